This is an optimization exercise on Yosys and OpenROAD, whose aim is small area and few clock cycles per item, not a production implementation. Where RTL was checked, it was by simulation tests only, not by an equivalence proof against the original. The runs stand in the order in which they began. Some may have run side by side, so a run need not build on the results above it, and the first need not be the original design. Some runs may be left out. An edit can pass the tests and still lose a function that they never use. For runs 8 and 9, only the layout was checked, not whether the RTL still works. Power figures rest on the tool's default switching activity, not on a simulated workload.

--- design/flow/run.sh ---
#!/bin/bash
# synth_recipe.tcl (not shown) runs the flow's synth.tcl, then flattens the netlist and writes it again
# the make line also repeats each setting of config.mk as NAME=value (left out here)
make -C /OpenROAD-flow-scripts/flow DESIGN_CONFIG=/design/flow/config.mk WORK_HOME=/design/flow/orfs CLKGATE_MAP_FILE= SYNTH_SCRIPT=/design/flow/synth_recipe.tcl finish
--- design/flow/config.mk ---
export PLATFORM = sky130hd
export DESIGN_NAME = lh_sensor_decoder
export DESIGN_NICKNAME = lh_sensor_decoder
export VERILOG_FILES = /design/flow/design.v
export SDC_FILE = /design/flow/constraint.sdc
export NUM_CORES = 4
export LEC_CHECK = 0
export CAP_MARGIN = 20
export CORE_MARGIN = 2
export CORE_UTILIZATION = 40
export SLEW_MARGIN = 20
--- design/flow/constraint.sdc ---
create_clock -name core_clock -period 16.0 [get_ports {clk}]
set_input_delay 3.2000 -clock core_clock [delete_from_list [all_inputs] [get_ports {clk}]]
set_output_delay 3.2000 -clock core_clock [all_outputs]
set_load 0.01 [all_outputs]
--- design/flow/design.v ---
module lh_sync_match #(
    parameter [31:0] CENTER0 = 32'd3000,
    parameter [31:0] STEP    = 32'd500,
    parameter [31:0] TOL     = 32'd200
) (
    input  wire [31:0] length,
    output reg         match,
    output reg  [2:0]  code
);
    integer k;
    reg [31:0] lo, hi;
    always @* begin
        match = 1'b0;
        code  = 3'd0;
        for (k = 0; k < 8; k = k + 1) begin
            lo = CENTER0 + STEP * k - TOL;
            hi = CENTER0 + STEP * k + TOL;
            if (length >= lo && length <= hi) begin
                match = 1'b1;
                code  = k[2:0];
            end
        end
    end
endmodule
module lh_angle #(
    parameter [31:0] T_OFFSET = 32'd192000,
    parameter [23:0] K        = 24'd8635890
) (
    input  wire [18:0]        delta,
    output wire signed [17:0] angle
);
    wire signed [20:0] d    = $signed({2'b00, delta}) - $signed(T_OFFSET[20:0]);
    wire signed [45:0] prod = d * $signed({1'b0, K});
    assign angle = prod[41:24];
endmodule
module lh_ootx_decoder (
    input  wire        clk,
    input  wire        rst,
    input  wire        bit_valid,
    input  wire        bit_in,
    output reg         wr_en,
    output reg  [6:0]  wr_addr,
    output reg  [15:0] wr_data,
    output reg         done,
    output reg  [8:0]  length,
    output reg         padding
);
    localparam [1:0] M_PREAMBLE = 2'd0, M_LENGTH = 2'd1, M_DATA = 2'd2;
    reg [1:0]  mode;
    reg [17:0] acc;
    reg [4:0]  nbits;
    reg [8:0]  rx_count;
    reg [1:0]  mode_n;
    reg [17:0] acc_n;
    reg [4:0]  nbits_n;
    reg [8:0]  rx_count_n;
    reg [8:0]  length_n;
    reg        padding_n;
    reg [17:0] shifted;
    reg [15:0] word;
    reg        sync;
    reg [16:0] total;
    reg [17:0] total_padded;
    always @* begin
        mode_n     = mode;
        acc_n      = acc;
        nbits_n    = nbits;
        rx_count_n = rx_count;
        length_n   = length;
        padding_n  = padding;
        wr_en      = 1'b0;
        wr_addr    = rx_count[7:1];
        wr_data    = 16'd0;
        done       = 1'b0;
        shifted      = {acc[16:0], bit_in};
        word         = shifted[16:1];
        sync         = shifted[0];
        total        = {1'b0, word} + 17'd4;
        total_padded = {1'b0, total} + {17'd0, total[0]};
        if (bit_valid) begin
            if (mode == M_PREAMBLE) begin
                if (nbits == 5'd17) begin
                    if (shifted == 18'h00001) begin
                        mode_n  = M_LENGTH;
                        acc_n   = 18'd0;
                        nbits_n = 5'd0;
                    end else begin
                        acc_n   = {1'b0, shifted[16:0]};
                        nbits_n = 5'd17;
                    end
                end else begin
                    acc_n   = shifted;
                    nbits_n = nbits + 5'd1;
                end
            end else begin
                if (nbits == 5'd16) begin
                    acc_n   = 18'd0;
                    nbits_n = 5'd0;
                    if (!sync) begin
                        mode_n = M_PREAMBLE;
                    end else if (mode == M_LENGTH) begin
                        if (total_padded > 18'd256) begin
                            mode_n = M_PREAMBLE;
                        end else begin
                            length_n   = total_padded[8:0];
                            padding_n  = total[0];
                            rx_count_n = 9'd0;
                            mode_n     = M_DATA;
                        end
                    end else begin
                        wr_en      = 1'b1;
                        wr_data    = word;
                        rx_count_n = rx_count + 9'd2;
                        if (rx_count + 9'd2 >= length) begin
                            done   = 1'b1;
                            mode_n = M_PREAMBLE;
                        end
                    end
                end else begin
                    acc_n   = shifted;
                    nbits_n = nbits + 5'd1;
                end
            end
        end
    end
    always @(posedge clk) begin
        if (rst) begin
            mode     <= M_PREAMBLE;
            acc      <= 18'd0;
            nbits    <= 5'd0;
            rx_count <= 9'd0;
            length   <= 9'd0;
            padding  <= 1'b0;
        end else begin
            mode     <= mode_n;
            acc      <= acc_n;
            nbits    <= nbits_n;
            rx_count <= rx_count_n;
            length   <= length_n;
            padding  <= padding_n;
        end
    end
endmodule
module lh_pulse_classifier #(
    parameter [31:0] T_SHORT  = 32'd720,
    parameter [31:0] T_GAP    = 32'd38400,
    parameter [31:0] T_WINDOW = 32'd384000
) (
    input  wire        clk,
    input  wire        rst,
    input  wire        step,           
    input  wire        fall_valid,
    input  wire [31:0] fall_ts,
    input  wire        rise_valid,
    input  wire [31:0] rise_ts,
    output reg  [2:0]  kind,
    output wire [31:0] length,
    output wire [31:0] duty,
    output wire [31:0] delta,
    output wire [1:0]  slot,
    output wire        skip,
    output wire        rotor,
    output wire        data,
    output wire        bit_fwd
);
    localparam [2:0] K_NONE = 3'd0, K_SWEEP_VALID = 3'd1, K_SWEEP_INVALID = 3'd2,
                     K_GUARD = 3'd3, K_SYNC = 3'd4, K_UNMATCHED = 3'd5;
    localparam [1:0] LH_UNKNOWN = 2'd2;
    reg [31:0] last_fall;
    reg [31:0] last_rise;
    reg [31:0] zero_time;
    reg        axis;
    reg [1:0]  lh_id;
    reg        got_sweep;
    reg        got_skip;
    reg        got_not_skip;
    wire [31:0] fall_ref = fall_valid ? fall_ts : last_fall;
    assign length = rise_ts - fall_ref;
    assign duty   = rise_ts - last_rise;
    wire [31:0] mid = rise_ts - {1'b0, length[31:1]};
    assign delta = mid - zero_time;
    wire is_sweep = length < T_SHORT;
    wire is_guard = (duty > T_GAP) || got_sweep;
    wire sweep_ok = !got_sweep && (lh_id != LH_UNKNOWN) && (delta <= T_WINDOW);
    wire       match;
    wire [2:0] code;
    lh_sync_match u_match (
        .length (length),
        .match  (match),
        .code   (code)
    );
    assign skip  = code[2];
    assign rotor = code[0];
    assign data  = code[1];
    assign slot  = {lh_id[0], axis};
    always @* begin
        if (!rise_valid)     kind = K_NONE;
        else if (is_sweep)   kind = sweep_ok ? K_SWEEP_VALID : K_SWEEP_INVALID;
        else if (is_guard)   kind = K_GUARD;
        else if (match)      kind = K_SYNC;
        else                 kind = K_UNMATCHED;
    end
    assign bit_fwd = (kind == K_SYNC) && !skip && got_skip;
    always @(posedge clk) begin
        if (rst) begin
            last_fall    <= 32'd0;
            last_rise    <= 32'd0;
            zero_time    <= 32'd0;
            axis         <= 1'b0;
            lh_id        <= LH_UNKNOWN;
            got_sweep    <= 1'b0;
            got_skip     <= 1'b0;
            got_not_skip <= 1'b0;
        end else if (step) begin
            if (fall_valid)
                last_fall <= fall_ts;
            if (rise_valid)
                last_rise <= rise_ts;
            case (kind)
                K_SWEEP_VALID, K_SWEEP_INVALID: begin
                    got_sweep    <= 1'b1;
                    got_skip     <= 1'b0;
                    got_not_skip <= 1'b0;
                    lh_id        <= LH_UNKNOWN;
                end
                K_GUARD: begin
                    got_sweep    <= 1'b0;
                    got_skip     <= 1'b0;
                    got_not_skip <= 1'b0;
                    lh_id        <= LH_UNKNOWN;
                end
                K_SYNC: begin
                    if (!skip) begin
                        zero_time    <= fall_ref;
                        axis         <= rotor;
                        got_not_skip <= 1'b1;
                        if (got_skip)
                            lh_id <= 2'd0;
                    end else begin
                        got_skip <= 1'b1;
                        if (got_not_skip)
                            lh_id <= 2'd1;
                    end
                end
                default: ;
            endcase
        end
    end
endmodule
module lh_sensor_decoder (
    input  wire               clk,
    input  wire               rst,
    input  wire               in_valid,
    output wire               in_ready,
    input  wire               in_fall_valid,
    input  wire [31:0]        in_fall_ts,
    input  wire               in_rise_valid,
    input  wire [31:0]        in_rise_ts,
    output reg                out_valid,
    output reg  [2:0]         out_kind,
    output reg  [31:0]        out_length,
    output reg  [31:0]        out_duty,
    output reg  [1:0]         out_slot,
    output reg  signed [17:0] out_angle,
    output reg                out_skip,
    output reg                out_rotor,
    output reg                out_data,
    output reg                out_bit_fwd,
    output reg                ob_we,
    output reg  [6:0]         ob_addr,
    output reg  [15:0]        ob_wdata,
    output reg                frame_done,
    output reg  [8:0]         frame_length,
    output reg                frame_padding
);
    assign in_ready = 1'b1;
    wire accept = in_valid && in_ready;
    wire [2:0]  kind;
    wire [31:0] length, duty, delta;
    wire [1:0]  slot;
    wire        skip, rotor, data, bit_fwd;
    lh_pulse_classifier u_cls (
        .clk        (clk),
        .rst        (rst),
        .step       (accept),
        .fall_valid (in_fall_valid),
        .fall_ts    (in_fall_ts),
        .rise_valid (in_rise_valid),
        .rise_ts    (in_rise_ts),
        .kind       (kind),
        .length     (length),
        .duty       (duty),
        .delta      (delta),
        .slot       (slot),
        .skip       (skip),
        .rotor      (rotor),
        .data       (data),
        .bit_fwd    (bit_fwd)
    );
    wire signed [17:0] angle;
    lh_angle u_angle (
        .delta (delta[18:0]),
        .angle (angle)
    );
    wire        wr_en, done, padding;
    wire [6:0]  wr_addr;
    wire [15:0] wr_data;
    wire [8:0]  flen;
    lh_ootx_decoder u_ootx (
        .clk       (clk),
        .rst       (rst),
        .bit_valid (accept && bit_fwd),
        .bit_in    (data),
        .wr_en     (wr_en),
        .wr_addr   (wr_addr),
        .wr_data   (wr_data),
        .done      (done),
        .length    (flen),
        .padding   (padding)
    );
    always @(posedge clk) begin
        if (rst) begin
            out_valid   <= 1'b0;
            out_bit_fwd <= 1'b0;
            ob_we       <= 1'b0;
            frame_done  <= 1'b0;
        end else begin
            out_valid   <= accept;
            out_bit_fwd <= accept && bit_fwd;
            ob_we       <= accept && wr_en;
            frame_done  <= accept && done;
        end
        if (accept) begin
            out_kind      <= kind;
            out_length    <= length;
            out_duty      <= duty;
            out_slot      <= slot;
            out_angle     <= angle;
            out_skip      <= skip;
            out_rotor     <= rotor;
            out_data      <= data;
            ob_addr       <= wr_addr;
            ob_wdata      <= wr_data;
            frame_length  <= flen;
            frame_padding <= padding;
        end
    end
endmodule
==> insert_results.sql, run 1 <==
INSERT INTO impl_metrics (metric_group, metric, value, unit) VALUES
('synth', 'synth_enable_flop_cells', '122', ''),
('timing', 'finalSetupTns', '0', 'ns'),
('synth', 'post-synth-top-area-fraction', '15.1', '%'),
('clock_network', 'clk_transition_reported_paths', '0.06', 'ns'),
('final_layout', 'drive_above_1_share', '6.03', '%'),
('timing', 'post-route-min-period', '15.10', 'ns'),
('min_path', 'min-delay-path-class', 'reg2reg', ''),
('place', 'gp_congestion', '0.931', ''),
('die', 'start_util', '40.6', '%'),
('synth', 'synthesis.instances', '2915', ''),
('worst_setup_path', 'critPathMostFrequentCell', 'sky130_fd_sc_hd__fa_1', ''),
('routing', 'detailroute.via_count', '21900', ''),
('status', 'run_status', 'complete, no violations', ''),
('routing', 'drt_pre_antenna_iters', '5', ''),
('synth', 'post_synth_and_or_nand_nor_area_fraction', '15.4', '%'),
('final_layout', 'syn2layout_area_growth', '15.9', '%'),
('clock_network', 'cts_max_path_buffers', '3', ''),
('synth', 'post_synth_mux_area_share', '3.17', '%'),
('synth', 'syn-mean-instance-area', '9.02', 'um2'),
('clock_network', 'cts_setup_buffers', '0', ''),
('worst_setup_path', 'setup.worst_path.end_class', 'flop', ''),
('clock_network', 'htree_depth', '2', ''),
('timing', 'clock.fmax', '66.2', 'MHz'),
('routing', 'drt_wl_total', '79700', 'um'),
('worst_setup_path', 'startpoint_type', 'input port', ''),
('synth', 'synth_largest_area_cell', 'sky130_fd_sc_hd__ha_1', ''),
('die', 'fp.dieArea', '0.0678', 'mm2'),
('synth', 'synth-main-ff-cell', 'sky130_fd_sc_hd__dfxtp_1', ''),
('grt', 'first_global_vias', '22100', ''),
('synth', 'synth-seq-cells', '269', ''),
('die', 'row_count', '93', ''),
('worst_setup_path', 'timing.critical_path.slowest_cell_delay', '0.57', 'ns'),
('worst_setup_path', 'critical_path.max_fanout', '8', ''),
('timing', 'hold_violations', '0', ''),
('flow_run', 'drv.max_cap_violation_count', '0', ''),
('final_layout', 'antenna_cells_inserted', '0', ''),
('synth', 'post_synthesis_xor_xnor_area_fraction', '3.59', '%'),
('routing', 'drcViolationCount', '0', ''),
('synth', 'yosysSeqAreaShare', '25.1', '%'),
('timing', 'maxSlewHeadroom', '31.1', '%'),
('routing', 'vias_per_cell', '5.50', ''),
('die', 'die_x', '260', 'um'),
('worst_setup_path', 'critical_path_class', 'in2reg', ''),
('synth', 'synth_top_cells_by_area', 'sky130_fd_sc_hd__ha_1 15%, sky130_fd_sc_hd__edfxtp_1 14%, sky130_fd_sc_hd__fa_1 12%, sky130_fd_sc_hd__dfxtp_1 11%, sky130_fd_sc_hd__inv_1 6.1%', ''),
('synth', 'postSynthNetCount', '3464', ''),
('die', 'die_y', '260', 'um'),
('worst_setup_path', 'crit_arrival', '15.42', 'ns'),
('grt', 'maximum_number_of_pins_on_one_net_before_global_route_repair', '104', ''),
('worst_setup_path', 'timing.critical_path.slowest_stage_cell', 'sky130_fd_sc_hd__fa_1', ''),
('routing', 'mean_routed_wirelength_per_cell', '20.0', 'um'),
('clock_network', 'cts_hold_buf', '0', ''),
('synth', 'synth-compound-area-share', '17.3', '%'),
('synth', 'dominant_combinational_cell_family_by_area_after_synthesis', 'adder cells', ''),
('clock_network', 'number_of_cts_inserted_buffers', '36', ''),
('timing', 'worst-slew-pin-transition', '1.02', 'ns'),
('timing', 'rsz_0062_raised_after_global_routing', 'false', ''),
('clock_network', 'cts_tree', 'built', ''),
('synth', 'synth_fa_ha_area_share', '27.5', '%'),
('synth', 'synth.cell_area', '0.0263', 'mm2'),
('synth', 'yosysWarningCount', '4', ''),
('die', 'core_area', '0.0647', 'mm2'),
('timing', 'fin_skew', '0.0164', 'ns'),
('synth', 'synth.lib_cells_used.distinct', '114', ''),
('place', 'dp.final_hpwl', '64500', 'um'),
('final_layout', 'final_net_count', '3654', ''),
('routing', 'detailedRoute.firstIterationViolations', '1440', ''),
('routing', 'route.antenna.remaining_nets', '0', ''),
('die', 'boundaryPins', '197', ''),
('clock_network', 'ctsResizeCount', '0', ''),
('timing', 'report.final.setup_viol', '0', ''),
('clock_network', 'clk_root_buffer_cell', 'sky130_fd_sc_hd__clkbuf_16', ''),
('timing', 'finalCritPeriodShare', '94.4', '%'),
('timing', 'finalMaxSlewViolations', '0', ''),
('grt', 'grt_remaining_overflow', '0', ''),
('clock_network', 'clk_latency_worst_skew_pair', '0.57', 'ns'),
('place', 'port_buffers', '194', ''),
('grt', 'grt_pass1_wl', '124000', 'um'),
('synth', 'async_flop_share', '0', '%'),
('worst_setup_path', 'worst_path_required', '16.32', 'ns'),
('grt', 'antenna_found_initial', '4', ''),
('clock_network', 'clock_sink_count', '269', ''),
('grt', 'grtUsageTotal', '23.3', '%');
[sequential cells by signal, summed over array words and instances, names as in the netlist, 16 cells and up]
signal / cells
out_duty: 32
out_length: 32
u_cls.last_fall: 32
u_cls.last_rise: 32
u_cls.zero_time: 32
out_angle: 18
u_ootx.acc: 17
ob_wdata: 16
[metal layers]
metal | wire (um) | global-route usage (%) | vias to the layer above
li1 | - | - | 10600
met1 | 35800 | 30.7 | 10700
met2 | 38600 | 40.7 | 556
met3 | 3460 | 2.96 | 114
met4 | 1800 | 5.52 | 6
met5 | 41 | 0 | -
[worst paths after layout]
check / start / end / slack, ns / cells past startpoint
hold / removal: u_ootx.length[4]$_SDFFE_PP0P_ / frame_length[4]$_DFFE_PP_ / 0.43 / 0
setup / recovery: in_fall_ts[0] / out_angle[17]$_DFFE_PP_ / 0.90 / 45
hold reg to reg: u_ootx.length[4]$_SDFFE_PP0P_ / frame_length[4]$_DFFE_PP_ / 0.43 / 0
setup reg to reg: u_cls.last_fall[0]$_SDFFE_PP0P_ / out_angle[17]$_DFFE_PP_ / 3.80 / 44
[per-stage QoR]
stage	instances	utilization (%)	setup WS, ns	instance area [um2]	hold WS, ns
floorplan	2915	-	1.11	26300	0.408
global placement	3921	45.2	0.677	29300	0.419
detailed placement	3921	45.2	0.430	29300	0.420
CTS	3987	47.1	0.986	30500	0.435
global route	3988	47.1	0.103	30500	0.439
finish	3988	47.1	0.899	30500	0.433
[cells by family after synthesis]
kind of cell	Yosys count
multiplexers	79
other	2
flip-flops	269
AO/OA/AOI/OAI	653
buffers and inverters	528
XOR/XNOR	105
AND/OR/NAND/NOR	799
adder cells (fa/ha/maj)	480
[cells in the mapped netlist, types with 20 or more instances]
cell                       count
sky130_fd_sc_hd__clkbuf_1     69
sky130_fd_sc_hd__a21o_1       58
sky130_fd_sc_hd__a21oi_1     177
sky130_fd_sc_hd__fa_1        162
sky130_fd_sc_hd__edfxtp_1    122
sky130_fd_sc_hd__dfxtp_1     147
sky130_fd_sc_hd__xor2_1       28
sky130_fd_sc_hd__mux2_1       20
sky130_fd_sc_hd__o21a_1       36
sky130_fd_sc_hd__nor2b_1      46
sky130_fd_sc_hd__nand2b_1     35
sky130_fd_sc_hd__nor4_1       23
sky130_fd_sc_hd__nand2_1     182
sky130_fd_sc_hd__xnor2_1      74
sky130_fd_sc_hd__o21ai_0      88
sky130_fd_sc_hd__ha_1        318
sky130_fd_sc_hd__nand4_1      26
sky130_fd_sc_hd__a211oi_1     49
sky130_fd_sc_hd__nor2_1      190
sky130_fd_sc_hd__nand3_1      79
sky130_fd_sc_hd__and2_1       46
sky130_fd_sc_hd__mux2i_1      45
sky130_fd_sc_hd__nor3_1       66
sky130_fd_sc_hd__inv_1       426
[critical path, delay by kind of cell]
family | cells | cell delay, ns
AOI/OAI and AO/OA | 10 | 3.21
xor gates and xnor gates | 3 | 0.65
adders and majority gates | 13 | 5.45
buffers and inverters | 9 | 1.22
muxes | 1 | 0.18
and+or+nand+nor | 9 | 1.49
[layout make-up]
type,instances,area (um2)
Fill cell,6258,34200
Multi-Input combinational cell,2118,17600
Sequential cell,269,6610
Timing Repair Buffer,250,2360
Inverter,430,1620
Tap cell,855,1070
Clock buffer,49,1010
Clock inverter,17,195
[cell usage in the layout (no fill, tap or decap), types with 88 or more instances in the layout]
master                              n
sky130_fd_sc_hd__inv_1            426
sky130_fd_sc_hd__edfxtp_1         122
sky130_fd_sc_hd__fa_1             162
sky130_fd_sc_hd__ha_1             318
sky130_fd_sc_hd__clkdlybuf4s50_1  191
sky130_fd_sc_hd__dfxtp_1          147
sky130_fd_sc_hd__o21ai_0           88
sky130_fd_sc_hd__nand2_1          182
sky130_fd_sc_hd__nor2_1           189
sky130_fd_sc_hd__a21oi_1          177
Testbench counts, summed over its fixed seeds: cycles 80,008, polls 80,000.
Power of run 1 is left out: the tool's default activity adds up to more than one toggle a clock period on the data nets, which glitch-free logic cannot reach.
==> run 2: changes to the inputs <==
--- a/design/flow/config.mk
+++ b/design/flow/config.mk
@@ -5,6 +5,7 @@
 export SDC_FILE = /design/flow/constraint.sdc
 export NUM_CORES = 4
 export LEC_CHECK = 0
+export ABC_CLOCK_PERIOD_IN_PS = 12000
 export CAP_MARGIN = 20
 export CORE_MARGIN = 2
 export CORE_UTILIZATION = 40
==> run 2 against run 1 <==
Effect of this change:
- still clean
- register-to-register slack barely moved
- maximum frequency did not move
- first-iteration DRC count did not move
- global-route usage is the same
- count of clock-buffer cells in the layout did not move
==> insert_results.sql, run 2 <==
INSERT INTO impl_metrics (metric_group, metric, value, unit) VALUES
('worst_setup_path', 'critical_path.max_fanout', '8', ''),
('clock_network', 'clk_transition_reported_paths', '0.06', 'ns'),
('min_path', 'min_delay_src', 'u_ootx.length[4]$_SDFFE_PP0P_', ''),
('routing', 'drcViolationCount', '0', ''),
('timing', 'finalSetupTns', '0', 'ns'),
('synth', 'postSynthNetCount', '3464', ''),
('worst_setup_path', 'critical_path_class', 'in2reg', ''),
('worst_setup_path', 'critical_path_buf_inv_count', '9', ''),
('worst_setup_path', 'r2r-end', 'out_angle[17]$_DFFE_PP_', ''),
('timing', 'maxSlewHeadroom', '31.1', '%'),
('routing', 'vias_per_cell', '5.50', ''),
('die', 'die_y', '260', 'um'),
('final_layout', 'layoutNonFillerInstCount', '3988', ''),
('final_layout', 'most-common-layout-cells', '426 x sky130_fd_sc_hd__inv_1, 318 x sky130_fd_sc_hd__ha_1, 191 x sky130_fd_sc_hd__clkdlybuf4s50_1', ''),
('synth', 'synth-seq-cells', '269', ''),
('timing', 'finalCritPeriodShare', '94.4', '%'),
('clock_network', 'number_of_cts_inserted_buffers', '36', ''),
('clock_network', 'cts_setup_buffers', '0', ''),
('worst_setup_path', 'cpLargestDelayFamily', 'adder cells', ''),
('synth', 'synthesis.instances', '2915', ''),
('synth', 'synth.cell_area', '0.0263', 'mm2'),
('grt', 'grtUsageTotal', '23.3', '%'),
('final_layout', 'antenna_cells_inserted', '0', ''),
('worst_setup_path', 'cp_num_cells', '45', ''),
('synth', 'async_flop_share', '0', '%'),
('final_layout', 'drive_above_1_share', '6.03', '%'),
('timing', 'rsz_0062_raised_after_global_routing', 'false', ''),
('die', 'die_x', '260', 'um'),
('timing', 'fin_skew', '0.0164', 'ns'),
('synth', 'synth_enable_flop_cells', '122', ''),
('worst_setup_path', 'timing.reg2reg.worst_path_depth', '44', ''),
('worst_setup_path', 'r2r_slack', '3.80', 'ns'),
('worst_setup_path', 'startpoint_type', 'input port', ''),
('worst_setup_path', 'timing.critical_path.slowest_cell_delay', '0.57', 'ns'),
('die', 'fp.dieArea', '0.0678', 'mm2'),
('clock_network', 'clk_root_buffer_cell', 'sky130_fd_sc_hd__clkbuf_16', ''),
('final_layout', 'most_common_cell_after_layout_fill_and_taps_aside', 'sky130_fd_sc_hd__inv_1', ''),
('worst_setup_path', 'setup.worst_path.end_class', 'flop', ''),
('worst_setup_path', 'critPathMostFrequentCell', 'sky130_fd_sc_hd__fa_1', ''),
('grt', 'first_global_vias', '22100', ''),
('routing', 'drt_wl_total', '79700', 'um'),
('status', 'run_status', 'complete, no violations', ''),
('synth', 'syn-mean-instance-area', '9.02', 'um2'),
('synth', 'yosysSeqAreaShare', '25.1', '%'),
('final_layout', 'finish.instance_area', '0.0305', 'mm2'),
('worst_setup_path', 'reg2reg_from', 'u_cls.last_fall[0]$_SDFFE_PP0P_', ''),
('routing', 'detailroute.via_count', '21900', ''),
('synth', 'post-synth-top-area-fraction', '15.1', '%'),
('worst_setup_path', 'crit_arrival', '15.42', 'ns'),
('synth', 'netlist_top_cells_count', '426 x sky130_fd_sc_hd__inv_1, 318 x sky130_fd_sc_hd__ha_1, 190 x sky130_fd_sc_hd__nor2_1', ''),
('clock_network', 'clock_sink_count', '269', ''),
('clock_network', 'cts_max_path_buffers', '3', ''),
('clock_network', 'ctsResizeCount', '0', ''),
('place', 'dp_cells', '3921', ''),
('timing', 'clock.fmax', '66.2', 'MHz'),
('place', 'dp.final_hpwl', '64500', 'um'),
('clock_network', 'cts_tree', 'built', ''),
('synth', 'synth_top_cells_by_area', 'sky130_fd_sc_hd__ha_1 15%, sky130_fd_sc_hd__edfxtp_1 14%, sky130_fd_sc_hd__fa_1 12%, sky130_fd_sc_hd__dfxtp_1 11%, sky130_fd_sc_hd__inv_1 6.1%', ''),
('clock_network', 'clk_latency_worst_skew_pair', '0.57', 'ns'),
('grt', 'antenna_found_initial', '4', ''),
('place', 'placed_cell_area', '0.0293', 'mm2'),
('routing', 'route.antenna.remaining_nets', '0', ''),
('routing', 'detailedRoute.firstIterationViolations', '1440', ''),
('clock_network', 'cts_hold_buf', '0', ''),
('worst_setup_path', 'timing.critical_path.slowest_stage_cell', 'sky130_fd_sc_hd__fa_1', ''),
('worst_setup_path', 'critical_path.startpoint', 'in_fall_ts[0]', ''),
('place', 'gp_congestion', '0.931', ''),
('final_layout', 'fill_cells', '6258', ''),
('die', 'row_count', '93', ''),
('routing', 'drt_pre_antenna_iters', '5', ''),
('final_layout', 'finalCoreUtilization', '47.1', '%'),
('die', 'boundaryPins', '197', ''),
('timing', 'post-route-min-period', '15.10', 'ns'),
('synth', 'post-synth-top-count-cell', 'sky130_fd_sc_hd__inv_1', ''),
('place', 'port_buffers', '194', ''),
('die', 'start_util', '40.6', '%'),
('min_path', 'min-delay-path-class', 'reg2reg', ''),
('grt', 'grt_remaining_overflow', '0', ''),
('final_layout', 'final_net_count', '3654', ''),
('timing', 'finalMaxSlewViolations', '0', ''),
('grt', 'maximum_number_of_pins_on_one_net_before_global_route_repair', '104', ''),
('synth', 'synth.lib_cells_used.distinct', '114', ''),
('final_layout', 'syn2layout_area_growth', '15.9', '%'),
('synth', 'yosysWarningCount', '4', ''),
('grt', 'grt_pass1_wl', '124000', 'um'),
('timing', 'worst-slew-pin-transition', '1.02', 'ns'),
('clock_network', 'htree_depth', '2', ''),
('synth', 'synth-main-ff-cell', 'sky130_fd_sc_hd__dfxtp_1', ''),
('worst_setup_path', 'crit_end', 'out_angle[17]$_DFFE_PP_', ''),
('routing', 'mean_routed_wirelength_per_cell', '20.0', 'um'),
('flow_run', 'drv.max_cap_violation_count', '0', ''),
('timing', 'hold_violations', '0', ''),
('timing', 'report.final.setup_viol', '0', ''),
('die', 'core_area', '0.0647', 'mm2'),
('worst_setup_path', 'worst_path_required', '16.32', 'ns'),
('synth', 'synth_largest_area_cell', 'sky130_fd_sc_hd__ha_1', '');
run 2: cell counts after synthesis:
No cell type changed its count.
run 2: how the worst min path moves through the flow:
stage,end,slack [ns],depth (start not counted)
6_report,frame_length[4]$_DFFE_PP_,0.43,0
2_1_floorplan,frame_padding$_DFFE_PP_,0.41,0
4_1_cts,frame_length[4]$_DFFE_PP_,0.43,0
5_1_grt,frame_length[4]$_DFFE_PP_,0.44,0
3_3_place_gp,out_slot[0]$_DFFE_PP_,0.42,0
3_5_place_dp,frame_length[4]$_DFFE_PP_,0.42,0
run 2: cell type report:
type	count	area, um2	share of cell area, %
Clock buffer	49	1010	3.32
Clock inverter	17	195	0.641
Inverter	430	1620	5.31
Multi-Input combinational cell	2118	17600	57.8
Sequential cell	269	6610	21.7
Tap cell	855	1070	3.51
Timing Repair Buffer	250	2360	7.75
run 2: logic make-up after synthesis:
| logic type | synth area share [%] |
|---|---|
| compound gates | 17.3 |
| mux | 3.17 |
| fa+ha+maj | 27.5 |
| other cells | 0.0286 |
| buf+inv | 7.90 |
| simple gates | 15.4 |
| flops | 25.1 |
| xor+xnor | 3.59 |
run 2: worst register-to-register path, delay by kind of cell (launching register included):
kind	cells	cell delay (ns)
compound gates	10	3.21
xor+xnor	3	0.65
flops	1	0.31
simple gates	9	1.49
buf+inv	8	0.72
fa+ha+maj	13	5.45
mux	1	0.13
run 2: layer usage:
layer	global-route usage, %	share of wire, %	vias to the layer above	routed length (um)
met5	0	0.051	-	41
met4	5.52	2.3	6	1800
met3	2.96	4.3	114	3460
met2	40.7	48	556	38600
met1	30.7	45	10700	35800
li1	-	-	10600	-
run 2: per-stage QoR:
step | setup slack [ns] | hold slack, ns
floorplan | 1.11 | 0.408
global placement | 0.677 | 0.419
detailed placement | 0.430 | 0.420
CTS | 0.986 | 0.435
global route | 0.103 | 0.439
finish | 0.899 | 0.433
Power of run 2 is left out for the same reason.
==> run 3: changes to the inputs <==
--- a/design/flow/config.mk
+++ b/design/flow/config.mk
@@ -5,7 +5,7 @@
 export SDC_FILE = /design/flow/constraint.sdc
 export NUM_CORES = 4
 export LEC_CHECK = 0
-export ABC_CLOCK_PERIOD_IN_PS = 12000
+export ABC_AREA = 1
 export CAP_MARGIN = 20
 export CORE_MARGIN = 2
 export CORE_UTILIZATION = 40
==> run 3 against run 2 <==
Effect of this change:
- setup slack better by 0.51 ns
- via count is 11% higher
- count of clock-buffer cells in the layout is 5 lower
- cell count is 21% higher
- critical path depth is 8 higher
- clock skew is 0.013 ns higher
- die area is 4.1% higher
- sequential cell count stayed put
- hold slack better by 0.0026 ns
- utilization is 0.56 points lower
- first-iteration DRC count is 49% higher
- synthesized cell count is 28% higher
- critical path type unchanged
==> insert_results.sql, run 3 <==
INSERT INTO impl_metrics (metric_group, metric, value, unit) VALUES
('status', 'run_status', 'complete, no violations', ''),
('die', 'boundaryPins', '197', ''),
('final_layout', 'most_common_cell_after_layout_fill_and_taps_aside', 'sky130_fd_sc_hd__nand2_1', ''),
('synth', 'yosysSeqAreaShare', '24.1', '%'),
('min_path', 'min_delay_src', 'u_ootx.length[2]$_SDFFE_PP0P_', ''),
('clock_network', 'htree_depth', '2', ''),
('final_layout', 'finish.instance_area', '0.0314', 'mm2'),
('clock_network', 'ctsResizeCount', '0', ''),
('clock_network', 'clk_transition_reported_paths', '0.06', 'ns'),
('timing', 'hold_violations', '0', ''),
('worst_setup_path', 'startpoint_type', 'input port', ''),
('worst_setup_path', 'critical_path.max_fanout', '17', ''),
('die', 'core_area', '0.0675', 'mm2'),
('worst_setup_path', 'critical_path_buf_inv_count', '10', ''),
('min_path', 'hold_end', 'frame_length[2]$_DFFE_PP_', ''),
('clock_network', 'number_of_cts_inserted_buffers', '34', ''),
('routing', 'drcViolationCount', '0', ''),
('timing', 'finalMaxSlewViolations', '0', ''),
('synth', 'yosysWarningCount', '4', ''),
('synth', 'post-synth-top-count-cell', 'sky130_fd_sc_hd__nand2_1', ''),
('timing', 'rsz_0062_raised_after_global_routing', 'false', ''),
('routing', 'drt_pre_antenna_iters', '6', ''),
('place', 'post-place-ws', '0.960', 'ns'),
('clock_network', 'cts_hold_buf', '0', ''),
('synth', 'synth-main-ff-cell', 'sky130_fd_sc_hd__dfxtp_1', ''),
('place', 'gp_congestion', '0.982', ''),
('final_layout', 'antenna_cells_inserted', '0', ''),
('routing', 'detailedRoute.firstIterationViolations', '2148', ''),
('routing', 'drt_wl_total', '84500', 'um'),
('final_layout', 'layoutNonFillerInstCount', '4833', ''),
('synth', 'synth_largest_area_cell', 'sky130_fd_sc_hd__ha_1', ''),
('synth', 'post-synth-top-area-fraction', '14.5', '%'),
('die', 'fp.dieArea', '0.0705', 'mm2'),
('grt', 'grt_pass1_wl', '130000', 'um'),
('timing', 'finalCritPeriodShare', '91.2', '%'),
('synth', 'synth.cell_area', '0.0274', 'mm2'),
('die', 'start_util', '40.5', '%'),
('routing', 'mean_routed_wirelength_per_cell', '17.5', 'um'),
('synth', 'syn-mean-instance-area', '7.32', 'um2'),
('flow_run', 'drv.max_cap_violation_count', '0', ''),
('grt', 'antenna_found_initial', '4', ''),
('min_path', 'min-delay-path-class', 'reg2reg', ''),
('clock_network', 'cts_setup_buffers', '0', ''),
('worst_setup_path', 'r2r_slack', '4.53', 'ns'),
('min_path', 'hold_path_depth', '0', ''),
('worst_setup_path', 'critical_path_class', 'in2reg', ''),
('worst_setup_path', 'reg2reg_from', 'u_cls.last_fall[2]$_SDFFE_PP0P_', ''),
('clock_network', 'clk_latency_worst_skew_pair', '0.58', 'ns'),
('worst_setup_path', 'timing.reg2reg.worst_path_depth', '49', ''),
('place', 'placed_cell_area', '0.0303', 'mm2'),
('synth', 'netlist_top_cells_count', '854 x sky130_fd_sc_hd__nand2_1, 738 x sky130_fd_sc_hd__inv_1, 391 x sky130_fd_sc_hd__nor2_1', ''),
('timing', 'maxSlewHeadroom', '31.4', '%'),
('worst_setup_path', 'worst_path_required', '16.30', 'ns'),
('timing', 'post-route-min-period', '14.59', 'ns'),
('routing', 'detailroute.via_count', '24300', ''),
('synth', 'synth_enable_flop_cells', '122', ''),
('synth', 'synth-seq-cells', '269', ''),
('worst_setup_path', 'critPathMostFrequentCell', 'sky130_fd_sc_hd__nand2_1', ''),
('synth', 'synth.lib_cells_used.distinct', '58', ''),
('worst_setup_path', 'cp_num_cells', '53', ''),
('timing', 'report.final.setup_viol', '0', ''),
('worst_setup_path', 'crit_arrival', '14.89', 'ns'),
('synth', 'synth_top_cells_by_area', 'sky130_fd_sc_hd__ha_1 15%, sky130_fd_sc_hd__edfxtp_1 13%, sky130_fd_sc_hd__fa_1 12%, sky130_fd_sc_hd__nand2_1 12%, sky130_fd_sc_hd__dfxtp_1 11%', ''),
('final_layout', 'most-common-layout-cells', '853 x sky130_fd_sc_hd__nand2_1, 737 x sky130_fd_sc_hd__inv_1, 391 x sky130_fd_sc_hd__nor2_1', ''),
('grt', 'grt_remaining_overflow', '0', ''),
('synth', 'postSynthNetCount', '4290', ''),
('place', 'dp.final_hpwl', '70200', 'um'),
('worst_setup_path', 'timing.critical_path.slowest_cell_delay', '0.56', 'ns'),
('timing', 'clock.fmax', '68.5', 'MHz'),
('final_layout', 'syn2layout_area_growth', '14.8', '%'),
('grt', 'maximum_number_of_pins_on_one_net_before_global_route_repair', '71', ''),
('worst_setup_path', 'cpLargestDelayFamily', 'adder cells', ''),
('timing', 'fin_skew', '0.0297', 'ns'),
('grt', 'first_global_vias', '22500', ''),
('timing', 'finalWorstSetupSlack', '1.41', 'ns'),
('routing', 'vias_per_cell', '5.02', ''),
('routing', 'route.antenna.remaining_nets', '0', ''),
('clock_network', 'cts_tree', 'built', ''),
('synth', 'async_flop_share', '0', '%'),
('final_layout', 'drive_above_1_share', '3.76', '%'),
('die', 'row_count', '95', ''),
('clock_network', 'cts_max_path_buffers', '3', ''),
('grt', 'grtUsageTotal', '23.8', '%'),
('timing', 'finalSetupTns', '0', 'ns'),
('final_layout', 'final_net_count', '4484', ''),
('clock_network', 'clk_root_buffer_cell', 'sky130_fd_sc_hd__clkbuf_16', ''),
('worst_setup_path', 'setup.worst_path.end_class', 'flop', ''),
('place', 'dp_cells', '4772', ''),
('clock_network', 'clock_sink_count', '269', ''),
('die', 'die_x', '266', 'um'),
('synth', 'synthesis.instances', '3741', ''),
('die', 'die_y', '266', 'um'),
('worst_setup_path', 'r2r-end', 'out_angle[16]$_DFFE_PP_', ''),
('place', 'port_buffers', '194', ''),
('timing', 'worst-slew-pin-transition', '1.03', 'ns'),
('worst_setup_path', 'timing.critical_path.slowest_stage_cell', 'sky130_fd_sc_hd__fa_1', '');
==> run 3: cell count changes after synthesis, moves of 44 or more <==
cell                       change
sky130_fd_sc_hd__nand2_1     +672
sky130_fd_sc_hd__inv_1       +312
sky130_fd_sc_hd__nor2_1      +201
sky130_fd_sc_hd__nand3_1      +96
sky130_fd_sc_hd__o21ai_0      +81
sky130_fd_sc_hd__xor2_1       +47
sky130_fd_sc_hd__and2_1       -46
sky130_fd_sc_hd__nor2b_1      -46
sky130_fd_sc_hd__a211oi_1     -45
sky130_fd_sc_hd__a21o_1       -45
sky130_fd_sc_hd__xnor2_1      -44
==> run 3: logic make-up after synthesis <==
| kind of cell | Yosys count | synth area share (%) |
|---|---|---|
| AOI/OAI and AO/OA | 456 | 9.21 |
| adders and majority gates | 480 | 26.4 |
| buffers and inverters | 802 | 11.3 |
| muxes | 17 | 0.622 |
| DFF | 269 | 24.1 |
| xor gates and xnor gates | 106 | 3.42 |
| and+or+nand+nor | 1609 | 24.9 |
| other | 2 | 0.0274 |
==> run 3: area by class of cell <==
type | count | area [um2]
well taps | 873 | 1090
flip-flops and latches | 269 | 6610
fillers | 6932 | 36100
clock buffers | 44 | 940
clock inverters | 17 | 216
repair buffers | 212 | 2070
multi-input cells | 2670 | 17700
inverters | 748 | 2810
==> run 3: per-stage QoR <==
stage               hold slack, ns  util (%)
floorplan                    0.408         -
global placement             0.411      44.8
detailed placement           0.418      44.8
CTS                          0.432      46.5
global route                 0.439      46.5
finish                       0.435      46.5
==> run 3: worst reg2reg max path: cells and delay by family (launching register included) <==
family | cells | cell delay [ns]
compound gates | 9 | 1.93
xor+xnor | 2 | 0.60
fa+ha+maj | 11 | 4.94
buf+inv | 5 | 0.47
flops | 1 | 0.31
mux | 1 | 0.30
simple gates | 21 | 2.64
==> run 3: routing by layer <==
layer	part of all wire [%]	GRT usage, %	wire (um)
met1	51	36.8	42800
met3	6.1	2.81	5160
met5	0.014	0	12
met2	41	34.8	34700
met4	2.2	5.56	1830
==> run 3: how the worst max path moves through the flow <==
stage / from / endpoint / slack [ns]
2_1_floorplan: in_fall_valid / out_angle[16]$_DFFE_PP_ / 2.44
3_3_place_gp: in_fall_valid / out_angle[16]$_DFFE_PP_ / 1.22
3_5_place_dp: in_fall_valid / out_angle[16]$_DFFE_PP_ / 0.96
4_1_cts: in_fall_valid / out_angle[16]$_DFFE_PP_ / 1.52
5_1_grt: in_fall_valid / out_angle[16]$_DFFE_PP_ / 0.56
6_report: in_fall_valid / out_angle[16]$_DFFE_PP_ / 1.41
Power of run 3 is left out for the same reason.
==> run 4: changes to the inputs <==
==> design/flow/design.v (replaced) <==
module lh_sync_match #(
    parameter [31:0] CENTER0 = 32'd3000,
    parameter [31:0] STEP    = 32'd500,
    parameter [31:0] TOL     = 32'd200
) (
    input  wire [31:0] length,
    output reg         match,
    output reg  [2:0]  code
);
    integer k;
    reg [31:0] lo, hi;
    always @* begin
        match = 1'b0;
        code  = 3'd0;
        for (k = 0; k < 8; k = k + 1) begin
            lo = CENTER0 + STEP * k - TOL;
            hi = CENTER0 + STEP * k + TOL;
            if (length >= lo && length <= hi) begin
                match = 1'b1;
                code  = k[2:0];
            end
        end
    end
endmodule
module lh_angle (
    input  wire [18:0]        delta,
    output wire signed [17:0] angle
);
    localparam [41:0] C = 42'd2739955631104;    
    wire [41:0] d = {23'd0, delta};
    wire [41:0] prod = (d << 23) + (d << 18) - (d << 14) + (d << 11)
                     - (d << 9) - (d << 4) + (d << 1) + C;
    assign angle = prod[41:24];
endmodule
module lh_ootx_decoder (
    input  wire        clk,
    input  wire        rst,
    input  wire        bit_valid,
    input  wire        bit_in,
    output wire        wr_en,
    output wire [6:0]  wr_addr,
    output wire [15:0] wr_data,
    output wire        done,
    output wire [8:0]  length,
    output wire        padding
);
    reg        in_frame;     
    reg        in_data;      
    reg [16:0] acc;
    reg [6:0]  count;        
    reg [7:0]  half_len;     
    reg        pad;
    wire        word_end = acc[16];
    wire [15:0] word     = acc[15:0];
    wire        too_long = (word[15:8] != 8'd0) || (word[7:2] == 6'h3f && word[1:0] != 2'd0);
    wire [7:0]  half_n   = {1'b0, word[7:1]} + 8'd2 + {7'd0, word[0]};
    wire [7:0]  count_n  = {1'b0, count} + 8'd1;
    assign wr_en   = bit_valid && in_frame && in_data && word_end && bit_in;
    assign wr_addr = count;
    assign wr_data = word;
    assign done    = wr_en && (count_n == half_len);
    assign length  = {half_len, 1'b0};
    assign padding = pad;
    always @(posedge clk) begin
        if (rst) begin
            in_frame <= 1'b0;
            in_data  <= 1'b0;
            acc      <= 17'h1ffff;
        end else if (bit_valid) begin
            if (!in_frame) begin
                if (acc == 17'd0 && bit_in) begin
                    in_frame <= 1'b1;
                    in_data  <= 1'b0;
                    acc      <= 17'd1;
                end else begin
                    acc <= {acc[15:0], bit_in};
                end
            end else if (!word_end) begin
                acc <= {acc[15:0], bit_in};
            end else if (!bit_in || (!in_data && too_long) || done) begin
                in_frame <= 1'b0;
                acc      <= 17'h1ffff;
            end else begin
                in_data <= 1'b1;
                acc     <= 17'd1;
            end
        end
        if (bit_valid && in_frame && word_end && bit_in) begin
            if (!in_data) begin
                half_len <= half_n;
                pad      <= word[0];
                count    <= 7'd0;
            end else begin
                count    <= count_n[6:0];
            end
        end
    end
endmodule
module lh_pulse_classifier #(
    parameter [31:0] T_SHORT  = 32'd720,
    parameter [31:0] T_GAP    = 32'd38400,
    parameter [31:0] T_WINDOW = 32'd384000
) (
    input  wire        clk,
    input  wire        rst,
    input  wire        step,           
    input  wire [31:0] fall_ref,
    input  wire [31:0] rise,
    input  wire [31:0] prev_rise,
    output reg  [2:0]  kind,
    output wire [31:0] length,
    output wire [31:0] duty,
    output wire [18:0] delta,
    output wire [1:0]  slot,
    output wire        skip,
    output wire        rotor,
    output wire        data,
    output wire        bit_fwd
);
    localparam [2:0] K_NONE = 3'd0, K_SWEEP_VALID = 3'd1, K_SWEEP_INVALID = 3'd2,
                     K_GUARD = 3'd3, K_SYNC = 3'd4, K_UNMATCHED = 3'd5;
    reg [31:0] zero_time;
    reg        axis;
    reg        lh_bit;
    reg        got_sweep;
    reg        got_skip;
    reg        got_not_skip;
    assign length = rise - fall_ref;
    assign duty   = rise - prev_rise;
    wire [31:0] mid  = rise - {1'b0, length[31:1]};
    wire [31:0] dfull = mid - zero_time;
    assign delta = dfull[18:0];
    wire is_sweep = length < T_SHORT;
    wire is_guard = (duty > T_GAP) || got_sweep;
    wire sweep_ok = !got_sweep && got_skip && got_not_skip && (dfull <= T_WINDOW);
    wire       match;
    wire [2:0] code;
    lh_sync_match u_match (
        .length (length),
        .match  (match),
        .code   (code)
    );
    assign skip  = code[2];
    assign rotor = code[0];
    assign data  = code[1];
    assign slot  = {lh_bit, axis};
    wire sweep = step && is_sweep;
    wire guard = step && !is_sweep && is_guard;
    wire sync  = step && !is_sweep && !is_guard && match;
    always @* begin
        if (!step)           kind = K_NONE;
        else if (is_sweep)   kind = sweep_ok ? K_SWEEP_VALID : K_SWEEP_INVALID;
        else if (is_guard)   kind = K_GUARD;
        else if (match)      kind = K_SYNC;
        else                 kind = K_UNMATCHED;
    end
    assign bit_fwd = sync && !skip && got_skip;
    always @(posedge clk) begin
        if (rst) begin
            zero_time    <= 32'd0;
            axis         <= 1'b0;
            got_sweep    <= 1'b0;
            got_skip     <= 1'b0;
            got_not_skip <= 1'b0;
        end else begin
            if (sweep || guard) begin
                got_sweep    <= sweep;
                got_skip     <= 1'b0;
                got_not_skip <= 1'b0;
            end
            if (sync) begin
                lh_bit <= skip;
                if (!skip) begin
                    zero_time    <= fall_ref;
                    axis         <= rotor;
                    got_not_skip <= 1'b1;
                end else begin
                    got_skip     <= 1'b1;
                end
            end
        end
    end
endmodule
module lh_sensor_decoder (
    input  wire               clk,
    input  wire               rst,
    input  wire               in_valid,
    output wire               in_ready,
    input  wire               in_fall_valid,
    input  wire [31:0]        in_fall_ts,
    input  wire               in_rise_valid,
    input  wire [31:0]        in_rise_ts,
    output reg                out_valid,
    output wire [2:0]         out_kind,
    output wire [31:0]        out_length,
    output wire [31:0]        out_duty,
    output wire [1:0]         out_slot,
    output wire signed [17:0] out_angle,
    output wire               out_skip,
    output wire               out_rotor,
    output wire               out_data,
    output wire               out_bit_fwd,
    output wire               ob_we,
    output wire [6:0]         ob_addr,
    output wire [15:0]        ob_wdata,
    output wire               frame_done,
    output wire [8:0]         frame_length,
    output wire               frame_padding
);
    assign in_ready = 1'b1;
    reg [31:0] last_fall;
    reg [31:0] last_rise;
    reg [31:0] prev_rise;    
    reg        rise_v;       
    always @(posedge clk) begin
        if (rst) begin
            out_valid <= 1'b0;
            last_fall <= 32'd0;
            last_rise <= 32'd0;
        end else begin
            out_valid <= in_valid;
            if (in_valid && in_fall_valid)
                last_fall <= in_fall_ts;
            if (in_valid && in_rise_valid)
                last_rise <= in_rise_ts;
        end
        prev_rise <= last_rise;
        rise_v    <= in_rise_valid;
    end
    wire step = out_valid && rise_v;      
    wire [2:0]  kind;
    wire        sync_nskip, sync_skip, sweep_or_guard, is_sweep;
    wire [18:0] delta;
    lh_pulse_classifier u_cls (
        .clk            (clk),
        .rst            (rst),
        .step           (step),
        .fall_ref       (last_fall),
        .rise           (last_rise),
        .prev_rise      (prev_rise),
        .kind           (kind),
        .length         (out_length),
        .duty           (out_duty),
        .delta          (delta),
        .slot           (out_slot),
        .skip           (out_skip),
        .rotor          (out_rotor),
        .data           (out_data),
        .bit_fwd        (out_bit_fwd)
    );
    assign out_kind = kind;
    lh_angle u_angle (
        .delta (delta),
        .angle (out_angle)
    );
    lh_ootx_decoder u_ootx (
        .clk       (clk),
        .rst       (rst),
        .bit_valid (out_bit_fwd),
        .bit_in    (out_data),
        .wr_en     (ob_we),
        .wr_addr   (ob_addr),
        .wr_data   (ob_wdata),
        .done      (frame_done),
        .length    (frame_length),
        .padding   (frame_padding)
    );
endmodule
--- a/design/flow/config.mk
+++ b/design/flow/config.mk
@@ -5,7 +5,6 @@
 export SDC_FILE = /design/flow/constraint.sdc
 export NUM_CORES = 4
 export LEC_CHECK = 0
-export ABC_AREA = 1
 export CAP_MARGIN = 20
 export CORE_MARGIN = 2
 export CORE_UTILIZATION = 40
==> run 4 against run 3 <==
Effect of this change:
- synthesized cell count decreased by 38%
- setup slack got worse by 0.76 ns
- hold slack got worse by 0.056 ns
- clock skew decreased by 0.0088 ns
- sequential share of layout area decreased by 4.4 points
- largest cell class unchanged
- critical path depth decreased by 13
- cell area decreased by 32%
- maximum frequency decreased by 5.0%
- routed wire length decreased by 30%
==> insert_results.sql, run 4 <==
INSERT INTO impl_metrics (metric_group, metric, value, unit) VALUES
('worst_setup_path', 'critical_path.max_fanout', '9', ''),
('worst_setup_path', 'critical_path_class', 'reg2out', ''),
('worst_setup_path', 'crit_end', 'out_angle[17]', ''),
('grt', 'antenna_found_initial', '0', ''),
('synth', 'synth_fa_ha_area_share', '25.3', '%'),
('final_layout', 'drive_above_1_share', '3.91', '%'),
('timing', 'report.final.setup_viol', '0', ''),
('final_layout', 'most_common_cell_after_layout_fill_and_taps_aside', 'sky130_fd_sc_hd__inv_1', ''),
('synth', 'synthesis.instances', '2307', ''),
('final_layout', 'area_of_the_multi_input_gates', '0.0133', 'mm2'),
('worst_setup_path', 'crit_arrival', '12.16', 'ns'),
('grt', 'grtUsageTotal', '24.4', '%'),
('timing', 'maxSlewHeadroom', '28.4', '%'),
('synth', 'synth-seq-cells', '170', ''),
('synth', 'yosysWarningCount', '4', ''),
('routing', 'drcViolationCount', '0', ''),
('synth', 'syn-mean-instance-area', '8.04', 'um2'),
('die', 'fp.dieArea', '0.0481', 'mm2'),
('place', 'gp_congestion', '0.949', ''),
('synth', 'synth-compound-area-share', '20.3', '%'),
('die', 'die_x', '219', 'um'),
('synth', 'synth_enable_flop_cells', '17', ''),
('final_layout', 'fill_cells', '4478', ''),
('status', 'run_status', 'complete, no violations', ''),
('final_layout', 'final_net_count', '2829', ''),
('timing', 'clock.fmax', '65.1', 'MHz'),
('timing', 'worst-slew-pin-transition', '1.07', 'ns'),
('place', 'dp_cells', '3021', ''),
('synth', 'post_synth_mux_area_share', '3.31', '%'),
('worst_setup_path', 'timing.critical_path.slowest_stage_cell', 'sky130_fd_sc_hd__a2111oi_1', ''),
('worst_setup_path', 'setup.worst_path.end_class', 'primary output', ''),
('synth', 'synth-main-ff-cell', 'sky130_fd_sc_hd__dfxtp_1', ''),
('synth', 'netlist_top_cells_count', '305 x sky130_fd_sc_hd__inv_1, 253 x sky130_fd_sc_hd__nand2_1, 229 x sky130_fd_sc_hd__ha_1', ''),
('timing', 'finalSetupTns', '0', 'ns'),
('synth', 'synth_largest_area_cell', 'sky130_fd_sc_hd__dfxtp_1', ''),
('worst_setup_path', 'r2r-end', 'u_ootx.pad$_DFFE_PP_', ''),
('grt', 'maximum_number_of_pins_on_one_net_before_global_route_repair', '74', ''),
('timing', 'rsz_0062_raised_after_global_routing', 'false', ''),
('clock_network', 'cts_hold_buf', '0', ''),
('synth', 'yosysSeqAreaShare', '19.3', '%'),
('worst_setup_path', 'timing.critical_path.slowest_cell_delay', '0.65', 'ns'),
('final_layout', 'layoutNonFillerInstCount', '3055', ''),
('routing', 'drt_pre_antenna_iters', '6', ''),
('routing', 'mean_routed_wirelength_per_cell', '19.2', 'um'),
('timing', 'fin_skew', '0.0209', 'ns'),
('synth', 'post-synth-top-count-cell', 'sky130_fd_sc_hd__inv_1', ''),
('flow_run', 'drv.max_cap_violation_count', '0', ''),
('place', 'dp.final_hpwl', '48100', 'um'),
('synth', 'post_synth_and_or_nand_nor_area_fraction', '18.5', '%'),
('min_path', 'min-delay-path-class', 'reg2reg', ''),
('worst_setup_path', 'reg2reg_from', 'last_rise[0]$_SDFFE_PP0P_', ''),
('final_layout', 'most-common-layout-cells', '305 x sky130_fd_sc_hd__inv_1, 253 x sky130_fd_sc_hd__nand2_1, 229 x sky130_fd_sc_hd__ha_1', ''),
('die', 'row_count', '78', ''),
('final_layout', 'area.sequential', '0.00357', 'mm2'),
('timing', 'finalCritPeriodShare', '96.0', '%'),
('clock_network', 'cts_tree', 'built', ''),
('synth', 'async_flop_share', '0', '%'),
('timing', 'post-route-min-period', '15.36', 'ns'),
('clock_network', 'clk_latency_worst_skew_pair', '0.50', 'ns'),
('grt', 'grt_pass1_wl', '90800', 'um'),
('worst_setup_path', 'r2r_slack', '9.65', 'ns'),
('synth', 'post-synth-top-area-fraction', '16.5', '%'),
('worst_setup_path', 'startpoint_type', 'flop', ''),
('clock_network', 'cts_max_path_buffers', '2', ''),
('clock_network', 'clk_transition_reported_paths', '0.08', 'ns'),
('clock_network', 'htree_depth', '4', ''),
('min_path', 'min_delay_src', 'last_rise[0]$_SDFFE_PP0P_', ''),
('synth', 'synth_top_cells_by_area', 'sky130_fd_sc_hd__dfxtp_1 17%, sky130_fd_sc_hd__ha_1 15%, sky130_fd_sc_hd__fa_1 9.8%, sky130_fd_sc_hd__inv_1 6.2%, sky130_fd_sc_hd__nand2_1 5.1%', ''),
('die', 'start_util', '40.7', '%'),
('synth', 'synth.cell_area', '0.0185', 'mm2'),
('synth', 'dominant_combinational_cell_family_by_area_after_synthesis', 'adder cells', ''),
('worst_setup_path', 'timing.reg2reg.worst_path_depth', '17', ''),
('worst_setup_path', 'critical_path.startpoint', 'last_rise[0]$_SDFFE_PP0P_', ''),
('synth', 'postSynthNetCount', '2696', ''),
('clock_network', 'number_of_cts_inserted_buffers', '17', ''),
('timing', 'hold_violations', '0', ''),
('clock_network', 'clk_root_buffer_cell', 'sky130_fd_sc_hd__clkbuf_16', ''),
('die', 'die_y', '219', 'um'),
('final_layout', 'finalCoreUtilization', '47.1', '%'),
('grt', 'grt_remaining_overflow', '0', ''),
('routing', 'detailroute.via_count', '17100', ''),
('routing', 'detailedRoute.firstIterationViolations', '1187', ''),
('synth', 'post_synthesis_xor_xnor_area_fraction', '4.25', '%'),
('synth', 'synth.lib_cells_used.distinct', '102', ''),
('worst_setup_path', 'critPathMostFrequentCell', 'sky130_fd_sc_hd__inv_1', ''),
('final_layout', 'syn2layout_area_growth', '15.8', '%'),
('timing', 'finalMaxSlewViolations', '0', ''),
('worst_setup_path', 'worst_path_required', '12.80', 'ns'),
('grt', 'first_global_vias', '16400', ''),
('routing', 'vias_per_cell', '5.61', ''),
('place', 'port_buffers', '194', ''),
('routing', 'route.antenna.remaining_nets', '0', ''),
('clock_network', 'clock_sink_count', '170', ''),
('die', 'core_area', '0.0456', 'mm2'),
('clock_network', 'cts_setup_buffers', '0', ''),
('routing', 'drt_wl_total', '58800', 'um'),
('die', 'boundaryPins', '197', '');
==> run 4: cell types whose count changed after synthesis, moves of 89 or more <==
| cell | change |
|---|---|
| sky130_fd_sc_hd__nand2_1 | -601 |
| sky130_fd_sc_hd__inv_1 | -433 |
| sky130_fd_sc_hd__nand3_1 | -123 |
| sky130_fd_sc_hd__nor2_1 | -245 |
| sky130_fd_sc_hd__ha_1 | -89 |
| sky130_fd_sc_hd__edfxtp_1 | -105 |
| sky130_fd_sc_hd__o21ai_0 | -89 |
==> run 4: through the flow <==
| stage | instance area, um2 | setup slack, ns | hold slack [ns] |
|---|---|---|---|
| after floorplan | 18500 | 3.28 | 0.351 |
| after global placement | 20800 | 1.39 | 0.355 |
| after detailed placement | 20800 | 0.993 | 0.365 |
| after CTS | 21400 | 0.387 | 0.378 |
| after global routing | 21500 | 0.0802 | 0.388 |
| final | 21500 | 0.642 | 0.379 |
==> run 4: what timing repair did <==
| action | in CTS | in global routing |
|---|---|---|
| endpoints found under the hold margin | 0 | 0 |
| resized for setup | 0 | 2 |
| endpoints found under the setup margin | 0 | 3 |
==> run 4: logic make-up (layout without fill, tap and decap cells) <==
logic type / count (synthesis) / count (layout)
buffers and inverters: 404 / 550
AOI/OAI and AO/OA: 564 / 564
and+or+nand+nor: 697 / 697
DFF: 170 / 170
muxes: 61 / 61
adders and majority gates: 320 / 320
other: 2 / 4
xor gates and xnor gates: 89 / 89
==> run 4: how the worst min path moves through the flow <==
stage | endpoint | slack, ns | cells after the start
2_1_floorplan | prev_rise[0]$_DFF_P_ | 0.35 | 0
3_3_place_gp | prev_rise[0]$_DFF_P_ | 0.36 | 0
5_1_grt | prev_rise[0]$_DFF_P_ | 0.39 | 0
3_5_place_dp | prev_rise[0]$_DFF_P_ | 0.37 | 0
4_1_cts | prev_rise[0]$_DFF_P_ | 0.38 | 0
6_report | prev_rise[0]$_DFF_P_ | 0.38 | 0
==> run 4: critical path: cells and delay by family (launching register included) <==
| family | cells | cell delay (ns) |
|---|---|---|
| AO/OA/AOI/OAI | 17 | 4.70 |
| adder cells (fa/ha/maj) | 9 | 3.71 |
| buffers and inverters | 8 | 1.39 |
| XOR/XNOR | 3 | 1.01 |
| AND/OR/NAND/NOR | 3 | 0.48 |
| flip-flops | 1 | 0.33 |
==> run 4: layer usage <==
layer / GRT usage, % / wire (um) / share of wire, %
met1: 33.1 / 27300 / 46
met2: 39.9 / 26900 / 46
met3: 3.95 / 3200 / 5.4
met4: 6.87 / 1360 / 2.3
met5: 0 / 0 / 0
==> run 4: layout make-up <==
cell class	count	share of cell area, %
sequential	170	16.7
tap	600	3.50
inverter	309	5.40
clock buffer	17	1.98
clock inverter	15	0.834
antenna	2	0.0233
timing repair buffer	209	9.56
multi-input combinational	1733	62.0
Testbench counts for the RTL of run 4, summed over its fixed seeds: cycles 80,008, polls 80,000.
Power of run 4 is left out for the same reason.
==> run 5: changes to the inputs <==
--- a/design/flow/design.v
+++ b/design/flow/design.v
@@ -26,11 +26,73 @@
     input  wire [18:0]        delta,
     output wire signed [17:0] angle
 );
-    localparam [41:0] C = 42'd2739955631104;    
-    wire [41:0] d = {23'd0, delta};
-    wire [41:0] prod = (d << 23) + (d << 18) - (d << 14) + (d << 11)
-                     - (d << 9) - (d << 4) + (d << 1) + C;
-    assign angle = prod[41:24];
+    localparam [41:0] C = 42'd2731088889376;
+    wire [18:0] d  = delta;
+    wire [18:0] nd = ~delta;
+    wire [41:0] t0 = {d,  23'd0};
+    wire [41:0] t1 = {5'd0,  d,  18'd0};
+    wire [41:0] t2 = {9'd0,  nd, 14'd0};
+    wire [41:0] t3 = {12'd0, d,  11'd0};
+    wire [41:0] t4 = {14'd0, nd,  9'd0};
+    wire [41:0] t5 = {19'd0, nd[18:1], 5'd0};
+    wire [41:0] t6 = {22'd0, d[18:4],  5'd0};
+    wire [41:0] s1, c1, s2, c2, s3, c3, s4, c4, s5, c5, s6, c6;
+    lh_csa #(42) u1 (.a(t0), .b(t1), .c(t2), .s(s1), .co(c1));
+    lh_csa #(42) u2 (.a(t3), .b(t4), .c(t5), .s(s2), .co(c2));
+    lh_csa #(42) u3 (.a(s1), .b(c1), .c(s2), .s(s3), .co(c3));
+    lh_csa #(42) u4 (.a(c2), .b(t6), .c(C),  .s(s4), .co(c4));
+    lh_csa #(42) u5 (.a(s3), .b(c3), .c(s4), .s(s5), .co(c5));
+    lh_csa #(42) u6 (.a(s5), .b(c5), .c(c4), .s(s6), .co(c6));
+    wire [36:0] sum;
+    lh_add #(37) u_add (.a(s6[41:5]), .b(c6[41:5]), .cin(1'b0), .s(sum), .cout());
+    assign angle = sum[36:19];
+endmodule
+module lh_csa #(parameter W = 32) (
+    input  wire [W-1:0] a,
+    input  wire [W-1:0] b,
+    input  wire [W-1:0] c,
+    output wire [W-1:0] s,
+    output wire [W-1:0] co
+);
+    wire [W-1:0] m = (a & b) | (a & c) | (b & c);
+    assign s  = a ^ b ^ c;
+    assign co = {m[W-2:0], 1'b0};
+endmodule
+module lh_add #(parameter W = 32) (
+    input  wire [W-1:0] a,
+    input  wire [W-1:0] b,
+    input  wire         cin,
+    output wire [W-1:0] s,
+    output wire         cout
+);
+    reg [W-1:0] g, p, G, P;
+    integer l, i, d;
+    always @* begin
+        p = a ^ b;
+        g = a & b;
+        g[0] = g[0] | (p[0] & cin);
+        G = g;
+        P = p;
+        for (l = 0; (1 << l) < W; l = l + 1) begin
+            d = 1 << l;
+            for (i = 0; i < W; i = i + 1)
+                if ((i % (2 * d)) == 2 * d - 1) begin
+                    G[i] = G[i] | (P[i] & G[i - d]);
+                    P[i] = P[i] & P[i - d];
+                end
+        end
+        for (l = 16; l >= 0; l = l - 1) begin
+            d = 1 << l;
+            if (2 * d < W)
+                for (i = 0; i < W; i = i + 1)
+                    if (i >= 3 * d - 1 && (i % (2 * d)) == d - 1) begin
+                        G[i] = G[i] | (P[i] & G[i - d]);
+                        P[i] = P[i] & P[i - d];
+                    end
+        end
+    end
+    assign s    = p ^ {G[W-2:0], cin};
+    assign cout = G[W-1];
 endmodule
 module lh_ootx_decoder (
     input  wire        clk,
@@ -125,10 +187,14 @@
     reg        got_sweep;
     reg        got_skip;
     reg        got_not_skip;
-    assign length = rise - fall_ref;
-    assign duty   = rise - prev_rise;
-    wire [31:0] mid  = rise - {1'b0, length[31:1]};
-    wire [31:0] dfull = mid - zero_time;
+    wire len_co;
+    lh_add #(32) u_len (.a(rise), .b(~fall_ref), .cin(1'b1), .s(length), .cout(len_co));
+    lh_add #(32) u_duty (.a(rise), .b(~prev_rise), .cin(1'b1), .s(duty), .cout());
+    wire [32:0] ts, tc, t;
+    lh_csa #(33) u_tcsa (.a({1'b0, rise}), .b({1'b0, fall_ref}), .c({~zero_time, 1'b1}),
+                         .s(ts), .co(tc));
+    lh_add #(33) u_t (.a(ts), .b({tc[32:1], 1'b1}), .cin(1'b1), .s(t), .cout());
+    wire [31:0] dfull = {t[32] ^ ~len_co, t[31:1]};
     assign delta = dfull[18:0];
     wire is_sweep = length < T_SHORT;
     wire is_guard = (duty > T_GAP) || got_sweep;
==> run 5 against run 4 <==
Effect of this change:
- still clean
- area after synthesis shrank 15%
- count of clock-buffer cells in the layout did not move
- register-to-register slack got worse by 0.52 ns
==> insert_results.sql, run 5 <==
INSERT INTO impl_metrics (metric_group, metric, value, unit) VALUES
('die', 'core_area', '0.0386', 'mm2'),
('timing', 'maxSlewHeadroom', '36.7', '%'),
('worst_setup_path', 'critPathMostFrequentCell', 'sky130_fd_sc_hd__fa_1', ''),
('synth', 'netlist_top_cells_count', '351 x sky130_fd_sc_hd__inv_1, 208 x sky130_fd_sc_hd__ha_1, 175 x sky130_fd_sc_hd__nand2_1', ''),
('synth', 'postSynthNetCount', '2196', ''),
('clock_network', 'cts_max_path_buffers', '2', ''),
('clock_network', 'clk_latency_worst_skew_pair', '0.46', 'ns'),
('routing', 'detailedRoute.firstIterationViolations', '666', ''),
('synth', 'synth-compound-area-share', '13.0', '%'),
('place', 'dp.final_hpwl', '34700', 'um'),
('grt', 'grt_remaining_overflow', '0', ''),
('synth', 'synth.lib_cells_used.distinct', '77', ''),
('synth', 'dominant_combinational_cell_family_by_area_after_synthesis', 'adder cells', ''),
('place', 'placed_cell_area', '0.0181', 'mm2'),
('grt', 'first_global_vias', '13000', ''),
('final_layout', 'fill_cells', '3716', ''),
('routing', 'drt_pre_antenna_iters', '5', ''),
('flow_run', 'drv.max_cap_violation_count', '0', ''),
('synth', 'yosysSeqAreaShare', '22.8', '%'),
('final_layout', 'most_common_cell_after_layout_fill_and_taps_aside', 'sky130_fd_sc_hd__inv_1', ''),
('worst_setup_path', 'timing.critical_path.slowest_cell_delay', '0.57', 'ns'),
('timing', 'worst-slew-pin-transition', '0.947', 'ns'),
('die', 'start_util', '40.6', '%'),
('worst_setup_path', 'startpoint_type', 'flop', ''),
('synth', 'post_synth_and_or_nand_nor_area_fraction', '12.2', '%'),
('grt', 'maximum_number_of_pins_on_one_net_before_global_route_repair', '67', ''),
('synth', 'synth_enable_flop_cells', '17', ''),
('die', 'fp.dieArea', '0.0408', 'mm2'),
('die', 'boundaryPins', '197', ''),
('synth', 'syn-mean-instance-area', '8.85', 'um2'),
('die', 'row_count', '72', ''),
('synth', 'synth.cell_area', '0.0157', 'mm2'),
('final_layout', 'final_net_count', '2365', ''),
('timing', 'rsz_0062_raised_after_global_routing', 'false', ''),
('synth', 'post-synth-top-count-cell', 'sky130_fd_sc_hd__inv_1', ''),
('worst_setup_path', 'r2r_slack', '9.13', 'ns'),
('synth', 'synth-main-ff-cell', 'sky130_fd_sc_hd__dfxtp_1', ''),
('synth', 'post_synthesis_xor_xnor_area_fraction', '4.43', '%'),
('clock_network', 'cts_hold_buf', '0', ''),
('synth', 'yosysWarningCount', '7', ''),
('status', 'run_status', 'complete, no violations', ''),
('routing', 'vias_per_cell', '5.10', ''),
('worst_setup_path', 'timing.critical_path.slowest_stage_cell', 'sky130_fd_sc_hd__fa_1', ''),
('final_layout', 'area_of_the_multi_input_gates', '0.0105', 'mm2'),
('place', 'post-place-ws', '2.84', 'ns'),
('synth', 'async_flop_share', '0', '%'),
('grt', 'antenna_found_initial', '2', ''),
('synth', 'post_synth_mux_area_share', '2.04', '%'),
('synth', 'synthesis.instances', '1772', ''),
('final_layout', 'drive_above_1_share', '3.43', '%'),
('clock_network', 'clk_transition_reported_paths', '0.07', 'ns'),
('clock_network', 'clk_root_buffer_cell', 'sky130_fd_sc_hd__clkbuf_16', ''),
('final_layout', 'most-common-layout-cells', '351 x sky130_fd_sc_hd__inv_1, 208 x sky130_fd_sc_hd__ha_1, 193 x sky130_fd_sc_hd__clkdlybuf4s50_1', ''),
('worst_setup_path', 'setup.worst_path.end_class', 'primary output', ''),
('clock_network', 'number_of_cts_inserted_buffers', '17', ''),
('worst_setup_path', 'crit_arrival', '10.44', 'ns'),
('worst_setup_path', 'worst_path_required', '12.80', 'ns'),
('timing', 'finalSetupTns', '0', 'ns'),
('routing', 'drcViolationCount', '0', ''),
('routing', 'detailroute.via_count', '12600', ''),
('clock_network', 'ctsResizeCount', '0', ''),
('synth', 'post-synth-top-area-fraction', '19.5', '%'),
('timing', 'clock.fmax', '73.3', 'MHz'),
('routing', 'route.antenna.remaining_nets', '0', ''),
('synth', 'synth_largest_area_cell', 'sky130_fd_sc_hd__dfxtp_1', ''),
('clock_network', 'htree_depth', '4', ''),
('timing', 'holdWs', '0.382', 'ns'),
('synth', 'synth-seq-cells', '170', ''),
('timing', 'report.final.setup_viol', '0', ''),
('place', 'port_buffers', '194', ''),
('timing', 'hold_violations', '0', ''),
('die', 'die_y', '202', 'um'),
('synth', 'synth_fa_ha_area_share', '35.4', '%'),
('die', 'die_x', '202', 'um'),
('final_layout', 'area.sequential', '0.00357', 'mm2'),
('clock_network', 'cts_tree', 'built', ''),
('worst_setup_path', 'critical_path_class', 'reg2out', ''),
('clock_network', 'cts_setup_buffers', '0', ''),
('grt', 'grtUsageTotal', '21.5', '%'),
('timing', 'post-route-min-period', '13.64', 'ns'),
('final_layout', 'finish.instance_area', '0.0187', 'mm2'),
('routing', 'drt_wl_total', '42500', 'um'),
('worst_setup_path', 'critical_path.max_fanout', '6', ''),
('final_layout', 'syn2layout_area_growth', '19.2', '%'),
('clock_network', 'clock_sink_count', '170', ''),
('routing', 'mean_routed_wirelength_per_cell', '17.2', 'um'),
('timing', 'fin_skew', '0.0251', 'ns'),
('timing', 'finalMaxSlewViolations', '0', ''),
('min_path', 'min-delay-path-class', 'reg2reg', ''),
('timing', 'finalWorstSetupSlack', '2.36', 'ns'),
('synth', 'synth_top_cells_by_area', 'sky130_fd_sc_hd__dfxtp_1 20%, sky130_fd_sc_hd__fa_1 19%, sky130_fd_sc_hd__ha_1 17%, sky130_fd_sc_hd__inv_1 8.4%, sky130_fd_sc_hd__nand2_1 4.2%', ''),
('grt', 'grt_pass1_wl', '68700', 'um'),
('timing', 'finalCritPeriodShare', '85.2', '%'),
('place', 'gp_congestion', '0.883', '');
-- run 5: cell count changes in the layout (fill, tap and decap cells not counted), moves of 26 or more --
| cell | change |
|---|---|
| sky130_fd_sc_hd__o21ai_0 | -34 |
| sky130_fd_sc_hd__nand3_1 | -30 |
| sky130_fd_sc_hd__mux2i_1 | -26 |
| sky130_fd_sc_hd__nand2_1 | -79 |
| sky130_fd_sc_hd__fa_1 | +56 |
| sky130_fd_sc_hd__inv_1 | +46 |
| sky130_fd_sc_hd__a21oi_1 | -50 |
| sky130_fd_sc_hd__nor2_1 | -50 |
-- run 5: routing by layer --
metal | GRT usage (%) | share of wire, % | vias to the layer above
li1 | - | - | 6116
met1 | 28.1 | 46 | 6093
met2 | 35.7 | 47 | 357
met3 | 3.90 | 5.1 | 54
met4 | 7.22 | 2.3 | 0
met5 | 0 | 0 | -
-- run 5: critical path, delay by kind of cell, from the launching register on --
family,cells,cell delay (ns)
fa+ha+maj,9,3.96
compound gates,12,3.30
simple gates,6,0.93
buf+inv,5,0.84
xor+xnor,1,0.52
flops,1,0.43
-- run 5: cell type report --
cell class / instances / share of cell area [%]
Timing Repair Buffer: 200 / 10.6
Antenna cell: 2 / 0.0268
Multi-Input combinational cell: 1195 / 56.3
Tap cell: 518 / 3.47
Sequential cell: 170 / 19.1
Inverter: 357 / 7.19
Clock inverter: 15 / 0.951
Clock buffer: 17 / 2.28
-- run 5: cell families (layout without fill, tap and decap cells) --
family | Yosys count | after routing
xor+xnor | 76 | 76
flops | 170 | 170
mux | 32 | 32
simple gates | 416 | 416
buf+inv | 407 | 589
other cells | 2 | 4
compound gates | 314 | 314
fa+ha+maj | 355 | 355
-- run 5: through the flow --
step / cells / utilization [%]
global route: 2474 / 48.3
floorplan: 1772 / -
finish: 2474 / 48.3
detailed placement: 2440 / 46.8
CTS: 2472 / 48.3
global placement: 2440 / 46.8
-- run 5: final timing paths --
check | startpoint | to | depth (start not counted)
max | last_rise[2]$_SDFFE_PP0P_ | out_angle[15] | 33
min | last_rise[0]$_SDFFE_PP0P_ | prev_rise[0]$_DFF_P_ | 0
max reg2reg | last_rise[0]$_SDFFE_PP0P_ | u_ootx.half_len[2]$_DFFE_PP_ | 27
min reg2reg | last_rise[0]$_SDFFE_PP0P_ | prev_rise[0]$_DFF_P_ | 0
Testbench counts for the RTL of run 5, summed over its fixed seeds: cycles 80,008, polls 80,000.
Power of run 5 is left out for the same reason.
==> run 6: changes to the inputs <==
--- a/design/flow/design.v
+++ b/design/flow/design.v
@@ -26,25 +26,199 @@
     input  wire [18:0]        delta,
     output wire signed [17:0] angle
 );
-    localparam [41:0] C = 42'd2731088889376;
     wire [18:0] d  = delta;
     wire [18:0] nd = ~delta;
-    wire [41:0] t0 = {d,  23'd0};
-    wire [41:0] t1 = {5'd0,  d,  18'd0};
-    wire [41:0] t2 = {9'd0,  nd, 14'd0};
-    wire [41:0] t3 = {12'd0, d,  11'd0};
-    wire [41:0] t4 = {14'd0, nd,  9'd0};
-    wire [41:0] t5 = {19'd0, nd[18:1], 5'd0};
-    wire [41:0] t6 = {22'd0, d[18:4],  5'd0};
-    wire [41:0] s1, c1, s2, c2, s3, c3, s4, c4, s5, c5, s6, c6;
-    lh_csa #(42) u1 (.a(t0), .b(t1), .c(t2), .s(s1), .co(c1));
-    lh_csa #(42) u2 (.a(t3), .b(t4), .c(t5), .s(s2), .co(c2));
-    lh_csa #(42) u3 (.a(s1), .b(c1), .c(s2), .s(s3), .co(c3));
-    lh_csa #(42) u4 (.a(c2), .b(t6), .c(C),  .s(s4), .co(c4));
-    lh_csa #(42) u5 (.a(s3), .b(c3), .c(s4), .s(s5), .co(c5));
-    lh_csa #(42) u6 (.a(s5), .b(c5), .c(c4), .s(s6), .co(c6));
+    wire w1, w2, w3, w4, w5, w6, w7, w8, w9, w10, w11, w12, w13, w14, w15, w16, w17, w18, w19, w20, w21, w22, w23, w24, w25, w26, w27, w28, w29, w30, w31, w32, w33, w34, w35, w36, w37, w38, w39, w40, w41, w42, w43, w44, w45, w46, w47, w48, w49, w50, w51, w52, w53, w54, w55, w56, w57, w58, w59, w60, w61, w62, w63, w64, w65, w66, w67, w68, w69, w70, w71, w72, w73, w74, w75, w76, w77, w78, w79, w80, w81, w82, w83, w84, w85, w86, w87, w88, w89, w90, w91, w92, w93, w94, w95, w96, w97, w98, w99, w100, w101, w102, w103, w104, w105, w106, w107, w108, w109, w110, w111, w112, w113, w114, w115, w116, w117, w118, w119, w120, w121, w122, w123, w124, w125, w126, w127, w128, w129, w130, w131, w132, w133, w134, w135, w136, w137, w138, w139, w140, w141, w142, w143, w144, w145, w146, w147, w148, w149, w150, w151, w152, w153, w154, w155, w156, w157, w158, w159, w160, w161, w162, w163, w164, w165, w166, w167, w168, w169, w170, w171, w172, w173, w174, w175, w176, w177, w178, w179, w180, w181, w182, w183, w184, w185, w186;
+    assign w1 = d[0] ^ nd[4];
+    assign w2 = d[0] & nd[4];
+    assign w3 = d[1] ^ nd[5];
+    assign w4 = d[1] & nd[5];
+    assign w5 = d[2] ^ nd[6];
+    assign w6 = d[2] & nd[6];
+    assign w7 = nd[0] ^ d[3] ^ nd[5];
+    assign w8 = (nd[0] & d[3]) | (nd[0] & nd[5]) | (d[3] & nd[5]);
+    assign w9 = nd[1] ^ d[4] ^ nd[6];
+    assign w10 = (nd[1] & d[4]) | (nd[1] & nd[6]) | (d[4] & nd[6]);
+    assign w11 = nd[2] ^ d[5] ^ nd[7];
+    assign w12 = (nd[2] & d[5]) | (nd[2] & nd[7]) | (d[5] & nd[7]);
+    assign w13 = nd[12] ^ d[15];
+    assign w14 = nd[12] & d[15];
+    assign w15 = nd[3] ^ d[6] ^ nd[8];
+    assign w16 = (nd[3] & d[6]) | (nd[3] & nd[8]) | (d[6] & nd[8]);
+    assign w17 = nd[13] ^ d[16];
+    assign w18 = nd[13] & d[16];
+    assign w19 = w1 ^ d[7] ^ nd[9];
+    assign w20 = (w1 & d[7]) | (w1 & nd[9]) | (d[7] & nd[9]);
+    assign w21 = nd[14] ^ d[17] ^ 1'b1;
+    assign w22 = (nd[14] & d[17]) | (nd[14] & 1'b1) | (d[17] & 1'b1);
+    assign w23 = w2 ^ w3 ^ d[8];
+    assign w24 = (w2 & w3) | (w2 & d[8]) | (w3 & d[8]);
+    assign w25 = nd[10] ^ nd[15] ^ d[18];
+    assign w26 = (nd[10] & nd[15]) | (nd[10] & d[18]) | (nd[15] & d[18]);
+    assign w27 = w4 ^ w5 ^ d[9];
+    assign w28 = (w4 & w5) | (w4 & d[9]) | (w5 & d[9]);
+    assign w29 = nd[11] ^ nd[16] ^ 1'b1;
+    assign w30 = (nd[11] & nd[16]) | (nd[11] & 1'b1) | (nd[16] & 1'b1);
+    assign w31 = w6 ^ d[3] ^ nd[7];
+    assign w32 = (w6 & d[3]) | (w6 & nd[7]) | (d[3] & nd[7]);
+    assign w33 = d[10] ^ nd[12] ^ nd[17];
+    assign w34 = (d[10] & nd[12]) | (d[10] & nd[17]) | (nd[12] & nd[17]);
+    assign w35 = d[4] ^ nd[8] ^ d[11];
+    assign w36 = (d[4] & nd[8]) | (d[4] & d[11]) | (nd[8] & d[11]);
+    assign w37 = nd[13] ^ nd[18];
+    assign w38 = nd[13] & nd[18];
+    assign w39 = d[0] ^ d[5] ^ nd[9];
+    assign w40 = (d[0] & d[5]) | (d[0] & nd[9]) | (d[5] & nd[9]);
+    assign w41 = d[12] ^ nd[14] ^ 1'b1;
+    assign w42 = (d[12] & nd[14]) | (d[12] & 1'b1) | (nd[14] & 1'b1);
+    assign w43 = d[1] ^ d[6] ^ nd[10];
+    assign w44 = (d[1] & d[6]) | (d[1] & nd[10]) | (d[6] & nd[10]);
+    assign w45 = d[13] ^ nd[15] ^ 1'b1;
+    assign w46 = (d[13] & nd[15]) | (d[13] & 1'b1) | (nd[15] & 1'b1);
+    assign w47 = d[2] ^ d[7] ^ nd[11];
+    assign w48 = (d[2] & d[7]) | (d[2] & nd[11]) | (d[7] & nd[11]);
+    assign w49 = d[14] ^ nd[16];
+    assign w50 = d[14] & nd[16];
+    assign w51 = d[3] ^ d[8] ^ nd[12];
+    assign w52 = (d[3] & d[8]) | (d[3] & nd[12]) | (d[8] & nd[12]);
+    assign w53 = d[15] ^ nd[17];
+    assign w54 = d[15] & nd[17];
+    assign w55 = d[4] ^ d[9] ^ nd[13];
+    assign w56 = (d[4] & d[9]) | (d[4] & nd[13]) | (d[9] & nd[13]);
+    assign w57 = d[16] ^ nd[18];
+    assign w58 = d[16] & nd[18];
+    assign w59 = d[5] ^ d[10] ^ nd[14];
+    assign w60 = (d[5] & d[10]) | (d[5] & nd[14]) | (d[10] & nd[14]);
+    assign w61 = d[6] ^ d[11] ^ nd[15];
+    assign w62 = (d[6] & d[11]) | (d[6] & nd[15]) | (d[11] & nd[15]);
+    assign w63 = d[7] ^ d[12];
+    assign w64 = d[7] & d[12];
+    assign w65 = d[8] ^ d[13];
+    assign w66 = d[8] & d[13];
+    assign w67 = d[9] ^ d[14];
+    assign w68 = d[9] & d[14];
+    assign w69 = nd[0] ^ nd[5];
+    assign w70 = nd[0] & nd[5];
+    assign w71 = nd[1] ^ nd[6] ^ d[9];
+    assign w72 = (nd[1] & nd[6]) | (nd[1] & d[9]) | (nd[6] & d[9]);
+    assign w73 = d[0] ^ nd[2] ^ nd[7];
+    assign w74 = (d[0] & nd[2]) | (d[0] & nd[7]) | (nd[2] & nd[7]);
+    assign w75 = d[1] ^ nd[3] ^ nd[8];
+    assign w76 = (d[1] & nd[3]) | (d[1] & nd[8]) | (nd[3] & nd[8]);
+    assign w77 = d[2] ^ nd[4] ^ nd[9];
+    assign w78 = (d[2] & nd[4]) | (d[2] & nd[9]) | (nd[4] & nd[9]);
+    assign w79 = w7 ^ nd[10] ^ d[13];
+    assign w80 = (w7 & nd[10]) | (w7 & d[13]) | (nd[10] & d[13]);
+    assign w81 = w8 ^ w9 ^ nd[11];
+    assign w82 = (w8 & w9) | (w8 & nd[11]) | (w9 & nd[11]);
+    assign w83 = w10 ^ w11 ^ w13;
+    assign w84 = (w10 & w11) | (w10 & w13) | (w11 & w13);
+    assign w85 = w12 ^ w14 ^ w15;
+    assign w86 = (w12 & w14) | (w12 & w15) | (w14 & w15);
+    assign w87 = w16 ^ w18 ^ w19;
+    assign w88 = (w16 & w18) | (w16 & w19) | (w18 & w19);
+    assign w89 = w20 ^ w22 ^ w23;
+    assign w90 = (w20 & w22) | (w20 & w23) | (w22 & w23);
+    assign w91 = w24 ^ w26 ^ w27;
+    assign w92 = (w24 & w26) | (w24 & w27) | (w26 & w27);
+    assign w93 = w28 ^ w30 ^ w31;
+    assign w94 = (w28 & w30) | (w28 & w31) | (w30 & w31);
+    assign w95 = w32 ^ w34 ^ w35;
+    assign w96 = (w32 & w34) | (w32 & w35) | (w34 & w35);
+    assign w97 = w36 ^ w38 ^ w39;
+    assign w98 = (w36 & w38) | (w36 & w39) | (w38 & w39);
+    assign w99 = w40 ^ w42 ^ w43;
+    assign w100 = (w40 & w42) | (w40 & w43) | (w42 & w43);
+    assign w101 = w44 ^ w46 ^ w47;
+    assign w102 = (w44 & w46) | (w44 & w47) | (w46 & w47);
+    assign w103 = w48 ^ w50 ^ w51;
+    assign w104 = (w48 & w50) | (w48 & w51) | (w50 & w51);
+    assign w105 = w52 ^ w54 ^ w55;
+    assign w106 = (w52 & w54) | (w52 & w55) | (w54 & w55);
+    assign w107 = w56 ^ w58 ^ w59;
+    assign w108 = (w56 & w58) | (w56 & w59) | (w58 & w59);
+    assign w109 = w60 ^ w61 ^ d[18];
+    assign w110 = (w60 & w61) | (w60 & d[18]) | (w61 & d[18]);
+    assign w111 = w62 ^ w63 ^ nd[16];
+    assign w112 = (w62 & w63) | (w62 & nd[16]) | (w63 & nd[16]);
+    assign w113 = w64 ^ w65 ^ nd[17];
+    assign w114 = (w64 & w65) | (w64 & nd[17]) | (w65 & nd[17]);
+    assign w115 = w66 ^ w67 ^ nd[18];
+    assign w116 = (w66 & w67) | (w66 & nd[18]) | (w67 & nd[18]);
+    assign w117 = w68 ^ d[10] ^ d[15];
+    assign w118 = (w68 & d[10]) | (w68 & d[15]) | (d[10] & d[15]);
+    assign w119 = nd[1] ^ d[4];
+    assign w120 = nd[1] & d[4];
+    assign w121 = nd[2] ^ d[5];
+    assign w122 = nd[2] & d[5];
+    assign w123 = nd[3] ^ d[6];
+    assign w124 = nd[3] & d[6];
+    assign w125 = nd[4] ^ d[7];
+    assign w126 = nd[4] & d[7];
+    assign w127 = w69 ^ d[8] ^ 1'b1;
+    assign w128 = (w69 & d[8]) | (w69 & 1'b1) | (d[8] & 1'b1);
+    assign w129 = w70 ^ w71 ^ 1'b1;
+    assign w130 = (w70 & w71) | (w70 & 1'b1) | (w71 & 1'b1);
+    assign w131 = w72 ^ w73 ^ d[10];
+    assign w132 = (w72 & w73) | (w72 & d[10]) | (w73 & d[10]);
+    assign w133 = w74 ^ w75 ^ d[11];
+    assign w134 = (w74 & w75) | (w74 & d[11]) | (w75 & d[11]);
+    assign w135 = w76 ^ w77 ^ d[12];
+    assign w136 = (w76 & w77) | (w76 & d[12]) | (w77 & d[12]);
+    assign w137 = w78 ^ w79 ^ 1'b1;
+    assign w138 = (w78 & w79) | (w78 & 1'b1) | (w79 & 1'b1);
+    assign w139 = w80 ^ w81 ^ d[14];
+    assign w140 = (w80 & w81) | (w80 & d[14]) | (w81 & d[14]);
+    assign w141 = w82 ^ w83 ^ 1'b1;
+    assign w142 = (w82 & w83) | (w82 & 1'b1) | (w83 & 1'b1);
+    assign w143 = w84 ^ w85 ^ w17;
+    assign w144 = (w84 & w85) | (w84 & w17) | (w85 & w17);
+    assign w145 = w86 ^ w87 ^ w21;
+    assign w146 = (w86 & w87) | (w86 & w21) | (w87 & w21);
+    assign w147 = w88 ^ w89 ^ w25;
+    assign w148 = (w88 & w89) | (w88 & w25) | (w89 & w25);
+    assign w149 = w90 ^ w91 ^ w29;
+    assign w150 = (w90 & w91) | (w90 & w29) | (w91 & w29);
+    assign w151 = w92 ^ w93 ^ w33;
+    assign w152 = (w92 & w93) | (w92 & w33) | (w93 & w33);
+    assign w153 = w94 ^ w95 ^ w37;
+    assign w154 = (w94 & w95) | (w94 & w37) | (w95 & w37);
+    assign w155 = w96 ^ w97 ^ w41;
+    assign w156 = (w96 & w97) | (w96 & w41) | (w97 & w41);
+    assign w157 = w98 ^ w99 ^ w45;
+    assign w158 = (w98 & w99) | (w98 & w45) | (w99 & w45);
+    assign w159 = w100 ^ w101 ^ w49;
+    assign w160 = (w100 & w101) | (w100 & w49) | (w101 & w49);
+    assign w161 = w102 ^ w103 ^ w53;
+    assign w162 = (w102 & w103) | (w102 & w53) | (w103 & w53);
+    assign w163 = w104 ^ w105 ^ w57;
+    assign w164 = (w104 & w105) | (w104 & w57) | (w105 & w57);
+    assign w165 = w106 ^ w107 ^ d[17];
+    assign w166 = (w106 & w107) | (w106 & d[17]) | (w107 & d[17]);
+    assign w167 = w108 ^ w109 ^ 1'b1;
+    assign w168 = (w108 & w109) | (w108 & 1'b1) | (w109 & 1'b1);
+    assign w169 = w110 ^ w111 ^ 1'b1;
+    assign w170 = (w110 & w111) | (w110 & 1'b1) | (w111 & 1'b1);
+    assign w171 = w112 ^ w113 ^ 1'b1;
+    assign w172 = (w112 & w113) | (w112 & 1'b1) | (w113 & 1'b1);
+    assign w173 = w114 ^ w115 ^ 1'b1;
+    assign w174 = (w114 & w115) | (w114 & 1'b1) | (w115 & 1'b1);
+    assign w175 = w116 ^ w117 ^ 1'b1;
+    assign w176 = (w116 & w117) | (w116 & 1'b1) | (w117 & 1'b1);
+    assign w177 = w118 ^ d[11] ^ d[16];
+    assign w178 = (w118 & d[11]) | (w118 & d[16]) | (d[11] & d[16]);
+    assign w179 = d[12] ^ d[17] ^ 1'b1;
+    assign w180 = (d[12] & d[17]) | (d[12] & 1'b1) | (d[17] & 1'b1);
+    assign w181 = d[13] ^ d[18] ^ 1'b1;
+    assign w182 = (d[13] & d[18]) | (d[13] & 1'b1) | (d[18] & 1'b1);
+    assign w183 = d[14] ^ 1'b1;
+    assign w184 = d[14] & 1'b1;
+    assign w185 = d[15] ^ 1'b1;
+    assign w186 = d[15] & 1'b1;
+    wire [36:0] ra = {d[18], d[17], w186, w184, w182, w180, w178, w176, w174, w172, w170, w168, w166, w164, w162, w160, w158, w156, w154, w152, w150, w148, w146, w144, w142, w140, w138, w136, w134, w132, w130, w128, w126, w124, w122, w120, w119};
+    wire [36:0] rb = {1'b1, 1'b0, d[16], w185, w183, w181, w179, w177, w175, w173, w171, w169, w167, w165, w163, w161, w159, w157, w155, w153, w151, w149, w147, w145, w143, w141, w139, w137, w135, w133, w131, w129, w127, w125, w123, w121, 1'b1};
     wire [36:0] sum;
-    lh_add #(37) u_add (.a(s6[41:5]), .b(c6[41:5]), .cin(1'b0), .s(sum), .cout());
+    lh_add #(37) u_add (.a(ra), .b(rb), .cin(1'b0), .s(sum), .cout());
     assign angle = sum[36:19];
 endmodule
 module lh_csa #(parameter W = 32) (
@@ -223,8 +397,6 @@
     assign bit_fwd = sync && !skip && got_skip;
     always @(posedge clk) begin
         if (rst) begin
-            zero_time    <= 32'd0;
-            axis         <= 1'b0;
             got_sweep    <= 1'b0;
             got_skip     <= 1'b0;
             got_not_skip <= 1'b0;
@@ -235,14 +407,17 @@
                 got_not_skip <= 1'b0;
             end
             if (sync) begin
-                lh_bit <= skip;
-                if (!skip) begin
-                    zero_time    <= fall_ref;
-                    axis         <= rotor;
+                if (!skip)
                     got_not_skip <= 1'b1;
-                end else begin
+                else
                     got_skip     <= 1'b1;
-                end
+            end
+        end
+        if (sync) begin
+            lh_bit <= skip;
+            if (!skip) begin
+                zero_time <= fall_ref;
+                axis      <= rotor;
             end
         end
     end
==> run 6 against run 5 <==
Effect of this change:
- non-clock buffer count grew 3
- clock skew shrank 0.014 ns
- area after synthesis shrank 4.1%
- routed wire length increased by 2.0%
- global-route usage increased by 1.4 points
- highest routed layer is now met5
- still clean on timing, DRC and antenna
- maximum frequency grew 8.2%
- critical path depth shrank 2
- first-iteration DRC count is 0.60% lower
- sequential cell count unchanged
- via count is 3.8% lower
- register-to-register slack worse by 0.60 ns
==> insert_results.sql, run 6 <==
INSERT INTO impl_metrics (metric_group, metric, value, unit) VALUES
('clock_network', 'clk_root_buffer_cell', 'sky130_fd_sc_hd__clkbuf_16', ''),
('final_layout', 'most_common_cell_after_layout_fill_and_taps_aside', 'sky130_fd_sc_hd__inv_1', ''),
('place', 'gp_congestion', '0.930', ''),
('routing', 'vias_per_cell', '5.18', ''),
('synth', 'synth_enable_flop_cells', '50', ''),
('timing', 'post-route-min-period', '12.60', 'ns'),
('worst_setup_path', 'worst_path_required', '12.80', 'ns'),
('routing', 'highest-signal-layer', 'met5', ''),
('synth', 'post_synthesis_xor_xnor_area_fraction', '4.89', '%'),
('clock_network', 'ctsResizeCount', '0', ''),
('timing', 'maxSlewHeadroom', '27.3', '%'),
('worst_setup_path', 'timing.critical_path.slowest_cell_delay', '0.60', 'ns'),
('synth', 'post_synth_mux_area_share', '0.0666', '%'),
('timing', 'clock.fmax', '79.3', 'MHz'),
('timing', 'hold_violations', '0', ''),
('final_layout', 'drive_above_1_share', '3.32', '%'),
('timing', 'worst-slew-pin-transition', '1.09', 'ns'),
('power_and_ir_drop', 'share_comb_of_total_power', '67.1', '%'),
('clock_network', 'clk_latency_worst_skew_pair', '0.45', 'ns'),
('synth', 'synth_fa_ha_area_share', '32.9', '%'),
('synth', 'synth.cell_area', '0.0150', 'mm2'),
('timing', 'report.final.setup_viol', '0', ''),
('synth', 'postSynthNetCount', '2051', ''),
('die', 'boundaryPins', '197', ''),
('routing', 'mean_routed_wirelength_per_cell', '18.5', 'um'),
('timing', 'rsz_0062_raised_after_global_routing', 'false', ''),
('synth', 'synthesis.instances', '1674', ''),
('place', 'port_buffers', '194', ''),
('clock_network', 'cts_tree', 'built', ''),
('synth', 'post_synth_and_or_nand_nor_area_fraction', '13.0', '%'),
('status', 'run_status', 'complete, no violations', ''),
('routing', 'detailedRoute.firstIterationViolations', '662', ''),
('clock_network', 'cts_hold_buf', '0', ''),
('routing', 'detailroute.via_count', '12100', ''),
('clock_network', 'number_of_cts_inserted_buffers', '17', ''),
('power_and_ir_drop', 'leakagePower', '8.04', 'nW'),
('final_layout', 'antenna_cells_inserted', '0', ''),
('routing', 'drt_wl_total', '43400', 'um'),
('timing', 'fin_skew', '0.0109', 'ns'),
('final_layout', 'layoutNonFillerInstCount', '2343', ''),
('synth', 'post-synth-top-area-fraction', '19.3', '%'),
('synth', 'post-synth-top-count-cell', 'sky130_fd_sc_hd__inv_1', ''),
('timing', 'finalMaxSlewViolations', '0', ''),
('synth', 'netlist_top_cells_count', '330 x sky130_fd_sc_hd__inv_1, 187 x sky130_fd_sc_hd__nand2_1, 163 x sky130_fd_sc_hd__ha_1', ''),
('die', 'die_y', '198', 'um'),
('synth', 'dominant_combinational_cell_family_by_area_after_synthesis', 'adder cells', ''),
('routing', 'route.antenna.remaining_nets', '0', ''),
('power_and_ir_drop', 'power_report.internal_total', '0.00152', 'W'),
('final_layout', 'syn2layout_area_growth', '19.8', '%'),
('synth', 'syn-mean-instance-area', '8.98', 'um2'),
('routing', 'met1Wirelength', '19700', 'um'),
('routing', 'routed-wl-met2', '20900', 'um'),
('worst_setup_path', 'setup.worst_path.end_class', 'primary output', ''),
('worst_setup_path', 'timing.critical_path.slowest_stage_cell', 'sky130_fd_sc_hd__fa_1', ''),
('grt', 'first_global_vias', '12400', ''),
('die', 'fp.dieArea', '0.0392', 'mm2'),
('synth', 'yosysWarningCount', '7', ''),
('synth', 'synth-compound-area-share', '13.6', '%'),
('place', 'dp.final_hpwl', '35200', 'um'),
('worst_setup_path', 'crit_arrival', '9.40', 'ns'),
('final_layout', 'finalCoreUtilization', '48.3', '%'),
('grt', 'maximum_number_of_pins_on_one_net_before_global_route_repair', '86', ''),
('worst_setup_path', 'critical_path_class', 'reg2out', ''),
('clock_network', 'clock_sink_count', '170', ''),
('timing', 'finalSetupTns', '0', 'ns'),
('synth', 'synth_largest_area_cell', 'sky130_fd_sc_hd__fa_1', ''),
('synth', 'synth-main-ff-cell', 'sky130_fd_sc_hd__dfxtp_1', ''),
('power_and_ir_drop', 'power.share.switching', '42.4', '%'),
('power_and_ir_drop', 'relative_contribution_of_sequential_cells_to_total_power', '17.6', '%'),
('die', 'row_count', '71', ''),
('worst_setup_path', 'critPathMostFrequentCell', 'sky130_fd_sc_hd__fa_1', ''),
('die', 'die_x', '198', 'um'),
('power_and_ir_drop', 'p_total', '0.00264', 'W'),
('power_and_ir_drop', 'power.share.clock', '15.3', '%'),
('power_and_ir_drop', 'power.density', '146', 'mW/mm2'),
('synth', 'async_flop_share', '0', '%'),
('die', 'core_area', '0.0373', 'mm2'),
('final_layout', 'final_net_count', '2233', ''),
('final_layout', 'most-common-layout-cells', '330 x sky130_fd_sc_hd__inv_1, 193 x sky130_fd_sc_hd__clkdlybuf4s50_1, 186 x sky130_fd_sc_hd__nand2_1', ''),
('grt', 'grtUsageTotal', '22.9', '%'),
('grt', 'grt_pass1_wl', '68500', 'um'),
('worst_setup_path', 'critical_path.max_fanout', '10', ''),
('die', 'start_util', '40.3', '%'),
('place', 'dp_cells', '2311', ''),
('routing', 'routed-wl-met3', '2220', 'um'),
('synth', 'synth_top_cells_by_area', 'sky130_fd_sc_hd__fa_1 19%, sky130_fd_sc_hd__dfxtp_1 16%, sky130_fd_sc_hd__ha_1 14%, sky130_fd_sc_hd__edfxtp_1 10%, sky130_fd_sc_hd__inv_1 8.2%', ''),
('synth', 'yosysSeqAreaShare', '26.0', '%'),
('clock_network', 'htree_depth', '4', ''),
('synth', 'synth-seq-cells', '170', ''),
('clock_network', 'clk_transition_reported_paths', '0.07', 'ns'),
('power_and_ir_drop', 'vdd.ir_drop.worst', '0.000201', 'V'),
('clock_network', 'cts_setup_buffers', '0', ''),
('synth', 'synth.lib_cells_used.distinct', '72', ''),
('grt', 'grt_remaining_overflow', '0', ''),
('worst_setup_path', 'startpoint_type', 'flop', ''),
('timing', 'holdWs', '0.368', 'ns'),
('flow_run', 'drv.max_cap_violation_count', '0', ''),
('grt', 'antenna_found_initial', '1', ''),
('power_and_ir_drop', 'total_switching_power', '0.00112', 'W'),
('timing', 'finalCritPeriodShare', '78.8', '%'),
('clock_network', 'cts_max_path_buffers', '2', ''),
('routing', 'drt_pre_antenna_iters', '5', ''),
('routing', 'drcViolationCount', '0', ''),
('min_path', 'min-delay-path-class', 'reg2reg', '');
==> run 6: cell types whose count changed after synthesis, moves of 14 or more <==
cell	change
sky130_fd_sc_hd__o21ai_0	-14
sky130_fd_sc_hd__mux2i_1	-31
sky130_fd_sc_hd__edfxtp_1	+33
sky130_fd_sc_hd__nor2_1	-29
sky130_fd_sc_hd__a211o_1	-17
sky130_fd_sc_hd__o21ai_1	+18
sky130_fd_sc_hd__inv_1	-21
sky130_fd_sc_hd__ha_1	-45
sky130_fd_sc_hd__a21oi_1	+23
sky130_fd_sc_hd__dfxtp_1	-33
==> run 6: worst paths after layout <==
check	start	slack (ns)	depth (start not counted)	to
worst max-delay path	last_rise[2]$_SDFFE_PP0P_	3.40	31	out_angle[12]
worst min register to register	last_rise[0]$_SDFFE_PP0P_	0.37	0	prev_rise[0]$_DFF_P_
worst min-delay path	last_rise[0]$_SDFFE_PP0P_	0.37	0	prev_rise[0]$_DFF_P_
worst max register to register	last_rise[0]$_SDFFE_PP0P_	8.53	26	u_ootx.half_len[7]$_DFFE_PP_
==> run 6: through the flow <==
step	worst slack, ns	cell area [um2]
global placement	4.15	17500
detailed placement	3.88	17500
floorplan	5.67	15000
CTS	3.36	18000
finish	3.40	18000
global route	2.73	18000
==> run 6: cells by family (layout without fill, tap and decap cells) <==
group / Yosys count / in the layout
AO/OA/AOI/OAI: 330 / 330
buffers and inverters: 377 / 572
multiplexers: 1 / 1
adder cells (fa/ha/maj): 308 / 308
other: 2 / 2
flip-flops: 170 / 170
AND/OR/NAND/NOR: 410 / 410
XOR/XNOR: 76 / 76
==> run 6: metal layers <==
| metal | track usage, % | vias up |
|---|---|---|
| met3 | 3.44 | 32 |
| met5 | 0 | - |
| met2 | 39.2 | 325 |
| met1 | 30.7 | 5896 |
| met4 | 4.57 | 2 |
| li1 | - | 5880 |
==> run 6: power groups by stage <==
stage | registers (W) | logic, W | clock network [W]
global route | 0.000466 | 0.00199 | 0.000428
floorplan | 0.000471 | 0.00108 | 0
detailed placement | 0.000474 | 0.00177 | 0
finish | 0.000464 | 0.00177 | 0.000404
global placement | 0.000474 | 0.00176 | 0
CTS | 0.000465 | 0.00178 | 0.000413
==> run 6: worst max-delay path, delay by kind of cell (launching register included) <==
family                     cells  cell delay, ns
DFF                            1            0.39
adders and majority gates      8            3.49
and+or+nand+nor                5            0.76
AOI/OAI and AO/OA             11            2.51
xor gates and xnor gates       2            0.65
buffers and inverters          5            1.17
==> run 6: layout make-up <==
type                       instances  area, um2
timing repair buffer             203       2000
clock inverter                    13        119
clock buffer                      19        433
tap                              474        593
inverter                         337       1270
multi-input combinational       1127       9700
sequential                       170       3900
fill                            3621      19300
Testbench counts for the RTL of run 6, summed over its fixed seeds: cycles 80,008, polls 80,000.
==> run 7: changes to the inputs <==
==> design/flow/flow/run.sh (new file) <==
#!/bin/bash
# The standard layout, except that the port buffers inserted before global
# placement are the smallest buffer, sky130_fd_sc_hd__buf_1, instead of the
# cell buffer_ports picks by default; repair_design and repair_timing still
# resize them where timing or slew needs it.
set -euo pipefail
bash standard.sh 'BUFFER_PORTS_ARGS=-buffer_cell sky130_fd_sc_hd__buf_1' finish > standard.log 2>&1
==> design/flow/standard.sh (new file) <==
#!/bin/bash
# synth_recipe.tcl (not shown) runs the flow's synth.tcl, then flattens the netlist and writes it again
# the make line also repeats each setting of config.mk as NAME=value (left out here)
make -C /OpenROAD-flow-scripts/flow DESIGN_CONFIG=/design/flow/config.mk WORK_HOME=/design/flow/orfs CLKGATE_MAP_FILE= SYNTH_SCRIPT=/design/flow/synth_recipe.tcl "${@:-finish}"
removed: design/flow/run.sh
==> run 7 against run 6 <==
Effect of this change:
- routed wire length decreased by 0.79%
- sequential cell count unchanged
- area after synthesis unchanged
- utilization decreased by 3.2 points
- die area unchanged
- register-to-register slack improved by 0.09 ns
- via count increased by 0.53%
- synthesized cell count unchanged
- maximum frequency increased by 3.9%
- critical endpoint unchanged
- largest cell class unchanged
==> insert_results.sql, run 7 <==
INSERT INTO impl_metrics (metric_group, metric, value, unit) VALUES
('final_layout', 'most-common-layout-cells', '330 x sky130_fd_sc_hd__inv_1, 193 x sky130_fd_sc_hd__buf_1, 186 x sky130_fd_sc_hd__nand2_1', ''),
('synth', 'async_flop_share', '0', '%'),
('synth', 'yosysSeqAreaShare', '26.0', '%'),
('place', 'post-place-ws', '4.42', 'ns'),
('clock_network', 'clock_sink_count', '170', ''),
('timing', 'finalCritPeriodShare', '75.8', '%'),
('power_and_ir_drop', 'power.density', '143', 'mW/mm2'),
('synth', 'synth_enable_flop_cells', '50', ''),
('worst_setup_path', 'timing.critical_path.slowest_stage_cell', 'sky130_fd_sc_hd__xnor2_1', ''),
('final_layout', 'finalCoreUtilization', '45.1', '%'),
('die', 'row_count', '71', ''),
('die', 'die_y', '198', 'um'),
('clock_network', 'cts_hold_buf', '0', ''),
('clock_network', 'clk_transition_reported_paths', '0.07', 'ns'),
('die', 'start_util', '40.3', '%'),
('clock_network', 'clk_latency_worst_skew_pair', '0.45', 'ns'),
('place', 'gp_congestion', '0.943', ''),
('timing', 'rsz_0062_raised_after_global_routing', 'false', ''),
('clock_network', 'number_of_cts_inserted_buffers', '17', ''),
('routing', 'vias_per_cell', '5.20', ''),
('final_layout', 'area.sequential', '0.00390', 'mm2'),
('timing', 'finalSetupTns', '0', 'ns'),
('timing', 'hold_violations', '0', ''),
('clock_network', 'cts_max_path_buffers', '2', ''),
('flow_run', 'drv.max_cap_violation_count', '0', ''),
('synth', 'synth_largest_area_cell', 'sky130_fd_sc_hd__fa_1', ''),
('synth', 'synth-seq-cells', '170', ''),
('die', 'core_area', '0.0373', 'mm2'),
('routing', 'detailroute.via_count', '12200', ''),
('routing', 'drt_wl_total', '43000', 'um'),
('timing', 'report.final.setup_viol', '0', ''),
('timing', 'post-route-min-period', '12.13', 'ns'),
('worst_setup_path', 'startpoint_type', 'flop', ''),
('final_layout', 'final_net_count', '2234', ''),
('power_and_ir_drop', 'vdd.ir_drop.worst', '0.000158', 'V'),
('synth', 'syn-mean-instance-area', '8.98', 'um2'),
('worst_setup_path', 'timing.critical_path.slowest_cell_delay', '0.61', 'ns'),
('worst_setup_path', 'critical_path.max_fanout', '5', ''),
('final_layout', 'syn2layout_area_growth', '12.0', '%'),
('grt', 'first_global_vias', '12300', ''),
('worst_setup_path', 'critical_path_class', 'reg2out', ''),
('timing', 'fin_skew', '0.0143', 'ns'),
('min_path', 'min-delay-path-class', 'reg2reg', ''),
('synth', 'yosysWarningCount', '7', ''),
('timing', 'worst-slew-pin-transition', '1.03', 'ns'),
('synth', 'netlist_top_cells_count', '330 x sky130_fd_sc_hd__inv_1, 187 x sky130_fd_sc_hd__nand2_1, 163 x sky130_fd_sc_hd__ha_1', ''),
('place', 'port_buffers', '194', ''),
('synth', 'synth.lib_cells_used.distinct', '72', ''),
('synth', 'postSynthNetCount', '2051', ''),
('routing', 'mean_routed_wirelength_per_cell', '18.4', 'um'),
('die', 'die_x', '198', 'um'),
('die', 'fp.dieArea', '0.0392', 'mm2'),
('synth', 'synth-main-ff-cell', 'sky130_fd_sc_hd__dfxtp_1', ''),
('clock_network', 'cts_setup_buffers', '0', ''),
('grt', 'antenna_found_initial', '1', ''),
('routing', 'detailedRoute.firstIterationViolations', '660', ''),
('place', 'dp_cells', '2312', ''),
('final_layout', 'fill_cells', '3726', ''),
('grt', 'grt_pass1_wl', '67300', 'um'),
('final_layout', 'layoutNonFillerInstCount', '2345', ''),
('timing', 'finalWorstSetupSlack', '3.87', 'ns'),
('status', 'run_status', 'complete, no violations', ''),
('clock_network', 'htree_depth', '4', ''),
('place', 'dp.final_hpwl', '35000', 'um'),
('final_layout', 'area_of_the_multi_input_gates', '0.00970', 'mm2'),
('synth', 'post-synth-top-count-cell', 'sky130_fd_sc_hd__inv_1', ''),
('worst_setup_path', 'worst_path_required', '12.80', 'ns'),
('final_layout', 'most_common_cell_after_layout_fill_and_taps_aside', 'sky130_fd_sc_hd__inv_1', ''),
('grt', 'grtUsageTotal', '22.4', '%'),
('final_layout', 'drive_above_1_share', '3.48', '%'),
('synth', 'synthesis.instances', '1674', ''),
('synth', 'synth.cell_area', '0.0150', 'mm2'),
('routing', 'route.antenna.remaining_nets', '0', ''),
('synth', 'synth_top_cells_by_area', 'sky130_fd_sc_hd__fa_1 19%, sky130_fd_sc_hd__dfxtp_1 16%, sky130_fd_sc_hd__ha_1 14%, sky130_fd_sc_hd__edfxtp_1 10%, sky130_fd_sc_hd__inv_1 8.2%', ''),
('clock_network', 'ctsResizeCount', '0', ''),
('routing', 'drcViolationCount', '0', ''),
('grt', 'grt_remaining_overflow', '0', ''),
('timing', 'clock.fmax', '82.5', 'MHz'),
('timing', 'maxSlewHeadroom', '30.9', '%'),
('synth', 'post-synth-top-area-fraction', '19.3', '%'),
('die', 'boundaryPins', '197', ''),
('clock_network', 'cts_tree', 'built', ''),
('worst_setup_path', 'setup.worst_path.end_class', 'primary output', ''),
('grt', 'maximum_number_of_pins_on_one_net_before_global_route_repair', '64', ''),
('routing', 'drt_pre_antenna_iters', '4', ''),
('timing', 'finalMaxSlewViolations', '0', ''),
('clock_network', 'clk_root_buffer_cell', 'sky130_fd_sc_hd__clkbuf_16', ''),
('worst_setup_path', 'crit_arrival', '8.93', 'ns'),
('power_and_ir_drop', 'leakagePower', '7.53', 'nW');
[run 7: where the power goes]
| group | internal (W) | switching (W) | total [W] |
|---|---|---|---|
| clock network | 0.000224 | 0.000196 | 0.000420 |
| registers | 0.000453 | 0.0000118 | 0.000465 |
| logic | 0.000609 | 0.000920 | 0.00153 |
| total | 0.00129 | 0.00113 | 0.00241 |
[run 7: path summary, 6_finish.rpt]
path,startpoint,end,slack (ns),cells past startpoint
max,last_rise[2]$_SDFFE_PP0P_,out_angle[12],3.87,35
max reg2reg,last_rise[0]$_SDFFE_PP0P_,u_ootx.half_len[7]$_DFFE_PP_,8.62,26
min reg2reg,last_rise[0]$_SDFFE_PP0P_,prev_rise[0]$_DFF_P_,0.37,0
min,last_rise[0]$_SDFFE_PP0P_,prev_rise[0]$_DFF_P_,0.37,0
[run 7: critical path: cells and delay by family, from the launching register on]
| family | cells | cell delay (ns) |
|---|---|---|
| adders and majority gates | 8 | 3.21 |
| buffers and inverters | 6 | 0.78 |
| xor gates and xnor gates | 2 | 0.76 |
| AOI/OAI and AO/OA | 13 | 2.50 |
| and+or+nand+nor | 6 | 0.81 |
| DFF | 1 | 0.39 |
[run 7: logic make-up after synthesis]
logic type / after synthesis / share of synthesized area [%]
flip-flops: 170 / 26.0
adder cells (fa/ha/maj): 308 / 32.9
multiplexers: 1 / 0.0666
AND/OR/NAND/NOR: 410 / 13.0
AO/OA/AOI/OAI: 330 / 13.6
XOR/XNOR: 76 / 4.89
other: 2 / 0.0499
buffers and inverters: 377 / 9.57
[run 7: stage by stage]
stage               hold WS, ns  area (um2)  total power [W]
finish                    0.375       16800          0.00241
detailed placement        0.364       16300          0.00201
floorplan                 0.351       15000          0.00155
CTS                       0.374       16800          0.00244
global route              0.398       16800          0.00265
global placement          0.360       16300          0.00197
[run 7: layout make-up]
class / count / share of cell area (%)
repair buffers: 204 / 4.78
diodes: 1 / 0.0149
well taps: 474 / 3.52
clock buffers: 20 / 2.65
flip-flops and latches: 170 / 23.2
inverters: 337 / 7.54
clock inverters: 12 / 0.750
multi-input cells: 1127 / 57.6
[run 7: routing by layer]
metal	wire length [um]	track usage [%]	vias up
li1	-	-	5899
met4	1100	6.49	0
met2	20400	37.4	338
met1	19500	30.4	5920
met3	2110	3.17	42
met5	0	0	-
==> run 8: changes to the inputs <==
--- a/design/flow/design.v
+++ b/design/flow/design.v
@@ -268,6 +268,35 @@
     assign s    = p ^ {G[W-2:0], cin};
     assign cout = G[W-1];
 endmodule
+module lh_add_cs #(parameter W = 32, parameter LO = 16) (
+    input  wire [W-1:0] a,
+    input  wire [W-1:0] b,
+    input  wire         cin,
+    output wire [W-1:0] s,
+    output wire         cout
+);
+    wire [W:0]    c;
+    wire [W:LO]   c0, c1;
+    wire [W-1:LO] s0, s1;
+    assign c[0] = cin;
+    genvar i;
+    generate
+        for (i = 0; i < LO; i = i + 1) begin : g_lo
+            assign s[i]   = a[i] ^ b[i] ^ c[i];
+            assign c[i+1] = (a[i] & b[i]) | (a[i] & c[i]) | (b[i] & c[i]);
+        end
+        assign c0[LO] = 1'b0;
+        assign c1[LO] = 1'b1;
+        for (i = LO; i < W; i = i + 1) begin : g_hi
+            assign s0[i]   = a[i] ^ b[i] ^ c0[i];
+            assign c0[i+1] = (a[i] & b[i]) | (a[i] & c0[i]) | (b[i] & c0[i]);
+            assign s1[i]   = a[i] ^ b[i] ^ c1[i];
+            assign c1[i+1] = (a[i] & b[i]) | (a[i] & c1[i]) | (b[i] & c1[i]);
+        end
+    endgenerate
+    assign s[W-1:LO] = c[LO] ? s1 : s0;
+    assign cout      = c[LO] ? c1[W] : c0[W];
+endmodule
 module lh_ootx_decoder (
     input  wire        clk,
     input  wire        rst,
@@ -342,7 +371,7 @@
     input  wire        step,           
     input  wire [31:0] fall_ref,
     input  wire [31:0] rise,
-    input  wire [31:0] prev_rise,
+    input  wire [31:0] duty_in,
     output reg  [2:0]  kind,
     output wire [31:0] length,
     output wire [31:0] duty,
@@ -362,8 +391,8 @@
     reg        got_skip;
     reg        got_not_skip;
     wire len_co;
-    lh_add #(32) u_len (.a(rise), .b(~fall_ref), .cin(1'b1), .s(length), .cout(len_co));
-    lh_add #(32) u_duty (.a(rise), .b(~prev_rise), .cin(1'b1), .s(duty), .cout());
+    lh_add_cs #(32, 16) u_len (.a(rise), .b(~fall_ref), .cin(1'b1), .s(length), .cout(len_co));
+    assign duty = duty_in;
     wire [32:0] ts, tc, t;
     lh_csa #(33) u_tcsa (.a({1'b0, rise}), .b({1'b0, fall_ref}), .c({~zero_time, 1'b1}),
                          .s(ts), .co(tc));
@@ -451,7 +480,7 @@
     assign in_ready = 1'b1;
     reg [31:0] last_fall;
     reg [31:0] last_rise;
-    reg [31:0] prev_rise;    
+    reg [31:0] duty;         
     reg        rise_v;       
     always @(posedge clk) begin
         if (rst) begin
@@ -465,9 +494,11 @@
             if (in_valid && in_rise_valid)
                 last_rise <= in_rise_ts;
         end
-        prev_rise <= last_rise;
+        duty      <= duty_n;
         rise_v    <= in_rise_valid;
     end
+    wire [31:0] duty_n;
+    lh_add_cs #(32, 22) u_duty (.a(in_rise_ts), .b(~last_rise), .cin(1'b1), .s(duty_n), .cout());
     wire step = out_valid && rise_v;      
     wire [2:0]  kind;
     wire        sync_nskip, sync_skip, sweep_or_guard, is_sweep;
@@ -478,7 +509,7 @@
         .step           (step),
         .fall_ref       (last_fall),
         .rise           (last_rise),
-        .prev_rise      (prev_rise),
+        .duty_in        (duty),
         .kind           (kind),
         .length         (out_length),
         .duty           (out_duty),
==> run 8 against run 7 <==
Effect of this change:
- critical path type is now in2reg
- sequential power increased by 3%
- utilization increased by 0.13 points
- hold slack improved by 0.085 ns
- combinational power decreased by 9.8%
- cell area decreased by 2.3%
- clock power decreased by 2%
- area after synthesis decreased by 2.3%
- routed wire length decreased by 8.8%
- maximum frequency decreased by 9.0%
- sequential share of layout area increased by 0.55 points
==> insert_results.sql, run 8 <==
INSERT INTO impl_metrics (metric_group, metric, value, unit) VALUES
('routing', 'vias_per_cell', '5.12', ''),
('final_layout', 'most-common-layout-cells', '324 x sky130_fd_sc_hd__inv_1, 193 x sky130_fd_sc_hd__buf_1, 165 x sky130_fd_sc_hd__nand2_1', ''),
('synth', 'synth-main-ff-cell', 'sky130_fd_sc_hd__dfxtp_1', ''),
('synth', 'post_synthesis_xor_xnor_area_fraction', '4.06', '%'),
('status', 'run_status', 'complete, no violations', ''),
('synth', 'synth.cell_area', '0.0147', 'mm2'),
('clock_network', 'cts_max_path_buffers', '2', ''),
('worst_setup_path', 'setup.worst_path.end_class', 'flop', ''),
('synth', 'synth-compound-area-share', '12.9', '%'),
('synth', 'synthesis.instances', '1618', ''),
('power_and_ir_drop', 'power.density', '138', 'mW/mm2'),
('clock_network', 'htree_depth', '4', ''),
('synth', 'post-synth-top-area-fraction', '20.3', '%'),
('timing', 'rsz_0062_raised_after_global_routing', 'false', ''),
('clock_network', 'cts_hold_buf', '0', ''),
('grt', 'grtUsageTotal', '21.0', '%'),
('routing', 'mean_routed_wirelength_per_cell', '17.2', 'um'),
('final_layout', 'layoutNonFillerInstCount', '2280', ''),
('final_layout', 'area_of_the_multi_input_gates', '0.00936', 'mm2'),
('worst_setup_path', 'timing.critical_path.slowest_cell_delay', '0.44', 'ns'),
('final_layout', 'final_net_count', '2148', ''),
('worst_setup_path', 'critical_path.max_fanout', '3', ''),
('synth', 'netlist_top_cells_count', '324 x sky130_fd_sc_hd__inv_1, 165 x sky130_fd_sc_hd__nand2_1, 149 x sky130_fd_sc_hd__fa_1', ''),
('synth', 'synth_largest_area_cell', 'sky130_fd_sc_hd__fa_1', ''),
('clock_network', 'clk_latency_worst_skew_pair', '0.44', 'ns'),
('worst_setup_path', 'worst_path_required', '16.37', 'ns'),
('worst_setup_path', 'timing.critical_path.slowest_stage_cell', 'sky130_fd_sc_hd__fa_1', ''),
('synth', 'synth-seq-cells', '170', ''),
('synth', 'synth_fa_ha_area_share', '31.6', '%'),
('final_layout', 'fill_cells', '3598', ''),
('place', 'gp_congestion', '0.895', ''),
('synth', 'syn-mean-instance-area', '9.07', 'um2'),
('synth', 'dominant_combinational_cell_family_by_area_after_synthesis', 'adder cells', ''),
('flow_run', 'drv.max_cap_violation_count', '0', ''),
('die', 'fp.dieArea', '0.0383', 'mm2'),
('place', 'dp.final_hpwl', '31700', 'um'),
('min_path', 'min-delay-path-class', 'reg2reg', ''),
('timing', 'finalCritPeriodShare', '83.3', '%'),
('synth', 'synth_top_cells_by_area', 'sky130_fd_sc_hd__fa_1 20%, sky130_fd_sc_hd__dfxtp_1 16%, sky130_fd_sc_hd__ha_1 11%, sky130_fd_sc_hd__edfxtp_1 10%, sky130_fd_sc_hd__inv_1 8.3%', ''),
('timing', 'report.final.setup_viol', '0', ''),
('timing', 'clock.fmax', '75.0', 'MHz'),
('synth', 'yosysWarningCount', '6', ''),
('place', 'dp_cells', '2247', ''),
('clock_network', 'clk_root_buffer_cell', 'sky130_fd_sc_hd__clkbuf_16', ''),
('timing', 'finalMaxSlewViolations', '0', ''),
('worst_setup_path', 'crit_arrival', '13.69', 'ns'),
('grt', 'first_global_vias', '11700', ''),
('routing', 'drt_pre_antenna_iters', '6', ''),
('worst_setup_path', 'startpoint_type', 'input port', ''),
('grt', 'maximum_number_of_pins_on_one_net_before_global_route_repair', '85', ''),
('die', 'row_count', '70', ''),
('synth', 'synth_enable_flop_cells', '50', ''),
('routing', 'drt_wl_total', '39200', 'um'),
('place', 'port_buffers', '194', ''),
('final_layout', 'syn2layout_area_growth', '12.1', '%'),
('die', 'die_y', '196', 'um'),
('timing', 'hold_violations', '0', ''),
('die', 'core_area', '0.0363', 'mm2'),
('timing', 'worst-slew-pin-transition', '1.01', 'ns'),
('clock_network', 'cts_tree', 'built', ''),
('die', 'boundaryPins', '197', ''),
('synth', 'post-synth-top-count-cell', 'sky130_fd_sc_hd__inv_1', ''),
('timing', 'fin_skew', '0.0110', 'ns'),
('clock_network', 'number_of_cts_inserted_buffers', '17', ''),
('routing', 'detailroute.via_count', '11700', ''),
('power_and_ir_drop', 'leakagePower', '7.32', 'nW'),
('timing', 'maxSlewHeadroom', '32.3', '%'),
('worst_setup_path', 'critical_path_class', 'in2reg', ''),
('synth', 'yosysSeqAreaShare', '26.6', '%'),
('power_and_ir_drop', 'vdd.ir_drop.worst', '0.000176', 'V'),
('clock_network', 'clk_transition_reported_paths', '0.07', 'ns'),
('final_layout', 'drive_above_1_share', '4.58', '%'),
('synth', 'synth.lib_cells_used.distinct', '86', ''),
('final_layout', 'most_common_cell_after_layout_fill_and_taps_aside', 'sky130_fd_sc_hd__inv_1', ''),
('synth', 'post_synth_and_or_nand_nor_area_fraction', '14.9', '%'),
('final_layout', 'area.sequential', '0.00390', 'mm2'),
('grt', 'grt_pass1_wl', '62900', 'um'),
('synth', 'postSynthNetCount', '1968', ''),
('clock_network', 'clock_sink_count', '170', ''),
('die', 'die_x', '196', 'um'),
('worst_setup_path', 'critPathMostFrequentCell', 'sky130_fd_sc_hd__fa_1', ''),
('clock_network', 'cts_setup_buffers', '0', ''),
('routing', 'route.antenna.remaining_nets', '0', ''),
('synth', 'post_synth_mux_area_share', '0.281', '%'),
('grt', 'antenna_found_initial', '0', ''),
('synth', 'async_flop_share', '0', '%'),
('clock_network', 'ctsResizeCount', '0', ''),
('timing', 'post-route-min-period', '13.33', 'ns'),
('timing', 'finalSetupTns', '0', 'ns'),
('routing', 'drcViolationCount', '0', ''),
('routing', 'detailedRoute.firstIterationViolations', '557', ''),
('die', 'start_util', '40.4', '%'),
('grt', 'grt_remaining_overflow', '0', '');
==> run 8: logic make-up after synthesis <==
| group | count (synthesis) |
|---|---|
| and+or+nand+nor | 435 |
| DFF | 170 |
| other | 2 |
| xor gates and xnor gates | 68 |
| buffers and inverters | 368 |
| muxes | 4 |
| AOI/OAI and AO/OA | 290 |
| adders and majority gates | 281 |
==> run 8: path summary, 6_finish.rpt <==
| check | depth (start not counted) | slack (ns) | end | startpoint |
|---|---|---|---|---|
| worst min-delay path | 0 | 0.46 | u_cls.zero_time[19]$_DFFE_PN_ | last_fall[19]$_SDFFE_PP0P_ |
| worst max register to register | 32 | 5.28 | duty[31]$_DFF_P_ | last_rise[0]$_SDFFE_PP0P_ |
| worst min register to register | 0 | 0.46 | u_cls.zero_time[19]$_DFFE_PN_ | last_fall[19]$_SDFFE_PP0P_ |
| worst max-delay path | 34 | 2.67 | duty[31]$_DFF_P_ | in_rise_ts[0] |
==> run 8: layout make-up <==
cell class              count  share of cell area [%]
flip-flops and latches    170                    23.7
repair buffers            205                    4.93
clock inverters            15                   0.905
well taps                 468                    3.56
diodes                      1                  0.0152
clock buffers              17                    2.59
multi-input cells        1080                    56.9
inverters                 324                    7.39
==> run 8: per-layer routing <==
metal | track usage, % | wire [um] | vias to the layer above
met1 | 27.9 | 17800 | 5717
met4 | 5.71 | 787 | 0
met5 | 0 | 0 | -
li1 | - | - | 5652
met3 | 3.37 | 1770 | 42
met2 | 35.7 | 18900 | 266
==> run 8: critical path: cells and delay by family <==
family	cells	cell delay [ns]
AND/OR/NAND/NOR	1	0.18
buffers and inverters	2	0.15
XOR/XNOR	1	0.13
AO/OA/AOI/OAI	8	1.47
adder cells (fa/ha/maj)	22	8.54
==> run 8: power breakdown <==
part | switching, W | internal [W]
Sequential | 0.0000172 | 0.000462
Clock | 0.000184 | 0.000230
Combinational | 0.000813 | 0.000563
Total | 0.00101 | 0.00125
==> run 8: metrics by stage <==
| step | hold slack, ns | utilization, % | power (W) | setup WS (ns) | instance area (um2) |
|---|---|---|---|---|---|
| finish | 0.460 | 45.3 | 0.00227 | 2.67 | 16500 |
| floorplan | 0.430 | - | 0.00148 | 2.93 | 14700 |
| detailed placement | 0.446 | 43.7 | 0.00188 | 2.16 | 15900 |
| global placement | 0.447 | 43.7 | 0.00185 | 2.30 | 15900 |
| global route | 0.470 | 45.3 | 0.00249 | 2.29 | 16500 |
| CTS | 0.464 | 45.2 | 0.00230 | 2.63 | 16400 |
==> run 9: changes to the inputs <==
==> design/flow/flow/run.sh (replaced) <==
#!/bin/bash
# The standard layout with two changes:
# - ABC maps with flow/abc_speed.script, which runs one area-recovering &nf
#   pass instead of the standard script's repeated delay-oriented passes;
#   the rest of synthesis (synth_recipe.tcl and ORFS's synth.tcl) is unchanged.
# - the port buffers inserted before global placement are the smallest
#   buffer, sky130_fd_sc_hd__buf_1; repair_design and repair_timing still
#   resize them where timing or slew needs it.
set -euo pipefail
rm -rf scripts_abc
cp -r "$FLOW_HOME/scripts" scripts_abc
cp flow/abc_speed.script scripts_abc/abc_speed.script
bash standard.sh "SCRIPTS_DIR=$PWD/scripts_abc" \
    'BUFFER_PORTS_ARGS=-buffer_cell sky130_fd_sc_hd__buf_1' finish > standard.log 2>&1
==> design/flow/flow/abc_speed.script (new file) <==
strash
&get -n
&st
&dch
&nf -R 1000
&put
buffer -c
topo
stime -c
upsize -c
dnsize -c
==> run 9 against run 8 <==
Effect of this change:
- still clean on timing, DRC and antenna
- first-iteration DRC count is 21% higher
- critical path depth grew 16
- register-to-register slack worse by 0.48 ns
- clock skew grew 0.0020 ns
==> insert_results.sql, run 9 <==
INSERT INTO impl_metrics (metric_group, metric, value, unit) VALUES
('die', 'start_util', '40.3', '%'),
('place', 'port_buffers', '194', ''),
('synth', 'post-synth-top-count-cell', 'sky130_fd_sc_hd__inv_1', ''),
('timing', 'fin_skew', '0.0130', 'ns'),
('die', 'row_count', '69', ''),
('place', 'dp.final_hpwl', '29600', 'um'),
('clock_network', 'clk_latency_worst_skew_pair', '0.44', 'ns'),
('timing', 'rsz_0062_raised_after_global_routing', 'false', ''),
('timing', 'report.final.setup_viol', '0', ''),
('worst_setup_path', 'timing.critical_path.slowest_stage_cell', 'sky130_fd_sc_hd__fa_1', ''),
('timing', 'hold_violations', '0', ''),
('min_path', 'min-delay-path-class', 'reg2reg', ''),
('worst_setup_path', 'critical_path.max_fanout', '5', ''),
('final_layout', 'syn2layout_area_growth', '12.9', '%'),
('routing', 'vias_per_cell', '5.01', ''),
('synth', 'postSynthNetCount', '1867', ''),
('grt', 'grt_pass1_wl', '57900', 'um'),
('worst_setup_path', 'timing.critical_path.slowest_cell_delay', '0.61', 'ns'),
('min_path', 'min_delay_src', 'last_fall[11]$_SDFFE_PP0P_', ''),
('clock_network', 'cts_max_path_buffers', '2', ''),
('grt', 'grt_remaining_overflow', '0', ''),
('worst_setup_path', 'startpoint_type', 'flop', ''),
('routing', 'drt_pre_antenna_iters', '5', ''),
('clock_network', 'cts_tree', 'built', ''),
('synth', 'yosysSeqAreaShare', '27.5', '%'),
('synth', 'synth_top_cells_by_area', 'sky130_fd_sc_hd__fa_1 21%, sky130_fd_sc_hd__dfxtp_1 17%, sky130_fd_sc_hd__ha_1 12%, sky130_fd_sc_hd__edfxtp_1 11%, sky130_fd_sc_hd__inv_1 8.6%', ''),
('synth', 'syn-mean-instance-area', '9.36', 'um2'),
('worst_setup_path', 'critPathMostFrequentCell', 'sky130_fd_sc_hd__fa_1', ''),
('die', 'core_area', '0.0352', 'mm2'),
('grt', 'antenna_found_initial', '2', ''),
('routing', 'route.antenna.remaining_nets', '0', ''),
('flow_run', 'drv.max_cap_violation_count', '0', ''),
('synth', 'async_flop_share', '0', '%'),
('synth', 'synth-seq-cells', '170', ''),
('timing', 'finalMaxSlewViolations', '0', ''),
('synth', 'synth-main-ff-cell', 'sky130_fd_sc_hd__dfxtp_1', ''),
('final_layout', 'most-common-layout-cells', '324 x sky130_fd_sc_hd__inv_1, 193 x sky130_fd_sc_hd__buf_1, 149 x sky130_fd_sc_hd__fa_1', ''),
('clock_network', 'clock_sink_count', '170', ''),
('routing', 'detailedRoute.firstIterationViolations', '672', ''),
('routing', 'detailroute.via_count', '10800', ''),
('worst_setup_path', 'timing.reg2reg.worst_path_depth', '40', ''),
('final_layout', 'most_common_cell_after_layout_fill_and_taps_aside', 'sky130_fd_sc_hd__inv_1', ''),
('timing', 'maxSlewHeadroom', '29.9', '%'),
('synth', 'post-synth-top-area-fraction', '21.0', '%'),
('worst_setup_path', 'critical_path_class', 'reg2out', ''),
('routing', 'drcViolationCount', '0', ''),
('worst_setup_path', 'critical_path.startpoint', 'last_fall[2]$_SDFFE_PP0P_', ''),
('timing', 'finalCritPeriodShare', '89.1', '%'),
('clock_network', 'number_of_cts_inserted_buffers', '17', ''),
('synth', 'synth_enable_flop_cells', '50', ''),
('final_layout', 'final_net_count', '2041', ''),
('timing', 'clock.fmax', '70.1', 'MHz'),
('clock_network', 'clk_transition_reported_paths', '0.07', 'ns'),
('final_layout', 'drive_above_1_share', '3.93', '%'),
('timing', 'worst-slew-pin-transition', '1.04', 'ns'),
('worst_setup_path', 'setup.worst_path.end_class', 'primary output', ''),
('routing', 'drt_wl_total', '36700', 'um'),
('synth', 'yosysWarningCount', '6', ''),
('synth', 'synth.lib_cells_used.distinct', '65', ''),
('grt', 'maximum_number_of_pins_on_one_net_before_global_route_repair', '88', ''),
('clock_network', 'cts_hold_buf', '0', ''),
('worst_setup_path', 'crit_arrival', '11.06', 'ns'),
('timing', 'post-route-min-period', '14.26', 'ns'),
('routing', 'mean_routed_wirelength_per_cell', '16.9', 'um'),
('clock_network', 'htree_depth', '4', ''),
('min_path', 'hold_end', 'u_cls.zero_time[11]$_DFFE_PN_', ''),
('synth', 'synth_largest_area_cell', 'sky130_fd_sc_hd__fa_1', ''),
('synth', 'synthesis.instances', '1517', ''),
('clock_network', 'ctsResizeCount', '0', ''),
('worst_setup_path', 'reg2reg_from', 'last_rise[0]$_SDFFE_PP0P_', ''),
('clock_network', 'clk_root_buffer_cell', 'sky130_fd_sc_hd__clkbuf_16', ''),
('grt', 'grtUsageTotal', '20.4', '%'),
('place', 'gp_congestion', '0.885', ''),
('die', 'fp.dieArea', '0.0370', 'mm2'),
('worst_setup_path', 'r2r_slack', '4.80', 'ns'),
('worst_setup_path', 'worst_path_required', '12.80', 'ns'),
('die', 'boundaryPins', '197', ''),
('synth', 'netlist_top_cells_count', '324 x sky130_fd_sc_hd__inv_1, 149 x sky130_fd_sc_hd__fa_1, 138 x sky130_fd_sc_hd__nor2_1', ''),
('timing', 'finalSetupTns', '0', 'ns'),
('min_path', 'hold_path_depth', '0', ''),
('final_layout', 'fill_cells', '3457', ''),
('status', 'run_status', 'complete, no violations', ''),
('grt', 'first_global_vias', '10900', ''),
('clock_network', 'cts_setup_buffers', '0', ''),
('die', 'die_x', '192', 'um'),
('die', 'die_y', '192', 'um'),
('synth', 'synth.cell_area', '0.0142', 'mm2'),
('worst_setup_path', 'r2r-end', 'u_ootx.acc[16]$_SDFFE_PP1N_', '');
==> run 9: cell count changes in the layout (fill, tap and decap cells not counted), moves of 10 or more <==
| cell | delta |
|---|---|
| sky130_fd_sc_hd__a211oi_1 | +66 |
| sky130_fd_sc_hd__nor2_1 | +57 |
| sky130_fd_sc_hd__a21oi_1 | -64 |
| sky130_fd_sc_hd__a21o_1 | +17 |
| sky130_fd_sc_hd__nand2_1 | -96 |
| sky130_fd_sc_hd__o21a_1 | -10 |
| sky130_fd_sc_hd__o21ai_1 | +12 |
| sky130_fd_sc_hd__o21ai_0 | -17 |
| sky130_fd_sc_hd__nand2b_1 | -14 |
| sky130_fd_sc_hd__o31ai_2 | -10 |
| sky130_fd_sc_hd__mux2i_1 | +14 |
==> run 9: per-stage QoR <==
stage | cells | hold slack [ns] | util [%] | setup WS, ns | instance area (um2)
after floorplan | 1517 | 0.408 | - | 2.19 | 14200
after detailed placement | 2133 | 0.416 | 43.6 | 2.06 | 15400
after CTS | 2165 | 0.431 | 45.5 | 1.54 | 16000
after global placement | 2133 | 0.412 | 43.6 | 2.41 | 15400
final | 2167 | 0.429 | 45.5 | 1.74 | 16000
after global routing | 2165 | 0.432 | 45.5 | 0.511 | 16000
==> run 9: cells by family (layout without fill, tap and decap cells) <==
logic type | after synthesis | in the layout | synth area share [%]
AO/OA/AOI/OAI | 270 | 270 | 12.9
XOR/XNOR | 68 | 68 | 4.19
adder cells (fa/ha/maj) | 281 | 281 | 32.6
buffers and inverters | 373 | 560 | 10.0
flip-flops | 170 | 170 | 27.5
multiplexers | 17 | 17 | 1.20
other | 2 | 4 | 0.0529
AND/OR/NAND/NOR | 336 | 336 | 11.5
==> run 9: critical path, delay by kind of cell, from the launching register on <==
family          cells  cell delay (ns)
compound gates     23             5.13
xor+xnor            2             0.39
fa+ha+maj           8             3.25
buf+inv             6             0.68
flops               1             0.38
simple gates       11             0.79
==> run 9: layer usage <==
layer	global-route usage, %	part of all wire (%)
met2	33.1	47
met5	0	0
met3	4.40	5.5
met4	6.19	1.9
met1	27.2	46
==> run 9: layout make-up <==
| type | instances | area [um2] | share of cell area [%] |
|---|---|---|---|
| Antenna cell | 2 | 5.00 | 0.0312 |
| Clock buffer | 23 | 544 | 3.39 |
| Timing Repair Buffer | 202 | 790 | 4.92 |
| Multi-Input combinational cell | 974 | 8880 | 55.4 |
| Tap cell | 461 | 577 | 3.60 |
| Clock inverter | 9 | 118 | 0.733 |
| Inverter | 326 | 1220 | 7.63 |
| Sequential cell | 170 | 3910 | 24.3 |
==> run 9: worst max-delay path by stage <==
stage	slack (ns)	to
finish	1.74	out_angle[16]
global route	0.51	out_angle[16]
CTS	1.54	out_angle[16]
detailed placement	2.06	out_angle[16]
global placement	2.41	out_angle[16]
floorplan	2.19	out_bit_fwd
Power of run 9 is not shown: the default activity estimate is doubtful for this run.
==> run 10: changes to the inputs <==
--- a/design/flow/design.v
+++ b/design/flow/design.v
@@ -384,7 +384,7 @@
 );
     localparam [2:0] K_NONE = 3'd0, K_SWEEP_VALID = 3'd1, K_SWEEP_INVALID = 3'd2,
                      K_GUARD = 3'd3, K_SYNC = 3'd4, K_UNMATCHED = 3'd5;
-    reg [31:0] zero_time;
+    reg [31:0] zero_time_n;  
     reg        axis;
     reg        lh_bit;
     reg        got_sweep;
@@ -394,7 +394,7 @@
     lh_add_cs #(32, 16) u_len (.a(rise), .b(~fall_ref), .cin(1'b1), .s(length), .cout(len_co));
     assign duty = duty_in;
     wire [32:0] ts, tc, t;
-    lh_csa #(33) u_tcsa (.a({1'b0, rise}), .b({1'b0, fall_ref}), .c({~zero_time, 1'b1}),
+    lh_csa #(33) u_tcsa (.a({1'b0, rise}), .b({1'b0, fall_ref}), .c({zero_time_n, 1'b1}),
                          .s(ts), .co(tc));
     lh_add #(33) u_t (.a(ts), .b({tc[32:1], 1'b1}), .cin(1'b1), .s(t), .cout());
     wire [31:0] dfull = {t[32] ^ ~len_co, t[31:1]};
@@ -445,7 +445,7 @@
         if (sync) begin
             lh_bit <= skip;
             if (!skip) begin
-                zero_time <= fall_ref;
+                zero_time_n <= ~fall_ref;
                 axis      <= rotor;
             end
         end
==> design/flow/flow/abc_speed.script (replaced) <==
strash
&get -n
&st
&syn2
&dch
&nf -R 1000
&put
topo
stime -c
upsize -c
dnsize -c
==> run 10 against run 9 <==
Effect of this change:
- die area shrank 4.2%
- setup slack worse by 1.0 ns
- cell count down 3.9%
- critical path depth shrank 12
==> insert_results.sql, run 10 <==
INSERT INTO impl_metrics (metric_group, metric, value, unit) VALUES
('min_path', 'min_delay_src', 'u_cls.got_not_skip$_SDFF_PP0_', ''),
('die', 'start_util', '40.5', '%'),
('clock_network', 'clk_transition_reported_paths', '0.07', 'ns'),
('grt', 'grt_remaining_overflow', '0', ''),
('final_layout', 'area.sequential', '0.00390', 'mm2'),
('grt', 'maximum_number_of_pins_on_one_net_before_global_route_repair', '88', ''),
('clock_network', 'cts_hold_buf', '0', ''),
('routing', 'drt_wl_total', '35400', 'um'),
('final_layout', 'layoutNonFillerInstCount', '2082', ''),
('die', 'row_count', '67', ''),
('worst_setup_path', 'critical_path.max_fanout', '37', ''),
('timing', 'maxSlewHeadroom', '28.9', '%'),
('die', 'die_y', '188', 'um'),
('place', 'dp_cells', '2047', ''),
('timing', 'finalCritPeriodShare', '95.5', '%'),
('synth', 'netlist_top_cells_count', '282 x sky130_fd_sc_hd__clkinv_1, 149 x sky130_fd_sc_hd__fa_1, 138 x sky130_fd_sc_hd__nor2_1', ''),
('min_path', 'hold_path_depth', '2', ''),
('final_layout', 'fill_cells', '3305', ''),
('worst_setup_path', 'worst_path_required', '12.80', 'ns'),
('place', 'gp_congestion', '0.890', ''),
('timing', 'worst-slew-pin-transition', '1.07', 'ns'),
('place', 'placed_cell_area', '0.0149', 'mm2'),
('routing', 'route.antenna.remaining_nets', '0', ''),
('grt', 'grt_pass1_wl', '56400', 'um'),
('synth', 'post-synth-top-area-fraction', '21.9', '%'),
('worst_setup_path', 'reg2reg_from', 'last_rise[0]$_SDFFE_PP0P_', ''),
('worst_setup_path', 'crit_arrival', '12.08', 'ns'),
('timing', 'report.final.setup_viol', '0', ''),
('timing', 'hold_violations', '0', ''),
('final_layout', 'most-common-layout-cells', '282 x sky130_fd_sc_hd__clkinv_1, 193 x sky130_fd_sc_hd__buf_1, 149 x sky130_fd_sc_hd__fa_1', ''),
('synth', 'synth_top_cells_by_area', 'sky130_fd_sc_hd__fa_1 22%, sky130_fd_sc_hd__dfxtp_1 18%, sky130_fd_sc_hd__ha_1 12%, sky130_fd_sc_hd__edfxtp_1 11%, sky130_fd_sc_hd__clkinv_1 7.8%', ''),
('synth', 'yosysSeqAreaShare', '28.7', '%'),
('synth', 'synth-seq-cells', '170', ''),
('place', 'post-place-ws', '0.940', 'ns'),
('grt', 'first_global_vias', '10500', ''),
('worst_setup_path', 'r2r_slack', '3.77', 'ns'),
('clock_network', 'cts_tree', 'built', ''),
('final_layout', 'syn2layout_area_growth', '14.1', '%'),
('timing', 'finalSetupTns', '0', 'ns'),
('die', 'core_area', '0.0335', 'mm2'),
('synth', 'syn-mean-instance-area', '9.68', 'um2'),
('routing', 'mean_routed_wirelength_per_cell', '17.0', 'um'),
('synth', 'synth-main-ff-cell', 'sky130_fd_sc_hd__dfxtp_1', ''),
('grt', 'grtUsageTotal', '20.4', '%'),
('grt', 'met3_usage', '4.51', '%'),
('synth', 'synth_largest_area_cell', 'sky130_fd_sc_hd__fa_1', ''),
('clock_network', 'clk_root_buffer_cell', 'sky130_fd_sc_hd__clkbuf_16', ''),
('final_layout', 'area_of_the_multi_input_gates', '0.00861', 'mm2'),
('routing', 'detailedRoute.firstIterationViolations', '695', ''),
('worst_setup_path', 'setup.worst_path.end_class', 'primary output', ''),
('place', 'port_buffers', '194', ''),
('grt', 'antenna_found_initial', '2', ''),
('place', 'dp.final_hpwl', '28900', 'um'),
('worst_setup_path', 'timing.reg2reg.worst_path_depth', '42', ''),
('synth', 'postSynthNetCount', '1754', ''),
('min_path', 'min-delay-path-class', 'reg2reg', ''),
('worst_setup_path', 'critPathMostFrequentCell', 'sky130_fd_sc_hd__fa_1', ''),
('grt', 'gr-usage-met2', '33.0', '%'),
('routing', 'detailroute.via_count', '10700', ''),
('worst_setup_path', 'critical_path_class', 'reg2out', ''),
('worst_setup_path', 'r2r-end', 'u_ootx.acc[16]$_SDFFE_PP1N_', ''),
('min_path', 'hold_end', 'u_cls.got_not_skip$_SDFF_PP0_', ''),
('worst_setup_path', 'timing.critical_path.slowest_stage_cell', 'sky130_fd_sc_hd__fa_1', ''),
('clock_network', 'number_of_cts_inserted_buffers', '17', ''),
('clock_network', 'clock_sink_count', '170', ''),
('synth', 'synth.lib_cells_used.distinct', '67', ''),
('die', 'die_x', '188', 'um'),
('clock_network', 'clk_latency_worst_skew_pair', '0.45', 'ns'),
('clock_network', 'htree_depth', '4', ''),
('final_layout', 'drive_above_1_share', '3.31', '%'),
('clock_network', 'cts_max_path_buffers', '2', ''),
('synth', 'synth.cell_area', '0.0136', 'mm2'),
('synth', 'post-synth-top-count-cell', 'sky130_fd_sc_hd__clkinv_1', ''),
('timing', 'rsz_0062_raised_after_global_routing', 'false', ''),
('routing', 'drt_pre_antenna_iters', '5', ''),
('die', 'boundaryPins', '197', ''),
('final_layout', 'final_net_count', '1969', ''),
('final_layout', 'finish.instance_area', '0.0155', 'mm2'),
('status', 'run_status', 'complete, no violations', ''),
('synth', 'async_flop_share', '0', '%'),
('final_layout', 'most_common_cell_after_layout_fill_and_taps_aside', 'sky130_fd_sc_hd__clkinv_1', ''),
('timing', 'finalMaxSlewViolations', '0', ''),
('routing', 'drcViolationCount', '0', ''),
('grt', 'grt-busiest-layer', 'met2', ''),
('synth', 'synth_enable_flop_cells', '50', ''),
('timing', 'clock.fmax', '65.5', 'MHz'),
('routing', 'vias_per_cell', '5.13', ''),
('worst_setup_path', 'timing.critical_path.slowest_cell_delay', '0.72', 'ns'),
('synth', 'yosysWarningCount', '6', ''),
('flow_run', 'drv.max_cap_violation_count', '0', ''),
('worst_setup_path', 'startpoint_type', 'flop', ''),
('timing', 'finalWorstSetupSlack', '0.723', 'ns'),
('timing', 'post-route-min-period', '15.28', 'ns'),
('die', 'fp.dieArea', '0.0355', 'mm2'),
('grt', 'gr-usage-met1', '27.0', '%'),
('timing', 'fin_skew', '0.0138', 'ns'),
('synth', 'synthesis.instances', '1404', '');
run 10: cell count changes after synthesis, moves of 10 or more:
cell,delta
sky130_fd_sc_hd__inv_1,-324
sky130_fd_sc_hd__clkinv_1,+281
sky130_fd_sc_hd__clkbuf_1,-37
sky130_fd_sc_hd__a21oi_1,+30
sky130_fd_sc_hd__a21o_1,-18
sky130_fd_sc_hd__nand2_1,-16
sky130_fd_sc_hd__mux2i_1,-11
sky130_fd_sc_hd__xnor2_1,-10
sky130_fd_sc_hd__xor2_1,+10
run 10: area by class of cell:
type / count / share of cell area, %
diodes: 2 / 0.0323
clock buffers: 21 / 3.11
clock inverters: 11 / 0.702
inverters: 284 / 6.87
multi-input cells: 946 / 55.5
flip-flops and latches: 170 / 25.2
well taps: 448 / 3.61
repair buffers: 200 / 4.99
run 10: logic make-up (layout without fill, tap and decap cells):
logic type | after synthesis | in the layout | share of synthesized area, %
AO/OA/AOI/OAI | 272 | 272 | 12.9
XOR/XNOR | 68 | 68 | 4.38
adder cells (fa/ha/maj) | 281 | 281 | 34.1
buffers and inverters | 288 | 516 | 8.06
flip-flops | 170 | 170 | 28.7
multiplexers | 8 | 8 | 0.607
other | 2 | 4 | 0.0552
AND/OR/NAND/NOR | 315 | 315 | 11.2
run 10: worst max path at each step:
stage / from / end / slack, ns / cells past startpoint
final: last_rise[0]$_SDFFE_PP0P_ / frame_done / 0.72 / 38
after global routing: last_rise[0]$_SDFFE_PP0P_ / frame_done / 0.006 / 38
after CTS: last_rise[0]$_SDFFE_PP0P_ / frame_done / 0.49 / 38
after detailed placement: last_rise[0]$_SDFFE_PP0P_ / frame_done / 0.94 / 38
after global placement: last_rise[0]$_SDFFE_PP0P_ / frame_done / 1.20 / 38
after floorplan: last_rise[0]$_SDFFE_PP0P_ / frame_done / 2.23 / 37
run 10: what timing repair did:
item                                    4_1_cts  5_1_grt
endpoints found under the setup margin        0        1
setup buffers                                 0        0
resized for setup                             0        1
run 10: stage by stage:
stage                     utilization (%)  hold WS [ns]
final                                46.3         0.498
after global routing                 46.2         0.528
after CTS                            46.2         0.497
after detailed placement             44.4         0.481
after global placement               44.4         0.472
after floorplan                         -         0.453
run 10: per-layer routing:
layer	up-vias	wire (um)
met2	291	16500
met4	0	929
li1	5163	-
met5	-	0
met3	48	2130
met1	5181	15800
run 10: critical path, delay by kind of cell (launching register included):
family                     cells  cell delay [ns]
xor gates and xnor gates       1             0.14
adders and majority gates     16             5.69
muxes                          1             0.34
DFF                            1             0.35
AOI/OAI and AO/OA              2             0.32
and+or+nand+nor               12             4.21
buffers and inverters          6             0.57
Testbench counts for the RTL of run 10, summed over its fixed seeds: cycles 80,008, polls 80,000.
Power of run 10 is not shown: the default activity estimate is doubtful for this run.
==> run 11: changes to the inputs <==
--- a/design/flow/config.mk
+++ b/design/flow/config.mk
@@ -7,5 +7,6 @@
 export LEC_CHECK = 0
 export CAP_MARGIN = 20
 export CORE_MARGIN = 2
-export CORE_UTILIZATION = 40
+export CORE_UTILIZATION = 60
+export CTS_BUF_LIST = sky130_fd_sc_hd__clkbuf_8
 export SLEW_MARGIN = 20
==> run 11 against run 10 <==
Effect of this change:
- still clean on timing, DRC and antenna
- clock skew up 0.013 ns
- hold slack improved by 0.012 ns
- non-clock buffer count increased by 1
- maximum frequency up 0.18%
- routed wire length decreased by 6.8%
- first-iteration DRC count is 17% higher
- via count fell by 0.58%
- sequential cell count stayed put
- utilization increased by 21 points
- cell area is 2.7% lower
- critical path depth increased by 1
- area after synthesis is the same
==> insert_results.sql, run 11 <==
INSERT INTO impl_metrics (metric_group, metric, value, unit) VALUES
('status', 'run_status', 'complete, no violations', ''),
('synth', 'synth_enable_flop_cells', '50', ''),
('final_layout', 'area.sequential', '0.00390', 'mm2'),
('grt', 'maximum_number_of_pins_on_one_net_before_global_route_repair', '88', ''),
('worst_setup_path', 'r2r_slack', '3.77', 'ns'),
('routing', 'drcViolationCount', '0', ''),
('synth', 'netlist_top_cells_count', '282 x sky130_fd_sc_hd__clkinv_1, 149 x sky130_fd_sc_hd__fa_1, 138 x sky130_fd_sc_hd__nor2_1', ''),
('synth', 'synth-main-ff-cell', 'sky130_fd_sc_hd__dfxtp_1', ''),
('clock_network', 'ctsResizeCount', '0', ''),
('die', 'core_area', '0.0224', 'mm2'),
('worst_setup_path', 'timing.critical_path.slowest_stage_cell', 'sky130_fd_sc_hd__fa_1', ''),
('grt', 'antenna_found_initial', '2', ''),
('die', 'start_util', '60.6', '%'),
('final_layout', 'most-common-layout-cells', '282 x sky130_fd_sc_hd__clkinv_1, 193 x sky130_fd_sc_hd__buf_1, 149 x sky130_fd_sc_hd__fa_1', ''),
('worst_setup_path', 'crit_arrival', '12.05', 'ns'),
('clock_network', 'clk_transition_reported_paths', '0.11', 'ns'),
('die', 'fp.dieArea', '0.0239', 'mm2'),
('routing', 'detailroute.via_count', '10600', ''),
('grt', 'grt_remaining_overflow', '0', ''),
('place', 'port_buffers', '194', ''),
('timing', 'finalMaxSlewViolations', '0', ''),
('clock_network', 'clock_sink_count', '170', ''),
('routing', 'detailedRoute.firstIterationViolations', '810', ''),
('grt', 'met3_usage', '6.61', '%'),
('timing', 'clock.fmax', '65.6', 'MHz'),
('place', 'gp_congestion', '0.969', ''),
('die', 'die_x', '155', 'um'),
('synth', 'postSynthNetCount', '1754', ''),
('flow_run', 'drv.max_cap_violation_count', '0', ''),
('synth', 'synth.cell_area', '0.0136', 'mm2'),
('final_layout', 'final_net_count', '1970', ''),
('clock_network', 'clk_latency_worst_skew_pair', '0.46', 'ns'),
('worst_setup_path', 'r2r-end', 'u_ootx.acc[16]$_SDFFE_PP1N_', ''),
('worst_setup_path', 'timing.critical_path.slowest_cell_delay', '0.72', 'ns'),
('synth', 'post-synth-top-count-cell', 'sky130_fd_sc_hd__clkinv_1', ''),
('worst_setup_path', 'critical_path_class', 'reg2out', ''),
('routing', 'vias_per_cell', '5.53', ''),
('timing', 'hold_violations', '0', ''),
('timing', 'report.final.setup_viol', '0', ''),
('die', 'row_count', '55', ''),
('clock_network', 'number_of_cts_inserted_buffers', '17', ''),
('grt', 'first_global_vias', '10700', ''),
('synth', 'synth_largest_area_cell', 'sky130_fd_sc_hd__fa_1', ''),
('worst_setup_path', 'critPathMostFrequentCell', 'sky130_fd_sc_hd__fa_1', ''),
('synth', 'yosysSeqAreaShare', '28.7', '%'),
('place', 'dp.final_hpwl', '26800', 'um'),
('grt', 'grt_pass1_wl', '53400', 'um'),
('min_path', 'hold_end', 'u_cls.got_not_skip$_SDFF_PP0_', ''),
('place', 'dp_cells', '1886', ''),
('synth', 'synth_top_cells_by_area', 'sky130_fd_sc_hd__fa_1 22%, sky130_fd_sc_hd__dfxtp_1 18%, sky130_fd_sc_hd__ha_1 12%, sky130_fd_sc_hd__edfxtp_1 11%, sky130_fd_sc_hd__clkinv_1 7.8%', ''),
('final_layout', 'most_common_cell_after_layout_fill_and_taps_aside', 'sky130_fd_sc_hd__clkinv_1', ''),
('worst_setup_path', 'startpoint_type', 'flop', ''),
('clock_network', 'cts_tree', 'built', ''),
('final_layout', 'fill_cells', '1949', ''),
('routing', 'route.antenna.remaining_nets', '0', ''),
('worst_setup_path', 'worst_path_required', '12.80', 'ns'),
('worst_setup_path', 'timing.reg2reg.worst_path_depth', '43', ''),
('worst_setup_path', 'reg2reg_from', 'last_rise[0]$_SDFFE_PP0P_', ''),
('min_path', 'hold_path_depth', '2', ''),
('synth', 'async_flop_share', '0', '%'),
('final_layout', 'layoutNonFillerInstCount', '1919', ''),
('grt', 'gr-usage-met1', '38.1', '%'),
('timing', 'holdWs', '0.510', 'ns'),
('routing', 'drt_wl_total', '33000', 'um'),
('grt', 'grtUsageTotal', '28.4', '%'),
('timing', 'rsz_0062_raised_after_global_routing', 'false', ''),
('synth', 'post-synth-top-area-fraction', '21.9', '%'),
('synth', 'yosysWarningCount', '6', ''),
('die', 'boundaryPins', '197', ''),
('clock_network', 'cts_setup_buffers', '0', ''),
('final_layout', 'area_of_the_multi_input_gates', '0.00860', 'mm2'),
('clock_network', 'cts_max_path_buffers', '2', ''),
('min_path', 'min_delay_src', 'u_cls.got_not_skip$_SDFF_PP0_', ''),
('timing', 'post-route-min-period', '15.25', 'ns'),
('clock_network', 'cts_hold_buf', '0', ''),
('worst_setup_path', 'setup.worst_path.end_class', 'primary output', ''),
('synth', 'synth-seq-cells', '170', ''),
('grt', 'gr-usage-met2', '47.5', '%'),
('timing', 'finalCritPeriodShare', '95.3', '%'),
('timing', 'finalSetupTns', '0', 'ns'),
('routing', 'mean_routed_wirelength_per_cell', '17.2', 'um'),
('final_layout', 'syn2layout_area_growth', '11.0', '%'),
('min_path', 'min-delay-path-class', 'reg2reg', ''),
('grt', 'grt-busiest-layer', 'met2', ''),
('routing', 'drt_pre_antenna_iters', '6', ''),
('die', 'die_y', '155', 'um'),
('final_layout', 'drive_above_1_share', '3.43', '%'),
('clock_network', 'clk_root_buffer_cell', 'sky130_fd_sc_hd__clkbuf_8', ''),
('timing', 'maxSlewHeadroom', '29.3', '%'),
('synth', 'syn-mean-instance-area', '9.68', 'um2'),
('synth', 'synth.lib_cells_used.distinct', '67', ''),
('clock_network', 'htree_depth', '4', ''),
('timing', 'fin_skew', '0.0267', 'ns'),
('synth', 'synthesis.instances', '1404', ''),
('timing', 'worst-slew-pin-transition', '1.06', 'ns'),
('worst_setup_path', 'critical_path.max_fanout', '37', '');
[run 11: metal layers]
metal,share of wire (%),vias up
li1,-,5143
met1,43,5106
met2,48,341
met3,8.0,29
met4,1.3,2
met5,0.039,-
[run 11: how the worst max path moves through the flow]
stage,startpoint,end
after floorplan,last_rise[0]$_SDFFE_PP0P_,frame_done
after global placement,last_rise[0]$_SDFFE_PP0P_,frame_done
after detailed placement,last_rise[0]$_SDFFE_PP0P_,frame_done
after CTS,last_rise[0]$_SDFFE_PP0P_,frame_done
after global routing,last_rise[0]$_SDFFE_PP0P_,frame_done
final,last_rise[0]$_SDFFE_PP0P_,frame_done
[run 11: area by class of cell]
type	count	share of cell area, %
Multi-Input combinational cell	946	57.0
Timing Repair Buffer	201	5.18
Sequential cell	170	25.9
Clock inverter	15	0.978
Antenna cell	1	0.0166
Tap cell	285	2.36
Clock buffer	17	1.55
Inverter	284	7.06
[run 11: cell families (layout without fill, tap and decap cells)]
logic type / Yosys count / after routing / synth area share (%)
AOI/OAI and AO/OA: 272 / 272 / 12.9
xor gates and xnor gates: 68 / 68 / 4.38
adders and majority gates: 281 / 281 / 34.1
buffers and inverters: 288 / 517 / 8.06
DFF: 170 / 170 / 28.7
muxes: 8 / 8 / 0.607
other: 2 / 3 / 0.0552
and+or+nand+nor: 315 / 315 / 11.2
[run 11: metrics by stage]
| stage | util (%) | cell area [um2] | setup WS (ns) |
|---|---|---|---|
| 2_1_floorplan | - | 13600 | 2.23 |
| 3_3_place_gp | 65.6 | 14700 | 1.48 |
| 3_5_place_dp | 65.6 | 14700 | 1.17 |
| 4_1_cts | 67.3 | 15100 | 0.682 |
| 5_1_grt | 67.3 | 15100 | 0.187 |
| 6_report | 67.3 | 15100 | 0.750 |
[run 11: worst max-delay path, delay by kind of cell (launching register included)]
kind            cells  cell delay, ns
buf+inv             7            0.84
fa+ha+maj          16            5.65
simple gates       12            3.92
mux                 1            0.33
flops               1            0.36
compound gates      2            0.34
xor+xnor            1            0.13
Power of run 11 is not shown: the default activity estimate is doubtful for this run.
==> run 12: changes to the inputs <==
==> design/flow/flow/run.sh (replaced) <==
#!/bin/bash
# The standard layout with three changes:
# - ABC maps with flow/abc_speed.script, which runs one area-recovering &nf
#   pass instead of the standard script's repeated delay-oriented passes;
#   the rest of synthesis (synth_recipe.tcl and ORFS's synth.tcl) is unchanged.
# - after synthesis, flow/fa_polarity.py re-chooses which full adders work on
#   complemented signals (a full adder is self-dual) so that fewer inverters
#   are needed; registers and everything else are left as synthesis made them.
# - the port buffers inserted before global placement are the smallest
#   buffer, sky130_fd_sc_hd__buf_1; repair_design and repair_timing still
#   resize them where timing or slew needs it.
# Each tool's output goes to a log file here.
set -euo pipefail
rm -rf scripts_abc
cp -r "$FLOW_HOME/scripts" scripts_abc
cp flow/abc_speed.script scripts_abc/abc_speed.script
ARGS=("SCRIPTS_DIR=$PWD/scripts_abc" 'BUFFER_PORTS_ARGS=-buffer_cell sky130_fd_sc_hd__buf_1')
bash standard.sh "${ARGS[@]}" synth > synth.log 2>&1
R=orfs/results/sky130hd/lh_sensor_decoder/base
cp "$R/1_2_yosys.v" "$R/1_2_yosys.before_polarity.v"
python3 flow/fa_polarity.py "$R/1_2_yosys.before_polarity.v" "$R/1_2_yosys.v" > polarity.log 2>&1
rm -f "$R/1_synth.odb" "$R/1_synth.sdc"
bash standard.sh "${ARGS[@]}" finish > standard.log 2>&1
==> design/flow/flow/fa_polarity.py (new file) <==
#!/usr/bin/env python3
"""Re-choose the polarity of full adders in a mapped sky130hd netlist to use
fewer inverters.  A full adder is self-dual: fa(~a, ~b, ~c) = (~sum, ~cout),
so each fa_1 may compute the complement of its outputs from the complement of
its inputs.  The script removes the inverters (inv_N, clkinv_N), chooses per
full adder whether it works on complements (a local search that lowers the
number of nets that need an inverter), then adds back one inverter per net
whose complement some pin needs.  Inverters that drive a port or a net used
in an assign are kept.  The function of the netlist does not change.
usage: fa_polarity.py in.v out.v"""
import re, sys, random

src = open(sys.argv[1]).read()
m = re.search(r'\bmodule\s+(\w+)', src)
body_start = src.index(';', m.end()) + 1
body_end = src.rindex('endmodule')
head, body, tail = src[:body_start], src[body_start:body_end], src[body_end:]

inst_re = re.compile(r'^\s*(sky130_fd_sc_hd__\w+)\s+(\S+)\s*\((.*?)\);\s*$', re.S | re.M)
pin_re = re.compile(r'\.(\w+)\(\s*([^()]*?)\s*\)')

ports = set()
for d in re.finditer(r'^\s*(input|output|inout)\s+(?:wire\s+)?(\[(\d+):(\d+)\]\s*)?([^;]+);', body, re.M):
    for name in d.group(5).split(','):
        name = name.strip()
        if d.group(2):
            hi, lo = int(d.group(3)), int(d.group(4))
            for i in range(min(hi, lo), max(hi, lo) + 1):
                ports.add('%s[%d]' % (name, i))
        ports.add(name)
assigned = set()
for a in re.finditer(r'^\s*assign\s+(.*?)\s*=\s*(.*?);', body, re.M):
    for s in re.split(r'[{},\s]+', a.group(1) + ' ' + a.group(2)):
        if s:
            assigned.add(s)

OUT = {'X', 'Y', 'Q', 'Q_N', 'COUT', 'SUM', 'HI', 'LO'}
cells = []
for mm in inst_re.finditer(body):
    pins = [(p, s) for p, s in pin_re.findall(mm.group(3))]
    cells.append({'type': mm.group(1), 'name': mm.group(2), 'pins': pins, 'span': mm.span()})

def is_inv(t):
    return re.fullmatch(r'sky130_fd_sc_hd__(clk)?inv_\d+', t) is not None
def is_fa(t):
    return re.fullmatch(r'sky130_fd_sc_hd__fa_\d+', t) is not None

inv_of = {}          # output net of a removable inverter -> its input net
kept = []
for c in cells:
    if is_inv(c['type']):
        d = dict(c['pins'])
        y, a = d['Y'], d['A']
        if y in ports or y in assigned or y.startswith("1'"):
            kept.append(c)
        else:
            inv_of[y] = a
            c['removed'] = True

def base(net):
    """(root net, parity) through removable inverters"""
    q = 0
    while net in inv_of:
        net = inv_of[net]
        q ^= 1
    return net, q

driver = {}
for c in cells:
    if c.get('removed'):
        continue
    for p, s in c['pins']:
        if p in OUT:
            driver[s] = c

fas = [c for c in cells if is_fa(c['type']) and not c.get('removed')]
for i, c in enumerate(fas):
    c['idx'] = i
    outs = [s for p, s in c['pins'] if p in OUT]
    c['frozen'] = any(s in ports or s in assigned for s in outs)

# consumers: root net -> list of (cell or None, parity needed)
uses = {}
for c in cells:
    if c.get('removed'):
        continue
    for p, s in c['pins']:
        if p in OUT or s.startswith("1'"):
            continue
        r, q = base(s)
        uses.setdefault(r, []).append((c, q))
for pt in ports | assigned:
    if pt in inv_of:
        r, q = base(pt)
        uses.setdefault(r, []).append((None, q))

flip = [0] * len(fas)
def fl(c):
    return flip[c['idx']] if c is not None and 'idx' in c else 0

def net_cost(r):
    d = driver.get(r)
    have = fl(d) if d is not None else 0
    return 1 if any((q ^ fl(c)) != have for c, q in uses.get(r, [])) else 0

def nets_of(c):
    return set(base(s)[0] for p, s in c['pins'] if not s.startswith("1'"))

total = sum(net_cost(r) for r in uses)
before = total
random.seed(1)
best = (total, flip[:])
for rnd in range(200):
    improved = False
    order = list(range(len(fas)))
    random.shuffle(order)
    for i in order:
        c = fas[i]
        if c['frozen']:
            continue
        ns = nets_of(c)
        old = sum(net_cost(r) for r in ns)
        flip[i] ^= 1
        new = sum(net_cost(r) for r in ns)
        if new < old or (new == old and random.random() < 0.1):
            total += new - old
            improved = improved or new < old
        else:
            flip[i] ^= 1
    if total < best[0]:
        best = (total, flip[:])
flip[:] = best[1]
total = sum(net_cost(r) for r in uses)

# rebuild
need_inv = {}
k = [0]
def inv_net(r):
    if r not in need_inv:
        k[0] += 1
        need_inv[r] = '_fapol%d_' % k[0]
    return need_inv[r]

def phys(net, c_consumer):
    r, q = base(net)
    d = driver.get(r)
    have = fl(d) if d is not None else 0
    want = q ^ fl(c_consumer)
    return r if want == have else inv_net(r)

def esc(s):
    # an escaped identifier ends at white space
    return s + ' ' if s.startswith('\\') else s

out = []
pos = 0
for c in cells:
    a, b = c['span']
    out.append(body[pos:a])
    pos = b
    if c.get('removed'):
        continue
    pins = []
    for p, s in c['pins']:
        if p in OUT or s.startswith("1'"):
            pins.append((p, s))
        else:
            pins.append((p, phys(s, c)))
    out.append('  %s %s (\n%s\n  );' % (c['type'], c['name'],
               ',\n'.join('    .%s(%s)' % (p, esc(s)) for p, s in pins)))
out.append(body[pos:])
newbody = ''.join(out)
decl = ''.join('  wire %s;\n' % w for w in need_inv.values())
invs = ''.join('  sky130_fd_sc_hd__inv_1 _fapolinv%d_ (\n    .A(%s),\n    .Y(%s)\n  );\n' % (i, r, w)
               for i, (r, w) in enumerate((esc(r), w) for r, w in need_inv.items()))
open(sys.argv[2], 'w').write(head + '\n' + decl + newbody + invs + tail)
sys.stderr.write('fa_polarity: %d removable inverters, %d full adders (%d flipped), %d inverters after (cost before %d)\n'
                 % (len(inv_of), len(fas), sum(flip), len(need_inv), before))
--- a/design/flow/config.mk
+++ b/design/flow/config.mk
@@ -7,6 +7,5 @@
 export LEC_CHECK = 0
 export CAP_MARGIN = 20
 export CORE_MARGIN = 2
-export CORE_UTILIZATION = 60
-export CTS_BUF_LIST = sky130_fd_sc_hd__clkbuf_8
+export CORE_UTILIZATION = 40
 export SLEW_MARGIN = 20
==> run 12 against run 11 <==
Effect of this change:
- first-iteration DRC count fell by 27%
- clock skew fell by 0.016 ns
- cell area rose by 0.75%
- register-to-register slack improved by 0.05 ns
- die area rose by 46%
- sequential share of layout area fell by 0.19 points
- synthesized cell count fell by 5.1%
- non-clock buffer count rose by 1
- hold slack got worse by 0.013 ns
- critical path type unchanged
- largest cell class unchanged
- highest routed layer is now met4
==> insert_results.sql, run 12 <==
INSERT INTO impl_metrics (metric_group, metric, value, unit) VALUES
('clock_network', 'clk_transition_reported_paths', '0.06', 'ns'),
('synth', 'synth.cell_area', '0.0133', 'mm2'),
('clock_network', 'cts_setup_buffers', '0', ''),
('flow_run', 'drv.max_cap_violation_count', '0', ''),
('power_and_ir_drop', 'power.share.clock', '12.5', '%'),
('die', 'row_count', '66', ''),
('timing', 'report.final.setup_viol', '0', ''),
('worst_setup_path', 'critical_path_class', 'reg2out', ''),
('routing', 'drcViolationCount', '0', ''),
('worst_setup_path', 'timing.critical_path.slowest_cell_delay', '0.72', 'ns'),
('synth', 'syn-mean-instance-area', '10.0', 'um2'),
('clock_network', 'clock_sink_count', '170', ''),
('worst_setup_path', 'timing.critical_path.slowest_stage_cell', 'sky130_fd_sc_hd__fa_1', ''),
('worst_setup_path', 'crit_arrival', '11.99', 'ns'),
('place', 'gp_congestion', '0.874', ''),
('timing', 'worst-slew-pin-transition', '1.06', 'ns'),
('clock_network', 'number_of_cts_inserted_buffers', '17', ''),
('clock_network', 'htree_depth', '4', ''),
('synth', 'postSynthNetCount', '1682', ''),
('timing', 'finalSetupTns', '0', 'ns'),
('grt', 'grtUsageTotal', '20.8', '%'),
('timing', 'fin_skew', '0.0108', 'ns'),
('die', 'boundaryPins', '197', ''),
('final_layout', 'most_common_cell_after_layout_fill_and_taps_aside', 'sky130_fd_sc_hd__buf_1', ''),
('die', 'fp.dieArea', '0.0348', 'mm2'),
('power_and_ir_drop', 'vdd.ir_drop.worst', '0.000331', 'V'),
('worst_setup_path', 'startpoint_type', 'flop', ''),
('routing', 'drt_wl_total', '35500', 'um'),
('grt', 'antenna_found_initial', '1', ''),
('final_layout', 'layoutNonFillerInstCount', '2005', ''),
('final_layout', 'drive_above_1_share', '3.01', '%'),
('timing', 'hold_violations', '0', ''),
('worst_setup_path', 'critical_path.max_fanout', '37', ''),
('timing', 'clock.fmax', '65.8', 'MHz'),
('final_layout', 'final_net_count', '1899', ''),
('power_and_ir_drop', 'p_total', '0.00324', 'W'),
('power_and_ir_drop', 'power_report.internal_total', '0.00167', 'W'),
('die', 'core_area', '0.0327', 'mm2'),
('grt', 'grt_pass1_wl', '56700', 'um'),
('clock_network', 'clk_latency_worst_skew_pair', '0.44', 'ns'),
('timing', 'rsz_0062_raised_after_global_routing', 'false', ''),
('power_and_ir_drop', 'leakagePower', '6.22', 'nW'),
('routing', 'drt_pre_antenna_iters', '5', ''),
('status', 'run_status', 'complete, no violations', ''),
('timing', 'finalWorstSetupSlack', '0.809', 'ns'),
('power_and_ir_drop', 'power.density', '213', 'mW/mm2'),
('timing', 'finalMaxSlewViolations', '0', ''),
('worst_setup_path', 'critPathMostFrequentCell', 'sky130_fd_sc_hd__fa_1', ''),
('worst_setup_path', 'worst_path_required', '12.80', 'ns'),
('die', 'die_x', '187', 'um'),
('die', 'die_y', '187', 'um'),
('place', 'port_buffers', '194', ''),
('worst_setup_path', 'r2r_slack', '3.82', 'ns'),
('grt', 'maximum_number_of_pins_on_one_net_before_global_route_repair', '88', ''),
('min_path', 'min-delay-path-class', 'reg2reg', ''),
('timing', 'post-route-min-period', '15.19', 'ns'),
('grt', 'first_global_vias', '10500', ''),
('place', 'dp.final_hpwl', '28800', 'um'),
('routing', 'detailedRoute.firstIterationViolations', '590', ''),
('place', 'post-place-ws', '1.26', 'ns'),
('final_layout', 'syn2layout_area_growth', '14.1', '%'),
('die', 'start_util', '40.7', '%'),
('power_and_ir_drop', 'total_switching_power', '0.00157', 'W'),
('power_and_ir_drop', 'share_comb_of_total_power', '72.3', '%'),
('timing', 'maxSlewHeadroom', '29.3', '%'),
('routing', 'vias_per_cell', '5.16', ''),
('power_and_ir_drop', 'power.share.switching', '48.6', '%'),
('grt', 'grt_remaining_overflow', '0', ''),
('worst_setup_path', 'setup.worst_path.end_class', 'primary output', ''),
('power_and_ir_drop', 'relative_contribution_of_sequential_cells_to_total_power', '15.3', '%'),
('synth', 'synthesis.instances', '1332', ''),
('clock_network', 'cts_hold_buf', '0', ''),
('final_layout', 'most-common-layout-cells', '193 x sky130_fd_sc_hd__buf_1, 191 x sky130_fd_sc_hd__inv_1, 149 x sky130_fd_sc_hd__fa_1', ''),
('clock_network', 'clk_root_buffer_cell', 'sky130_fd_sc_hd__clkbuf_16', ''),
('routing', 'route.antenna.remaining_nets', '0', ''),
('clock_network', 'ctsResizeCount', '0', ''),
('place', 'dp_cells', '1972', ''),
('routing', 'mean_routed_wirelength_per_cell', '17.7', 'um'),
('clock_network', 'cts_tree', 'built', ''),
('routing', 'detailroute.via_count', '10300', ''),
('clock_network', 'cts_max_path_buffers', '2', ''),
('synth', 'yosysWarningCount', '6', ''),
('timing', 'finalCritPeriodShare', '94.9', '%');
==> run 12: per-layer routing <==
| metal | share of wire (%) | up-vias | GRT usage [%] |
|---|---|---|---|
| met5 | 0 | - | 0 |
| met1 | 44 | 5037 | 27.0 |
| met3 | 6.5 | 36 | 5.27 |
| met2 | 48 | 285 | 34.4 |
| met4 | 1.7 | 0 | 5.71 |
| li1 | - | 4980 | - |
==> run 12: worst paths after layout <==
check / from / end / cells after the start
max: last_rise[0]$_SDFFE_PP0P_ / frame_done / 39
min: u_cls.got_not_skip$_SDFF_PP0_ / u_cls.got_not_skip$_SDFF_PP0_ / 2
max reg2reg: last_rise[0]$_SDFFE_PP0P_ / u_ootx.acc[16]$_SDFFE_PP1N_ / 43
min reg2reg: u_cls.got_not_skip$_SDFF_PP0_ / u_cls.got_not_skip$_SDFF_PP0_ / 2
==> run 12: cell type report <==
type                    instances  area (um2)
fillers                      3199       17500
multi-input cells             946        8600
flip-flops and latches        170        3900
inverters                     212         796
repair buffers                202         790
well taps                     442         553
clock buffers                  27         504
clock inverters                 5        57.6
diodes                          1        2.50
==> run 12: per-stage QoR <==
stage / hold WS (ns) / cell area [um2] / util, %
floorplan: 0.457 / 13300 / -
global placement: 0.477 / 14600 / 44.8
detailed placement: 0.482 / 14600 / 44.8
CTS: 0.498 / 15200 / 46.5
global route: 0.546 / 15200 / 46.5
finish: 0.497 / 15200 / 46.5
==> run 12: power groups by stage <==
stage | Clock (W) | Sequential [W] | Combinational, W
detailed placement | 0 | 0.000505 | 0.00238
global placement | 0 | 0.000505 | 0.00230
floorplan | 0 | 0.000507 | 0.00172
finish | 0.000404 | 0.000496 | 0.00234
global route | 0.000432 | 0.000499 | 0.00269
CTS | 0.000413 | 0.000496 | 0.00240
==> run 12: critical path, delay by kind of cell, from the launching register on <==
kind,cells,cell delay (ns)
adder cells (fa/ha/maj),16,5.63
AND/OR/NAND/NOR,12,4.00
buffers and inverters,7,0.77
multiplexers,1,0.34
flip-flops,1,0.33
AO/OA/AOI/OAI,2,0.30
XOR/XNOR,1,0.13
==> run 13: changes to the inputs <==
--- a/design/flow/config.mk
+++ b/design/flow/config.mk
@@ -7,5 +7,6 @@
 export LEC_CHECK = 0
 export CAP_MARGIN = 20
 export CORE_MARGIN = 2
-export CORE_UTILIZATION = 40
+export CORE_UTILIZATION = 60
+export CTS_BUF_LIST = sky130_fd_sc_hd__clkbuf_8
 export SLEW_MARGIN = 20
==> run 13 against run 12 <==
Effect of this change:
- synthesized cell count unchanged
- largest cell class unchanged
- cell count down 8.1%
- still clean on timing, DRC and antenna
- register-to-register slack about the same
==> insert_results.sql, run 13 <==
INSERT INTO impl_metrics (metric_group, metric, value, unit) VALUES
('power_and_ir_drop', 'vdd.ir_drop.worst', '0.000422', 'V'),
('timing', 'hold_violations', '0', ''),
('grt', 'maximum_number_of_pins_on_one_net_before_global_route_repair', '88', ''),
('routing', 'drt_wl_total', '32900', 'um'),
('final_layout', 'finalCoreUtilization', '68.1', '%'),
('final_layout', 'syn2layout_area_growth', '11.5', '%'),
('die', 'die_y', '153', 'um'),
('clock_network', 'clk_transition_reported_paths', '0.11', 'ns'),
('routing', 'route.antenna.remaining_nets', '0', ''),
('routing', 'mean_routed_wirelength_per_cell', '17.9', 'um'),
('worst_setup_path', 'timing.critical_path.slowest_stage_cell', 'sky130_fd_sc_hd__fa_1', ''),
('routing', 'detailedRoute.firstIterationViolations', '705', ''),
('final_layout', 'fill_cells', '1798', ''),
('worst_setup_path', 'worst_path_required', '12.80', 'ns'),
('timing', 'report.final.setup_viol', '0', ''),
('clock_network', 'cts_setup_buffers', '0', ''),
('flow_run', 'drv.max_cap_violation_count', '0', ''),
('grt', 'grtUsageTotal', '29.0', '%'),
('timing', 'holdWs', '0.514', 'ns'),
('worst_setup_path', 'critical_path.max_fanout', '37', ''),
('min_path', 'min_delay_src', 'u_cls.got_not_skip$_SDFF_PP0_', ''),
('timing', 'post-route-min-period', '15.16', 'ns'),
('routing', 'vias_per_cell', '5.58', ''),
('place', 'port_buffers', '194', ''),
('power_and_ir_drop', 'leakagePower', '6.16', 'nW'),
('die', 'start_util', '61.1', '%'),
('die', 'fp.dieArea', '0.0234', 'mm2'),
('worst_setup_path', 'critPathMostFrequentCell', 'sky130_fd_sc_hd__fa_1', ''),
('synth', 'yosysWarningCount', '6', ''),
('synth', 'synthesis.instances', '1332', ''),
('power_and_ir_drop', 'power.share.clock', '10.2', '%'),
('place', 'post-place-ws', '1.37', 'ns'),
('power_and_ir_drop', 'power.density', '211', 'mW/mm2'),
('worst_setup_path', 'crit_arrival', '11.96', 'ns'),
('die', 'boundaryPins', '197', ''),
('timing', 'finalMaxSlewViolations', '0', ''),
('power_and_ir_drop', 'power_report.internal_total', '0.00156', 'W'),
('worst_setup_path', 'setup.worst_path.end_class', 'primary output', ''),
('worst_setup_path', 'startpoint_type', 'flop', ''),
('timing', 'rsz_0062_raised_after_global_routing', 'false', ''),
('worst_setup_path', 'critical_path_class', 'reg2out', ''),
('final_layout', 'drive_above_1_share', '3.46', '%'),
('die', 'row_count', '54', ''),
('clock_network', 'clk_root_buffer_cell', 'sky130_fd_sc_hd__clkbuf_8', ''),
('place', 'dp.final_hpwl', '26400', 'um'),
('synth', 'synth.cell_area', '0.0133', 'mm2'),
('clock_network', 'ctsResizeCount', '0', ''),
('synth', 'postSynthNetCount', '1682', ''),
('grt', 'grt_remaining_overflow', '0', ''),
('power_and_ir_drop', 'share_comb_of_total_power', '74.1', '%'),
('power_and_ir_drop', 'power.share.switching', '50.3', '%'),
('worst_setup_path', 'reg2reg_from', 'last_rise[0]$_SDFFE_PP0P_', ''),
('routing', 'detailroute.via_count', '10300', ''),
('die', 'die_x', '153', 'um'),
('grt', 'grt_pass1_wl', '53800', 'um'),
('timing', 'worst-slew-pin-transition', '1.02', 'ns'),
('clock_network', 'cts_max_path_buffers', '2', ''),
('clock_network', 'htree_depth', '4', ''),
('clock_network', 'clk_latency_worst_skew_pair', '0.47', 'ns'),
('clock_network', 'cts_hold_buf', '0', ''),
('place', 'gp_congestion', '0.975', ''),
('clock_network', 'cts_tree', 'built', ''),
('timing', 'maxSlewHeadroom', '32.0', '%'),
('clock_network', 'clock_sink_count', '170', ''),
('final_layout', 'most_common_cell_after_layout_fill_and_taps_aside', 'sky130_fd_sc_hd__buf_1', ''),
('status', 'run_status', 'complete, no violations', ''),
('final_layout', 'most-common-layout-cells', '193 x sky130_fd_sc_hd__buf_1, 191 x sky130_fd_sc_hd__inv_1, 149 x sky130_fd_sc_hd__fa_1', ''),
('final_layout', 'final_net_count', '1898', ''),
('timing', 'finalWorstSetupSlack', '0.839', 'ns'),
('power_and_ir_drop', 'relative_contribution_of_sequential_cells_to_total_power', '15.7', '%'),
('routing', 'drt_pre_antenna_iters', '5', ''),
('power_and_ir_drop', 'total_switching_power', '0.00158', 'W'),
('routing', 'drcViolationCount', '0', ''),
('timing', 'fin_skew', '0.0263', 'ns'),
('worst_setup_path', 'timing.critical_path.slowest_cell_delay', '0.73', 'ns'),
('die', 'core_area', '0.0218', 'mm2'),
('worst_setup_path', 'r2r_slack', '3.83', 'ns'),
('timing', 'clock.fmax', '66.0', 'MHz'),
('timing', 'finalSetupTns', '0', 'ns'),
('timing', 'finalCritPeriodShare', '94.8', '%'),
('min_path', 'min-delay-path-class', 'reg2reg', ''),
('synth', 'syn-mean-instance-area', '10.0', 'um2'),
('clock_network', 'number_of_cts_inserted_buffers', '17', ''),
('grt', 'antenna_found_initial', '3', ''),
('grt', 'first_global_vias', '10500', ''),
('worst_setup_path', 'critical_path.startpoint', 'last_rise[0]$_SDFFE_PP0P_', '');
-- run 13: changes by cell type in the layout (fill, tap and decap cells not counted), sizes merged --
cell | previous run | this run
buf | 202 | 201
bufinv | 1 | 0
clkbuf | 27 | 17
clkinv | 22 | 27
clkinvlp | 2 | 1
inv | 192 | 199
-- run 13: power groups by stage --
stage	logic, W	registers (W)	clock network, W
after global routing	0.00268	0.000498	0.000344
after global placement	0.00226	0.000504	0
after detailed placement	0.00235	0.000504	0
after CTS	0.00236	0.000494	0.000325
after floorplan	0.00172	0.000507	0
final	0.00233	0.000494	0.000321
-- run 13: stage by stage --
step	instance area, um2	std cells	power [W]
detailed placement	14400	1809	0.00285
global route	14900	1841	0.00353
finish	14900	1842	0.00314
floorplan	13300	1332	0.00223
CTS	14900	1841	0.00318
global placement	14400	1809	0.00277
-- run 13: path summary, 6_finish.rpt --
| check | endpoint | cells after the start |
|---|---|---|
| max | frame_done | 39 |
| min | u_cls.got_not_skip$_SDFF_PP0_ | 2 |
| max reg2reg | u_ootx.acc[16]$_SDFFE_PP1N_ | 43 |
| min reg2reg | u_cls.got_not_skip$_SDFF_PP0_ | 2 |
-- run 13: final cells by class --
| class | instances | area [um2] | share of cell area (%) |
|---|---|---|---|
| clock buffer | 17 | 234 | 1.57 |
| multi-input combinational | 946 | 8600 | 57.9 |
| clock inverter | 15 | 188 | 1.26 |
| inverter | 212 | 796 | 5.36 |
| tap | 280 | 350 | 2.36 |
| antenna | 1 | 2.50 | 0.0168 |
| sequential | 170 | 3900 | 26.3 |
| timing repair buffer | 201 | 782 | 5.26 |
-- run 13: worst max-delay path: cells and delay by family (launching register included) --
family / cells / cell delay [ns]
compound gates: 2 / 0.36
xor+xnor: 1 / 0.13
fa+ha+maj: 16 / 5.64
buf+inv: 7 / 0.78
flops: 1 / 0.36
mux: 1 / 0.37
simple gates: 12 / 3.83
-- run 13: routing by layer --
metal  GRT usage, %  part of all wire, %  routed length [um]
met1           38.9                   44               14400
met2           48.7                   48               15800
met3           6.12                  6.5                2130
met4           6.39                  1.7                 573
met5              0                0.033                  11
==> run 14: changes to the inputs <==
--- a/design/flow/design.v
+++ b/design/flow/design.v
@@ -302,6 +302,7 @@
     input  wire        rst,
     input  wire        bit_valid,
     input  wire        bit_in,
+    input  wire        bit_one,     
     output wire        wr_en,
     output wire [6:0]  wr_addr,
     output wire [15:0] wr_data,
@@ -320,7 +321,7 @@
     wire        too_long = (word[15:8] != 8'd0) || (word[7:2] == 6'h3f && word[1:0] != 2'd0);
     wire [7:0]  half_n   = {1'b0, word[7:1]} + 8'd2 + {7'd0, word[0]};
     wire [7:0]  count_n  = {1'b0, count} + 8'd1;
-    assign wr_en   = bit_valid && in_frame && in_data && word_end && bit_in;
+    assign wr_en   = bit_one && in_frame && in_data && word_end;
     assign wr_addr = count;
     assign wr_data = word;
     assign done    = wr_en && (count_n == half_len);
@@ -380,7 +381,8 @@
     output wire        skip,
     output wire        rotor,
     output wire        data,
-    output wire        bit_fwd
+    output wire        bit_fwd,
+    output wire        bit_one         
 );
     localparam [2:0] K_NONE = 3'd0, K_SWEEP_VALID = 3'd1, K_SWEEP_INVALID = 3'd2,
                      K_GUARD = 3'd3, K_SYNC = 3'd4, K_UNMATCHED = 3'd5;
@@ -423,7 +425,12 @@
         else if (match)      kind = K_SYNC;
         else                 kind = K_UNMATCHED;
     end
-    assign bit_fwd = sync && !skip && got_skip;
+    wire in_k03 = (length >= 32'd2800 && length <= 32'd3200) || (length >= 32'd3300 && length <= 32'd3700) ||
+                  (length >= 32'd3800 && length <= 32'd4200) || (length >= 32'd4300 && length <= 32'd4700);
+    wire in_k23 = (length >= 32'd3800 && length <= 32'd4200) || (length >= 32'd4300 && length <= 32'd4700);
+    wire fwd_ok = step && !is_guard && got_skip;
+    assign bit_fwd = fwd_ok && in_k03;
+    assign bit_one = fwd_ok && in_k23;
     always @(posedge clk) begin
         if (rst) begin
             got_sweep    <= 1'b0;
@@ -499,6 +506,7 @@
     end
     wire [31:0] duty_n;
     lh_add_cs #(32, 22) u_duty (.a(in_rise_ts), .b(~last_rise), .cin(1'b1), .s(duty_n), .cout());
+    wire bit_one;
     wire step = out_valid && rise_v;      
     wire [2:0]  kind;
     wire        sync_nskip, sync_skip, sweep_or_guard, is_sweep;
@@ -518,7 +526,8 @@
         .skip           (out_skip),
         .rotor          (out_rotor),
         .data           (out_data),
-        .bit_fwd        (out_bit_fwd)
+        .bit_fwd        (out_bit_fwd),
+        .bit_one        (bit_one)
     );
     assign out_kind = kind;
     lh_angle u_angle (
@@ -529,6 +538,7 @@
         .clk       (clk),
         .rst       (rst),
         .bit_valid (out_bit_fwd),
+        .bit_one   (bit_one),
         .bit_in    (out_data),
         .wr_en     (ob_we),
         .wr_addr   (ob_addr),
==> design/flow/flow/abc_speed.script (replaced) <==
strash
&get -n
&st
&dch
&nf -R 1000
&st
&syn2
&dch
&nf -R 1000
&put
buffer -c
topo
stime -c
upsize -c
dnsize -c
==> run 14 against run 13 <==
Effect of this change:
- setup slack got worse by 0.088 ns
- combinational power barely moved
- cell count shrank 2.2%
- area after synthesis fell by 0.99%
- synthesized cell count decreased by 0.75%
- cell area is 1.7% lower
- maximum frequency decreased by 0.58%
- largest power group unchanged
==> insert_results.sql, run 14 <==
INSERT INTO impl_metrics (metric_group, metric, value, unit) VALUES
('routing', 'drt_wl_total', '32200', 'um'),
('clock_network', 'cts_tree', 'built', ''),
('die', 'core_area', '0.0217', 'mm2'),
('clock_network', 'htree_depth', '4', ''),
('grt', 'grt-busiest-layer', 'met2', ''),
('timing', 'finalSetupTns', '0', 'ns'),
('worst_setup_path', 'r2r-end', 'u_ootx.in_data$_SDFFE_PP0P_', ''),
('grt', 'grt_remaining_overflow', '0', ''),
('power_and_ir_drop', 'power_report.internal_total', '0.00157', 'W'),
('routing', 'route.antenna.remaining_nets', '0', ''),
('timing', 'maxSlewHeadroom', '33.2', '%'),
('power_and_ir_drop', 'total_switching_power', '0.00152', 'W'),
('power_and_ir_drop', 'power.density', '212', 'mW/mm2'),
('synth', 'synth.cell_area', '0.0132', 'mm2'),
('clock_network', 'clk_transition_reported_paths', '0.11', 'ns'),
('power_and_ir_drop', 'relative_contribution_of_sequential_cells_to_total_power', '16.0', '%'),
('timing', 'finalWorstSetupSlack', '0.750', 'ns'),
('place', 'dp.final_hpwl', '26200', 'um'),
('clock_network', 'cts_max_path_buffers', '2', ''),
('worst_setup_path', 'r2r_slack', '4.03', 'ns'),
('timing', 'report.final.setup_viol', '0', ''),
('clock_network', 'cts_hold_buf', '0', ''),
('routing', 'mean_routed_wirelength_per_cell', '17.9', 'um'),
('place', 'gp_congestion', '0.957', ''),
('timing', 'fin_skew', '0.0271', 'ns'),
('grt', 'grt_pass1_wl', '53700', 'um'),
('final_layout', 'most-common-layout-cells', '215 x sky130_fd_sc_hd__inv_1, 193 x sky130_fd_sc_hd__buf_1, 149 x sky130_fd_sc_hd__fa_1', ''),
('worst_setup_path', 'timing.critical_path.slowest_stage_cell', 'sky130_fd_sc_hd__or4_4', ''),
('worst_setup_path', 'setup.worst_path.end_class', 'primary output', ''),
('place', 'port_buffers', '194', ''),
('synth', 'synthesis.instances', '1322', ''),
('clock_network', 'number_of_cts_inserted_buffers', '17', ''),
('worst_setup_path', 'timing.critical_path.slowest_cell_delay', '0.66', 'ns'),
('power_and_ir_drop', 'power.share.clock', '9.7', '%'),
('place', 'post-place-ws', '1.16', 'ns'),
('routing', 'detailedRoute.firstIterationViolations', '569', ''),
('die', 'fp.dieArea', '0.0232', 'mm2'),
('min_path', 'min_delay_src', 'last_fall[0]$_SDFFE_PP0P_', ''),
('power_and_ir_drop', 'share_comb_of_total_power', '74.3', '%'),
('clock_network', 'cts_setup_buffers', '0', ''),
('worst_setup_path', 'crit_arrival', '12.05', 'ns'),
('die', 'row_count', '54', ''),
('final_layout', 'finish.instance_area', '0.0146', 'mm2'),
('synth', 'syn-mean-instance-area', '9.98', 'um2'),
('flow_run', 'drv.max_cap_violation_count', '0', ''),
('power_and_ir_drop', 'leakagePower', '6.10', 'nW'),
('min_path', 'hold_end', 'u_cls.zero_time_n[0]$_DFFE_PP_', ''),
('timing', 'hold_violations', '0', ''),
('timing', 'worst-slew-pin-transition', '0.994', 'ns'),
('routing', 'drcViolationCount', '0', ''),
('power_and_ir_drop', 'power.share.switching', '49.2', '%'),
('worst_setup_path', 'timing.reg2reg.worst_path_depth', '59', ''),
('timing', 'finalCritPeriodShare', '95.3', '%'),
('min_path', 'min-delay-path-class', 'reg2reg', ''),
('synth', 'yosysWarningCount', '6', ''),
('clock_network', 'clk_latency_worst_skew_pair', '0.46', 'ns'),
('status', 'run_status', 'complete, no violations', ''),
('timing', 'clock.fmax', '65.6', 'MHz'),
('final_layout', 'most_common_cell_after_layout_fill_and_taps_aside', 'sky130_fd_sc_hd__inv_1', ''),
('die', 'boundaryPins', '197', ''),
('grt', 'maximum_number_of_pins_on_one_net_before_global_route_repair', '88', ''),
('timing', 'finalMaxSlewViolations', '0', ''),
('worst_setup_path', 'startpoint_type', 'flop', ''),
('worst_setup_path', 'worst_path_required', '12.80', 'ns'),
('power_and_ir_drop', 'vdd.ir_drop.worst', '0.000437', 'V'),
('place', 'placed_cell_area', '0.0142', 'mm2'),
('final_layout', 'fill_cells', '1833', ''),
('clock_network', 'ctsResizeCount', '0', ''),
('clock_network', 'clk_root_buffer_cell', 'sky130_fd_sc_hd__clkbuf_8', ''),
('clock_network', 'clock_sink_count', '170', ''),
('worst_setup_path', 'reg2reg_from', 'last_rise[0]$_SDFFE_PP0P_', ''),
('timing', 'rsz_0062_raised_after_global_routing', 'false', ''),
('grt', 'met3_usage', '6.83', '%'),
('final_layout', 'final_net_count', '1855', ''),
('die', 'die_y', '152', 'um'),
('grt', 'gr-usage-met2', '47.8', '%'),
('grt', 'grtUsageTotal', '29.0', '%'),
('worst_setup_path', 'critical_path_class', 'reg2out', ''),
('grt', 'gr-usage-met1', '38.5', '%'),
('routing', 'detailroute.via_count', '9921', ''),
('worst_setup_path', 'critPathMostFrequentCell', 'sky130_fd_sc_hd__fa_1', ''),
('grt', 'antenna_found_initial', '4', ''),
('final_layout', 'syn2layout_area_growth', '10.7', '%'),
('die', 'start_util', '60.8', '%'),
('die', 'die_x', '152', 'um'),
('final_layout', 'drive_above_1_share', '5.47', '%'),
('synth', 'postSynthNetCount', '1672', ''),
('worst_setup_path', 'critical_path.max_fanout', '11', ''),
('min_path', 'hold_path_depth', '1', ''),
('grt', 'first_global_vias', '10400', ''),
('timing', 'post-route-min-period', '15.25', 'ns'),
('routing', 'vias_per_cell', '5.51', ''),
('routing', 'drt_pre_antenna_iters', '5', '');
run 14: power by group through the flow:
stage	Sequential, W	Clock [W]	Combinational (W)
floorplan	0.000507	0	0.00168
global placement	0.000503	0	0.00222
detailed placement	0.000504	0	0.00231
CTS	0.000494	0.000305	0.00233
global route	0.000498	0.000324	0.00266
finish	0.000494	0.000302	0.00230
run 14: cell type report:
class / instances / area (um2) / area share, %
clock inverters: 14 / 134 / 0.917
flip-flops and latches: 170 / 3900 / 26.7
clock buffers: 18 / 248 / 1.70
multi-input cells: 898 / 8330 / 57.0
diodes: 4 / 10.0 / 0.0686
inverters: 214 / 803 / 5.50
well taps: 280 / 350 / 2.40
repair buffers: 204 / 825 / 5.65
run 14: how the worst max path moves through the flow:
| stage | startpoint | to | slack, ns | cells after the start |
|---|---|---|---|---|
| 3_5_place_dp | last_rise[0]$_SDFFE_PP0P_ | out_kind[0] | 1.16 | 55 |
| 3_3_place_gp | last_rise[0]$_SDFFE_PP0P_ | out_kind[0] | 1.44 | 55 |
| 5_1_grt | last_rise[0]$_SDFFE_PP0P_ | out_kind[0] | 0.06 | 55 |
| 2_1_floorplan | last_rise[0]$_SDFFE_PP0P_ | out_kind[0] | 2.05 | 55 |
| 6_report | last_rise[0]$_SDFFE_PP0P_ | out_kind[0] | 0.75 | 55 |
| 4_1_cts | last_rise[0]$_SDFFE_PP0P_ | out_kind[0] | 0.59 | 55 |
run 14: metrics by stage:
step,cells,power [W],utilization (%),hold slack [ns]
final,1802,0.00309,67.3,0.516
after detailed placement,1765,0.00282,65.3,0.486
after floorplan,1322,0.00219,-,0.457
after global routing,1800,0.00349,67.3,0.539
after global placement,1765,0.00273,65.3,0.477
after CTS,1797,0.00313,67.1,0.507
run 14: metal layers:
layer / share of wire (%) / wire, um / vias to the layer above
met5: 0 / 0 / -
met4: 2.0 / 655 / 0
li1: - / - / 4795
met3: 6.5 / 2100 / 52
met2: 49 / 15700 / 291
met1: 43 / 13800 / 4783
run 14: critical path: cells and delay by family, from the launching register on:
family                   cells  cell delay [ns]
AND/OR/NAND/NOR             13             2.08
AO/OA/AOI/OAI               19             2.89
flip-flops                   1             0.35
adder cells (fa/ha/maj)     16             5.62
buffers and inverters        6             0.51
XOR/XNOR                     1             0.15
Testbench counts for the RTL of run 14, summed over its fixed seeds: cycles 80,008, polls 80,000.
==> run 15: changes to the inputs <==
--- a/design/flow/flow/run.sh
+++ b/design/flow/flow/run.sh
@@ -1,7 +1,7 @@
 #!/bin/bash
 # The standard layout with three changes:
-# - ABC maps with flow/abc_speed.script, which runs one area-recovering &nf
-#   pass instead of the standard script's repeated delay-oriented passes;
+# - ABC maps with flow/abc_speed.script, which runs two area-recovering &nf
+#   passes (-R 1000) instead of the standard script's delay-oriented ones;
 #   the rest of synthesis (synth_recipe.tcl and ORFS's synth.tcl) is unchanged.
 # - after synthesis, flow/fa_polarity.py re-chooses which full adders work on
 #   complemented signals (a full adder is self-dual) so that fewer inverters
==> design/flow/flow/abc_speed.script (replaced) <==
strash
&get -n
&st
&dch
&nf -R 1000
&st
&syn2
&dch
&nf -R 1000
&put
topo
stime -c
upsize -c
dnsize -c
==> run 15 against run 14 <==
Effect of this change:
- still clean
- non-clock buffer count decreased by 4
- first-iteration DRC count shrank 16%
- synthesized cell count down 2.7%
- count of clock-buffer cells in the layout fell by 1
- die area decreased by 0.79%
- maximum frequency rose by 0.55%
- sequential share of layout area barely moved
- clock skew is 0.0035 ns lower
- hold slack worse by 0.014 ns
- cell area grew 0.11%
- critical path type unchanged
- largest cell class unchanged
==> insert_results.sql, run 15 <==
INSERT INTO impl_metrics (metric_group, metric, value, unit) VALUES
('timing', 'maxSlewHeadroom', '31.9', '%'),
('synth', 'synth.cell_area', '0.0131', 'mm2'),
('routing', 'route.antenna.remaining_nets', '0', ''),
('routing', 'drt_wl_total', '31200', 'um'),
('timing', 'finalSetupTns', '0', 'ns'),
('clock_network', 'cts_max_path_buffers', '2', ''),
('worst_setup_path', 'critical_path.max_fanout', '11', ''),
('grt', 'grt_remaining_overflow', '0', ''),
('timing', 'finalCritPeriodShare', '94.8', '%'),
('synth', 'yosysWarningCount', '6', ''),
('clock_network', 'clock_sink_count', '170', ''),
('synth', 'synthesis.instances', '1286', ''),
('worst_setup_path', 'timing.critical_path.slowest_cell_delay', '0.64', 'ns'),
('clock_network', 'clk_root_buffer_cell', 'sky130_fd_sc_hd__clkbuf_8', ''),
('grt', 'first_global_vias', '9711', ''),
('worst_setup_path', 'crit_arrival', '11.97', 'ns'),
('worst_setup_path', 'startpoint_type', 'flop', ''),
('die', 'die_x', '152', 'um'),
('routing', 'detailroute.via_count', '9909', ''),
('worst_setup_path', 'cp_num_cells', '53', ''),
('timing', 'hold_violations', '0', ''),
('die', 'core_area', '0.0216', 'mm2'),
('clock_network', 'cts_hold_buf', '0', ''),
('place', 'dp.final_hpwl', '25300', 'um'),
('final_layout', 'fill_cells', '1804', ''),
('worst_setup_path', 'critical_path_buf_inv_count', '6', ''),
('synth', 'postSynthNetCount', '1636', ''),
('grt', 'antenna_found_initial', '2', ''),
('routing', 'drcViolationCount', '0', ''),
('grt', 'maximum_number_of_pins_on_one_net_before_global_route_repair', '88', ''),
('synth', 'syn-mean-instance-area', '10.2', 'um2'),
('clock_network', 'cts_setup_buffers', '0', ''),
('worst_setup_path', 'critical_path_class', 'reg2out', ''),
('die', 'boundaryPins', '197', ''),
('routing', 'drt_pre_antenna_iters', '6', ''),
('die', 'row_count', '54', ''),
('clock_network', 'htree_depth', '4', ''),
('worst_setup_path', 'timing.critical_path.slowest_stage_cell', 'sky130_fd_sc_hd__or4_4', ''),
('worst_setup_path', 'setup.worst_path.end_class', 'primary output', ''),
('routing', 'detailedRoute.firstIterationViolations', '479', ''),
('place', 'gp_congestion', '0.966', ''),
('final_layout', 'most_common_cell_after_layout_fill_and_taps_aside', 'sky130_fd_sc_hd__inv_1', ''),
('clock_network', 'cts_tree', 'built', ''),
('timing', 'report.final.setup_viol', '0', ''),
('die', 'die_y', '152', 'um'),
('worst_setup_path', 'timing.reg2reg.worst_path_depth', '51', ''),
('routing', 'mean_routed_wirelength_per_cell', '17.4', 'um'),
('min_path', 'min-delay-path-class', 'reg2reg', ''),
('clock_network', 'number_of_cts_inserted_buffers', '17', ''),
('timing', 'finalMaxSlewViolations', '0', ''),
('timing', 'post-route-min-period', '15.17', 'ns'),
('final_layout', 'final_net_count', '1851', ''),
('place', 'port_buffers', '194', ''),
('die', 'start_util', '60.5', '%'),
('clock_network', 'clk_latency_worst_skew_pair', '0.46', 'ns'),
('clock_network', 'clk_transition_reported_paths', '0.10', 'ns'),
('worst_setup_path', 'critPathMostFrequentCell', 'sky130_fd_sc_hd__fa_1', ''),
('die', 'fp.dieArea', '0.0230', 'mm2'),
('status', 'run_status', 'complete, no violations', ''),
('worst_setup_path', 'worst_path_required', '12.80', 'ns'),
('worst_setup_path', 'cpLargestDelayFamily', 'adder cells', ''),
('timing', 'worst-slew-pin-transition', '1.02', 'ns'),
('timing', 'fin_skew', '0.0236', 'ns'),
('final_layout', 'syn2layout_area_growth', '11.7', '%'),
('timing', 'clock.fmax', '65.9', 'MHz'),
('flow_run', 'drv.max_cap_violation_count', '0', ''),
('grt', 'grtUsageTotal', '27.9', '%'),
('final_layout', 'drive_above_1_share', '5.55', '%'),
('final_layout', 'most-common-layout-cells', '195 x sky130_fd_sc_hd__inv_1, 193 x sky130_fd_sc_hd__buf_1, 148 x sky130_fd_sc_hd__fa_1', ''),
('timing', 'rsz_0062_raised_after_global_routing', 'false', ''),
('grt', 'grt_pass1_wl', '49600', 'um'),
('routing', 'vias_per_cell', '5.52', ''),
('min_path', 'hold_path_depth', '2', '');
run 15: path summary, 6_finish.rpt:
kind | start | end | slack, ns
worst max-delay path | last_rise[0]$_SDFFE_PP0P_ | out_kind[0] | 0.83
worst min-delay path | u_ootx.in_frame$_SDFFE_PP0N_ | u_ootx.in_frame$_SDFFE_PP0N_ | 0.50
worst max register to register | last_rise[0]$_SDFFE_PP0P_ | u_cls.zero_time_n[20]$_DFFE_PP_ | 3.55
worst min register to register | u_ootx.in_frame$_SDFFE_PP0N_ | u_ootx.in_frame$_SDFFE_PP0N_ | 0.50
run 15: final cells by class:
cell class              instances  area [um2]  share of cell area (%)
diodes                          1        2.50                  0.0171
clock buffers                  17         234                    1.60
clock inverters                15         164                    1.12
inverters                     214         803                    5.50
multi-input cells             898        8380                    57.4
flip-flops and latches        170        3900                    26.7
well taps                     280         350                    2.40
repair buffers                200         774                    5.30
run 15: tightest hold or removal path: stages (launching register included):
cell and delay [ns]:
sky130_fd_sc_hd__dfxtp_1 0.33, sky130_fd_sc_hd__o21ai_0 0.07, sky130_fd_sc_hd__a21oi_1 0.06
run 15: repair_timing:
action,in CTS,in global routing
endpoints found under the hold margin,0,0
gates resized for setup,0,3
endpoints found under the setup margin,0,2
run 15: layer usage:
metal / wire length, um / GRT usage (%) / up-vias / share of wire, %
met4: 427 / 5.74 / 2 / 1.4
met2: 14900 / 46.2 / 296 / 48
li1: - / - / 4798 / -
met5: 13 / 0 / - / 0.042
met1: 13600 / 38.1 / 4769 / 44
met3: 2190 / 5.99 / 44 / 7.0
run 15: metrics by stage:
stage	hold WS [ns]	worst slack [ns]	util [%]	instances	instance area, um2
after global routing	0.519	0.0424	67.6	1794	14600
final	0.503	0.834	67.6	1795	14600
after global placement	0.478	1.36	65.7	1762	14200
after floorplan	0.457	2.15	-	1286	13100
after CTS	0.496	0.457	67.5	1794	14600
after detailed placement	0.483	0.956	65.7	1762	14200
Power of run 15 is not shown: the default activity estimate is doubtful for this run.
==> run 16: changes to the inputs <==
==> design/flow/flow/abc_speed.script (replaced) <==
strash
&get -n
&st
&dch
&nf -R 1000
&st
&syn2
&dch
&nf -R 1000
&put
buffer -c
topo
stime -c
upsize -c
dnsize -c
==> run 16 against run 15 <==
Effect of this change:
- die area is 0.80% higher
- highest routed layer is now met4
- still clean
- cell count increased by 0.39%
- count of clock-buffer cells in the layout rose by 1
==> insert_results.sql, run 16 <==
INSERT INTO impl_metrics (metric_group, metric, value, unit) VALUES
('synth', 'syn-mean-instance-area', '9.98', 'um2'),
('timing', 'report.final.setup_viol', '0', ''),
('place', 'dp_cells', '1765', ''),
('worst_setup_path', 'reg2reg_from', 'last_rise[0]$_SDFFE_PP0P_', ''),
('routing', 'drt_wl_total', '32200', 'um'),
('synth', 'synthesis.instances', '1322', ''),
('timing', 'post-route-min-period', '15.25', 'ns'),
('routing', 'drcViolationCount', '0', ''),
('clock_network', 'htree_depth', '4', ''),
('flow_run', 'drv.max_cap_violation_count', '0', ''),
('worst_setup_path', 'setup.worst_path.end_class', 'primary output', ''),
('final_layout', 'syn2layout_area_growth', '10.7', '%'),
('routing', 'detailroute.via_count', '9921', ''),
('clock_network', 'cts_tree', 'built', ''),
('timing', 'finalCritPeriodShare', '95.3', '%'),
('clock_network', 'clk_transition_reported_paths', '0.11', 'ns'),
('power_and_ir_drop', 'power.density', '212', 'mW/mm2'),
('worst_setup_path', 'worst_path_required', '12.80', 'ns'),
('clock_network', 'clk_latency_worst_skew_pair', '0.46', 'ns'),
('worst_setup_path', 'critPathMostFrequentCell', 'sky130_fd_sc_hd__fa_1', ''),
('final_layout', 'drive_above_1_share', '5.47', '%'),
('routing', 'mean_routed_wirelength_per_cell', '17.9', 'um'),
('synth', 'yosysWarningCount', '6', ''),
('die', 'die_y', '152', 'um'),
('final_layout', 'layoutNonFillerInstCount', '1802', ''),
('die', 'row_count', '54', ''),
('die', 'start_util', '60.8', '%'),
('place', 'dp.final_hpwl', '26200', 'um'),
('min_path', 'min_delay_src', 'last_fall[0]$_SDFFE_PP0P_', ''),
('final_layout', 'most-common-layout-cells', '215 x sky130_fd_sc_hd__inv_1, 193 x sky130_fd_sc_hd__buf_1, 149 x sky130_fd_sc_hd__fa_1', ''),
('routing', 'drt_pre_antenna_iters', '5', ''),
('worst_setup_path', 'r2r_slack', '4.03', 'ns'),
('timing', 'hold_violations', '0', ''),
('die', 'boundaryPins', '197', ''),
('die', 'core_area', '0.0217', 'mm2'),
('timing', 'fin_skew', '0.0271', 'ns'),
('clock_network', 'number_of_cts_inserted_buffers', '17', ''),
('synth', 'postSynthNetCount', '1672', ''),
('worst_setup_path', 'critical_path_buf_inv_count', '6', ''),
('grt', 'antenna_found_initial', '4', ''),
('worst_setup_path', 'cpLargestDelayFamily', 'adder cells', ''),
('worst_setup_path', 'critical_path.max_fanout', '11', ''),
('place', 'gp_congestion', '0.957', ''),
('min_path', 'hold_end', 'u_cls.zero_time_n[0]$_DFFE_PP_', ''),
('timing', 'finalMaxSlewViolations', '0', ''),
('final_layout', 'final_net_count', '1855', ''),
('grt', 'grt_remaining_overflow', '0', ''),
('routing', 'vias_per_cell', '5.51', ''),
('min_path', 'min-delay-path-class', 'reg2reg', ''),
('timing', 'maxSlewHeadroom', '33.2', '%'),
('die', 'fp.dieArea', '0.0232', 'mm2'),
('worst_setup_path', 'startpoint_type', 'flop', ''),
('status', 'run_status', 'complete, no violations', ''),
('routing', 'detailedRoute.firstIterationViolations', '569', ''),
('clock_network', 'cts_max_path_buffers', '2', ''),
('final_layout', 'most_common_cell_after_layout_fill_and_taps_aside', 'sky130_fd_sc_hd__inv_1', ''),
('clock_network', 'cts_setup_buffers', '0', ''),
('worst_setup_path', 'timing.reg2reg.worst_path_depth', '59', ''),
('worst_setup_path', 'timing.critical_path.slowest_stage_cell', 'sky130_fd_sc_hd__or4_4', ''),
('clock_network', 'clock_sink_count', '170', ''),
('worst_setup_path', 'crit_arrival', '12.05', 'ns'),
('synth', 'synth.cell_area', '0.0132', 'mm2'),
('routing', 'route.antenna.remaining_nets', '0', ''),
('worst_setup_path', 'r2r-end', 'u_ootx.in_data$_SDFFE_PP0P_', ''),
('timing', 'worst-slew-pin-transition', '0.994', 'ns'),
('power_and_ir_drop', 'vdd.ir_drop.worst', '0.000437', 'V'),
('place', 'port_buffers', '194', ''),
('worst_setup_path', 'timing.critical_path.slowest_cell_delay', '0.66', 'ns'),
('grt', 'grt_pass1_wl', '53700', 'um'),
('grt', 'first_global_vias', '10400', ''),
('final_layout', 'fill_cells', '1833', ''),
('clock_network', 'clk_root_buffer_cell', 'sky130_fd_sc_hd__clkbuf_8', ''),
('grt', 'grtUsageTotal', '29.0', '%'),
('min_path', 'hold_path_depth', '1', ''),
('worst_setup_path', 'critical_path_class', 'reg2out', ''),
('power_and_ir_drop', 'leakagePower', '6.10', 'nW'),
('timing', 'clock.fmax', '65.6', 'MHz'),
('die', 'die_x', '152', 'um'),
('timing', 'rsz_0062_raised_after_global_routing', 'false', ''),
('grt', 'maximum_number_of_pins_on_one_net_before_global_route_repair', '88', ''),
('timing', 'finalSetupTns', '0', 'ns');
## run 16: where the power goes
group / switching [W] / total (W) / internal, W
combinational: 0.00133 / 0.00230 / 0.000970
sequential: 0.0000235 / 0.000494 / 0.000470
clock: 0.000171 / 0.000302 / 0.000131
total: 0.00152 / 0.00309 / 0.00157
## run 16: metrics by stage
stage | hold WS (ns) | power (W) | setup WS [ns] | area [um2] | util [%]
finish | 0.516 | 0.00309 | 0.750 | 14600 | 67.3
global route | 0.539 | 0.00349 | 0.0576 | 14600 | 67.3
CTS | 0.507 | 0.00313 | 0.593 | 14600 | 67.1
detailed placement | 0.486 | 0.00282 | 1.16 | 14200 | 65.3
global placement | 0.477 | 0.00273 | 1.44 | 14200 | 65.3
floorplan | 0.457 | 0.00219 | 2.05 | 13200 | -
## run 16: worst max-delay path by stage
stage | start | to | depth (start not counted) | slack (ns)
final | last_rise[0]$_SDFFE_PP0P_ | out_kind[0] | 55 | 0.75
after CTS | last_rise[0]$_SDFFE_PP0P_ | out_kind[0] | 55 | 0.59
after floorplan | last_rise[0]$_SDFFE_PP0P_ | out_kind[0] | 55 | 2.05
after global routing | last_rise[0]$_SDFFE_PP0P_ | out_kind[0] | 55 | 0.06
after detailed placement | last_rise[0]$_SDFFE_PP0P_ | out_kind[0] | 55 | 1.16
after global placement | last_rise[0]$_SDFFE_PP0P_ | out_kind[0] | 55 | 1.44
## run 16: area by class of cell
class                           count  area [um2]  area share (%)
Multi-Input combinational cell    898        8330            57.0
Sequential cell                   170        3900            26.7
Timing Repair Buffer              204         825            5.65
Inverter                          214         803            5.50
Tap cell                          280         350            2.40
Clock buffer                       18         248            1.70
Clock inverter                     14         134           0.917
Antenna cell                        4        10.0          0.0686
## run 16: repair_timing
action,in CTS,in global routing
hold buffers,0,0
resized for setup,0,2
endpoints found under the setup margin,0,1
hold endpoints to repair,0,0
## run 16: routing by layer
| layer | GRT usage (%) | share of wire [%] | vias up |
|---|---|---|---|
| met4 | 8.37 | 2.0 | 0 |
| met5 | 0 | 0 | - |
| met3 | 6.83 | 6.5 | 52 |
| met2 | 47.8 | 49 | 291 |
| met1 | 38.5 | 43 | 4783 |
| li1 | - | - | 4795 |
==> run 17: changes to the inputs <==
--- a/design/flow/config.mk
+++ b/design/flow/config.mk
@@ -7,6 +7,6 @@
 export LEC_CHECK = 0
 export CAP_MARGIN = 20
 export CORE_MARGIN = 2
-export CORE_UTILIZATION = 60
+export CORE_UTILIZATION = 75
 export CTS_BUF_LIST = sky130_fd_sc_hd__clkbuf_8
 export SLEW_MARGIN = 20
==> run 17 against run 16 <==
Effect of this change:
- critical path type unchanged
- via count up 8.7%
- hold slack improved by 0.0019 ns
- highest routed layer unchanged
- global-route usage grew 11 points
- first-iteration DRC count up 58%
- setup slack lost 0.16 ns
- routed wire length rose by 9.6%
- largest power group unchanged
- synthesized cell count unchanged
==> insert_results.sql, run 17 <==
INSERT INTO impl_metrics (metric_group, metric, value, unit) VALUES
('worst_setup_path', 'setup.worst_path.end_class', 'primary output', ''),
('routing', 'vias_per_cell', '6.18', ''),
('die', 'core_area', '0.0172', 'mm2'),
('final_layout', 'drive_above_1_share', '5.47', '%'),
('grt', 'antenna_found_initial', '1', ''),
('die', 'die_y', '137', 'um'),
('clock_network', 'cts_setup_buffers', '0', ''),
('timing', 'maxSlewHeadroom', '34.8', '%'),
('final_layout', 'most-common-layout-cells', '215 x sky130_fd_sc_hd__inv_1, 193 x sky130_fd_sc_hd__buf_1, 148 x sky130_fd_sc_hd__fa_1', ''),
('power_and_ir_drop', 'leakagePower', '6.11', 'nW'),
('timing', 'post-route-min-period', '15.41', 'ns'),
('grt', 'grt_remaining_overflow', '0', ''),
('clock_network', 'cts_hold_buf', '0', ''),
('clock_network', 'cts_max_path_buffers', '2', ''),
('worst_setup_path', 'timing.critical_path.slowest_stage_cell', 'sky130_fd_sc_hd__or4_4', ''),
('worst_setup_path', 'critical_path.max_fanout', '11', ''),
('power_and_ir_drop', 'power.density', '218', 'mW/mm2'),
('timing', 'finalSetupTns', '0', 'ns'),
('synth', 'synth.cell_area', '0.0132', 'mm2'),
('status', 'run_status', 'complete, no violations', ''),
('timing', 'rsz_0062_raised_after_global_routing', 'false', ''),
('place', 'port_buffers', '194', ''),
('clock_network', 'cts_tree', 'built', ''),
('die', 'row_count', '48', ''),
('timing', 'report.final.setup_viol', '0', ''),
('place', 'gp_congestion', '0.916', ''),
('routing', 'drt_pre_antenna_iters', '6', ''),
('timing', 'clock.fmax', '64.9', 'MHz'),
('grt', 'grtUsageTotal', '39.6', '%'),
('timing', 'worst-slew-pin-transition', '0.970', 'ns'),
('die', 'fp.dieArea', '0.0187', 'mm2'),
('synth', 'syn-mean-instance-area', '9.98', 'um2'),
('worst_setup_path', 'worst_path_required', '12.80', 'ns'),
('worst_setup_path', 'critical_path_class', 'reg2out', ''),
('timing', 'finalWorstSetupSlack', '0.591', 'ns'),
('worst_setup_path', 'timing.critical_path.slowest_cell_delay', '0.67', 'ns'),
('die', 'start_util', '76.5', '%'),
('routing', 'detailedRoute.firstIterationViolations', '901', ''),
('synth', 'synthesis.instances', '1322', ''),
('clock_network', 'clock_sink_count', '170', ''),
('timing', 'hold_violations', '0', ''),
('place', 'dp.final_hpwl', '27400', 'um'),
('worst_setup_path', 'critPathMostFrequentCell', 'sky130_fd_sc_hd__fa_1', ''),
('synth', 'postSynthNetCount', '1672', ''),
('clock_network', 'clk_transition_reported_paths', '0.10', 'ns'),
('final_layout', 'most_common_cell_after_layout_fill_and_taps_aside', 'sky130_fd_sc_hd__inv_1', ''),
('flow_run', 'drv.max_cap_violation_count', '0', ''),
('min_path', 'min-delay-path-class', 'reg2reg', ''),
('grt', 'maximum_number_of_pins_on_one_net_before_global_route_repair', '88', ''),
('clock_network', 'clk_root_buffer_cell', 'sky130_fd_sc_hd__clkbuf_8', ''),
('timing', 'finalMaxSlewViolations', '0', ''),
('power_and_ir_drop', 'p_total', '0.00317', 'W'),
('final_layout', 'syn2layout_area_growth', '10.1', '%'),
('worst_setup_path', 'crit_arrival', '12.21', 'ns'),
('clock_network', 'number_of_cts_inserted_buffers', '17', ''),
('routing', 'route.antenna.remaining_nets', '0', ''),
('place', 'post-place-ws', '0.854', 'ns'),
('synth', 'yosysWarningCount', '6', ''),
('timing', 'finalCritPeriodShare', '96.3', '%'),
('grt', 'grt_pass1_wl', '56200', 'um'),
('die', 'boundaryPins', '197', ''),
('clock_network', 'htree_depth', '4', ''),
('routing', 'drcViolationCount', '0', ''),
('routing', 'drt_wl_total', '35400', 'um'),
('die', 'die_x', '137', 'um'),
('clock_network', 'clk_latency_worst_skew_pair', '0.48', 'ns'),
('timing', 'fin_skew', '0.0195', 'ns'),
('power_and_ir_drop', 'vdd.ir_drop.worst', '0.000767', 'V'),
('routing', 'detailroute.via_count', '10800', ''),
('worst_setup_path', 'startpoint_type', 'flop', ''),
('final_layout', 'final_net_count', '1854', ''),
('grt', 'first_global_vias', '11300', ''),
('routing', 'mean_routed_wirelength_per_cell', '20.3', 'um');
-- run 17: metal layers --
| layer | track usage (%) | vias up | share of wire, % | routed length [um] |
|---|---|---|---|---|
| li1 | - | 4796 | - | - |
| met1 | 47.0 | 5222 | 36 | 12900 |
| met2 | 66.9 | 599 | 49 | 17400 |
| met3 | 9.78 | 168 | 8.9 | 3160 |
| met4 | 20.6 | 0 | 5.5 | 1930 |
| met5 | 0 | - | 0 | 0 |
-- run 17: report_power, final --
group	switching, W	internal, W	leakage, nW	total (W)
Combinational	0.00137	0.000991	4.43	0.00236
Sequential	0.0000254	0.000470	1.47	0.000496
Clock	0.000174	0.000142	0.206	0.000316
Total	0.00157	0.00160	6.11	0.00317
-- run 17: path summary, 6_finish.rpt --
kind                           startpoint                           end  slack [ns]  cells past startpoint
max             last_rise[0]$_SDFFE_PP0P_                   out_kind[0]        0.59                     51
min          u_ootx.in_frame$_SDFFE_PP0N_  u_ootx.in_frame$_SDFFE_PP0N_        0.52                      2
max reg2reg     last_rise[0]$_SDFFE_PP0P_   u_ootx.in_data$_SDFFE_PP0P_        3.84                     54
min reg2reg  u_ootx.in_frame$_SDFFE_PP0N_  u_ootx.in_frame$_SDFFE_PP0N_        0.52                      2
-- run 17: layout make-up --
class,count,area (um2)
Fill cell,954,2710
Multi-Input combinational cell,898,8340
Sequential cell,170,3900
Timing Repair Buffer,203,797
Clock inverter,15,168
Clock buffer,17,234
Inverter,214,803
Tap cell,225,282
Antenna cell,2,5.00
-- run 17: metrics by stage --
| step | instances | hold WS [ns] | cell area (um2) | utilization, % |
|---|---|---|---|---|
| 4_1_cts | 1742 | 0.511 | 14500 | 84.1 |
| 5_1_grt | 1742 | 0.558 | 14500 | 84.3 |
| 2_1_floorplan | 1322 | 0.457 | 13200 | - |
| 6_report | 1744 | 0.518 | 14500 | 84.3 |
| 3_5_place_dp | 1710 | 0.492 | 14100 | 81.8 |
| 3_3_place_gp | 1710 | 0.475 | 14100 | 81.8 |
-- run 17: repair_timing --
action                                 CTS  global route
endpoints found under the hold margin    0             0
setup endpoints to repair                0             2
gates resized for setup                  0             5
-- run 17: critical path, delay by kind of cell, from the launching register on --
family,cells,cell delay [ns]
fa+ha+maj,16,5.72
compound gates,16,2.57
simple gates,12,2.42
buf+inv,6,0.54
flops,1,0.34
xor+xnor,1,0.13
==> run 18: changes to the inputs <==
--- a/design/flow/flow/run.sh
+++ b/design/flow/flow/run.sh
@@ -1,5 +1,5 @@
 #!/bin/bash
-# The standard layout with three changes:
+# The standard layout with four changes:
 # - ABC maps with flow/abc_speed.script, which runs two area-recovering &nf
 #   passes (-R 1000) instead of the standard script's delay-oriented ones;
 #   the rest of synthesis (synth_recipe.tcl and ORFS's synth.tcl) is unchanged.
@@ -9,12 +9,15 @@
 # - the port buffers inserted before global placement are the smallest
 #   buffer, sky130_fd_sc_hd__buf_1; repair_design and repair_timing still
 #   resize them where timing or slew needs it.
+# - clock tree synthesis runs without dummy loads (-dont_use_dummy_load),
+#   with sky130_fd_sc_hd__clkbuf_8 as its buffer.
 # Each tool's output goes to a log file here.
 set -euo pipefail
 rm -rf scripts_abc
 cp -r "$FLOW_HOME/scripts" scripts_abc
 cp flow/abc_speed.script scripts_abc/abc_speed.script
-ARGS=("SCRIPTS_DIR=$PWD/scripts_abc" 'BUFFER_PORTS_ARGS=-buffer_cell sky130_fd_sc_hd__buf_1')
+ARGS=("SCRIPTS_DIR=$PWD/scripts_abc" 'BUFFER_PORTS_ARGS=-buffer_cell sky130_fd_sc_hd__buf_1'
+      'CTS_ARGS=-sink_clustering_enable -repair_clock_nets -buf_list sky130_fd_sc_hd__clkbuf_8 -dont_use_dummy_load')
 bash standard.sh "${ARGS[@]}" synth > synth.log 2>&1
 R=orfs/results/sky130hd/lh_sensor_decoder/base
 cp "$R/1_2_yosys.v" "$R/1_2_yosys.before_polarity.v"
--- a/design/flow/config.mk
+++ b/design/flow/config.mk
@@ -7,6 +7,6 @@
 export LEC_CHECK = 0
 export CAP_MARGIN = 20
 export CORE_MARGIN = 2
-export CORE_UTILIZATION = 75
+export CORE_UTILIZATION = 60
 export CTS_BUF_LIST = sky130_fd_sc_hd__clkbuf_8
 export SLEW_MARGIN = 20
==> run 18 against run 17 <==
Effect of this change:
- count of clock-buffer cells in the layout unchanged
- area after synthesis unchanged
- critical path depth increased by 4
- critical path type unchanged
- highest routed layer unchanged
==> insert_results.sql, run 18 <==
INSERT INTO impl_metrics (metric_group, metric, value, unit) VALUES
('die', 'row_count', '54', ''),
('die', 'start_util', '60.8', '%'),
('grt', 'grtUsageTotal', '28.9', '%'),
('routing', 'drt_pre_antenna_iters', '5', ''),
('grt', 'grt_pass1_wl', '53600', 'um'),
('flow_run', 'drv.max_cap_violation_count', '0', ''),
('routing', 'vias_per_cell', '5.55', ''),
('clock_network', 'cts_setup_buffers', '0', ''),
('synth', 'synth.cell_area', '0.0132', 'mm2'),
('timing', 'worst-slew-pin-transition', '1.02', 'ns'),
('timing', 'fin_skew', '0.0461', 'ns'),
('worst_setup_path', 'timing.critical_path.slowest_cell_delay', '0.67', 'ns'),
('routing', 'mean_routed_wirelength_per_cell', '18.0', 'um'),
('timing', 'clock.fmax', '65.7', 'MHz'),
('synth', 'synthesis.instances', '1322', ''),
('clock_network', 'number_of_cts_inserted_buffers', '17', ''),
('final_layout', 'most-common-layout-cells', '214 x sky130_fd_sc_hd__inv_1, 193 x sky130_fd_sc_hd__buf_1, 149 x sky130_fd_sc_hd__fa_1', ''),
('place', 'dp.final_hpwl', '26200', 'um'),
('timing', 'finalMaxSlewViolations', '0', ''),
('worst_setup_path', 'setup.worst_path.end_class', 'primary output', ''),
('timing', 'post-route-min-period', '15.22', 'ns'),
('clock_network', 'clk_root_buffer_cell', 'sky130_fd_sc_hd__clkbuf_8', ''),
('worst_setup_path', 'timing.critical_path.slowest_stage_cell', 'sky130_fd_sc_hd__or4_4', ''),
('routing', 'drcViolationCount', '0', ''),
('routing', 'detailroute.via_count', '9922', ''),
('worst_setup_path', 'cpLargestDelayFamily', 'adder cells', ''),
('clock_network', 'clock_sink_count', '170', ''),
('place', 'gp_congestion', '0.957', ''),
('routing', 'drt_wl_total', '32200', 'um'),
('clock_network', 'cts_max_path_buffers', '2', ''),
('timing', 'rsz_0062_raised_after_global_routing', 'false', ''),
('status', 'run_status', 'complete, no violations', ''),
('clock_network', 'clk_latency_worst_skew_pair', '0.46', 'ns'),
('die', 'die_y', '152', 'um'),
('final_layout', 'final_net_count', '1855', ''),
('grt', 'grt_remaining_overflow', '0', ''),
('timing', 'hold_violations', '0', ''),
('min_path', 'min_delay_src', 'last_fall[0]$_SDFFE_PP0P_', ''),
('timing', 'finalCritPeriodShare', '95.1', '%'),
('synth', 'syn-mean-instance-area', '9.98', 'um2'),
('timing', 'report.final.setup_viol', '0', ''),
('die', 'boundaryPins', '197', ''),
('worst_setup_path', 'startpoint_type', 'flop', ''),
('final_layout', 'drive_above_1_share', '4.59', '%'),
('clock_network', 'clk_transition_reported_paths', '0.10', 'ns'),
('worst_setup_path', 'reg2reg_from', 'last_rise[0]$_SDFFE_PP0P_', ''),
('die', 'die_x', '152', 'um'),
('worst_setup_path', 'critical_path_buf_inv_count', '6', ''),
('min_path', 'min-delay-path-class', 'reg2reg', ''),
('grt', 'maximum_number_of_pins_on_one_net_before_global_route_repair', '88', ''),
('worst_setup_path', 'worst_path_required', '12.80', 'ns'),
('synth', 'yosysWarningCount', '6', ''),
('clock_network', 'cts_tree', 'built', ''),
('timing', 'maxSlewHeadroom', '31.2', '%'),
('worst_setup_path', 'critical_path.startpoint', 'last_rise[0]$_SDFFE_PP0P_', ''),
('routing', 'detailedRoute.firstIterationViolations', '621', ''),
('clock_network', 'htree_depth', '4', ''),
('grt', 'first_global_vias', '10300', ''),
('worst_setup_path', 'critPathMostFrequentCell', 'sky130_fd_sc_hd__fa_1', ''),
('worst_setup_path', 'crit_arrival', '12.02', 'ns'),
('final_layout', 'most_common_cell_after_layout_fill_and_taps_aside', 'sky130_fd_sc_hd__inv_1', ''),
('die', 'fp.dieArea', '0.0232', 'mm2'),
('routing', 'route.antenna.remaining_nets', '0', ''),
('die', 'core_area', '0.0217', 'mm2'),
('grt', 'antenna_found_initial', '4', ''),
('worst_setup_path', 'critical_path_class', 'reg2out', ''),
('worst_setup_path', 'critical_path.max_fanout', '11', ''),
('synth', 'postSynthNetCount', '1672', ''),
('timing', 'finalSetupTns', '0', 'ns'),
('final_layout', 'syn2layout_area_growth', '9.54', '%'),
('place', 'port_buffers', '194', '');
[run 18: metal layers]
metal	global-route usage, %	routed length (um)	vias to the layer above	share of wire (%)
li1	-	-	4782	-
met1	38.3	13700	4771	43
met2	47.6	15700	316	49
met3	7.00	2180	53	6.8
met4	8.77	654	0	2.0
met5	0	0	-	0
[run 18: final cells by class]
type	instances	area (um2)
Fill cell	1868	7240
Inverter	214	803
Tap cell	280	350
Timing Repair Buffer	204	825
Clock buffer	17	234
Sequential cell	170	3900
Multi-Input combinational cell	898	8330
Antenna cell	4	10.0
[run 18: worst register-to-register path, delay by kind of cell, from the launching register on]
kind                     cells  cell delay (ns)
AND/OR/NAND/NOR             16             2.99
flip-flops                   1             0.34
XOR/XNOR                     1             0.15
buffers and inverters        6             0.50
adder cells (fa/ha/maj)     16             5.62
AO/OA/AOI/OAI               15             2.03
[run 18: worst paths after layout]
| path | endpoint | slack (ns) | cells after the start |
|---|---|---|---|
| hold reg to reg | u_cls.zero_time_n[0]$_DFFE_PP_ | 0.49 | 1 |
| hold / removal | u_cls.zero_time_n[0]$_DFFE_PP_ | 0.49 | 1 |
| setup reg to reg | u_ootx.count[0]$_SDFFCE_PN0P_ | 4.03 | 54 |
| setup / recovery | out_kind[0] | 0.78 | 55 |
[run 18: what timing repair did]
item	in CTS	in global routing
setup endpoints to repair	0	1
endpoints found under the hold margin	0	0
hold buffers	0	0
resized for setup	0	2
[run 18: per-stage QoR]
stage | setup WS [ns] | util, % | cells | hold WS, ns | instance area (um2)
final | 0.781 | 66.6 | 1787 | 0.494 | 14500
after global routing | 0.0800 | 66.6 | 1785 | 0.517 | 14400
after CTS | 0.609 | 66.4 | 1782 | 0.489 | 14400
after detailed placement | 1.16 | 65.3 | 1765 | 0.486 | 14200
after global placement | 1.44 | 65.3 | 1765 | 0.477 | 14200
after floorplan | 2.05 | - | 1322 | 0.457 | 13200
Power of run 18 is not shown: the default activity estimate is doubtful for this run.
==> run 19: changes to the inputs <==
--- a/design/flow/flow/run.sh
+++ b/design/flow/flow/run.sh
@@ -10,14 +10,14 @@
 #   buffer, sky130_fd_sc_hd__buf_1; repair_design and repair_timing still
 #   resize them where timing or slew needs it.
 # - clock tree synthesis runs without dummy loads (-dont_use_dummy_load),
-#   with sky130_fd_sc_hd__clkbuf_8 as its buffer.
+#   with sky130_fd_sc_hd__clkbuf_8 as its buffer and clusters of up to 24 sinks.
 # Each tool's output goes to a log file here.
 set -euo pipefail
 rm -rf scripts_abc
 cp -r "$FLOW_HOME/scripts" scripts_abc
 cp flow/abc_speed.script scripts_abc/abc_speed.script
 ARGS=("SCRIPTS_DIR=$PWD/scripts_abc" 'BUFFER_PORTS_ARGS=-buffer_cell sky130_fd_sc_hd__buf_1'
-      'CTS_ARGS=-sink_clustering_enable -repair_clock_nets -buf_list sky130_fd_sc_hd__clkbuf_8 -dont_use_dummy_load')
+      'CTS_ARGS=-sink_clustering_enable -repair_clock_nets -buf_list sky130_fd_sc_hd__clkbuf_8 -dont_use_dummy_load -sink_clustering_size 24 -sink_clustering_max_diameter 120')
 bash standard.sh "${ARGS[@]}" synth > synth.log 2>&1
 R=orfs/results/sky130hd/lh_sensor_decoder/base
 cp "$R/1_2_yosys.v" "$R/1_2_yosys.before_polarity.v"
==> run 19 against run 18 <==
Effect of this change:
- hold slack unchanged
- sequential cell count unchanged
- non-clock buffer count unchanged
- largest cell class unchanged
==> insert_results.sql, run 19 <==
INSERT INTO impl_metrics (metric_group, metric, value, unit) VALUES
('final_layout', 'most-common-layout-cells', '214 x sky130_fd_sc_hd__inv_1, 193 x sky130_fd_sc_hd__buf_1, 149 x sky130_fd_sc_hd__fa_1', ''),
('routing', 'vias_per_cell', '5.55', ''),
('clock_network', 'htree_depth', '4', ''),
('worst_setup_path', 'timing.reg2reg.worst_path_depth', '54', ''),
('die', 'die_y', '152', 'um'),
('worst_setup_path', 'critPathMostFrequentCell', 'sky130_fd_sc_hd__fa_1', ''),
('worst_setup_path', 'cpLargestDelayFamily', 'adder cells', ''),
('timing', 'clock.fmax', '65.7', 'MHz'),
('min_path', 'min-delay-path-class', 'reg2reg', ''),
('worst_setup_path', 'startpoint_type', 'flop', ''),
('routing', 'drcViolationCount', '0', ''),
('place', 'dp.final_hpwl', '26200', 'um'),
('routing', 'drt_wl_total', '32200', 'um'),
('final_layout', 'most_common_cell_after_layout_fill_and_taps_aside', 'sky130_fd_sc_hd__inv_1', ''),
('timing', 'fin_skew', '0.0461', 'ns'),
('die', 'core_area', '0.0217', 'mm2'),
('final_layout', 'drive_above_1_share', '4.59', '%'),
('routing', 'mean_routed_wirelength_per_cell', '18.0', 'um'),
('grt', 'grtUsageTotal', '28.9', '%'),
('final_layout', 'syn2layout_area_growth', '9.54', '%'),
('place', 'port_buffers', '194', ''),
('die', 'fp.dieArea', '0.0232', 'mm2'),
('clock_network', 'cts_hold_buf', '0', ''),
('clock_network', 'ctsResizeCount', '0', ''),
('synth', 'yosysWarningCount', '6', ''),
('clock_network', 'clock_sink_count', '170', ''),
('timing', 'hold_violations', '0', ''),
('die', 'boundaryPins', '197', ''),
('timing', 'maxSlewHeadroom', '31.2', '%'),
('min_path', 'hold_path_depth', '1', ''),
('worst_setup_path', 'critical_path_class', 'reg2out', ''),
('routing', 'detailroute.via_count', '9922', ''),
('clock_network', 'cts_max_path_buffers', '2', ''),
('timing', 'finalMaxSlewViolations', '0', ''),
('timing', 'report.final.setup_viol', '0', ''),
('worst_setup_path', 'timing.critical_path.slowest_stage_cell', 'sky130_fd_sc_hd__or4_4', ''),
('worst_setup_path', 'critical_path.startpoint', 'last_rise[0]$_SDFFE_PP0P_', ''),
('die', 'start_util', '60.8', '%'),
('clock_network', 'clk_transition_reported_paths', '0.10', 'ns'),
('die', 'die_x', '152', 'um'),
('synth', 'syn-mean-instance-area', '9.98', 'um2'),
('synth', 'synth.cell_area', '0.0132', 'mm2'),
('clock_network', 'clk_latency_worst_skew_pair', '0.46', 'ns'),
('timing', 'holdWs', '0.494', 'ns'),
('clock_network', 'cts_tree', 'built', ''),
('min_path', 'min_delay_src', 'last_fall[0]$_SDFFE_PP0P_', ''),
('grt', 'grt_pass1_wl', '53600', 'um'),
('worst_setup_path', 'timing.critical_path.slowest_cell_delay', '0.67', 'ns'),
('worst_setup_path', 'crit_arrival', '12.02', 'ns'),
('timing', 'finalCritPeriodShare', '95.1', '%'),
('routing', 'drt_pre_antenna_iters', '5', ''),
('timing', 'finalSetupTns', '0', 'ns'),
('synth', 'synthesis.instances', '1322', ''),
('grt', 'first_global_vias', '10300', ''),
('grt', 'grt_remaining_overflow', '0', ''),
('timing', 'post-route-min-period', '15.22', 'ns'),
('worst_setup_path', 'critical_path.max_fanout', '11', ''),
('clock_network', 'clk_root_buffer_cell', 'sky130_fd_sc_hd__clkbuf_8', ''),
('routing', 'detailedRoute.firstIterationViolations', '621', ''),
('worst_setup_path', 'worst_path_required', '12.80', 'ns'),
('timing', 'worst-slew-pin-transition', '1.02', 'ns'),
('clock_network', 'number_of_cts_inserted_buffers', '17', ''),
('synth', 'postSynthNetCount', '1672', ''),
('place', 'gp_congestion', '0.957', ''),
('worst_setup_path', 'critical_path_buf_inv_count', '6', ''),
('status', 'run_status', 'complete, no violations', ''),
('flow_run', 'drv.max_cap_violation_count', '0', ''),
('worst_setup_path', 'setup.worst_path.end_class', 'primary output', ''),
('clock_network', 'cts_setup_buffers', '0', ''),
('worst_setup_path', 'reg2reg_from', 'last_rise[0]$_SDFFE_PP0P_', ''),
('routing', 'route.antenna.remaining_nets', '0', ''),
('final_layout', 'final_net_count', '1855', ''),
('grt', 'antenna_found_initial', '4', ''),
('timing', 'rsz_0062_raised_after_global_routing', 'false', ''),
('grt', 'maximum_number_of_pins_on_one_net_before_global_route_repair', '88', ''),
('worst_setup_path', 'cp_num_cells', '55', ''),
('die', 'row_count', '54', ''),
('final_layout', 'fill_cells', '1868', '');
-- run 19: path summary, 6_finish.rpt --
path                                                  endpoint  slack (ns)
worst max-delay path                               out_kind[0]        0.78
worst max register to register   u_ootx.count[0]$_SDFFCE_PN0P_        4.03
worst min-delay path            u_cls.zero_time_n[0]$_DFFE_PP_        0.49
worst min register to register  u_cls.zero_time_n[0]$_DFFE_PP_        0.49
-- run 19: through the flow --
step | worst slack [ns] | util [%] | instances | instance area [um2]
3_3_place_gp | 1.44 | 65.3 | 1765 | 14200
5_1_grt | 0.0800 | 66.6 | 1785 | 14400
6_report | 0.781 | 66.6 | 1787 | 14500
4_1_cts | 0.609 | 66.4 | 1782 | 14400
2_1_floorplan | 2.05 | - | 1322 | 13200
3_5_place_dp | 1.16 | 65.3 | 1765 | 14200
-- run 19: final cells by class --
class                      count  area, um2  share of cell area [%]
antenna                        4       10.0                  0.0693
clock buffer                  17        234                    1.62
inverter                     214        803                    5.56
multi-input combinational    898       8330                    57.6
sequential                   170       3900                    27.0
tap                          280        350                    2.42
timing repair buffer         204        825                    5.71
-- run 19: per-layer routing --
layer  GRT usage, %  share of wire (%)  vias to the layer above  wire length (um)
met5              0                  0                        -                 0
met4           8.77                2.0                        0               654
met3           7.00                6.8                       53              2180
met2           47.6                 49                      316             15700
met1           38.3                 43                     4771             13700
li1               -                  -                     4782                 -
Power of run 19 is not shown: the default activity estimate is doubtful for this run.
==> run 20: changes to the inputs <==
--- a/design/flow/flow/run.sh
+++ b/design/flow/flow/run.sh
@@ -10,14 +10,14 @@
 #   buffer, sky130_fd_sc_hd__buf_1; repair_design and repair_timing still
 #   resize them where timing or slew needs it.
 # - clock tree synthesis runs without dummy loads (-dont_use_dummy_load),
-#   with sky130_fd_sc_hd__clkbuf_8 as its buffer and clusters of up to 24 sinks.
+#   with sky130_fd_sc_hd__clkbuf_8 as its buffer.
 # Each tool's output goes to a log file here.
 set -euo pipefail
 rm -rf scripts_abc
 cp -r "$FLOW_HOME/scripts" scripts_abc
 cp flow/abc_speed.script scripts_abc/abc_speed.script
 ARGS=("SCRIPTS_DIR=$PWD/scripts_abc" 'BUFFER_PORTS_ARGS=-buffer_cell sky130_fd_sc_hd__buf_1'
-      'CTS_ARGS=-sink_clustering_enable -repair_clock_nets -buf_list sky130_fd_sc_hd__clkbuf_8 -dont_use_dummy_load -sink_clustering_size 24 -sink_clustering_max_diameter 120')
+      'CTS_ARGS=-sink_clustering_enable -repair_clock_nets -root_buf sky130_fd_sc_hd__clkbuf_8 -buf_list {sky130_fd_sc_hd__clkbuf_4 sky130_fd_sc_hd__clkbuf_8} -dont_use_dummy_load')
 bash standard.sh "${ARGS[@]}" synth > synth.log 2>&1
 R=orfs/results/sky130hd/lh_sensor_decoder/base
 cp "$R/1_2_yosys.v" "$R/1_2_yosys.before_polarity.v"
==> run 20 against run 19 <==
Effect of this change:
- highest routed layer unchanged
- register-to-register slack is essentially flat
- still clean
- utilization is the same
- area after synthesis is the same
==> insert_results.sql, run 20 <==
INSERT INTO impl_metrics (metric_group, metric, value, unit) VALUES
('status', 'run_status', 'complete, no violations', ''),
('timing', 'finalMaxSlewViolations', '0', ''),
('die', 'core_area', '0.0217', 'mm2'),
('routing', 'vias_per_cell', '5.55', ''),
('synth', 'syn-mean-instance-area', '9.98', 'um2'),
('final_layout', 'drive_above_1_share', '4.59', '%'),
('timing', 'hold_violations', '0', ''),
('worst_setup_path', 'timing.critical_path.slowest_stage_cell', 'sky130_fd_sc_hd__or4_4', ''),
('place', 'dp.final_hpwl', '26200', 'um'),
('die', 'row_count', '54', ''),
('clock_network', 'cts_hold_buf', '0', ''),
('worst_setup_path', 'crit_arrival', '12.02', 'ns'),
('clock_network', 'clk_latency_worst_skew_pair', '0.46', 'ns'),
('worst_setup_path', 'critical_path_buf_inv_count', '6', ''),
('routing', 'drt_pre_antenna_iters', '5', ''),
('clock_network', 'number_of_cts_inserted_buffers', '17', ''),
('worst_setup_path', 'critPathMostFrequentCell', 'sky130_fd_sc_hd__fa_1', ''),
('synth', 'synth.cell_area', '0.0132', 'mm2'),
('place', 'port_buffers', '194', ''),
('die', 'die_y', '152', 'um'),
('final_layout', 'final_net_count', '1855', ''),
('worst_setup_path', 'startpoint_type', 'flop', ''),
('die', 'start_util', '60.8', '%'),
('synth', 'postSynthNetCount', '1672', ''),
('synth', 'synthesis.instances', '1322', ''),
('routing', 'detailroute.via_count', '9922', ''),
('timing', 'report.final.setup_viol', '0', ''),
('die', 'boundaryPins', '197', ''),
('grt', 'grt_remaining_overflow', '0', ''),
('worst_setup_path', 'critical_path_class', 'reg2out', ''),
('grt', 'maximum_number_of_pins_on_one_net_before_global_route_repair', '88', ''),
('final_layout', 'fill_cells', '1868', ''),
('clock_network', 'ctsResizeCount', '0', ''),
('routing', 'route.antenna.remaining_nets', '0', ''),
('timing', 'finalSetupTns', '0', 'ns'),
('worst_setup_path', 'worst_path_required', '12.80', 'ns'),
('final_layout', 'most-common-layout-cells', '214 x sky130_fd_sc_hd__inv_1, 193 x sky130_fd_sc_hd__buf_1, 149 x sky130_fd_sc_hd__fa_1', ''),
('timing', 'maxSlewHeadroom', '31.2', '%'),
('worst_setup_path', 'timing.critical_path.slowest_cell_delay', '0.67', 'ns'),
('worst_setup_path', 'cpLargestDelayFamily', 'adder cells', ''),
('final_layout', 'most_common_cell_after_layout_fill_and_taps_aside', 'sky130_fd_sc_hd__inv_1', ''),
('final_layout', 'syn2layout_area_growth', '9.54', '%'),
('worst_setup_path', 'setup.worst_path.end_class', 'primary output', ''),
('timing', 'rsz_0062_raised_after_global_routing', 'false', ''),
('place', 'gp_congestion', '0.957', ''),
('routing', 'drcViolationCount', '0', ''),
('grt', 'first_global_vias', '10300', ''),
('clock_network', 'clk_root_buffer_cell', 'sky130_fd_sc_hd__clkbuf_8', ''),
('routing', 'detailedRoute.firstIterationViolations', '621', ''),
('worst_setup_path', 'r2r_slack', '4.03', 'ns'),
('min_path', 'min-delay-path-class', 'reg2reg', ''),
('die', 'fp.dieArea', '0.0232', 'mm2'),
('timing', 'clock.fmax', '65.7', 'MHz'),
('timing', 'finalCritPeriodShare', '95.1', '%'),
('flow_run', 'drv.max_cap_violation_count', '0', ''),
('clock_network', 'cts_max_path_buffers', '2', ''),
('synth', 'yosysWarningCount', '6', ''),
('routing', 'mean_routed_wirelength_per_cell', '18.0', 'um'),
('final_layout', 'finalCoreUtilization', '66.6', '%'),
('clock_network', 'htree_depth', '4', ''),
('clock_network', 'cts_tree', 'built', ''),
('clock_network', 'clock_sink_count', '170', ''),
('die', 'die_x', '152', 'um'),
('timing', 'post-route-min-period', '15.22', 'ns'),
('clock_network', 'cts_setup_buffers', '0', ''),
('timing', 'fin_skew', '0.0461', 'ns'),
('grt', 'grtUsageTotal', '28.9', '%'),
('clock_network', 'clk_transition_reported_paths', '0.10', 'ns'),
('worst_setup_path', 'critical_path.max_fanout', '11', ''),
('grt', 'grt_pass1_wl', '53600', 'um'),
('grt', 'antenna_found_initial', '4', ''),
('timing', 'worst-slew-pin-transition', '1.02', 'ns'),
('routing', 'drt_wl_total', '32200', 'um');
run 20: per-layer routing:
metal | global-route usage [%] | part of all wire, % | vias up
li1 | - | - | 4782
met1 | 38.3 | 43 | 4771
met2 | 47.6 | 49 | 316
met3 | 7.00 | 6.8 | 53
met4 | 8.77 | 2.0 | 0
met5 | 0 | 0 | -
run 20: final timing paths:
check,depth (start not counted),from,endpoint
max,55,last_rise[0]$_SDFFE_PP0P_,out_kind[0]
min reg2reg,1,last_fall[0]$_SDFFE_PP0P_,u_cls.zero_time_n[0]$_DFFE_PP_
max reg2reg,54,last_rise[0]$_SDFFE_PP0P_,u_ootx.count[0]$_SDFFCE_PN0P_
min,1,last_fall[0]$_SDFFE_PP0P_,u_cls.zero_time_n[0]$_DFFE_PP_
run 20: final cells by class:
type,count,area (um2),share of cell area (%)
Antenna cell,4,10.0,0.0693
Clock buffer,17,234,1.62
Inverter,214,803,5.56
Multi-Input combinational cell,898,8330,57.6
Sequential cell,170,3900,27.0
Tap cell,280,350,2.42
Timing Repair Buffer,204,825,5.71
run 20: per-stage QoR:
| stage | hold slack [ns] | cells | cell area (um2) | setup slack (ns) |
|---|---|---|---|---|
| detailed placement | 0.486 | 1765 | 14200 | 1.16 |
| global route | 0.517 | 1785 | 14400 | 0.0800 |
| finish | 0.494 | 1787 | 14500 | 0.781 |
| floorplan | 0.457 | 1322 | 13200 | 2.05 |
| global placement | 0.477 | 1765 | 14200 | 1.44 |
| CTS | 0.489 | 1782 | 14400 | 0.609 |
Power of run 20 is not shown: the default activity estimate is doubtful for this run.

[what the ideal ports hide]
No port has a modelled driver above. Below, the same layouts with a new extraction and two added sets of constraints. Step 1, drivers: a clkbuf_16 drives clk and a buf_2 each remaining input, both assumed. Step 2, shift: input delay + t, output delay - t, t = (earliest + latest rising clock arrival at the registers) / 2. This alone moves slack from input paths to output paths. Three values: ideal, step 1, step 2; two values: the first two.
| run | shift t [ns] | slack for setup (ns) | clock arrival spread, ns |
|---|---|---|---|
| run 1 | 0.626 | 0.899 / 0.938 / 0.312 | 0.017 / 0.016 |
| run 2 | 0.626 | 0.899 / 0.938 / 0.312 | 0.017 / 0.016 |
| run 3 | 0.621 | 1.407 / 1.440 / 0.819 | 0.033 / 0.033 |
| run 4 | 0.548 | 0.642 / 0.587 / 1.136 | 0.021 / 0.021 |
| run 5 | 0.504 | 2.364 / 2.310 / 2.814 | 0.025 / 0.025 |
| run 6 | 0.497 | 3.396 / 3.340 / 3.837 | 0.011 / 0.011 |
| run 7 | 0.492 | 3.874 / 3.821 / 4.313 | 0.015 / 0.014 |
| run 8 | 0.483 | 2.675 / 2.701 / 2.217 | 0.011 / 0.011 |
| run 9 | 0.489 | 1.738 / 1.687 / 2.177 | 0.014 / 0.013 |
| run 10 | 0.491 | 0.723 / 0.674 / 1.165 | 0.014 / 0.014 |
| run 11 | 0.494 | 0.750 / 0.703 / 1.198 | 0.027 / 0.027 |
| run 12 | 0.483 | 0.809 / 0.762 / 1.245 | 0.010 / 0.010 |
| run 13 | 0.500 | 0.839 / 0.796 / 1.296 | 0.027 / 0.026 |
| run 14 | 0.491 | 0.750 / 0.708 / 1.200 | 0.027 / 0.027 |
| run 15 | 0.492 | 0.834 / 0.791 / 1.284 | 0.024 / 0.023 |
| run 16 | 0.491 | 0.750 / 0.708 / 1.200 | 0.027 / 0.027 |
| run 17 | 0.511 | 0.591 / 0.548 / 1.059 | 0.020 / 0.020 |
| run 18 | 0.483 | 0.781 / 0.739 / 1.222 | 0.046 / 0.046 |
| run 19 | 0.483 | 0.781 / 0.739 / 1.222 | 0.046 / 0.046 |
| run 20 | 0.483 | 0.781 / 0.739 / 1.222 | 0.046 / 0.046 |
After both steps every run listed still meets setup and hold. For run 3, which loses most, drivers alone change the setup slack by +0.033 ns; drivers and shift together by -0.588 ns.
